This design comes from an exercise in tuning for small area and a short achievable clock period on the open sky130 flow, not from production work. Only simulation tests tie the RTL to the original design; equivalence was not proved. The runs stand in the order in which they began. Some may have run side by side, so a run need not build on the results above it, and the first need not be the original design. The series may have gaps, and a smaller design here may also do less where the tests do not look. Power is estimated from default activity; no workload was simulated.

==> flow/design.v <==
module pipe_cpu (
    input  wire        clk,
    input  wire        rst,
    output wire [31:0] imem_addr,
    input  wire [31:0] imem_rdata,
    input  wire        host_rf_we,
    input  wire [4:0]  host_rf_waddr,
    input  wire [31:0] host_rf_wdata,
    output wire        rf_we,
    output wire [4:0]  rf_waddr,
    output wire [31:0] rf_wdata,
    output wire [31:0] dmem_addr,
    output wire        dmem_re,
    output wire        dmem_we,
    output wire [31:0] dmem_wdata,
    input  wire [31:0] dmem_rdata,
    output wire [31:0] pc,
    output wire [31:0] ifid_instr,
    output wire [31:0] idex_instr,
    output wire [31:0] exmem_instr,
    output wire [31:0] memwb_instr
);
    localparam [5:0] OP_RTYPE = 6'h00;
    localparam [5:0] OP_J     = 6'h02;
    localparam [5:0] OP_BEQ   = 6'h04;
    localparam [5:0] OP_LW    = 6'h23;
    localparam [5:0] OP_SW    = 6'h2B;
    localparam [3:0] ALU_AND     = 4'h0;
    localparam [3:0] ALU_OR      = 4'h1;
    localparam [3:0] ALU_ADD     = 4'h2;
    localparam [3:0] ALU_SUB     = 4'h6;
    localparam [3:0] ALU_SLT     = 4'h7;
    localparam [3:0] ALU_NOR     = 4'hC;
    localparam [3:0] ALU_INVALID = 4'hF;
    reg [31:0] pc_q;
    reg [31:0] ifid_instr_q;
    reg [31:0] idex_next_pc;
    reg        idex_regWrite;
    reg        idex_memRead;
    reg        idex_memWrite;
    reg        idex_memToReg;
    reg [3:0]  idex_aluCtl;
    reg        idex_aluSrc;
    reg        idex_regDest;
    reg        idex_isBranch;
    reg        idex_isJump;
    reg [4:0]  idex_rsIdx;
    reg [4:0]  idex_rtIdx;
    reg [4:0]  idex_rdIdx;
    reg [31:0] idex_rsVal;
    reg [31:0] idex_rtVal;
    reg [31:0] idex_imm;
    reg [31:0] idex_instr_q;
    reg        exmem_regWrite;
    reg        exmem_memRead;
    reg        exmem_memWrite;
    reg        exmem_memToReg;
    reg [31:0] exmem_aluResult;
    reg [31:0] exmem_writeData;
    reg [4:0]  exmem_registerNum;
    reg [31:0] exmem_instr_q;
    reg        memwb_regWrite;
    reg [4:0]  memwb_registerNum;
    reg [31:0] memwb_regWrData;
    reg [31:0] memwb_instr_q;
    reg [31:0] regs [0:31];
    assign imem_addr = idex_next_pc;
    wire [31:0] if_instr = imem_rdata;
    wire [31:0] id_instr  = ifid_instr_q;
    wire [5:0]  id_opcode = id_instr[31:26];
    wire [4:0]  id_rs     = id_instr[25:21];
    wire [4:0]  id_rt     = id_instr[20:16];
    wire [4:0]  id_rd     = id_instr[15:11];
    wire [5:0]  id_funct  = id_instr[5:0];
    wire [31:0] id_imm    = {{16{id_instr[15]}}, id_instr[15:0]};
    wire [25:0] id_target = id_instr[25:0];
    reg [3:0] id_aluCtl;
    always @(*) begin
        case (id_opcode)
            OP_LW, OP_SW: id_aluCtl = ALU_ADD;
            OP_BEQ:       id_aluCtl = ALU_SUB;
            OP_RTYPE: begin
                case (id_funct)
                    6'h20:   id_aluCtl = ALU_ADD;
                    6'h22:   id_aluCtl = ALU_SUB;
                    6'h24:   id_aluCtl = ALU_AND;
                    6'h25:   id_aluCtl = ALU_OR;
                    6'h2A:   id_aluCtl = ALU_SLT;
                    default: id_aluCtl = ALU_INVALID;
                endcase
            end
            default:      id_aluCtl = ALU_INVALID;
        endcase
    end
    reg id_aluSrc, id_regDest, id_isBranch, id_isJump;
    reg id_memRead, id_memWrite, id_memToReg, id_regWrite;
    always @(*) begin
        id_aluSrc   = 1'b0;
        id_regDest  = 1'b0;
        id_isBranch = 1'b0;
        id_isJump   = 1'b0;
        id_memRead  = 1'b0;
        id_memWrite = 1'b0;
        id_memToReg = 1'b0;
        id_regWrite = 1'b0;
        case (id_opcode)
            OP_RTYPE: begin
                id_regDest  = 1'b1;
                id_regWrite = 1'b1;
            end
            OP_LW: begin
                id_aluSrc   = 1'b1;
                id_memRead  = 1'b1;
                id_memToReg = 1'b1;
                id_regWrite = 1'b1;
            end
            OP_SW: begin
                id_aluSrc   = 1'b1;
                id_memWrite = 1'b1;
            end
            OP_BEQ: id_isBranch = 1'b1;
            OP_J:   id_isJump   = 1'b1;
            default: ;
        endcase
    end
    wire [31:0] id_rsVal = (id_rs == 5'd0) ? 32'd0 :
                           (memwb_regWrite && memwb_registerNum == id_rs) ? memwb_regWrData :
                           regs[id_rs];
    wire [31:0] id_rtVal = (id_rt == 5'd0) ? 32'd0 :
                           (memwb_regWrite && memwb_registerNum == id_rt) ? memwb_regWrData :
                           regs[id_rt];
    wire [31:0] id_eqA = (exmem_regWrite && exmem_registerNum == id_rs && id_rs != 5'd0)
                         ? exmem_aluResult : id_rsVal;
    wire [31:0] id_eqB = (exmem_regWrite && exmem_registerNum == id_rt && id_rt != 5'd0)
                         ? exmem_aluResult : id_rtVal;
    wire        id_equal = (id_eqA == id_eqB);
    wire [31:0] id_pc         = idex_next_pc;
    wire [31:0] id_pcPlus4    = id_pc + 32'd4;
    wire [31:0] id_branchAddr = id_pcPlus4 + (id_imm << 2);
    wire [31:0] id_jumpAddr   = (id_pcPlus4 & 32'hF0000000) | ({6'd0, id_target} << 2);
    wire [31:0] id_np         = (id_isBranch && id_equal) ? id_branchAddr : id_pcPlus4;
    wire [31:0] id_next_pc    = id_isJump ? id_jumpAddr : id_np;
    wire [31:0] ex_opA =
        (exmem_regWrite && exmem_registerNum == idex_rsIdx && idex_rsIdx != 5'd0) ? exmem_aluResult :
        (memwb_regWrite && memwb_registerNum == idex_rsIdx && idex_rsIdx != 5'd0) ? memwb_regWrData :
        idex_rsVal;
    wire [31:0] ex_fwdB =
        (exmem_regWrite && exmem_registerNum == idex_rtIdx && idex_rtIdx != 5'd0) ? exmem_aluResult :
        (memwb_regWrite && memwb_registerNum == idex_rtIdx && idex_rtIdx != 5'd0) ? memwb_regWrData :
        idex_rtVal;
    wire [31:0] ex_opB = idex_aluSrc ? idex_imm : ex_fwdB;
    reg [31:0] ex_aluResult;
    always @(*) begin
        case (idex_aluCtl)
            ALU_AND: ex_aluResult = ex_opA & ex_opB;
            ALU_OR:  ex_aluResult = ex_opA | ex_opB;
            ALU_ADD: ex_aluResult = ex_opA + ex_opB;
            ALU_SUB: ex_aluResult = ex_opA - ex_opB;
            ALU_SLT: ex_aluResult = (ex_opA < ex_opB) ? 32'd1 : 32'd0;
            ALU_NOR: ex_aluResult = ~(ex_opA | ex_opB);
            default: ex_aluResult = 32'd0;
        endcase
    end
    wire [4:0] ex_dest = idex_regDest ? idex_rdIdx : idex_rtIdx;
    assign dmem_addr  = exmem_aluResult;
    assign dmem_re    = exmem_memRead;
    assign dmem_we    = exmem_memWrite;
    assign dmem_wdata = exmem_writeData;
    wire [31:0] mem_wbValue = exmem_memToReg ? dmem_rdata : exmem_aluResult;
    assign rf_we    = memwb_regWrite;
    assign rf_waddr = memwb_registerNum;
    assign rf_wdata = memwb_regWrData;
    always @(posedge clk) begin
        if (rst) begin
            if (host_rf_we && host_rf_waddr != 5'd0)
                regs[host_rf_waddr] <= host_rf_wdata;
        end else begin
            if (memwb_regWrite && memwb_registerNum != 5'd0)
                regs[memwb_registerNum] <= memwb_regWrData;
        end
    end
    assign pc          = pc_q;
    assign ifid_instr  = ifid_instr_q;
    assign idex_instr  = idex_instr_q;
    assign exmem_instr = exmem_instr_q;
    assign memwb_instr = memwb_instr_q;
    always @(posedge clk) begin
        if (rst) begin
            pc_q              <= 32'd0;
            ifid_instr_q      <= 32'd0;
            idex_next_pc      <= 32'd0;
            idex_regWrite     <= 1'b0;
            idex_memRead      <= 1'b0;
            idex_memWrite     <= 1'b0;
            idex_memToReg     <= 1'b0;
            idex_aluCtl       <= 4'd0;
            idex_aluSrc       <= 1'b0;
            idex_regDest      <= 1'b0;
            idex_isBranch     <= 1'b0;
            idex_isJump       <= 1'b0;
            idex_rsIdx        <= 5'd0;
            idex_rtIdx        <= 5'd0;
            idex_rdIdx        <= 5'd0;
            idex_rsVal        <= 32'd0;
            idex_rtVal        <= 32'd0;
            idex_imm          <= 32'd0;
            idex_instr_q      <= 32'd0;
            exmem_regWrite    <= 1'b0;
            exmem_memRead     <= 1'b0;
            exmem_memWrite    <= 1'b0;
            exmem_memToReg    <= 1'b0;
            exmem_aluResult   <= 32'd0;
            exmem_writeData   <= 32'd0;
            exmem_registerNum <= 5'd0;
            exmem_instr_q     <= 32'd0;
            memwb_regWrite    <= 1'b0;
            memwb_registerNum <= 5'd0;
            memwb_regWrData   <= 32'd0;
            memwb_instr_q     <= 32'd0;
        end else begin
            pc_q              <= id_next_pc;
            ifid_instr_q      <= if_instr;
            idex_next_pc      <= id_next_pc;
            idex_regWrite     <= id_regWrite;
            idex_memRead      <= id_memRead;
            idex_memWrite     <= id_memWrite;
            idex_memToReg     <= id_memToReg;
            idex_aluCtl       <= id_aluCtl;
            idex_aluSrc       <= id_aluSrc;
            idex_regDest      <= id_regDest;
            idex_isBranch     <= id_isBranch;
            idex_isJump       <= id_isJump;
            idex_rsIdx        <= id_rs;
            idex_rtIdx        <= id_rt;
            idex_rdIdx        <= id_rd;
            idex_rsVal        <= id_rsVal;
            idex_rtVal        <= id_rtVal;
            idex_imm          <= id_imm;
            idex_instr_q      <= id_instr;
            exmem_regWrite    <= idex_regWrite;
            exmem_memRead     <= idex_memRead;
            exmem_memWrite    <= idex_memWrite;
            exmem_memToReg    <= idex_memToReg;
            exmem_aluResult   <= ex_aluResult;
            exmem_writeData   <= ex_fwdB;
            exmem_registerNum <= ex_dest;
            exmem_instr_q     <= idex_instr_q;
            memwb_regWrite    <= exmem_regWrite;
            memwb_registerNum <= exmem_registerNum;
            memwb_regWrData   <= mem_wbValue;
            memwb_instr_q     <= exmem_instr_q;
        end
    end
endmodule
==> flow/run.sh <==
#!/bin/bash
# synth_recipe.tcl (not shown) runs the flow's synth.tcl, then flattens the netlist and writes it again
# the make line also repeats each setting of config.mk as NAME=value (left out here)
make -C /OpenROAD-flow-scripts/flow DESIGN_CONFIG=/design/flow/config.mk WORK_HOME=/design/flow/orfs CLKGATE_MAP_FILE= SYNTH_SCRIPT=/design/flow/synth_recipe.tcl finish
==> flow/config.mk <==
export PLATFORM = sky130hd
export DESIGN_NAME = pipe_cpu
export DESIGN_NICKNAME = pipe_cpu
export VERILOG_FILES = /design/flow/design.v
export SDC_FILE = /design/flow/constraint.sdc
export NUM_CORES = 4
export LEC_CHECK = 0
export CAP_MARGIN = 20
export CORE_MARGIN = 2
export CORE_UTILIZATION = 40
export SLEW_MARGIN = 20
==> flow/constraint.sdc <==
create_clock -name core_clock -period 7.0 [get_ports {clk}]
set_input_delay 1.4000 -clock core_clock [delete_from_list [all_inputs] [get_ports {clk}]]
set_output_delay 1.4000 -clock core_clock [all_outputs]
set_load 0.01 [all_outputs]
==> summary.md, run 1 <==
| Metric | Value |
|---|---|
| CP max-delay cell | o41ai_1 |
| Initial antenna violation count | 7 |
| Post-Syn Instances | 5097 |
| Cell Pwr Density | 242 mW/mm^2 |
| Post-synthesis cell area | 0.0692 mm^2 |
| CTS tree | built |
| Detailed Route WL | 263 mm |
| # Max-Cap Violations | 0 |
| Top cell type's share of synthesized area | 44.4% |
| Crit-path max cell delay | 600 ps |
| Worst Setup SP | idex_rtIdx[3]$_SDFF_PP0_ |
| Asr flop ratio synth | 0% |
| CORE AREA | 0.172 mm^2 |
| Post-DP HPWL | 179 mm |
| Unrepaired setup endpoints after global routing | no |
| HP Class | reg2reg |
| Net count, final | 5713 |
| Avg WL per Cell | 33.2 um |
| Worst-Skew Late Latency | 830 ps |
| Synth area leader | edfxtp_1 |
| DR vias/cell | 6.27 |
| Element type at the critical path start | register |
| Fin. max-slew vios | 0 |
| Final ANT Viol Nets | 0 |
| Initial DRC count | 6859 |
| Distinct cells, synth | 99 |
| Share of cells above drive strength 1 | 18.4% |
| Status | no timing/DRC/antenna violations |
| Peak VDD IR | 0.000245 V |
| Worst endpoint required time | 7730 ps |
| Hold path cells | 1 |
| Register area | 0.0376 mm^2 |
| CTS max path bufs | 3 |
| Final Cycle Share | 91.7% |
| CP Cell Sequence | xnor2_1, nand4_1, nor3_2, buf_4, mux2i_1, nor2_1, a21oi_1, o21ai_0, ha_1, or2_2, a221oi_1, o31a_1, o22ai_1, o41ai_1, a31oi_1, o21ba_2, o21ai_1, a41oi_1, nor4_1, o31a_1, o21ai_1, a21oi_1 |
| Flop2flop setup slack | 580 ps |
| Final setup vio count | 0 |
| Die Footprint | 0.176 mm^2 |
| Mapped Avg Cell Area | 13.6 um^2 |
| Chip width | 420 um |
| First-pass GRT wire length | 366 mm |
| Syn-to-layout area delta | 17.1% |
| CP Capture Type | register |
| Row cnt | 152 |
| Critical Path AT | 7150 ps |
| Clock Skew | 52.7 ps |
| # resized after CTS | 0 |
| Seq/Total Area, Yosys | 54.3% |
| Gr ovfl total | 0 |
| YS warnings | 1 |
| Dpl ws | 693 ps |
| Initial Util | 40.3% |
| Leak | 27.0 nW |
| Worst R2R Path Depth | 22 |
| Number of global-route vias before repair | 47.7k |
| Commonest cells after routing, fill and taps aside | edfxtp_1, mux4_2, clkdlybuf4s50_1, mux2i_1, nor2_1 |
| CP Class | reg2reg |
| Drt first pass iters | 7 |
| RePlAce Congestion | 0.947 |
| Min Clock Period, post-route | 6420 ps |
| H-tree Lvls | 4 |
| EDFF count, synth | 1024 |
| CTS buffer count | 150 |
| Most common cell after layout, fill and taps aside | edfxtp_1 |
| Post-CTS setup buffers | 0 |
| TNS Setup | 0 ps |
| Synth area leaders | edfxtp_1, mux4_2, dfxtp_1 |
| Worst R2R Start | idex_rtIdx[3]$_SDFF_PP0_ |
| Total GRT Usage | 29.4% |
| Pin count of the biggest net entering global routing | 110 |
| CTS root buffer | clkbuf_16 |
| Seq cells post-synth | 1365 |
| Worst Hold Launch | idex_memRead$_SDFF_PP0_ |
| Multi-input gate area | 0.0295 mm^2 |
| IO Count | 400 |
| Tightest Pin Transition | 1230 ps |
| CTS Hold Bufs | 0 |
| Max-slew headroom | 17.7% |
| # fillers | 15.1k |
| Final WS setup | 580 ps |
| Worst Path Max Fanout | 27 |
| CTS clk-pin slew, worst paths | 60 ps |
| Port buffer count | 395 |
| # clock sinks | 1365 |
| F_max | 156 MHz |
| DIE HEIGHT | 420 um |
| Vias | 49.7k |
| Final Hold Fails | 0 |
| Top_reg_cell synth | edfxtp_1 |
| Drt drc | 0 |
==> synth_stat cells (10+ instances only) <==
| cell type | n |
|---|---|
| buf_1 | 30 |
| nor2b_1 | 165 |
| a22oi_1 | 47 |
| a2bb2oi_1 | 10 |
| nor3_1 | 80 |
| ha_1 | 117 |
| a21o_1 | 25 |
| o221ai_1 | 55 |
| a221oi_1 | 52 |
| o21bai_1 | 13 |
| nand2b_1 | 16 |
| a31oi_1 | 28 |
| o21ai_0 | 130 |
| xnor2_1 | 106 |
| a21oi_1 | 231 |
| a211o_1 | 18 |
| nand4_1 | 28 |
| edfxtp_1 | 1024 |
| inv_1 | 114 |
| and3_1 | 38 |
| nor2_1 | 370 |
| o21a_1 | 32 |
| o211ai_1 | 24 |
| mux4_2 | 435 |
| buf_2 | 81 |
| or2_2 | 13 |
| mux2_2 | 76 |
| nand2_1 | 279 |
| buf_4 | 66 |
| mux2i_1 | 337 |
| xor2_1 | 40 |
| o22ai_1 | 38 |
| a22o_1 | 26 |
| o31ai_1 | 28 |
| buf_6 | 40 |
| clkbuf_1 | 169 |
| a211oi_1 | 67 |
| nand3_1 | 64 |
| and2_1 | 33 |
| dfxtp_1 | 341 |
==> metal layers <==
metal  vias up  GRT usage [%]  routed length (um)
met5         -              0                  10
li1      20700              -                   -
met4         2           15.3               15200
met1     25300           37.7              100000
met3       606           5.39               24600
met2      3108           47.5              124000
==> worst max-delay path: cells and delay by family, from the launching register on <==
kind | cells | cell delay (ps)
AO/OA/AOI/OAI | 13 | 3160
XOR/XNOR | 1 | 170
adder cells (fa/ha/maj) | 1 | 420
buffers and inverters | 1 | 470
flip-flops | 1 | 470
multiplexers | 1 | 260
AND/OR/NAND/NOR | 5 | 1410
==> metrics by stage <==
stage / util (%) / hold slack, ps / power [mW] / instance area (um^2) / instances
after floorplan: - / 414 / 10.7 / 69300 / 5132
after global placement: 44.3 / 428 / 11.7 / 76100 / 7647
after detailed placement: 44.3 / 436 / 11.7 / 76100 / 7647
after CTS: 47.2 / 446 / 19.6 / 81000 / 7921
after global routing: 47.2 / 451 / 20.1 / 81000 / 7926
final: 47.2 / 445 / 19.6 / 81000 / 7931
==> cells by family (layout without fill, tap and decap cells) <==
| kind of cell | Yosys count | after routing | share of synthesized area (%) |
|---|---|---|---|
| AO/OA/AOI/OAI | 960 | 960 | 9.61 |
| multiplexers | 850 | 850 | 20.3 |
| adder cells (fa/ha/maj) | 120 | 120 | 2.20 |
| flip-flops | 1365 | 1365 | 54.3 |
| buffers and inverters | 509 | 988 | 3.78 |
| other | 1 | 46 | 0.00542 |
| XOR/XNOR | 146 | 146 | 1.85 |
| AND/OR/NAND/NOR | 1146 | 1146 | 7.89 |
==> registers in the layout (all words and copies together) (netlist names), 4 cells and up <==
name	count
regs	1024
exmem_aluResult	32
exmem_instr_q	32
exmem_writeData	32
idex_rsVal	32
idex_rtVal	32
ifid_instr_q	32
memwb_instr_q	32
memwb_regWrData	32
idex_next_pc	30
idex_instr_q	13
idex_imm	11
exmem_registerNum	5
memwb_registerNum	5
idex_aluCtl	4
idex_rdIdx	4
idex_rtIdx	4
==> worst paths after layout <==
path / end
worst min register to register: exmem_memToReg$_SDFF_PP0_
worst max register to register: exmem_aluResult[30]$_SDFF_PP0_
worst max-delay path: exmem_aluResult[30]$_SDFF_PP0_
worst min-delay path: exmem_memToReg$_SDFF_PP0_
==> report_power, final <==
part	internal, mW	leakage, nW	switching (mW)	total, mW
combinational	1.04	12.6	1.54	2.58
sequential	8.82	12.0	0.183	9.01
clock	4.64	2.40	3.36	8.00
total	14.5	27.0	5.08	19.6
==> area by class of cell <==
class | instances | share of cell area (%)
inverter | 116 | 0.538
clock buffer | 186 | 4.92
antenna | 10 | 0.0309
timing repair buffer | 598 | 7.00
tap | 2310 | 3.57
clock inverter | 88 | 1.13
multi-input combinational | 3258 | 36.4
sequential | 1365 | 46.4
==> inputs of run 2 (changes only) <==
==> flow/design.v (replaced) <==
module pipe_cpu (
    input  wire        clk,
    input  wire        rst,
    output wire [31:0] imem_addr,
    input  wire [31:0] imem_rdata,
    input  wire        host_rf_we,
    input  wire [4:0]  host_rf_waddr,
    input  wire [31:0] host_rf_wdata,
    output wire        rf_we,
    output wire [4:0]  rf_waddr,
    output wire [31:0] rf_wdata,
    output wire [31:0] dmem_addr,
    output wire        dmem_re,
    output wire        dmem_we,
    output wire [31:0] dmem_wdata,
    input  wire [31:0] dmem_rdata,
    output wire [31:0] pc,
    output wire [31:0] ifid_instr,
    output wire [31:0] idex_instr,
    output wire [31:0] exmem_instr,
    output wire [31:0] memwb_instr
);
    localparam [5:0] OP_RTYPE = 6'h00;
    localparam [5:0] OP_J     = 6'h02;
    localparam [5:0] OP_BEQ   = 6'h04;
    localparam [5:0] OP_LW    = 6'h23;
    localparam [5:0] OP_SW    = 6'h2B;
    reg [31:2] pc_q;                  
    reg [31:0] ifid_q;
    reg [31:0] idex_q;
    reg [31:0] exmem_q;
    reg [31:0] memwb_q;
    reg [31:1] dsA_row, dsB_row;      
    reg        dsA_mw,  dsB_mw;       
    reg        dsA_ex,  dsB_ex;       
    reg        xA_ex, xA_mw, xA_rf;   
    reg        xB_ex, xB_mw, xB_rf, xB_imm;  
    reg        xS_ex, xS_mw, xS_rf;   
    reg        x_sub;                 
    reg [31:0] idex_a, idex_b;
    reg [31:0] exmem_alu;
    reg [31:0] exmem_sd;
    reg        exmem_re, exmem_we;
    reg        memwb_wr;
    reg [4:0]  memwb_rd;
    reg [31:0] memwb_val;
    wire        bank_we   = rst ? host_rf_we    : memwb_wr;
    wire [4:0]  bank_wa   = rst ? host_rf_waddr : memwb_rd;
    wire [31:0] bank_wd   = rst ? host_rf_wdata : memwb_val;
    wire [32*32-1:0] bank;
    assign bank[31:0] = 32'd0;
    genvar gi;
    generate
        for (gi = 1; gi < 32; gi = gi + 1) begin : row
            reg [31:0] q;
            always @(posedge clk)
                if (bank_we && bank_wa == gi) q <= bank_wd;
            assign bank[gi*32 +: 32] = q;
        end
    endgenerate
    function automatic [4:0] dest_of(input [31:0] w);
        dest_of = w[31] ? w[20:16] : w[15:11];
    endfunction
    function automatic writes_of(input [31:0] w);
        writes_of = (w[31:26] == OP_RTYPE) || (w[31:26] == OP_LW);
    endfunction
    wire [4:0] idex_dest  = dest_of(idex_q);
    wire       idex_wr    = writes_of(idex_q);
    wire [4:0] exmem_dest = dest_of(exmem_q);
    wire       exmem_wr   = writes_of(exmem_q);
    wire [4:0] f_rs = imem_rdata[25:21];
    wire [4:0] f_rt = imem_rdata[20:16];
    wire f_exA = idex_wr  && idex_dest  == f_rs && f_rs != 5'd0;
    wire f_exB = idex_wr  && idex_dest  == f_rt && f_rt != 5'd0;
    wire f_mwA = exmem_wr && exmem_dest == f_rs && f_rs != 5'd0;
    wire f_mwB = exmem_wr && exmem_dest == f_rt && f_rt != 5'd0;
    wire [31:0] f_rsHot = 32'd1 << f_rs;
    wire [31:0] f_rtHot = 32'd1 << f_rt;
    wire [5:0]  id_op = ifid_q[31:26];
    wire [4:0]  id_rs = ifid_q[25:21];
    wire [4:0]  id_rt = ifid_q[20:16];
    wire [5:0]  id_fn = ifid_q[5:0];
    reg [31:0] id_a, id_b;
    integer k;
    always @(*) begin
        id_a = ({32{dsA_mw}} & memwb_val) | ({32{dsA_ex}} & exmem_alu);
        id_b = ({32{dsB_mw}} & memwb_val) | ({32{dsB_ex}} & exmem_alu);
        for (k = 1; k < 32; k = k + 1) begin
            id_a = id_a | ({32{dsA_row[k]}} & bank[k*32 +: 32]);
            id_b = id_b | ({32{dsB_row[k]}} & bank[k*32 +: 32]);
        end
    end
    wire id_equal = (id_a == id_b);
    wire [31:2] id_pc4 = pc_q + 30'd1;
    wire [31:2] id_br  = pc_q + {{14{ifid_q[15]}}, ifid_q[15:0]} + 30'd1;
    wire [31:2] id_jmp = {id_pc4[31:28], ifid_q[25:0]};
    wire        id_isJ = (id_op == OP_J);
    wire        id_isB = (id_op == OP_BEQ);
    wire [31:2] id_seq = id_isJ ? id_jmp : id_pc4;
    wire [31:2] id_npc = (id_isB && id_equal) ? id_br : id_seq;
    wire d_exA = idex_wr && idex_dest == id_rs && id_rs != 5'd0;
    wire d_exB = idex_wr && idex_dest == id_rt && id_rt != 5'd0;
    wire d_mwA = dsA_ex;    
    wire d_mwB = dsB_ex;
    wire d_src = (id_op == OP_LW) || (id_op == OP_SW);
    wire d_sub = (id_op == OP_RTYPE) && (id_fn == 6'h22 || id_fn == 6'h2A);
    wire [31:0] ex_imm = {{16{idex_q[15]}}, idex_q[15:0]};
    wire [31:0] ex_a = ({32{xA_ex}} & exmem_alu) | ({32{xA_mw}} & memwb_val) |
                       ({32{xA_rf}} & idex_a);
    wire [31:0] ex_b = ({32{xB_ex}} & exmem_alu) | ({32{xB_mw}} & memwb_val) |
                       ({32{xB_rf}} & idex_b)    | ({32{xB_imm}} & ex_imm);
    wire [31:0] ex_sd = ({32{xS_ex}} & exmem_alu) | ({32{xS_mw}} & memwb_val) |
                        ({32{xS_rf}} & idex_b);
    wire [32:0] ex_sum = {1'b0, ex_a} + {1'b0, ex_b ^ {32{x_sub}}} + {32'd0, x_sub};
    wire        ex_lt  = ~ex_sum[32];
    wire [5:0] ex_op = idex_q[31:26];
    wire [5:0] ex_fn = idex_q[5:0];
    wire ex_rt   = (ex_op == OP_RTYPE);
    wire ex_mem  = ex_op[5];    
    wire ex_selS = ex_mem || (ex_rt && (ex_fn == 6'h20 || ex_fn == 6'h22));
    wire ex_selA = ex_rt && ex_fn == 6'h24;
    wire ex_selO = ex_rt && ex_fn == 6'h25;
    wire ex_selL = ex_rt && ex_fn == 6'h2A;
    wire [31:0] ex_res = ({32{ex_selS}} & ex_sum[31:0]) |
                         ({32{ex_selA}} & (ex_a & ex_b)) |
                         ({32{ex_selO}} & (ex_a | ex_b)) |
                         {31'd0, ex_selL & ex_lt};
    assign dmem_addr  = exmem_alu;
    assign dmem_re    = exmem_re;
    assign dmem_we    = exmem_we;
    assign dmem_wdata = exmem_sd;
    wire [31:0] mem_val = exmem_re ? dmem_rdata : exmem_alu;
    assign rf_we    = memwb_wr;
    assign rf_waddr = memwb_rd;
    assign rf_wdata = memwb_val;
    assign pc          = {pc_q, 2'b00};
    assign imem_addr   = {pc_q, 2'b00};
    assign ifid_instr  = ifid_q;
    assign idex_instr  = idex_q;
    assign exmem_instr = exmem_q;
    assign memwb_instr = memwb_q;
    always @(posedge clk) begin
        dsA_row   <= f_rsHot[31:1] & {31{~f_exA & ~f_mwA}};
        dsB_row   <= f_rtHot[31:1] & {31{~f_exB & ~f_mwB}};
        dsA_mw    <= f_mwA & ~f_exA;
        dsB_mw    <= f_mwB & ~f_exB;
        dsA_ex    <= f_exA;
        dsB_ex    <= f_exB;
        idex_a    <= id_a;
        idex_b    <= id_b;
        xA_ex     <= d_exA;
        xA_mw     <= d_mwA & ~d_exA;
        xA_rf     <= ~d_mwA & ~d_exA;
        xB_ex     <= d_exB & ~d_src;
        xB_mw     <= d_mwB & ~d_exB & ~d_src;
        xB_rf     <= ~d_mwB & ~d_exB & ~d_src;
        xB_imm    <= d_src;
        xS_ex     <= d_exB;
        xS_mw     <= d_mwB & ~d_exB;
        xS_rf     <= ~d_mwB & ~d_exB;
        x_sub     <= d_sub;
        exmem_alu <= ex_res;
        exmem_sd  <= ex_sd;
        memwb_val <= mem_val;
        memwb_rd  <= exmem_dest;
    end
    always @(posedge clk) begin
        if (rst) begin
            pc_q     <= 30'd0;
            ifid_q   <= 32'd0;
            idex_q   <= 32'd0;
            exmem_q  <= 32'd0;
            memwb_q  <= 32'd0;
            exmem_re <= 1'b0;
            exmem_we <= 1'b0;
            memwb_wr <= 1'b0;
        end else begin
            pc_q     <= id_npc;
            ifid_q   <= imem_rdata;
            idex_q   <= ifid_q;
            exmem_q  <= idex_q;
            memwb_q  <= exmem_q;
            exmem_re <= (idex_q[31:26] == OP_LW);
            exmem_we <= (idex_q[31:26] == OP_SW);
            memwb_wr <= exmem_wr;
        end
    end
endmodule
==> summary.md, run 2 <==
| Metric | Value |
|---|---|
| # Max-Cap Violations | 0 (unchanged) |
| F_max | 173 MHz (+11%) |
| Final ANT Viol Nets | 0 (unchanged) |
| Die Footprint | 0.151 mm^2 (-14%) |
| NetSw | 5.50 mW (+8.2%) |
| Avg WL per Cell | 42.7 um (+29%) |
| Comb pwr share | 11.3% (-1.9 points) |
| Detailed Route WL | 297 mm (+13%) |
| Tightest Pin Transition | 1250 ps (+15.6 ps) |
| Fin Hold WS | 464 ps (+19.3 ps) |
| YS warnings | 1 (unchanged) |
| Worst endpoint required time | 7660 ps (-70 ps) |
| Cell Pwr Density | 285 mW/mm^2 (+18%) |
| Number of global-route vias before repair | 47.6k (-0.20%) |
| Post-synthesis cell area | 0.0593 mm^2 (-14%) |
| Biggest register | row.q |
| Peak VDD IR | 0.000305 V (+24%) |
| DR vias/cell | 7.39 (+18%) |
| Asr flop ratio synth | 0% (unchanged) |
| Initial Util | 40.2% (-0.097 points) |
| Top cell type's share of synthesized area | 50.3% (+5.8 points) |
| Min Clock Period, post-route | 5770 ps (-655 ps) |
| Synth area leader | edfxtp_1 |
| H-tree Lvls | 4 (unchanged) |
| Critical Path AT | 6420 ps (-730 ps) |
| Initial DRC count | 10.9k (+59%) |
| Vias | 51.4k (+3.4%) |
| IO Count | 400 (unchanged) |
| Port buffer count | 395 (unchanged) |
| Design Area, Final | 0.0709 mm^2 (-12%) |
| Distinct cells, synth | 68 (-31%) |
| Max reg flops | 992 (-3.1%) |
| Total GRT Usage | 37.9% (+8.5 points) |
| Row cnt | 141 (-7.2%) |
| CTS buffer count | 150 (unchanged) |
| Final Cycle Share | 82.4% (-9.4 points) |
| CTS clk-pin slew, worst paths | 60 ps (about the same) |
| Unrepaired setup endpoints after global routing | no |
| CP Class | reg2reg |
| Post-DP HPWL | 180 mm (+0.69%) |
| Flop pwr share | 48.3% (+2.3 points) |
| Share of cells above drive strength 1 | 11.5% (-6.9 points) |
| Final Hold Fails | 0 (unchanged) |
| Chip width | 389 um (-7.4%) |
| RePlAce Congestion | 1.02 (+7.3%) |
| Syn-to-layout area delta | 19.6% |
| Pin count of the biggest net entering global routing | 79 (-28%) |
| Post-DP Area | 0.0658 mm^2 (-14%) |
| Worst-Skew Late Latency | 830 ps (about the same) |
| CTS Hold Bufs | 0 (unchanged) |
| Initial antenna violation count | 25 (+18) |
| P_int | 14.7 mW (+1.4%) |
| CORE AREA | 0.147 mm^2 (-14%) |
| First-pass GRT wire length | 396 mm (+8.0%) |
| CTS tree | built |
| Commonest cells post-synth | edfxtp_1, a22oi_1, dfxtp_1 |
| Final setup vio count | 0 (unchanged) |
| # clock sinks | 1395 (+2.2%) |
| Fin. max-slew vios | 0 (unchanged) |
| Element type at the critical path start | register |
| HP Class | reg2reg |
| Commonest cells after routing, fill and taps aside | edfxtp_1, a22oi_1, clkdlybuf4s50_1, dfxtp_1, a22o_1 |
| Sw Ratio | 27.2% (+1.3 points) |
| DIE HEIGHT | 389 um (-7.4%) |
| Post-CTS setup buffers | 0 (unchanged) |
| Clock Skew | 40.0 ps (-12.8 ps) |
| Mapped Avg Cell Area | 13.2 um^2 (-3.1%) |
| Synth area leaders | edfxtp_1, dfxtp_1, a22oi_1 |
| Seq cells post-synth | 1395 (+2.2%) |
| CTS max path bufs | 3 (unchanged) |
| Seq/Total Area, Yosys | 63.9% (+9.6 points) |
| Top_reg_cell synth | edfxtp_1 |
| # resized after CTS | 0 (unchanged) |
| Max-slew headroom | 16.6% (-1.0 points) |
| Post-Syn Instances | 4506 (-12%) |
| Clock network fraction of design power | 40.3% (-0.5 points) |
| Leak | 24.6 nW (-9.0%) |
| Net count, final | 5037 (-12%) |
| Drt first pass iters | 14 (+7) |
| Most common cell after layout, fill and taps aside | edfxtp_1 |
| TNS Setup | 0 ps (unchanged) |
| Drt drc | 0 (unchanged) |
| Most common cell in the synthesized netlist | edfxtp_1 |
| CTS root buffer | clkbuf_16 |
| Status | no timing/DRC/antenna violations |
| Worst Path Max Fanout | 28 (+3.7%) |
| Gr ovfl total | 0 (unchanged) |
| CP Capture Type | register |
| EDFF count, synth | 992 (-3.1%) |
run 2: cell families (layout without fill, tap and decap cells):
| kind of cell | count (synthesis) | in the layout | synth area share [%] |
|---|---|---|---|
| AO/OA/AOI/OAI | 1406 | 1406 | 19.1 |
| AND/OR/NAND/NOR | 962 | 962 | 8.33 |
| buffers and inverters | 408 | 894 | 2.95 |
| adder cells (fa/ha/maj) | 94 | 94 | 1.88 |
| multiplexers | 80 | 80 | 1.50 |
| XOR/XNOR | 160 | 160 | 2.36 |
| flip-flops | 1395 | 1395 | 63.9 |
| other | 1 | 31 | 0.00633 |
run 2: final timing paths:
| check | endpoint | cells past startpoint | from | slack [ps] |
|---|---|---|---|---|
| max | pc_q[12]$_SDFF_PP0_ | 12 | dsA_mw$_DFF_P_ | 1230 |
| min | exmem_q[24]$_SDFF_PP0_ | 1 | idex_q[24]$_SDFF_PP0_ | 460 |
| max reg2reg | pc_q[12]$_SDFF_PP0_ | 12 | dsA_mw$_DFF_P_ | 1230 |
| min reg2reg | exmem_q[24]$_SDFF_PP0_ | 1 | idex_q[24]$_SDFF_PP0_ | 460 |
run 2: power groups by stage:
| stage | logic (mW) | registers (mW) | clock network (mW) |
|---|---|---|---|
| final | 2.28 | 9.76 | 8.15 |
| after global routing | 2.40 | 9.73 | 8.44 |
| after CTS | 2.20 | 9.69 | 8.11 |
| after detailed placement | 2.19 | 9.87 | 0 |
| after global placement | 2.18 | 9.87 | 0 |
| after floorplan | 1.20 | 9.58 | 0 |
run 2: metal layers:
metal / routed length [um] / global-route usage (%) / up-vias
met5: 952 / 3.35 / -
met1: 97900 / 45.1 / 24600
met3: 53200 / 19.4 / 1946
met4: 25400 / 23.3 / 33
li1: - / - / 19000
met2: 119000 / 53.7 / 5768
run 2: worst max-delay path: stages, from the launching register on:
cell,delay (ps)
dfxtp_2,1160
buf_4,480
a221oi_1,160
nand4_1,160
or3_1,480
xor2_1,140
nor4_1,820
nand3_1,630
nor4_4,670
buf_4,330
buf_4,340
a211o_1,150
a21oi_1,70
run 2: area by class of cell:
class / instances / area [um^2]
clock buffers: 198 / 4210
diodes: 27 / 67.6
repair buffers: 545 / 5190
multi-input cells: 2706 / 20000
flip-flops and latches: 1395 / 38000
inverters: 72 / 270
well taps: 1930 / 2410
fillers: 12800 / 76600
clock inverters: 79 / 763
run 2: through the flow:
stage / util [%] / setup WS [ps] / std cells / total power, mW
final: 48.1 / 1230 / 6952 / 20.2
after floorplan: - / 2880 / 4509 / 10.8
after global placement: 44.6 / 1620 / 6643 / 12.1
after detailed placement: 44.6 / 1780 / 6646 / 12.1
after global routing: 48.0 / 1410 / 6927 / 20.6
after CTS: 48.0 / 1800 / 6923 / 20.0
==> inputs of run 3 (changes only) <==
--- a/flow/config.mk
+++ b/flow/config.mk
@@ -6,6 +6,8 @@
 export NUM_CORES = 4
 export LEC_CHECK = 0
+export ABC_CLOCK_PERIOD_IN_PS = 3000
 export CAP_MARGIN = 20
 export CORE_MARGIN = 2
 export CORE_UTILIZATION = 40
+export SETUP_SLACK_MARGIN = 4.0
 export SLEW_MARGIN = 20
==> summary.md, run 3 <==
| Metric | Value |
|---|---|
| TNS Setup | 0 ps (unchanged) |
| Final Cycle Share | 56.3% (-26 points) |
| Net count, final | 5390 (+7.0%) |
| Most used cell, CP | nand4_1 |
| Unrepaired setup endpoints after global routing | yes |
| Dpl ws | 2340 ps (+554 ps) |
| Leak | 28.5 nW (+16%) |
| CTS tree | built |
| CP Capture Type | register |
| IO Count | 400 (unchanged) |
| DR vias/cell | 7.35 (-0.59%) |
| F_max | 254 MHz (+46%) |
| Delay-heaviest family, CP | simple AND/OR/NAND/NOR gates |
| Most common cell after layout, fill and taps aside | edfxtp_1 |
| DIE HEIGHT | 389 um (unchanged) |
| Distinct cells, synth | 68 (unchanged) |
| HP Class | reg2reg |
| Top_reg_cell synth | edfxtp_1 |
| Drt drc | 0 (unchanged) |
| Finished Core Util | 52.3% (+4.2 points) |
| CTS max path bufs | 3 (unchanged) |
| WP buf/inv | 2 (-1) |
| Vias | 53.6k (+4.3%) |
| Tightest Pin Transition | 1100 ps (-153 ps) |
| CTS buffer count | 151 (+0.67%) |
| Final WS setup | 3060 ps (+1830 ps) |
| Total power | 21.0 mW (+4.0%) |
| Max reg flops | 992 (unchanged) |
| Final setup vio count | 0 (unchanged) |
| Peak VDD IR | 0.000242 V (-21%) |
| Fin. max-slew vios | 0 (unchanged) |
| CP Cell Sequence | buf_12, a22o_1, a221oi_1, nand4_1, nor3_1, nand2_1, xnor2_2, nand4_1, nor4_4, buf_8, mux2i_1, mux2_1 |
| Biggest register | row.q |
| H-tree Lvls | 4 (unchanged) |
| Commonest cells after routing, fill and taps aside | edfxtp_1, a22oi_1, a22o_1, a221oi_1, buf_4 |
| Post-synthesis cell area | 0.0593 mm^2 (unchanged) |
| Seq cells post-synth | 1395 (unchanged) |
| # clock sinks | 1395 (unchanged) |
| Seq/Total Area, Yosys | 63.9% (unchanged) |
| Initial antenna violation count | 17 (-32%) |
| Min Clock Period, post-route | 3940 ps (-1830 ps) |
| Max-slew headroom | 26.8% (+10 points) |
| Share of cells above drive strength 1 | 24.5% (+13 points) |
| Chip width | 389 um (unchanged) |
| Cell Pwr Density | 272 mW/mm^2 (-4.4%) |
| Final Hold Fails | 0 (unchanged) |
| Post-Syn Instances | 4506 (unchanged) |
| Mapped Avg Cell Area | 13.2 um^2 (unchanged) |
| Commonest cells post-synth | edfxtp_1, a22oi_1, dfxtp_1 |
| Asr flop ratio synth | 0% (unchanged) |
| Detailed Route WL | 319 mm (+7.4%) |
| Initial Util | 40.2% (unchanged) |
| CP max-delay cell | dfxtp_4 |
| Avg WL per Cell | 43.7 um (+2.4%) |
| Clock Skew | 48.6 ps (+8.65 ps) |
| Post-DP HPWL | 188 mm (+4.2%) |
| Worst-Skew Late Latency | 820 ps (about the same) |
| Initial DRC count | 11.6k (+5.8%) |
| CTS root buffer | clkbuf_16 |
| CP Class | reg2reg |
| EDFF count, synth | 992 (unchanged) |
| YS warnings | 1 (unchanged) |
| Final ANT Viol Nets | 0 (unchanged) |
| Syn-to-layout area delta | 30.1% |
| Critical Path AT | 4610 ps (-1810 ps) |
| First-pass GRT wire length | 421 mm (+6.5%) |
| Synth area leaders | edfxtp_1, dfxtp_1, a22oi_1 |
| RePlAce Congestion | 1.02 (+0.66%) |
| Pin count of the biggest net entering global routing | 83 (+5.1%) |
| Number of global-route vias before repair | 49.5k (+3.9%) |
| Top cell type's share of synthesized area | 50.3% (unchanged) |
| Synth area leader | edfxtp_1 |
| Worst endpoint required time | 7670 ps (about the same) |
| Status | no timing/DRC/antenna violations |
| Crit-path max cell delay | 440 ps (-720 ps) |
| Post-DP Area | 0.0661 mm^2 (+0.49%) |
| Drt first pass iters | 20 (+6) |
| Port buffer count | 395 (unchanged) |
| Element type at the critical path start | register |
| # Max-Cap Violations | 0 (unchanged) |
| Total GRT Usage | 40.5% (+2.6 points) |
| Most common cell in the synthesized netlist | edfxtp_1 |
| CTS clk-pin slew, worst paths | 70 ps (about the same) |
| Row cnt | 141 (unchanged) |
| Design Area, Final | 0.0771 mm^2 (+8.7%) |
| Gr ovfl total | 0 (unchanged) |
| Worst Path Max Fanout | 22 (-21%) |
| CORE AREA | 0.147 mm^2 (unchanged) |
| Die Footprint | 0.151 mm^2 (unchanged) |
-- run 3: cell types whose count changed in the layout (fill, tap and decap cells not counted), moves of 114 or more --
cell | before | now
dlygate4sd2_1 | 0 | 255
buf_4 | 144 | 275
clkdlybuf4s50_1 | 394 | 95
dfxtp_1 | 333 | 194
dfxtp_4 | 33 | 156
buf_6 | 0 | 114
-- run 3: power by group --
| group | switching [mW] | internal (mW) | total, mW |
|---|---|---|---|
| Clock | 3.47 | 4.85 | 8.32 |
| Combinational | 1.80 | 1.21 | 3.00 |
| Sequential | 0.473 | 9.20 | 9.67 |
| Total | 5.74 | 15.3 | 21.0 |
-- run 3: what timing repair did --
item	in CTS	in global routing
setup buffers	287	45
gates resized for setup	1058	128
setup endpoints to repair	1316	248
hold buffers	0	0
pin swaps	105	75
gates cloned	14	2
-- run 3: logic make-up (layout without fill, tap and decap cells) --
family | count (synthesis) | after routing | share of synthesized area, %
AO/OA/AOI/OAI | 1406 | 1406 | 19.1
AND/OR/NAND/NOR | 962 | 963 | 8.33
buffers and inverters | 408 | 1245 | 2.95
adder cells (fa/ha/maj) | 94 | 94 | 1.88
XOR/XNOR | 160 | 160 | 2.36
multiplexers | 80 | 80 | 1.50
other | 1 | 20 | 0.00633
flip-flops | 1395 | 1395 | 63.9
-- run 3: path summary, 6_finish.rpt --
kind	startpoint	end	slack, ps	cells after the start
hold reg to reg	idex_q[20]$_SDFF_PP0_	exmem_q[20]$_SDFF_PP0_	460	1
setup reg to reg	dsB_row[30]$_DFF_P_	pc_q[31]$_SDFF_PP0_	3060	12
hold / removal	idex_q[20]$_SDFF_PP0_	exmem_q[20]$_SDFF_PP0_	460	1
setup / recovery	dsB_row[30]$_DFF_P_	pc_q[31]$_SDFF_PP0_	3060	12
-- run 3: metal layers --
metal	global-route usage [%]	wire length (um)	vias to the layer above
li1	-	-	19800
met1	47.8	106000	26100
met2	57.4	128000	5871
met3	21.6	56000	1868
met4	25.1	28300	28
met5	1.34	579	-
-- run 3: final cells by class --
type	count	area [um^2]
multi-input cells	2707	21400
well taps	1930	2410
fillers	12400	70400
inverters	72	273
repair buffers	896	9390
diodes	16	40.0
clock inverters	69	808
flip-flops and latches	1395	38500
clock buffers	208	4280
-- run 3: metrics by stage --
| step | hold slack [ps] | cells |
|---|---|---|
| final | 457 | 7293 |
| after global routing | 478 | 7277 |
| after CTS | 455 | 7229 |
| after detailed placement | 453 | 6651 |
| after global placement | 450 | 6647 |
| after floorplan | 437 | 4509 |
==> inputs of run 4 (changes only) <==
--- a/flow/design.v
+++ b/flow/design.v
@@ -31,12 +31,11 @@
     reg [31:0] exmem_q;
     reg [31:0] memwb_q;
-    reg [31:1] dsA_row, dsB_row;      
-    reg        dsA_mw,  dsB_mw;       
+    reg [31:0] ifid_a,  ifid_b;
     reg        dsA_ex,  dsB_ex;       
-    reg        xA_ex, xA_mw, xA_rf;   
-    reg        xB_ex, xB_mw, xB_rf, xB_imm;  
-    reg        xS_ex, xS_mw, xS_rf;   
+    reg [31:0] idex_a, idex_b;
+    reg        xA_ex;                 
+    reg        xS_ex;                 
+    reg        xB_ex, xB_rf, xB_imm;  
     reg        x_sub;                 
-    reg [31:0] idex_a, idex_b;
     reg [31:0] exmem_alu;
     reg [31:0] exmem_sd;
@@ -59,4 +58,47 @@
         end
     endgenerate
+    function automatic [32:0] add32(input [31:0] a, input [31:0] b, input cin);
+        reg [32:0] g, p;
+        reg [31:0] x;
+        integer i, d;
+        begin
+            x = a ^ b;
+            g = {a & b, cin};
+            p = {x, 1'b0};
+            for (d = 1; d < 33; d = d * 2)
+                for (i = 32; i >= d; i = i - 1) begin
+                    g[i] = g[i] | (p[i] & g[i-d]);
+                    p[i] = p[i] & p[i-d];
+                end
+            add32 = {g[32], x ^ g[31:0]};
+        end
+    endfunction
+    function automatic [29:0] add30p1(input [29:0] a, input [29:0] b);
+        reg [30:0] g, p;
+        reg [29:0] x;
+        integer i, d;
+        begin
+            x = a ^ b;
+            g = {a & b, 1'b1};
+            p = {x, 1'b0};
+            for (d = 1; d < 31; d = d * 2)
+                for (i = 30; i >= d; i = i - 1) begin
+                    g[i] = g[i] | (p[i] & g[i-d]);
+                    p[i] = p[i] & p[i-d];
+                end
+            add30p1 = x ^ g[29:0];
+        end
+    endfunction
+    function automatic [29:0] inc30(input [29:0] a);
+        reg [29:0] p;
+        integer i, d;
+        begin
+            p = a;
+            for (d = 1; d < 30; d = d * 2)
+                for (i = 29; i >= d; i = i - 1)
+                    p[i] = p[i] & p[i-d];
+            inc30 = a ^ {p[28:0], 1'b1};
+        end
+    endfunction
     function automatic [4:0] dest_of(input [31:0] w);
         dest_of = w[31] ? w[20:16] : w[15:11];
@@ -69,4 +111,5 @@
     wire [4:0] exmem_dest = dest_of(exmem_q);
     wire       exmem_wr   = writes_of(exmem_q);
+    wire [31:0] mem_val = exmem_re ? dmem_rdata : exmem_alu;
     wire [4:0] f_rs = imem_rdata[25:21];
     wire [4:0] f_rt = imem_rdata[20:16];
@@ -75,23 +118,29 @@
     wire f_mwA = exmem_wr && exmem_dest == f_rs && f_rs != 5'd0;
     wire f_mwB = exmem_wr && exmem_dest == f_rt && f_rt != 5'd0;
+    wire f_wbA = memwb_wr && memwb_rd == f_rs && f_rs != 5'd0;
+    wire f_wbB = memwb_wr && memwb_rd == f_rt && f_rt != 5'd0;
     wire [31:0] f_rsHot = 32'd1 << f_rs;
     wire [31:0] f_rtHot = 32'd1 << f_rt;
+    reg  [31:0] f_rdA, f_rdB;
+    integer k;
+    always @(*) begin
+        f_rdA = 32'd0;
+        f_rdB = 32'd0;
+        for (k = 1; k < 32; k = k + 1) begin
+            f_rdA = f_rdA | ({32{f_rsHot[k]}} & bank[k*32 +: 32]);
+            f_rdB = f_rdB | ({32{f_rtHot[k]}} & bank[k*32 +: 32]);
+        end
+    end
+    wire [31:0] f_a = f_mwA ? mem_val : f_wbA ? memwb_val : f_rdA;
+    wire [31:0] f_b = f_mwB ? mem_val : f_wbB ? memwb_val : f_rdB;
     wire [5:0]  id_op = ifid_q[31:26];
     wire [4:0]  id_rs = ifid_q[25:21];
     wire [4:0]  id_rt = ifid_q[20:16];
     wire [5:0]  id_fn = ifid_q[5:0];
-    reg [31:0] id_a, id_b;
-    integer k;
-    always @(*) begin
-        id_a = ({32{dsA_mw}} & memwb_val) | ({32{dsA_ex}} & exmem_alu);
-        id_b = ({32{dsB_mw}} & memwb_val) | ({32{dsB_ex}} & exmem_alu);
-        for (k = 1; k < 32; k = k + 1) begin
-            id_a = id_a | ({32{dsA_row[k]}} & bank[k*32 +: 32]);
-            id_b = id_b | ({32{dsB_row[k]}} & bank[k*32 +: 32]);
-        end
-    end
+    wire [31:0] id_a = dsA_ex ? exmem_alu : ifid_a;
+    wire [31:0] id_b = dsB_ex ? exmem_alu : ifid_b;
     wire id_equal = (id_a == id_b);
-    wire [31:2] id_pc4 = pc_q + 30'd1;
-    wire [31:2] id_br  = pc_q + {{14{ifid_q[15]}}, ifid_q[15:0]} + 30'd1;
+    wire [31:2] id_pc4 = inc30(pc_q);
+    wire [31:2] id_br  = add30p1(pc_q, {{14{ifid_q[15]}}, ifid_q[15:0]});
     wire [31:2] id_jmp = {id_pc4[31:28], ifid_q[25:0]};
     wire        id_isJ = (id_op == OP_J);
@@ -101,16 +150,14 @@
     wire d_exA = idex_wr && idex_dest == id_rs && id_rs != 5'd0;
     wire d_exB = idex_wr && idex_dest == id_rt && id_rt != 5'd0;
-    wire d_mwA = dsA_ex;    
-    wire d_mwB = dsB_ex;
+    wire [31:0] d_a = dsA_ex ? mem_val : ifid_a;
+    wire [31:0] d_b = dsB_ex ? mem_val : ifid_b;
     wire d_src = (id_op == OP_LW) || (id_op == OP_SW);
     wire d_sub = (id_op == OP_RTYPE) && (id_fn == 6'h22 || id_fn == 6'h2A);
     wire [31:0] ex_imm = {{16{idex_q[15]}}, idex_q[15:0]};
-    wire [31:0] ex_a = ({32{xA_ex}} & exmem_alu) | ({32{xA_mw}} & memwb_val) |
-                       ({32{xA_rf}} & idex_a);
-    wire [31:0] ex_b = ({32{xB_ex}} & exmem_alu) | ({32{xB_mw}} & memwb_val) |
-                       ({32{xB_rf}} & idex_b)    | ({32{xB_imm}} & ex_imm);
-    wire [31:0] ex_sd = ({32{xS_ex}} & exmem_alu) | ({32{xS_mw}} & memwb_val) |
-                        ({32{xS_rf}} & idex_b);
-    wire [32:0] ex_sum = {1'b0, ex_a} + {1'b0, ex_b ^ {32{x_sub}}} + {32'd0, x_sub};
+    wire [31:0] ex_a  = xA_ex ? exmem_alu : idex_a;
+    wire [31:0] ex_sd = xS_ex ? exmem_alu : idex_b;
+    wire [31:0] ex_b  = ({32{xB_ex}} & exmem_alu) | ({32{xB_rf}} & idex_b) |
+                        ({32{xB_imm}} & ex_imm);
+    wire [32:0] ex_sum = add32(ex_a, ex_b ^ {32{x_sub}}, x_sub);
     wire        ex_lt  = ~ex_sum[32];
     wire [5:0] ex_op = idex_q[31:26];
@@ -130,5 +177,4 @@
     assign dmem_we    = exmem_we;
     assign dmem_wdata = exmem_sd;
-    wire [31:0] mem_val = exmem_re ? dmem_rdata : exmem_alu;
     assign rf_we    = memwb_wr;
     assign rf_waddr = memwb_rd;
@@ -141,22 +187,15 @@
     assign memwb_instr = memwb_q;
     always @(posedge clk) begin
-        dsA_row   <= f_rsHot[31:1] & {31{~f_exA & ~f_mwA}};
-        dsB_row   <= f_rtHot[31:1] & {31{~f_exB & ~f_mwB}};
-        dsA_mw    <= f_mwA & ~f_exA;
-        dsB_mw    <= f_mwB & ~f_exB;
+        ifid_a    <= f_a;
+        ifid_b    <= f_b;
         dsA_ex    <= f_exA;
         dsB_ex    <= f_exB;
-        idex_a    <= id_a;
-        idex_b    <= id_b;
+        idex_a    <= d_a;
+        idex_b    <= d_b;
         xA_ex     <= d_exA;
-        xA_mw     <= d_mwA & ~d_exA;
-        xA_rf     <= ~d_mwA & ~d_exA;
+        xS_ex     <= d_exB;
         xB_ex     <= d_exB & ~d_src;
-        xB_mw     <= d_mwB & ~d_exB & ~d_src;
-        xB_rf     <= ~d_mwB & ~d_exB & ~d_src;
+        xB_rf     <= ~d_exB & ~d_src;
         xB_imm    <= d_src;
-        xS_ex     <= d_exB;
-        xS_mw     <= d_mwB & ~d_exB;
-        xS_rf     <= ~d_mwB & ~d_exB;
         x_sub     <= d_sub;
         exmem_alu <= ex_res;
--- a/flow/config.mk
+++ b/flow/config.mk
@@ -6,8 +6,7 @@
 export NUM_CORES = 4
 export LEC_CHECK = 0
-export ABC_CLOCK_PERIOD_IN_PS = 3000
 export CAP_MARGIN = 20
 export CORE_MARGIN = 2
 export CORE_UTILIZATION = 40
-export SETUP_SLACK_MARGIN = 4.0
+export SETUP_SLACK_MARGIN = 4.2
 export SLEW_MARGIN = 20
==> summary.md, run 4 <==
| Metric | Value |
|---|---|
| Status | no timing/DRC/antenna violations |
| Detailed Route WL | 325 mm (+1.9%) |
| Syn-to-layout area delta | 32.1% |
| Port buffer count | 395 (unchanged) |
| Top_reg_cell synth | edfxtp_1 |
| CTS root buffer | clkbuf_16 |
| Pin count of the biggest net entering global routing | 84 (+1.2%) |
| Max reg flops | 992 (unchanged) |
| H-tree Lvls | 4 (unchanged) |
| Unrepaired setup endpoints after global routing | yes |
| Leak | 29.6 nW (+3.8%) |
| CTS tree | built |
| Initial DRC count | 11.6k (+0.58%) |
| Largest family of logic cells by synthesized area | compound AO/OA/AOI/OAI gates |
| CTS buffer count | 146 (-3.3%) |
| Gr ovfl total | 0 (unchanged) |
| Simple-Gate Fraction of Synth Area | 8.06% (-0.27 points) |
| Row cnt | 143 (+1.4%) |
| # clock sinks | 1390 (-0.36%) |
| Commonest cells post-synth | edfxtp_1, a22oi_1, dfxtp_1 |
| NetSw | 5.87 mW (+2.2%) |
| Dpl ws | 1910 ps (-430 ps) |
| Worst endpoint required time | 7700 ps (+30 ps) |
| F_max | 286 MHz (+13%) |
| Register area | 0.0384 mm^2 (-0.34%) |
| Fin. max-slew vios | 0 (unchanged) |
| # Max-Cap Violations | 0 (unchanged) |
| Net count, final | 5837 (+8.3%) |
| Most common cell in the synthesized netlist | edfxtp_1 |
| Sw Ratio | 27.8% (+0.41 points) |
| Chip width | 394 um (+1.2%) |
| Synth area leader | edfxtp_1 |
| XOR/XNOR Fraction of Synth Area | 2.52% (+0.16 points) |
| Synth area leaders | edfxtp_1, dfxtp_1, a22oi_1 |
| Met1 wire length | 106 mm (-0.37%) |
| Mux cell area share after synthesis | 3.71% (+2.2 points) |
| CP Cell Sequence | buf_12, a222oi_1, xnor2_1, ha_1, a21o_1, a21o_1, a21o_1, a22oi_2, nand2_4, and3_4, o2111ai_4, a31oi_4, buf_6, xnor2_2, o22ai_1 |
| Share of cells above drive strength 1 | 31.8% (+7.3 points) |
| Cell Pwr Density | 264 mW/mm^2 (-3.2%) |
| Drt drc | 0 (unchanged) |
| Comb pwr share | 15.5% (+1.2 points) |
| YS warnings | 1 (unchanged) |
| DR vias/cell | 7.13 (-3.1%) |
| Most used cell, CP | a21o_1 |
| Number of global-route vias before repair | 51.9k (+4.9%) |
| Final WS setup | 3500 ps (+439 ps) |
| Tightest Pin Transition | 1300 ps (+201 ps) |
| First-pass GRT wire length | 432 mm (+2.6%) |
| Vias | 55.9k (+4.2%) |
| Seq/Total Area, Yosys | 62.1% (-1.7 points) |
| Initial antenna violation count | 27 (+10) |
| Clock Skew | 40.1 ps (-8.56 ps) |
| Top cell type's share of synthesized area | 49.0% (-1.2 points) |
| DIE HEIGHT | 394 um (+1.2%) |
| Post-DP HPWL | 188 mm (about the same) |
| Met3 wire len | 55.2 mm (-1.4%) |
| IO Count | 400 (unchanged) |
| RePlAce Congestion | 1.02 (+0.19%) |
| Initial Util | 40.1% (-0.054 points) |
| Most common cell after layout, fill and taps aside | edfxtp_1 |
| DR top layer | met5 |
| Mapped Avg Cell Area | 12.6 um^2 (-3.8%) |
| Die Footprint | 0.155 mm^2 (+2.5%) |
| Final ANT Viol Nets | 0 (unchanged) |
| Critical Path AT | 4210 ps (-400 ps) |
| # fillers | 12.7k (+2.9%) |
| CP Capture Type | register |
| Peak VDD IR | 0.000294 V (+21%) |
| Distinct cells, synth | 73 (+7.4%) |
| Final setup vio count | 0 (unchanged) |
| CP max-delay cell | a222oi_1 |
| Total power | 21.1 mW (+0.70%) |
| Total GRT Usage | 40.2% (-0.29 points) |
| Flop2flop setup slack | 3500 ps (+440 ps) |
| Max-slew headroom | 10.9% (-16 points) |
| Multi-input gate area | 0.0238 mm^2 (+11%) |
| Asr flop ratio synth | 0% (unchanged) |
| Post-synthesis cell area | 0.0608 mm^2 (+2.5%) |
| Wire length on met2 | 129 mm (+1.1%) |
| CTS Hold Bufs | 0 (unchanged) |
| Final Cycle Share | 50.0% (-6.3 points) |
| Avg WL per Cell | 41.4 um (-5.2%) |
| HP Class | reg2reg |
| Worst Path Max Fanout | 7 (-68%) |
| CTS clk-pin slew, worst paths | 60 ps (about the same) |
| Adder-cell share of the synthesized area | 1.82% (-0.054 points) |
| Worst-Skew Late Latency | 830 ps (about the same) |
| Clock network fraction of design power | 38.8% (-0.8 points) |
| CTS max path bufs | 3 (unchanged) |
| Post-Syn Instances | 4803 (+6.6%) |
| Seq cells post-synth | 1390 (-0.36%) |
| P_int | 15.3 mW (+0.12%) |
| Flop pwr share | 45.7% (-0.4 points) |
| Crit-path max cell delay | 420 ps (-20 ps) |
| CP Class | reg2reg |
| Min Clock Period, post-route | 3500 ps (-439 ps) |
| Biggest register | row.q |
| Element type at the critical path start | register |
| Post-synthesis compound-gate area fraction | 18.8% (-0.30 points) |
| Commonest cells after routing, fill and taps aside | edfxtp_1, a22oi_1, buf_4, nor2_1, dfxtp_1 |
| Drt first pass iters | 13 (-35%) |
| Final Hold Fails | 0 (unchanged) |
| TNS Setup | 0 ps (unchanged) |
| CORE AREA | 0.151 mm^2 (+2.6%) |
| EDFF count, synth | 992 (unchanged) |
==> run 4: cell types whose count changed in the layout (fill, tap and decap cells not counted), moves of 46 or more <==
cell / previous run / this run
a21oi_1: 59 / 124
a221oi_1: 276 / 110
a22o_1: 320 / 212
a22oi_1: 397 / 535
buf_2: 14 / 158
buf_4: 275 / 474
dlygate4sd2_1: 255 / 2
mux2i_1: 10 / 118
nand2_1: 190 / 85
nor2_1: 131 / 224
nor2_4: 35 / 107
o22ai_1: 3 / 66
xnor2_1: 52 / 98
==> run 4: cell type report <==
type                            instances  share of cell area [%]
Antenna cell                           18                  0.0561
Clock buffer                          191                    4.99
Inverter                               79                   0.385
Multi-Input combinational cell       2981                    29.7
Tap cell                             2030                    3.17
Timing Repair Buffer                 1072                    12.6
Clock inverter                         77                    1.23
Sequential cell                      1390                    47.8
==> run 4: path summary, 6_finish.rpt <==
kind,endpoint,from,depth (start not counted)
max,exmem_alu[30]$_DFF_P_,xB_rf$_DFF_P_,15
max reg2reg,exmem_alu[30]$_DFF_P_,xB_rf$_DFF_P_,15
min,exmem_q[22]$_SDFF_PP0_,idex_q[22]$_SDFF_PP0_,1
min reg2reg,exmem_q[22]$_SDFF_PP0_,idex_q[22]$_SDFF_PP0_,1
==> run 4: timing repair <==
item                        CTS  global route
gates cloned                 13             1
pin swaps                   132            66
resized for setup          1726           233
setup endpoints to repair  1402           559
setup buffers               396            77
==> run 4: critical path, delay by kind of cell, from the launching register on <==
family / cells / cell delay (ps)
xor gates and xnor gates: 2 / 240
AOI/OAI and AO/OA: 8 / 1790
and+or+nand+nor: 2 / 280
buffers and inverters: 2 / 310
adders and majority gates: 1 / 350
DFF: 1 / 390
==> run 4: cells by family (layout without fill, tap and decap cells) <==
| kind of cell | after synthesis | in the layout |
|---|---|---|
| AOI/OAI and AO/OA | 1508 | 1508 |
| DFF | 1390 | 1390 |
| and+or+nand+nor | 982 | 985 |
| buffers and inverters | 438 | 1419 |
| muxes | 214 | 214 |
| xor gates and xnor gates | 175 | 175 |
| adders and majority gates | 95 | 95 |
| other | 1 | 22 |
==> run 4: routing by layer <==
layer / global-route usage [%] / vias up
met3: 19.7 / 2101
met4: 31.5 / 20
met2: 56.2 / 6080
met1: 46.8 / 26700
met5: 0 / -
li1: - / 21000
==> run 4: power by group through the flow <==
stage | registers (mW) | clock network, mW | logic [mW]
after floorplan | 9.67 | 0 | 1.62
after global placement | 9.87 | 0 | 2.60
after detailed placement | 9.87 | 0 | 2.62
after CTS | 9.62 | 8.16 | 3.02
after global routing | 9.67 | 8.50 | 3.42
final | 9.67 | 8.20 | 3.28
==> run 4: metrics by stage <==
stage	area (um^2)	std cells	util [%]	hold slack (ps)
after floorplan	63300	4806	-	447
after global placement	68900	7056	45.5	452
after detailed placement	69100	7065	45.6	450
after CTS	79000	7742	52.2	455
after global routing	80200	7831	53.0	463
final	80200	7838	53.0	455
==> inputs of run 5 (changes only) <==
--- a/flow/design.v
+++ b/flow/design.v
@@ -41,8 +41,10 @@
     reg [31:0] exmem_sd;
     reg        exmem_re, exmem_we;
-    reg        memwb_wr;
+    reg        exmem_wnz;             
+    reg [4:0]  exmem_rd;              
+    reg        memwb_wnz;             
     reg [4:0]  memwb_rd;
     reg [31:0] memwb_val;
-    wire        bank_we   = rst ? host_rf_we    : memwb_wr;
+    wire        bank_we   = rst ? host_rf_we    : memwb_wnz;
     wire [4:0]  bank_wa   = rst ? host_rf_waddr : memwb_rd;
     wire [31:0] bank_wd   = rst ? host_rf_wdata : memwb_val;
@@ -58,12 +60,10 @@
         end
     endgenerate
-    function automatic [32:0] add32(input [31:0] a, input [31:0] b, input cin);
+    function automatic [32:0] carry32(input [31:0] a, input [31:0] b, input cin);
         reg [32:0] g, p;
-        reg [31:0] x;
         integer i, d;
         begin
-            x = a ^ b;
             g = {a & b, cin};
-            p = {x, 1'b0};
+            p = {a | b, 1'b0};
             for (d = 1; d < 33; d = d * 2)
                 for (i = 32; i >= d; i = i - 1) begin
@@ -71,5 +71,5 @@
                     p[i] = p[i] & p[i-d];
                 end
-            add32 = {g[32], x ^ g[31:0]};
+            carry32 = g;
         end
     endfunction
@@ -109,6 +109,4 @@
     wire [4:0] idex_dest  = dest_of(idex_q);
     wire       idex_wr    = writes_of(idex_q);
-    wire [4:0] exmem_dest = dest_of(exmem_q);
-    wire       exmem_wr   = writes_of(exmem_q);
     wire [31:0] mem_val = exmem_re ? dmem_rdata : exmem_alu;
     wire [4:0] f_rs = imem_rdata[25:21];
@@ -116,20 +114,22 @@
     wire f_exA = idex_wr  && idex_dest  == f_rs && f_rs != 5'd0;
     wire f_exB = idex_wr  && idex_dest  == f_rt && f_rt != 5'd0;
-    wire f_mwA = exmem_wr && exmem_dest == f_rs && f_rs != 5'd0;
-    wire f_mwB = exmem_wr && exmem_dest == f_rt && f_rt != 5'd0;
-    wire f_wbA = memwb_wr && memwb_rd == f_rs && f_rs != 5'd0;
-    wire f_wbB = memwb_wr && memwb_rd == f_rt && f_rt != 5'd0;
-    wire [31:0] f_rsHot = 32'd1 << f_rs;
-    wire [31:0] f_rtHot = 32'd1 << f_rt;
-    reg  [31:0] f_rdA, f_rdB;
-    integer k;
-    always @(*) begin
-        f_rdA = 32'd0;
-        f_rdB = 32'd0;
-        for (k = 1; k < 32; k = k + 1) begin
-            f_rdA = f_rdA | ({32{f_rsHot[k]}} & bank[k*32 +: 32]);
-            f_rdB = f_rdB | ({32{f_rtHot[k]}} & bank[k*32 +: 32]);
-        end
-    end
+    wire f_mwA = exmem_wnz && exmem_rd == f_rs;
+    wire f_mwB = exmem_wnz && exmem_rd == f_rt;
+    wire f_wbA = memwb_wnz && memwb_rd == f_rs;
+    wire f_wbB = memwb_wnz && memwb_rd == f_rt;
+    wire [31:0] f_rsDec = 32'd1 << f_rs;
+    wire [31:0] f_rtDec = 32'd1 << f_rt;
+    wire [31:0] f_rdA, f_rdB;
+    genvar gb, gr;
+    generate
+        for (gb = 0; gb < 32; gb = gb + 1) begin : rd
+            wire [31:1] col;
+            for (gr = 1; gr < 32; gr = gr + 1) begin : c
+                assign col[gr] = bank[gr*32 + gb];
+            end
+            pipe_cpu_rd31 ua (.s(f_rsDec[31:1]), .d(col), .y(f_rdA[gb]));
+            pipe_cpu_rd31 ub (.s(f_rtDec[31:1]), .d(col), .y(f_rdB[gb]));
+        end
+    endgenerate
     wire [31:0] f_a = f_mwA ? mem_val : f_wbA ? memwb_val : f_rdA;
     wire [31:0] f_b = f_mwB ? mem_val : f_wbB ? memwb_val : f_rdB;
@@ -138,7 +138,8 @@
     wire [4:0]  id_rt = ifid_q[20:16];
     wire [5:0]  id_fn = ifid_q[5:0];
-    wire [31:0] id_a = dsA_ex ? exmem_alu : ifid_a;
-    wire [31:0] id_b = dsB_ex ? exmem_alu : ifid_b;
-    wire id_equal = (id_a == id_b);
+    wire id_eqRR = (ifid_a == ifid_b);
+    wire id_eqXR = (exmem_alu == ifid_b);
+    wire id_eqRX = (ifid_a == exmem_alu);
+    wire id_equal = dsA_ex ? (dsB_ex | id_eqXR) : (dsB_ex ? id_eqRX : id_eqRR);
     wire [31:2] id_pc4 = inc30(pc_q);
     wire [31:2] id_br  = add30p1(pc_q, {{14{ifid_q[15]}}, ifid_q[15:0]});
@@ -157,8 +158,8 @@
     wire [31:0] ex_a  = xA_ex ? exmem_alu : idex_a;
     wire [31:0] ex_sd = xS_ex ? exmem_alu : idex_b;
-    wire [31:0] ex_b  = ({32{xB_ex}} & exmem_alu) | ({32{xB_rf}} & idex_b) |
+    wire [31:0] ex_bn = ({32{xB_ex}} & (exmem_alu ^ {32{x_sub}})) | ({32{xB_rf}} & idex_b) |
                         ({32{xB_imm}} & ex_imm);
-    wire [32:0] ex_sum = add32(ex_a, ex_b ^ {32{x_sub}}, x_sub);
-    wire        ex_lt  = ~ex_sum[32];
+    wire [32:0] ex_c  = carry32(ex_a, ex_bn, x_sub);
+    wire [31:0] ex_x  = ex_a ^ ex_bn;
     wire [5:0] ex_op = idex_q[31:26];
     wire [5:0] ex_fn = idex_q[5:0];
@@ -169,13 +170,16 @@
     wire ex_selO = ex_rt && ex_fn == 6'h25;
     wire ex_selL = ex_rt && ex_fn == 6'h2A;
-    wire [31:0] ex_res = ({32{ex_selS}} & ex_sum[31:0]) |
-                         ({32{ex_selA}} & (ex_a & ex_b)) |
-                         ({32{ex_selO}} & (ex_a | ex_b)) |
-                         {31'd0, ex_selL & ex_lt};
+    wire [31:0] ex_oth = ({32{ex_selA}} & (ex_a & ex_bn)) |
+                         ({32{ex_selO}} & (ex_a | ex_bn));
+    wire [31:0] ex_r0  = ({32{ex_selS}} &  ex_x) | ex_oth;    
+    wire [31:0] ex_r1  = ({32{ex_selS}} & ~ex_x) | ex_oth;    
+    wire [31:0] ex_res0 = ex_c[0] ? ex_r1 : ex_r0;
+    wire        ex_b0   = ex_c[32] ? ex_res0[0] : (ex_res0[0] | ex_selL);
+    wire [31:0] ex_res  = {(ex_r1[31:1] & ex_c[31:1]) | (ex_r0[31:1] & ~ex_c[31:1]), ex_b0};
     assign dmem_addr  = exmem_alu;
     assign dmem_re    = exmem_re;
     assign dmem_we    = exmem_we;
     assign dmem_wdata = exmem_sd;
-    assign rf_we    = memwb_wr;
+    assign rf_we    = memwb_wnz;
     assign rf_waddr = memwb_rd;
     assign rf_wdata = memwb_val;
@@ -192,5 +196,5 @@
         dsB_ex    <= f_exB;
         idex_a    <= d_a;
-        idex_b    <= d_b;
+        idex_b    <= d_b ^ {32{d_sub}};
         xA_ex     <= d_exA;
         xS_ex     <= d_exB;
@@ -202,5 +206,6 @@
         exmem_sd  <= ex_sd;
         memwb_val <= mem_val;
-        memwb_rd  <= exmem_dest;
+        exmem_rd  <= idex_dest;
+        memwb_rd  <= exmem_rd;
     end
     always @(posedge clk) begin
@@ -213,5 +218,6 @@
             exmem_re <= 1'b0;
             exmem_we <= 1'b0;
-            memwb_wr <= 1'b0;
+            exmem_wnz <= 1'b0;
+            memwb_wnz <= 1'b0;
         end else begin
             pc_q     <= id_npc;
@@ -222,6 +228,40 @@
             exmem_re <= (idex_q[31:26] == OP_LW);
             exmem_we <= (idex_q[31:26] == OP_SW);
-            memwb_wr <= exmem_wr;
+            exmem_wnz <= idex_wr && idex_dest != 5'd0;
+            memwb_wnz <= exmem_wnz;
         end
     end
 endmodule
+module pipe_cpu_rd31 (
+    input  wire [31:1] s,
+    input  wire [31:1] d,
+    output wire        y
+);
+    wire [11:0] n;
+    genvar g;
+    generate
+        for (g = 0; g < 10; g = g + 1) begin : grp
+            pipe_cpu_aoi222 u (.a1(s[3*g+1]), .b1(d[3*g+1]), .a2(s[3*g+2]), .b2(d[3*g+2]),
+                               .a3(s[3*g+3]), .b3(d[3*g+3]), .y(n[g]));
+        end
+    endgenerate
+    assign n[10] = ~(s[31] & d[31]);
+    assign n[11] = 1'b1;
+    wire [2:0] m;
+    pipe_cpu_and4 u0 (.a(n[3:0]),  .y(m[0]));
+    pipe_cpu_and4 u1 (.a(n[7:4]),  .y(m[1]));
+    pipe_cpu_and4 u2 (.a(n[11:8]), .y(m[2]));
+    assign y = ~(&m);
+endmodule
+module pipe_cpu_and4 (
+    input  wire [3:0] a,
+    output wire       y
+);
+    assign y = &a;
+endmodule
+module pipe_cpu_aoi222 (
+    input  wire a1, b1, a2, b2, a3, b3,
+    output wire y
+);
+    assign y = ~((a1 & b1) | (a2 & b2) | (a3 & b3));
+endmodule
==> flow/flow/run.sh (new file) <==
#!/bin/bash
# Own layout flow: the standard ORFS flow (standard.sh, unchanged synthesis,
# floorplan, power grid and tap cells), with two placement/CTS choices changed:
#  - the port buffers are buf_2 cells instead of the default pick (a 10 um2
#    delay buffer); every input and output port still gets its own buffer;
#  - CTS does not add dummy loads to the clock tree.
set -euo pipefail
cd "$(dirname "$0")/.."
export BUFFER_PORTS_ARGS="-buffer_cell sky130_fd_sc_hd__buf_2"
export CTS_ARGS="-sink_clustering_enable -repair_clock_nets -dont_use_dummy_load"
bash standard.sh > flow_make.log 2>&1
==> flow/standard.sh (new file) <==
#!/bin/bash
# synth_recipe.tcl (not shown) runs the flow's synth.tcl, then flattens the netlist and writes it again
# the make line also repeats each setting of config.mk as NAME=value (left out here)
make -C /OpenROAD-flow-scripts/flow DESIGN_CONFIG=/design/flow/config.mk WORK_HOME=/design/flow/orfs CLKGATE_MAP_FILE= SYNTH_SCRIPT=/design/flow/synth_recipe.tcl "${@:-finish}"
--- a/flow/config.mk
+++ b/flow/config.mk
@@ -11,2 +11,3 @@
 export SETUP_SLACK_MARGIN = 4.2
 export SLEW_MARGIN = 20
+export SYNTH_HIERARCHICAL = 1
removed: flow/run.sh
==> summary.md, run 5 <==
| Metric | Value |
|---|---|
| Post-synthesis cell area | 0.0604 mm^2 (-0.66%) |
| # fillers | 12.6k (-0.62%) |
| Final Hold Fails | 0 (unchanged) |
| CP Cell Sequence | buf_12, buf_8, buf_4, xor2_1, a222oi_1, ha_2, inv_2, a21oi_2, o31ai_4, a31oi_4, a31oi_2, o22ai_2, buf_4, o2111ai_4, or4b_1, nand3_1 |
| Flop2flop setup slack | 3600 ps (+100 ps) |
| Commonest cells after routing, fill and taps aside | edfxtp_1, a222oi_1, buf_2, dfxtp_1, buf_4 |
| Status | no timing/DRC/antenna violations |
| Die Footprint | 0.154 mm^2 (-0.65%) |
| CTS max path bufs | 3 (unchanged) |
| Seq cells post-synth | 1396 (+0.43%) |
| Drt first pass iters | 14 (+1) |
| Detailed Route WL | 264 mm (-19%) |
| Crit-path max cell delay | 480 ps (+60 ps) |
| CP max-delay cell | or4b_1 |
| Hold path endpoint | memwb_rd[1]$_DFF_P_ |
| Clock Skew | 84.6 ps (+44.5 ps) |
| Max reg flops | 992 (unchanged) |
| Final Cycle Share | 48.6% (-1.4 points) |
| Most common cell in the synthesized netlist | edfxtp_1 |
| Avg WL per Cell | 36.1 um (-13%) |
| # Max-Cap Violations | 0 (unchanged) |
| Number of global-route vias before repair | 45.9k (-12%) |
| Worst R2R Start | x_sub$_DFF_P_ |
| Total GRT Usage | 32.2% (-8.0 points) |
| DIE HEIGHT | 392 um (-0.33%) |
| IO Count | 400 (unchanged) |
| Design Area, Final | 0.0759 mm^2 (-5.4%) |
| Asr flop ratio synth | 0% (unchanged) |
| Initial antenna violation count | 12 (-56%) |
| Distinct cells, synth | 70 (-4.1%) |
| First-pass GRT wire length | 351 mm (-19%) |
| Port buffer count | 395 (unchanged) |
| Critical Path AT | 4100 ps (-110 ps) |
| Capture point of the worst reg-to-reg path | exmem_alu[24]$_DFF_P_ |
| Worst Hold Launch | exmem_rd[1]$_DFF_P_ |
| Non-filler instance count after layout | 7317 (-6.6%) |
| Share of cells above drive strength 1 | 29.6% (-2.1 points) |
| HP Class | reg2reg |
| Cell Pwr Density | 248 mW/mm^2 (-5.7%) |
| Net count, final | 5493 (-5.9%) |
| Drt drc | 0 (unchanged) |
| Initial DRC count | 10.6k (-8.6%) |
| # clock sinks | 1396 (+0.43%) |
| Worst R2R Path Depth | 16 (+1) |
| Top_reg_cell synth | edfxtp_1 |
| Leak | 26.4 nW (-11%) |
| Tightest Pin Transition | 1070 ps (-226 ps) |
| Total power | 18.9 mW (-11%) |
| CORE AREA | 0.150 mm^2 (-1.1%) |
| Fin. max-slew vios | 0 (unchanged) |
| Row cnt | 142 (-0.70%) |
| Most common cell after layout, fill and taps aside | edfxtp_1 |
| Seq/Total Area, Yosys | 62.8% (+0.61 points) |
| CTS clk-pin slew, worst paths | 50 ps (about the same) |
| Min Clock Period, post-route | 3400 ps (-96.9 ps) |
| CP Capture Type | register |
| Worst endpoint required time | 7700 ps (about the same) |
| DR vias/cell | 6.78 (-4.8%) |
| Vias | 49.6k (-11%) |
| Final ANT Viol Nets | 0 (unchanged) |
| RePlAce Congestion | 0.927 (-9.5%) |
| Post-Syn Instances | 4501 (-6.3%) |
| H-tree Lvls | 4 (unchanged) |
| CTS buffer count | 145 (-0.68%) |
| Biggest register | row.q |
| Initial Util | 40.3% (+0.16 points) |
| TNS Setup | 0 ps (unchanged) |
| Post-DP HPWL | 156 mm (-17%) |
| YS warnings | 7 (+6) |
| Final setup vio count | 0 (unchanged) |
| Max-slew headroom | 26.4% (+15 points) |
| Most used cell, CP | buf_4 |
| Synth area leader | edfxtp_1 |
| Pin count of the biggest net entering global routing | 85 (+1.2%) |
| Worst-Skew Late Latency | 800 ps (-30 ps) |
| Chip width | 392 um (-0.33%) |
| Placed insts | 6861 (-2.9%) |
| Worst Path Max Fanout | 8 (+1) |
| Element type at the critical path start | register |
| Top cell type's share of synthesized area | 49.4% (+0.32 points) |
| Peak VDD IR | 0.000189 V (-36%) |
| Post-DP Area | 0.0661 mm^2 (-4.3%) |
| CTS tree | built |
| Mapped Avg Cell Area | 13.4 um^2 (+6.0%) |
| Hold path cells | 0 (-1) |
| Gr ovfl total | 0 (unchanged) |
| Unrepaired setup endpoints after global routing | yes |
| Commonest cells post-synth | edfxtp_1, a222oi_1, dfxtp_1 |
| F_max | 294 MHz (+2.8%) |
| Syn-to-layout area delta | 25.8% |
| Fin Hold WS | 400 ps (-55.4 ps) |
| EDFF count, synth | 992 (unchanged) |
| Synth area leaders | edfxtp_1, dfxtp_1, a222oi_1 |
| CP Class | reg2reg |
| CTS root buffer | clkbuf_16 |
## run 5: cell count changes in the layout (fill, tap and decap cells not counted), sizes merged, moves of 91 or more
cell	delta
a222oi	+582
a22oi	-544
a22o	-212
a221oi	-192
and4	+192
nand4	-127
buf	-115
nand2	+111
clkdlybuf4s50	-91
## run 5: worst max path at each step
stage	startpoint	to	slack, ps	cells past startpoint
global route	x_sub$_DFF_P_	exmem_alu[28]$_DFF_P_	3470	17
CTS	xB_ex$_DFF_P_	exmem_alu[24]$_DFF_P_	3650	12
floorplan	imem_rdata[23]	ifid_a[0]$_DFF_P_	3790	9
finish	x_sub$_DFF_P_	exmem_alu[24]$_DFF_P_	3600	16
global placement	imem_rdata[17]	ifid_b[26]$_DFF_P_	2490	9
detailed placement	imem_rdata[17]	ifid_b[26]$_DFF_P_	2520	9
## run 5: report_power, final
group | internal, mW | switching, mW | total, mW
sequential | 9.21 | 0.383 | 9.59
clock | 3.62 | 2.99 | 6.61
combinational | 1.03 | 1.63 | 2.66
total | 13.9 | 5.01 | 18.9
## run 5: layout make-up
cell class / count / area, um^2 / area share, %
Sequential cell: 1396 / 38300 / 50.4
Multi-Input combinational cell: 2801 / 23600 / 31.1
Antenna cell: 9 / 22.5 / 0.0297
Timing Repair Buffer: 809 / 7280 / 9.59
Tap cell: 2016 / 2520 / 3.32
Inverter: 141 / 529 / 0.697
Clock buffer: 145 / 3630 / 4.78
## run 5: logic make-up after synthesis
kind of cell / synth area share, %
other cells: 0.404
flops: 62.8
xor+xnor: 3.50
fa+ha+maj: 1.97
simple gates: 9.78
mux: 4.19
compound gates: 15.2
buf+inv: 2.22
## run 5: modules after synthesis, one instance, submodules excluded
module | flops+latches | area [um^2]
pipe_cpu | 1396 | 51500
pipe_cpu_and4 | 0 | 8.76
pipe_cpu_aoi222 | 0 | 10.0
pipe_cpu_rd31 | 0 | 12.5
## run 5: routing by layer
metal,GRT usage [%],up-vias,share of wire (%)
met5,0,-,0.015
met4,18.7,6,7.9
met3,10.3,963,14
met2,50.8,4223,44
met1,38.7,24400,34
li1,-,20000,-
## run 5: timing repair
action | CTS | global route
setup buffers | 192 | 65
hold buffers | 0 | 0
pin swaps | 159 | 203
gates cloned | 26 | 18
endpoints found under the setup margin | 1250 | 431
endpoints found under the hold margin | 0 | 0
resized for setup | 551 | 241
## run 5: stage by stage
stage	utilization, %	worst slack (ps)
finish	50.7	3600
CTS	49.4	3650
detailed placement	44.1	2520
global placement	44.1	2490
global route	50.7	3470
floorplan	-	3790
## run 5: worst max-delay path: cells and delay by family (launching register included)
kind	cells	cell delay, ps
AO/OA/AOI/OAI	7	1330
XOR/XNOR	1	130
adder cells (fa/ha/maj)	1	300
buffers and inverters	5	650
flip-flops	1	350
AND/OR/NAND/NOR	2	570
==> inputs of run 6 (changes only) <==
--- a/flow/design.v
+++ b/flow/design.v
@@ -138,15 +138,31 @@
     wire [4:0]  id_rt = ifid_q[20:16];
     wire [5:0]  id_fn = ifid_q[5:0];
-    wire id_eqRR = (ifid_a == ifid_b);
-    wire id_eqXR = (exmem_alu == ifid_b);
-    wire id_eqRX = (ifid_a == exmem_alu);
+    wire id_eqRR, id_eqXR, id_eqRX;
+    pipe_cpu_eq32 u_eqRR (.a(ifid_a),    .b(ifid_b),    .y(id_eqRR));
+    pipe_cpu_eq32 u_eqXR (.a(exmem_alu), .b(ifid_b),    .y(id_eqXR));
+    pipe_cpu_eq32 u_eqRX (.a(ifid_a),    .b(exmem_alu), .y(id_eqRX));
     wire id_equal = dsA_ex ? (dsB_ex | id_eqXR) : (dsB_ex ? id_eqRX : id_eqRR);
     wire [31:2] id_pc4 = inc30(pc_q);
-    wire [31:2] id_br  = add30p1(pc_q, {{14{ifid_q[15]}}, ifid_q[15:0]});
+    wire [29:0] id_bimm = {{14{ifid_q[15]}}, ifid_q[15:0]};
+    wire [32:0] id_bc;
+    pipe_cpu_carry33 u_bcarry (.a({2'b00, pc_q}), .b({2'b00, id_bimm}), .cin(1'b1), .c(id_bc));
+    wire [31:2] id_bx  = pc_q ^ id_bimm;
     wire [31:2] id_jmp = {id_pc4[31:28], ifid_q[25:0]};
     wire        id_isJ = (id_op == OP_J);
     wire        id_isB = (id_op == OP_BEQ);
     wire [31:2] id_seq = id_isJ ? id_jmp : id_pc4;
-    wire [31:2] id_npc = (id_isB && id_equal) ? id_br : id_seq;
+    wire        id_take = id_isB && id_equal;
+    wire [31:2] id_npc;
+    genvar gp;
+    generate
+        for (gp = 2; gp < 32; gp = gp + 1) begin : npc
+            wire br, r0, r1, sq;
+            assign r0 = ~rst & id_bx[gp];
+            assign r1 = ~rst & ~id_bx[gp];
+            assign sq = ~rst & id_seq[gp];
+            pipe_cpu_mux2 ub (.s(id_bc[gp-2]), .a0(r0), .a1(r1), .y(br));
+            pipe_cpu_mux2 un (.s(id_take), .a0(sq), .a1(br), .y(id_npc[gp]));
+        end
+    endgenerate
     wire d_exA = idex_wr && idex_dest == id_rs && id_rs != 5'd0;
     wire d_exB = idex_wr && idex_dest == id_rt && id_rt != 5'd0;
@@ -160,5 +176,6 @@
     wire [31:0] ex_bn = ({32{xB_ex}} & (exmem_alu ^ {32{x_sub}})) | ({32{xB_rf}} & idex_b) |
                         ({32{xB_imm}} & ex_imm);
-    wire [32:0] ex_c  = carry32(ex_a, ex_bn, x_sub);
+    wire [32:0] ex_c;
+    pipe_cpu_carry33 u_carry (.a(ex_a), .b(ex_bn), .cin(x_sub), .c(ex_c));
     wire [31:0] ex_x  = ex_a ^ ex_bn;
     wire [5:0] ex_op = idex_q[31:26];
@@ -175,6 +192,14 @@
     wire [31:0] ex_r1  = ({32{ex_selS}} & ~ex_x) | ex_oth;    
     wire [31:0] ex_res0 = ex_c[0] ? ex_r1 : ex_r0;
-    wire        ex_b0   = ex_c[32] ? ex_res0[0] : (ex_res0[0] | ex_selL);
-    wire [31:0] ex_res  = {(ex_r1[31:1] & ex_c[31:1]) | (ex_r0[31:1] & ~ex_c[31:1]), ex_b0};
+    wire        ex_b0;
+    pipe_cpu_mux2 u_b0 (.s(ex_c[32]), .a0(ex_res0[0] | ex_selL), .a1(ex_res0[0]), .y(ex_b0));
+    wire [31:1] ex_rh;
+    genvar gm;
+    generate
+        for (gm = 1; gm < 32; gm = gm + 1) begin : csel
+            pipe_cpu_mux2 u (.s(ex_c[gm]), .a0(ex_r0[gm]), .a1(ex_r1[gm]), .y(ex_rh[gm]));
+        end
+    endgenerate
+    wire [31:0] ex_res  = {ex_rh, ex_b0};
     assign dmem_addr  = exmem_alu;
     assign dmem_re    = exmem_re;
@@ -203,4 +228,5 @@
         xB_imm    <= d_src;
         x_sub     <= d_sub;
+        pc_q      <= id_npc;
         exmem_alu <= ex_res;
         exmem_sd  <= ex_sd;
@@ -211,5 +237,4 @@
     always @(posedge clk) begin
         if (rst) begin
-            pc_q     <= 30'd0;
             ifid_q   <= 32'd0;
             idex_q   <= 32'd0;
@@ -221,5 +246,4 @@
             memwb_wnz <= 1'b0;
         end else begin
-            pc_q     <= id_npc;
             ifid_q   <= imem_rdata;
             idex_q   <= ifid_q;
@@ -238,5 +262,5 @@
     output wire        y
 );
-    wire [11:0] n;
+    wire [10:0] n;
     genvar g;
     generate
@@ -247,11 +271,16 @@
     endgenerate
     assign n[10] = ~(s[31] & d[31]);
-    assign n[11] = 1'b1;
     wire [2:0] m;
     pipe_cpu_and4 u0 (.a(n[3:0]),  .y(m[0]));
     pipe_cpu_and4 u1 (.a(n[7:4]),  .y(m[1]));
-    pipe_cpu_and4 u2 (.a(n[11:8]), .y(m[2]));
+    pipe_cpu_and3 u2 (.a(n[10:8]), .y(m[2]));
     assign y = ~(&m);
 endmodule
+module pipe_cpu_and3 (
+    input  wire [2:0] a,
+    output wire       y
+);
+    assign y = &a;
+endmodule
 module pipe_cpu_and4 (
     input  wire [3:0] a,
@@ -266,2 +295,98 @@
     assign y = ~((a1 & b1) | (a2 & b2) | (a3 & b3));
 endmodule
+module pipe_cpu_carry33 (
+    input  wire [31:0] a,
+    input  wire [31:0] b,
+    input  wire        cin,
+    output wire [32:0] c
+);
+    wire [32:0] gn0, pn0;
+    assign gn0[0] = ~cin;
+    assign pn0[0] = 1'b1;
+    genvar i;
+    generate
+        for (i = 0; i < 32; i = i + 1) begin : l0
+            pipe_cpu_nand2 ug (.a(a[i]), .b(b[i]), .y(gn0[i+1]));
+            pipe_cpu_nor2  up (.a(a[i]), .b(b[i]), .y(pn0[i+1]));
+        end
+        wire [32:0] g1, p1;
+        for (i = 0; i < 33; i = i + 1) begin : l1
+            if (i >= 1) begin : n
+                pipe_cpu_oai21 ug (.a(gn0[i]), .b(pn0[i]), .c(gn0[i-1]), .y(g1[i]));
+                pipe_cpu_nor2  up (.a(pn0[i]), .b(pn0[i-1]), .y(p1[i]));
+            end else begin : w
+                pipe_cpu_inv   ug (.a(gn0[i]), .y(g1[i]));
+                assign p1[i] = 1'b0;
+            end
+        end
+        wire [32:0] gn2, pn2;
+        for (i = 0; i < 33; i = i + 1) begin : l2
+            if (i >= 2) begin : n
+                pipe_cpu_aoi21 ug (.a(g1[i]), .b(p1[i]), .c(g1[i-2]), .y(gn2[i]));
+                pipe_cpu_nand2 up (.a(p1[i]), .b(p1[i-2]), .y(pn2[i]));
+            end else begin : w
+                pipe_cpu_inv   ug (.a(g1[i]), .y(gn2[i]));
+                assign pn2[i] = 1'b1;
+            end
+        end
+        wire [32:0] g3, p3;
+        for (i = 0; i < 33; i = i + 1) begin : l3
+            if (i >= 4) begin : n
+                pipe_cpu_oai21 ug (.a(gn2[i]), .b(pn2[i]), .c(gn2[i-4]), .y(g3[i]));
+                pipe_cpu_nor2  up (.a(pn2[i]), .b(pn2[i-4]), .y(p3[i]));
+            end else begin : w
+                pipe_cpu_inv   ug (.a(gn2[i]), .y(g3[i]));
+                assign p3[i] = 1'b0;
+            end
+        end
+        wire [32:0] gn4, pn4;
+        for (i = 0; i < 33; i = i + 1) begin : l4
+            if (i >= 8) begin : n
+                pipe_cpu_aoi21 ug (.a(g3[i]), .b(p3[i]), .c(g3[i-8]), .y(gn4[i]));
+                pipe_cpu_nand2 up (.a(p3[i]), .b(p3[i-8]), .y(pn4[i]));
+            end else begin : w
+                pipe_cpu_inv   ug (.a(g3[i]), .y(gn4[i]));
+                assign pn4[i] = 1'b1;
+            end
+        end
+        wire [32:0] g5, p5;
+        for (i = 0; i < 33; i = i + 1) begin : l5
+            if (i >= 16) begin : n
+                pipe_cpu_oai21 ug (.a(gn4[i]), .b(pn4[i]), .c(gn4[i-16]), .y(g5[i]));
+                if (i == 32) begin : pp
+                    pipe_cpu_nor2  up (.a(pn4[i]), .b(pn4[i-16]), .y(p5[i]));
+                end else begin : np
+                    assign p5[i] = 1'b0;
+                end
+            end else begin : w
+                pipe_cpu_inv   ug (.a(gn4[i]), .y(g5[i]));
+                assign p5[i] = 1'b0;
+            end
+        end
+        wire cn6;
+        pipe_cpu_aoi21 uc (.a(g5[32]), .b(p5[32]), .c(g5[0]), .y(cn6));
+        pipe_cpu_inv   uo (.a(cn6), .y(c[32]));
+        assign c[31:0] = g5[31:0];
+    endgenerate
+endmodule
+module pipe_cpu_nand2 (input wire a, b, output wire y);
+    assign y = ~(a & b);
+endmodule
+module pipe_cpu_nor2 (input wire a, b, output wire y);
+    assign y = ~(a | b);
+endmodule
+module pipe_cpu_inv (input wire a, output wire y);
+    assign y = ~a;
+endmodule
+module pipe_cpu_aoi21 (input wire a, b, c, output wire y);
+    assign y = ~(a | (b & c));
+endmodule
+module pipe_cpu_oai21 (input wire a, b, c, output wire y);
+    assign y = ~(a & (b | c));
+endmodule
+module pipe_cpu_mux2 (input wire s, a0, a1, output wire y);
+    assign y = s ? a1 : a0;
+endmodule
+module pipe_cpu_eq32 (input wire [31:0] a, input wire [31:0] b, output wire y);
+    assign y = (a == b);
+endmodule
==> summary.md, run 6 <==
| Metric | Value |
|---|---|
| Cell Pwr Density | 256 mW/mm^2 (+3.1%) |
| Number of global-route vias before repair | 50.3k (+9.5%) |
| Pin count of the biggest net entering global routing | 111 (+31%) |
| Drt first pass iters | 17 (+3) |
| Drt drc | 0 (unchanged) |
| Row cnt | 146 (+2.8%) |
| Worst endpoint required time | 7680 ps (-20 ps) |
| Tightest Pin Transition | 1070 ps (-7.59 ps) |
| F_max | 345 MHz (+17%) |
| Final Cycle Share | 41.5% (-7.2 points) |
| Avg WL per Cell | 34.9 um (-3.2%) |
| Port buffer count | 395 (unchanged) |
| First-pass GRT wire length | 377 mm (+7.5%) |
| Commonest cells after routing, fill and taps aside | edfxtp_1, a222oi_1, nand2_1, buf_2, buf_4 |
| DR vias/cell | 6.78 (about the same) |
| Critical Path AT | 3580 ps (-520 ps) |
| CP Class | reg2reg |
| # Max-Cap Violations | 0 (unchanged) |
| RePlAce Congestion | 1.02 (+10%) |
| CTS tree | built |
| DIE HEIGHT | 402 um (+2.5%) |
| Initial antenna violation count | 17 (+5) |
| Detailed Route WL | 274 mm (+3.8%) |
| Leak | 26.7 nW (+1.1%) |
| Final Hold Fails | 0 (unchanged) |
| Gr ovfl total | 0 (unchanged) |
| Post-Syn Instances | 5082 (+13%) |
| Die Footprint | 0.162 mm^2 (+5.0%) |
| TNS Setup | 0 ps (unchanged) |
| Initial DRC count | 10.7k (+1.1%) |
| Clock Skew | 85.2 ps (+0.675 ps) |
| Syn-to-layout area delta | 20.9% |
| Min Clock Period, post-route | 2900 ps (-501 ps) |
| Max reg flops | 992 (unchanged) |
| CORE AREA | 0.158 mm^2 (+5.4%) |
| Element type at the critical path start | register |
| Chip width | 402 um (+2.5%) |
| CTS Hold Bufs | 0 (unchanged) |
| CTS root buffer | clkbuf_16 |
| Total GRT Usage | 32.5% (+0.26 points) |
| Post-synthesis cell area | 0.0634 mm^2 (+5.1%) |
| Biggest register | row.q |
| Vias | 53.2k (+7.1%) |
| IO Count | 400 (unchanged) |
| Worst R2R Path Depth | 12 (-4) |
| Peak VDD IR | 0.000261 V (+38%) |
| Fin. max-slew vios | 0 (unchanged) |
| CTS buffer count | 144 (-0.69%) |
| Final setup vio count | 0 (unchanged) |
| Worst Path Max Fanout | 32 (+24) |
| Max-slew headroom | 29.0% (+2.6 points) |
| Share of cells above drive strength 1 | 29.0% (-0.67 points) |
| Unrepaired setup endpoints after global routing | yes |
| Fin Hold WS | 385 ps (-14.7 ps) |
| Worst-Skew Late Latency | 800 ps (about the same) |
| Status | no timing/DRC/antenna violations |
| # clock sinks | 1396 (unchanged) |
| Post-DP HPWL | 170 mm (+9.0%) |
| Final ANT Viol Nets | 0 (unchanged) |
| CTS max path bufs | 3 (unchanged) |
| CTS clk-pin slew, worst paths | 60 ps (about the same) |
| Hold path cells | 0 (unchanged) |
| CP Capture Type | register |
| HP Class | reg2reg |
| Net count, final | 5931 (+8.0%) |
| H-tree Lvls | 4 (unchanged) |
| Mapped Avg Cell Area | 12.5 um^2 (-6.9%) |
| Initial Util | 40.2% (-0.12 points) |
| Most common cell after layout, fill and taps aside | edfxtp_1 |
| YS warnings | 7 (unchanged) |
## run 6: final cells by class
cell class              instances  area [um^2]
fillers                     13800        81100
flip-flops and latches       1396        38400
multi-input cells            3245        25200
repair buffers                781         6190
clock buffers                 144         3600
well taps                    2072         2590
inverters                     194          728
diodes                         11         27.5
## run 6: stage by stage
stage | cell area [um^2] | setup slack (ps) | power [mW] | util, % | instances
after floorplan | 64600 | 3820 | 11.5 | - | 5085
final | 76700 | 4100 | 19.6 | 48.6 | 7843
after global routing | 76700 | 4050 | 20.1 | 48.6 | 7834
after CTS | 75800 | 3810 | 19.4 | 48.0 | 7797
after global placement | 68500 | 2480 | 12.6 | 43.4 | 7409
after detailed placement | 68500 | 2430 | 12.7 | 43.4 | 7409
## run 6: worst paths after layout
| path | start | to | slack (ps) |
|---|---|---|---|
| worst min-delay path | exmem_rd[4]$_DFF_P_ | memwb_rd[4]$_DFF_P_ | 380 |
| worst min register to register | exmem_rd[4]$_DFF_P_ | memwb_rd[4]$_DFF_P_ | 380 |
| worst max register to register | xA_ex$_DFF_P_ | exmem_alu[0]$_DFF_P_ | 4100 |
| worst max-delay path | xA_ex$_DFF_P_ | exmem_alu[0]$_DFF_P_ | 4100 |
## run 6: repair_timing
action,CTS,global route
pin swaps,94,110
cloned,25,2
setup buffers,219,33
setup endpoints to repair,1419,387
resized for setup,462,187
## run 6: critical path, stage by stage (launching register included)
cell	delay, ps
dfxtp_2	340
buf_12	250
mux2i_1	500
inv_1	170
nor2_2	240
o21ai_2	110
a21oi_2	180
o21ai_2	100
a21oi_2	170
o21ai_2	70
a21oi_2	210
inv_1	90
mux2_4	290
## run 6: report_power, final
| group | switching (mW) | total [mW] | internal [mW] |
|---|---|---|---|
| registers | 0.470 | 9.77 | 9.30 |
| logic | 2.11 | 3.30 | 1.18 |
| clock network | 2.99 | 6.58 | 3.60 |
| total | 5.57 | 19.6 | 14.1 |
## run 6: layer usage
| metal | up-vias | wire length [um] | GRT usage (%) |
|---|---|---|---|
| li1 | 21700 | - | - |
| met1 | 25800 | 93000 | 39.2 |
| met2 | 4590 | 122000 | 51.0 |
| met3 | 1053 | 36700 | 8.97 |
| met4 | 6 | 22200 | 21.0 |
| met5 | - | 42 | 0 |
==> inputs of run 7 (changes only) <==
==> flow/flow/run.sh (replaced) <==
#!/bin/bash
# Own layout flow: the standard ORFS flow (standard.sh, unchanged synthesis,
# floorplan, power grid and tap cells), with placement/CTS choices changed:
#  - the port buffers are buf_2 cells instead of the default pick (a 10 um2
#    delay buffer); every input and output port still gets its own buffer;
#  - CTS adds no dummy loads and clusters up to 25 flip-flops per leaf buffer.
set -euo pipefail
cd "$(dirname "$0")/.."
export BUFFER_PORTS_ARGS="-buffer_cell sky130_fd_sc_hd__buf_2"
export CTS_ARGS="-sink_clustering_enable -repair_clock_nets -dont_use_dummy_load -sink_clustering_size 25 -sink_clustering_max_diameter 100"
bash standard.sh > flow_make.log 2>&1
==> summary.md, run 7 <==
| Metric | Value |
|---|---|
| Initial antenna violation count | 22 (+5) |
| NetSw | 5.16 mW (-7.3%) |
| CTS root buffer | clkbuf_16 |
| F_max | 344 MHz (-0.24%) |
| Multi-input gate area | 0.0252 mm^2 (+0.22%) |
| H-tree Lvls | 3 (-1) |
| Final setup vio count | 0 (unchanged) |
| Unrepaired setup endpoints after global routing | yes |
| # Max-Cap Violations | 0 (unchanged) |
| CP max-delay cell | and4_2 |
| Pin count of the biggest net entering global routing | 111 (unchanged) |
| DR vias/cell | 6.79 (about the same) |
| CORE AREA | 0.158 mm^2 (unchanged) |
| CP Capture Type | register |
| Final WS setup | 4090 ps (-6.94 ps) |
| YS warnings | 7 (unchanged) |
| CTS buffer count | 69 (-52%) |
| Syn-to-layout area delta | 18.1% |
| Vias | 52.7k (-0.88%) |
| CTS clk-pin slew, worst paths | 100 ps (+40 ps) |
| Row cnt | 146 (unchanged) |
| Leak | 25.8 nW (-3.4%) |
| WP buf/inv | 4 (+1) |
| Crit-path max cell delay | 380 ps (-120 ps) |
| RePlAce Congestion | 1.02 (unchanged) |
| Gr ovfl total | 0 (unchanged) |
| Total GRT Usage | 31.9% (-0.57 points) |
| Final ANT Viol Nets | 0 (unchanged) |
| Delay-heaviest family, CP | simple AND/OR/NAND/NOR gates |
| CTS Hold Bufs | 0 (unchanged) |
| Max-slew headroom | 30.1% (+1.1 points) |
| # fillers | 13.9k (+1.1%) |
| Die Footprint | 0.162 mm^2 (unchanged) |
| Flop pwr share | 56.4% (+6.7 points) |
| Drt first pass iters | 15 (-2) |
| Worst Path Max Fanout | 13 (-59%) |
| HP Class | reg2reg |
| Initial Util | 40.2% (unchanged) |
| Clock network fraction of design power | 25.1% (-8.4 points) |
| Dpl ws | 2430 ps (unchanged) |
| Register area | 0.0382 mm^2 (-0.55%) |
| Final Hold Fails | 0 (unchanged) |
| Port buffer count | 395 (unchanged) |
| Element type at the critical path start | input port |
| Share of cells above drive strength 1 | 27.6% (-1.3 points) |
| DIE HEIGHT | 402 um (unchanged) |
| Post-DP HPWL | 170 mm (unchanged) |
| CP Cell Sequence | buf_16, nand3b_1, buf_12, nor2_4, buf_4, clkbuf_16, a222oi_1, and4_2, nand3_1, o21ai_1, a31oi_1 |
| Detailed Route WL | 272 mm (-0.67%) |
| Chip width | 402 um (unchanged) |
| Mapped Avg Cell Area | 12.5 um^2 (unchanged) |
| Min Clock Period, post-route | 2910 ps (+6.94 ps) |
| Status | no timing/DRC/antenna violations |
| Worst endpoint required time | 7510 ps (-170 ps) |
| Sw Ratio | 29.7% (+1.3 points) |
| Critical Path AT | 3420 ps (-160 ps) |
| Initial DRC count | 11.1k (+3.4%) |
| Most common cell after layout, fill and taps aside | edfxtp_1 |
| Clock Skew | 84.8 ps (-0.416 ps) |
| Number of global-route vias before repair | 48.9k (-2.6%) |
| TNS Setup | 0 ps (unchanged) |
| CTS max path bufs | 3 (unchanged) |
| Fin. max-slew vios | 0 (unchanged) |
| Comb pwr share | 18.5% (+1.7 points) |
| Worst-Skew Late Latency | 720 ps (-80 ps) |
| IO Count | 400 (unchanged) |
| CTS tree | built |
| Design Area, Final | 0.0749 mm^2 (-2.4%) |
| First-pass GRT wire length | 371 mm (-1.5%) |
| Finished Core Util | 47.4% (-1.1 points) |
| Post-synthesis cell area | 0.0634 mm^2 (unchanged) |
| Peak VDD IR | 0.000170 V (-35%) |
| P_int | 12.2 mW (-13%) |
| Biggest register | row.q |
| Tightest Pin Transition | 1050 ps (-17.1 ps) |
| Net count, final | 5853 (-1.3%) |
| Commonest cells after routing, fill and taps aside | edfxtp_1, a222oi_1, nand2_1, buf_2, buf_4 |
| Max reg flops | 992 (unchanged) |
| # clock sinks | 1396 (unchanged) |
| Post-Syn Instances | 5082 (unchanged) |
| Total power | 17.4 mW (-11%) |
| CP Class | in2reg |
| Avg WL per Cell | 35.0 um (+0.32%) |
| Final Cycle Share | 41.6% (+0.099 points) |
| Drt drc | 0 (unchanged) |
| Post-DP Area | 0.0685 mm^2 (unchanged) |
| Cell Pwr Density | 232 mW/mm^2 (-9.3%) |
==> run 7: what timing repair did <==
item,4_1_cts,5_1_grt
setup buffers,173,73
endpoints found under the setup margin,1423,380
cloned,23,7
gates resized for setup,418,203
pin swaps,102,123
==> run 7: worst paths after layout <==
kind,start,cells after the start,end,slack (ps)
setup / recovery,imem_rdata[25],11,ifid_a[16]$_DFF_P_,4090
hold / removal,exmem_rd[4]$_DFF_P_,0,memwb_rd[4]$_DFF_P_,390
hold reg to reg,exmem_rd[4]$_DFF_P_,0,memwb_rd[4]$_DFF_P_,390
setup reg to reg,x_sub$_DFF_P_,13,exmem_alu[0]$_DFF_P_,4150
==> run 7: final cells by class <==
cell class / instances / area share [%]
tap: 2072 / 3.46
sequential: 1396 / 51.0
antenna: 12 / 0.0401
multi-input combinational: 3245 / 33.7
timing repair buffer: 778 / 8.56
clock buffer: 69 / 2.31
inverter: 194 / 0.972
==> run 7: power groups by stage <==
stage | Sequential (mW) | Combinational (mW) | Clock (mW)
after floorplan | 9.71 | 1.81 | 0
after global placement | 9.95 | 2.70 | 0
after detailed placement | 9.94 | 2.73 | 0
after CTS | 9.77 | 2.99 | 4.37
after global routing | 9.81 | 3.39 | 4.64
final | 9.80 | 3.22 | 4.37
==> run 7: metal layers <==
| layer | part of all wire, % | up-vias | track usage (%) |
|---|---|---|---|
| li1 | - | 21600 | - |
| met5 | 0.058 | - | 0.119 |
| met4 | 7.7 | 12 | 19.4 |
| met1 | 35 | 25800 | 39.2 |
| met3 | 13 | 979 | 8.67 |
| met2 | 44 | 4403 | 50.0 |
==> run 7: stage by stage <==
| stage | hold slack [ps] | instances |
|---|---|---|
| 6_report | 393 | 7766 |
| 5_1_grt | 404 | 7757 |
| 4_1_cts | 394 | 7674 |
| 3_5_place_dp | 384 | 7409 |
| 3_3_place_gp | 381 | 7409 |
| 2_1_floorplan | 375 | 5085 |
==> inputs of run 8 (changes only) <==
--- a/flow/design.v
+++ b/flow/design.v
@@ -120,5 +120,5 @@
     wire [31:0] f_rsDec = 32'd1 << f_rs;
     wire [31:0] f_rtDec = 32'd1 << f_rt;
-    wire [31:0] f_rdA, f_rdB;
+    wire [31:0] f_mA0, f_mA1, f_mA2, f_mB0, f_mB1, f_mB2;
     genvar gb, gr;
     generate
@@ -128,10 +128,22 @@
                 assign col[gr] = bank[gr*32 + gb];
             end
-            pipe_cpu_rd31 ua (.s(f_rsDec[31:1]), .d(col), .y(f_rdA[gb]));
-            pipe_cpu_rd31 ub (.s(f_rtDec[31:1]), .d(col), .y(f_rdB[gb]));
+            pipe_cpu_rd31 ua (.s(f_rsDec[31:1]), .d(col), .m({f_mA2[gb], f_mA1[gb], f_mA0[gb]}));
+            pipe_cpu_rd31 ub (.s(f_rtDec[31:1]), .d(col), .m({f_mB2[gb], f_mB1[gb], f_mB0[gb]}));
+        end
+    endgenerate
+    wire        f_bypA = f_mwA | f_wbA;
+    wire        f_bypB = f_mwB | f_wbB;
+    wire [31:0] f_xA = ~(({32{f_mwA}} & mem_val) | ({32{f_wbA & ~f_mwA}} & memwb_val));
+    wire [31:0] f_xB = ~(({32{f_mwB}} & mem_val) | ({32{f_wbB & ~f_mwB}} & memwb_val));
+    wire [31:0] f_a, f_b;
+    generate
+        for (gb = 0; gb < 32; gb = gb + 1) begin : rdo
+            wire oa, ob;
+            pipe_cpu_a31o  ua (.a(f_mA0[gb]), .b(f_mA1[gb]), .c(f_mA2[gb]), .d(f_bypA), .y(oa));
+            pipe_cpu_nand2 na (.a(oa), .b(f_xA[gb]), .y(f_a[gb]));
+            pipe_cpu_a31o  ub (.a(f_mB0[gb]), .b(f_mB1[gb]), .c(f_mB2[gb]), .d(f_bypB), .y(ob));
+            pipe_cpu_nand2 nb (.a(ob), .b(f_xB[gb]), .y(f_b[gb]));
         end
     endgenerate
-    wire [31:0] f_a = f_mwA ? mem_val : f_wbA ? memwb_val : f_rdA;
-    wire [31:0] f_b = f_mwB ? mem_val : f_wbB ? memwb_val : f_rdB;
     wire [5:0]  id_op = ifid_q[31:26];
     wire [4:0]  id_rs = ifid_q[25:21];
@@ -260,5 +272,5 @@
     input  wire [31:1] s,
     input  wire [31:1] d,
-    output wire        y
+    output wire [2:0]  m       
 );
     wire [10:0] n;
@@ -271,9 +283,7 @@
     endgenerate
     assign n[10] = ~(s[31] & d[31]);
-    wire [2:0] m;
     pipe_cpu_and4 u0 (.a(n[3:0]),  .y(m[0]));
     pipe_cpu_and4 u1 (.a(n[7:4]),  .y(m[1]));
     pipe_cpu_and3 u2 (.a(n[10:8]), .y(m[2]));
-    assign y = ~(&m);
 endmodule
 module pipe_cpu_and3 (
@@ -391,2 +401,5 @@
     assign y = (a == b);
 endmodule
+module pipe_cpu_a31o (input wire a, b, c, d, output wire y);
+    assign y = (a & b & c) | d;
+endmodule
==> summary.md, run 8 <==
| Metric | Value |
|---|---|
| CTS Hold Bufs | 0 (unchanged) |
| DIE HEIGHT | 401 um (-0.33%) |
| IO Count | 400 (unchanged) |
| CTS tree | built |
| Commonest cells after routing, fill and taps aside | edfxtp_1, a222oi_1, nand2_1, buf_2, dfxtp_1 |
| Post-DP HPWL | 167 mm (-1.9%) |
| Total GRT Usage | 31.7% (-0.16 points) |
| Row cnt | 145 (-0.68%) |
| Drt drc | 0 (unchanged) |
| Non-filler instance count after layout | 7538 (-2.9%) |
| Pin count of the biggest net entering global routing | 104 (-6.3%) |
| Avg WL per Cell | 35.5 um (+1.5%) |
| Share of cells above drive strength 1 | 26.6% (-1.0 points) |
| Peak VDD IR | 0.000159 V (-6.3%) |
| Max reg flops | 992 (unchanged) |
| CP Class | in2reg |
| Clock Skew | 93.8 ps (+8.95 ps) |
| Most common cell after layout, fill and taps aside | edfxtp_1 |
| Worst Setup SP | imem_rdata[16] |
| Worst Path Max Fanout | 9 (-4) |
| Vias | 51.1k (-3.0%) |
| Chip width | 401 um (-0.33%) |
| Biggest register | row.q |
| Tightest Pin Transition | 1090 ps (+37.3 ps) |
| Post-Syn Instances | 4906 (-3.5%) |
| Max-slew headroom | 27.6% (-2.5 points) |
| F_max | 343 MHz (-0.18%) |
| RePlAce Congestion | 0.974 (-4.7%) |
| # clock sinks | 1396 (unchanged) |
| Critical Path AT | 3520 ps (+100 ps) |
| Final setup vio count | 0 (unchanged) |
| Net count, final | 5640 (-3.6%) |
| Worst endpoint required time | 7600 ps (+90 ps) |
| Port buffer count | 395 (unchanged) |
| Die Footprint | 0.161 mm^2 (-0.66%) |
| Cell Pwr Density | 234 mW/mm^2 (+0.75%) |
| Total power | 17.2 mW (-0.94%) |
| Final ANT Viol Nets | 0 (unchanged) |
| First-pass GRT wire length | 366 mm (-1.3%) |
| Post-DP Area | 0.0680 mm^2 (-0.79%) |
| HP Class | reg2reg |
| CTS clk-pin slew, worst paths | 110 ps (about the same) |
| CORE AREA | 0.156 mm^2 (-0.91%) |
| # fillers | 13.8k (-0.66%) |
| Post-synthesis cell area | 0.0630 mm^2 (-0.67%) |
| DR vias/cell | 6.78 (-0.11%) |
| Mapped Avg Cell Area | 12.8 um^2 (+2.9%) |
| Initial antenna violation count | 21 (-4.5%) |
| Finished Core Util | 47.1% (-0.37 points) |
| Worst-Skew Late Latency | 730 ps (about the same) |
| CTS max path bufs | 3 (unchanged) |
| CTS buffer count | 69 (unchanged) |
| Worst Hold Launch | exmem_rd[2]$_DFF_P_ |
| Gr ovfl total | 0 (unchanged) |
| Leak | 25.4 nW (-1.6%) |
| Design Area, Final | 0.0736 mm^2 (-1.7%) |
| TNS Setup | 0 ps (unchanged) |
| Unrepaired setup endpoints after global routing | yes |
| H-tree Lvls | 3 (unchanged) |
| # Max-Cap Violations | 0 (unchanged) |
| Syn-to-layout area delta | 16.9% |
| Final Hold Fails | 0 (unchanged) |
| Initial DRC count | 10.7k (-3.5%) |
| Worst R2R Start | idex_q[15]$_SDFF_PP0_ |
| Element type at the critical path start | input port |
| CP Capture Type | register |
| Final Cycle Share | 41.6% (+0.073 points) |
| Drt first pass iters | 13 (-2) |
| Status | no timing/DRC/antenna violations |
| YS warnings | 7 (unchanged) |
| Min Clock Period, post-route | 2910 ps (+5.14 ps) |
| CTS root buffer | clkbuf_16 |
| Fin. max-slew vios | 0 (unchanged) |
| Number of global-route vias before repair | 47.4k (-3.2%) |
| Initial Util | 40.3% (+0.10 points) |
| Placed insts | 7234 (-2.4%) |
| Detailed Route WL | 268 mm (-1.5%) |
-- run 8: final timing paths --
path	to	slack, ps	depth (start not counted)
setup / recovery	ifid_b[1]$_DFF_P_	4090	10
hold / removal	memwb_rd[2]$_DFF_P_	400	0
setup reg to reg	exmem_alu[28]$_DFF_P_	4170	9
hold reg to reg	memwb_rd[2]$_DFF_P_	400	0
-- run 8: timing repair --
item,in CTS,in global routing
setup buffers,154,40
gates cloned,28,2
pin swaps,79,52
setup endpoints to repair,1162,274
resized for setup,364,139
-- run 8: metal layers --
layer / part of all wire [%] / GRT usage [%]
met5: 0.041 / 0
met4: 6.6 / 16.1
met3: 14 / 10.3
met2: 44 / 49.3
met1: 35 / 39.6
-- run 8: layout make-up --
class                           instances  area [um^2]  area share (%)
Clock buffer                           69         1730            2.34
Inverter                              190          726           0.986
Multi-Input combinational cell       3109        24800            33.7
Sequential cell                      1396        38200            51.9
Timing Repair Buffer                  705         5530            7.52
Tap cell                             2058         2570            3.50
Antenna cell                           11         27.5          0.0374
-- run 8: worst max-delay path: stages --
cell and delay [ps]:
buf_6 190, nand2b_4 270, buf_4 170, buf_4 200, nor2_4 60, buf_4 220
a222oi_1 420, and3_2 310, a31o_1 180, nand2_1 60
-- run 8: stage by stage --
step	hold WS [ps]	worst slack, ps
3_5_place_dp	384	2470
5_1_grt	410	4150
6_report	403	4090
4_1_cts	399	4170
2_1_floorplan	373	3920
3_3_place_gp	393	2500
-- run 8: power breakdown --
group          switching (mW)  internal, mW
Clock                    2.62          1.77
Combinational            2.02          1.07
Sequential              0.464          9.28
Total                    5.11          12.1
==> inputs of run 9 (changes only) <==
--- a/flow/design.v
+++ b/flow/design.v
@@ -46,6 +46,7 @@
     reg [4:0]  memwb_rd;
     reg [31:0] memwb_val;
-    wire        bank_we   = rst ? host_rf_we    : memwb_wnz;
-    wire [4:0]  bank_wa   = rst ? host_rf_waddr : memwb_rd;
+    wire [31:0] host_dec  = {31'd0, host_rf_we} << host_rf_waddr;
+    wire [31:0] wb_dec    = {31'd0, memwb_wnz}  << memwb_rd;
+    wire [31:1] bank_en   = rst ? host_dec[31:1] : wb_dec[31:1];
     wire [31:0] bank_wd   = rst ? host_rf_wdata : memwb_val;
     wire [32*32-1:0] bank;
@@ -56,5 +57,5 @@
             reg [31:0] q;
             always @(posedge clk)
-                if (bank_we && bank_wa == gi) q <= bank_wd;
+                if (bank_en[gi]) q <= bank_wd;
             assign bank[gi*32 +: 32] = q;
         end
@@ -164,5 +165,5 @@
     wire        id_isB = (id_op == OP_BEQ);
     wire [31:2] id_seq = id_isJ ? id_jmp : id_pc4;
-    wire        id_take = id_isB && id_equal;
+    wire        id_take = id_isB && id_equal && !rst;
     wire [31:2] id_npc;
     genvar gp;
@@ -170,6 +171,6 @@
         for (gp = 2; gp < 32; gp = gp + 1) begin : npc
             wire br, r0, r1, sq;
-            assign r0 = ~rst & id_bx[gp];
-            assign r1 = ~rst & ~id_bx[gp];
+            assign r0 = id_bx[gp];
+            assign r1 = ~id_bx[gp];
             assign sq = ~rst & id_seq[gp];
             pipe_cpu_mux2 ub (.s(id_bc[gp-2]), .a0(r0), .a1(r1), .y(br));
==> summary.md, run 9 <==
| Metric | Value |
|---|---|
| Status | no timing/DRC/antenna violations |
| Most common cell after layout, fill and taps aside | edfxtp_1 |
| CTS tree | built |
| Avg WL per Cell | 35.3 um (-0.80%) |
| CP Class | in2reg |
| CTS max path bufs | 3 (unchanged) |
| Capture point of the worst reg-to-reg path | pc_q[4]$_DFF_P_ |
| RePlAce Congestion | 0.940 (-3.5%) |
| DR top layer | met5 |
| Element type at the critical path start | input port |
| Critical Path AT | 3450 ps (-70 ps) |
| F_max | 350 MHz (+1.9%) |
| Vias | 50.4k (-1.4%) |
| TNS Setup | 0 ps (unchanged) |
| Wire length on met2 | 117 mm (-0.72%) |
| Row cnt | 145 (unchanged) |
| Register area | 0.0382 mm^2 (about the same) |
| Mapped Avg Cell Area | 12.9 um^2 (+0.12%) |
| Delay-heaviest family, CP | simple AND/OR/NAND/NOR gates |
| Clock Skew | 115 ps (+21.2 ps) |
| Initial antenna violation count | 15 (-29%) |
| First-pass GRT wire length | 355 mm (-3.0%) |
| CTS buffer count | 69 (unchanged) |
| Met3 wire len | 35.8 mm (-5.2%) |
| Cell Pwr Density | 234 mW/mm^2 (about the same) |
| WP buf/inv | 3 (-1) |
| # fillers | 13.8k (-0.051%) |
| CP Cell Sequence | buf_8, or3_4, buf_12, nor2_4, buf_12, a222oi_1, and4_1, a31o_1, nand2_1 |
| Worst Path Max Fanout | 21 (+12) |
| WP depth | 9 (-1) |
| Total GRT Usage | 31.2% (-0.57 points) |
| Met1 wire length | 92.5 mm (-1.9%) |
| Total power | 17.1 mW (-0.82%) |
| Pin count of the biggest net entering global routing | 96 (-7.7%) |
| Worst R2R Start | ifid_b[28]$_DFF_P_ |
| IO Count | 400 (unchanged) |
| Most used cell, CP | buf_12 |
| Final ANT Viol Nets | 0 (unchanged) |
| Fin. max-slew vios | 0 (unchanged) |
| CP Capture Type | register |
| Leak | 25.3 nW (-0.60%) |
| Max reg flops | 992 (unchanged) |
| Final setup vio count | 0 (unchanged) |
| # clock sinks | 1396 (unchanged) |
| Net count, final | 5558 (-1.5%) |
| Number of global-route vias before repair | 46.7k (-1.5%) |
| Worst endpoint required time | 7590 ps (about the same) |
| Worst Setup SP | imem_rdata[16] |
| Post-synthesis cell area | 0.0628 mm^2 (-0.33%) |
| DR vias/cell | 6.76 (-0.30%) |
| Worst-Skew Late Latency | 720 ps (about the same) |
| Drt first pass iters | 13 (unchanged) |
| Drt drc | 0 (unchanged) |
| CP max-delay cell | and4_1 |
| Syn-to-layout area delta | 16.3% |
| # Max-Cap Violations | 0 (unchanged) |
| Die Footprint | 0.160 mm^2 (-0.32%) |
| CTS Hold Bufs | 0 (unchanged) |
| Gr ovfl total | 0 (unchanged) |
| Detailed Route WL | 263 mm (-1.9%) |
| Multi-input gate area | 0.0245 mm^2 (-1.4%) |
| YS warnings | 7 (unchanged) |
| Port buffer count | 395 (unchanged) |
| Tightest Pin Transition | 1110 ps (+23.3 ps) |
| Worst setup endpoint | ifid_b[0]$_DFF_P_ |
| Max-slew headroom | 24.0% (-3.7 points) |
| Min Clock Period, post-route | 2860 ps (-55.3 ps) |
| H-tree Lvls | 3 (unchanged) |
| Post-Syn Instances | 4884 (-0.45%) |
| Chip width | 400 um (-0.16%) |
| Commonest cells after routing, fill and taps aside | edfxtp_1, a222oi_1, nand2_1, buf_2, dfxtp_1 |
| Initial Util | 40.2% (about the same) |
| Crit-path max cell delay | 470 ps (+50 ps) |
| Unrepaired setup endpoints after global routing | yes |
| HP Class | reg2reg |
| CTS root buffer | clkbuf_16 |
| CORE AREA | 0.156 mm^2 (-0.23%) |
| Peak VDD IR | 0.000168 V (+5.4%) |
| Share of cells above drive strength 1 | 26.3% (-0.34 points) |
| CTS clk-pin slew, worst paths | 100 ps (about the same) |
| Final Cycle Share | 40.8% (-0.79 points) |
| Flop2flop setup slack | 4230 ps (+60 ps) |
| Final Hold Fails | 0 (unchanged) |
| Biggest register | row.q |
| Finished Core Util | 46.8% (-0.28 points) |
| Initial DRC count | 10.0k (-6.3%) |
| Post-DP HPWL | 166 mm (-0.90%) |
| Worst R2R Path Depth | 10 (+1) |
| DIE HEIGHT | 400 um (-0.16%) |
run 9: repair_timing:
action	in CTS	in global routing
setup buffers	94	38
cloned	10	8
pin swaps	58	87
endpoints found under the setup margin	1376	159
gates resized for setup	353	187
run 9: per-stage QoR:
| step | setup WS, ps | instance area (um^2) | hold slack [ps] | cells |
|---|---|---|---|---|
| global route | 4150 | 73000 | 403 | 7448 |
| finish | 4140 | 73000 | 401 | 7455 |
| CTS | 4190 | 72000 | 396 | 7399 |
| detailed placement | 2350 | 68200 | 387 | 7226 |
| floorplan | 3450 | 64100 | 373 | 4887 |
| global placement | 2400 | 68000 | 391 | 7219 |
run 9: report_power, final:
part	internal, mW	switching, mW	leakage (nW)
logic	1.04	1.89	11.9
registers	9.29	0.508	12.5
clock network	1.77	2.59	0.850
total	12.1	4.99	25.3
run 9: worst reg2reg max path, stage by stage (launching register included):
cell and delay [ps]:
dfxtp_4 390, xor2_1 170, nor4_1 340, nand4_1 280, nor2_1 210, mux2i_1 120, o21ai_4 180, buf_12 140
and3_4 270, buf_12 150, mux2_4 300
run 9: cell type report:
cell class                 count  share of cell area (%)
antenna                       10                  0.0343
tap                         2058                    3.53
sequential                  1396                    52.3
timing repair buffer         656                    7.10
inverter                     216                    1.12
multi-input combinational   3050                    33.5
clock buffer                  69                    2.36
run 9: how the worst min path moves through the flow:
stage | from | endpoint | slack (ps) | depth (start not counted)
2_1_floorplan | exmem_rd[0]$_DFF_P_ | memwb_rd[0]$_DFF_P_ | 370 | 0
3_3_place_gp | exmem_rd[1]$_DFF_P_ | memwb_rd[1]$_DFF_P_ | 390 | 0
3_5_place_dp | exmem_rd[4]$_DFF_P_ | memwb_rd[4]$_DFF_P_ | 390 | 0
4_1_cts | exmem_rd[0]$_DFF_P_ | memwb_rd[0]$_DFF_P_ | 400 | 0
5_1_grt | exmem_rd[0]$_DFF_P_ | memwb_rd[0]$_DFF_P_ | 400 | 0
6_report | exmem_rd[1]$_DFF_P_ | memwb_rd[1]$_DFF_P_ | 400 | 0
run 9: routing by layer:
layer,global-route usage (%),vias to the layer above
met2,49.1,4054
met4,16.7,8
met1,38.7,24800
met3,8.83,790
met5,0,-
li1,-,20800
==> inputs of run 10 (changes only) <==
--- a/flow/config.mk
+++ b/flow/config.mk
@@ -9,4 +9,5 @@
 export CORE_MARGIN = 2
 export CORE_UTILIZATION = 40
+export PLACE_DENSITY = 0.75
 export SETUP_SLACK_MARGIN = 4.2
 export SLEW_MARGIN = 20
==> summary.md, run 10 <==
| Metric | Value |
|---|---|
| Finished Core Util | 46.7% (-0.073 points) |
| Die Footprint | 0.160 mm^2 (unchanged) |
| Commonest cells after routing, fill and taps aside | edfxtp_1, a222oi_1, nand2_1, buf_2, dfxtp_1 |
| CP Capture Type | register |
| Max-slew headroom | 10.9% (-13 points) |
| TNS Setup | 0 ps (unchanged) |
| Most common cell after layout, fill and taps aside | edfxtp_1 |
| Final Hold Fails | 0 (unchanged) |
| Net count, final | 5579 (+0.38%) |
| Share of cells above drive strength 1 | 25.1% (-1.2 points) |
| Comb pwr share | 17.2% (about the same) |
| Final ANT Viol Nets | 0 (unchanged) |
| P_int | 12.0 mW (-0.47%) |
| Clock network fraction of design power | 25.2% (-0.3 points) |
| Total power | 17.0 mW (-0.39%) |
| CORE AREA | 0.156 mm^2 (unchanged) |
| Tightest Pin Transition | 1300 ps (+191 ps) |
| Worst Setup SP | imem_rdata[22] |
| Post-Syn Instances | 4884 (unchanged) |
| Total GRT Usage | 30.9% (-0.27 points) |
| Element type at the critical path start | input port |
| Initial Util | 40.2% (unchanged) |
| Initial antenna violation count | 19 (+4) |
| IO Count | 400 (unchanged) |
| NetSw | 4.97 mW (-0.22%) |
| F_max | 295 MHz (-16%) |
| Critical Path AT | 4000 ps (+550 ps) |
| Register area | 0.0382 mm^2 (about the same) |
| Drt drc | 0 (unchanged) |
| Vias | 52.6k (+4.3%) |
| Clock Skew | 80.8 ps (-34.2 ps) |
| DIE HEIGHT | 400 um (unchanged) |
| Final Cycle Share | 48.4% (+7.5 points) |
| # clock sinks | 1396 (unchanged) |
| Biggest register | row.q |
| Drt first pass iters | 22 (+9) |
| CTS root buffer | clkbuf_16 |
| Gr ovfl total | 0 (unchanged) |
| CTS clk-pin slew, worst paths | 100 ps (about the same) |
| Fin. max-slew vios | 0 (unchanged) |
| Initial DRC count | 12.6k (+25%) |
| CTS max path bufs | 3 (unchanged) |
| Status | no timing/DRC/antenna violations |
| Final setup vio count | 0 (unchanged) |
| Dpl ws | 2360 ps (+8.83 ps) |
| Mapped Avg Cell Area | 12.9 um^2 (unchanged) |
| Max reg flops | 992 (unchanged) |
| Pin count of the biggest net entering global routing | 96 (unchanged) |
| Worst Path Max Fanout | 16 (-24%) |
| CTS tree | built |
| H-tree Lvls | 3 (unchanged) |
| Port buffer count | 395 (unchanged) |
| DR vias/cell | 7.03 (+3.9%) |
| YS warnings | 7 (unchanged) |
| CP Class | in2reg |
| RePlAce Congestion | 1.03 (+9.9%) |
| First-pass GRT wire length | 354 mm (-0.29%) |
| Worst-Skew Late Latency | 710 ps (about the same) |
| Worst Hold Launch | exmem_rd[1]$_DFF_P_ |
| Multi-input gate area | 0.0245 mm^2 (about the same) |
| Row cnt | 145 (unchanged) |
| Final WS setup | 3610 ps (-527 ps) |
| CTS buffer count | 68 (-1.4%) |
| Worst endpoint required time | 7610 ps (+20 ps) |
| Detailed Route WL | 264 mm (+0.30%) |
| Number of global-route vias before repair | 48.6k (+4.0%) |
| Post-synthesis cell area | 0.0628 mm^2 (unchanged) |
| Sw Ratio | 29.2% (+0.052 points) |
| Leak | 25.2 nW (-0.14%) |
| Avg WL per Cell | 35.3 um (about the same) |
| Peak VDD IR | 0.000195 V (+16%) |
| Post-DP HPWL | 161 mm (-2.7%) |
| Worst R2R Start | ifid_b[7]$_DFF_P_ |
| HP Class | reg2reg |
| # fillers | 13.5k (-2.1%) |
| Syn-to-layout area delta | 16.1% |
| Flop pwr share | 57.6% (+0.3 points) |
| Min Clock Period, post-route | 3390 ps (+527 ps) |
| # Max-Cap Violations | 0 (unchanged) |
| Chip width | 400 um (unchanged) |
| Unrepaired setup endpoints after global routing | yes |
| Cell Pwr Density | 233 mW/mm^2 (-0.24%) |
-- run 10: critical path: stages --
cell and delay, ps:
buf_6 160, nand2b_1 170, buf_12 230, nor2_4 70, buf_12 180, a222oi_1 1110, and4_4 440, a31o_1 150
nand2_1 50
-- run 10: stage by stage --
| step | cells | hold slack (ps) | area [um^2] |
|---|---|---|---|
| after floorplan | 4887 | 373 | 64100 |
| after global placement | 7208 | 384 | 67900 |
| after detailed placement | 7208 | 387 | 67900 |
| after CTS | 7410 | 395 | 71900 |
| after global routing | 7469 | 409 | 72900 |
| final | 7479 | 394 | 72900 |
-- run 10: power by group through the flow --
| stage | Combinational (mW) | Sequential [mW] | Clock (mW) |
|---|---|---|---|
| floorplan | 1.76 | 9.72 | 0 |
| global placement | 2.55 | 9.95 | 0 |
| CTS | 2.73 | 9.76 | 4.28 |
| detailed placement | 2.60 | 9.95 | 0 |
| global route | 3.08 | 9.79 | 4.54 |
| finish | 2.92 | 9.80 | 4.30 |
-- run 10: timing repair --
action | in CTS | in global routing
resized for setup | 299 | 139
hold buffers | 0 | 0
setup buffers | 109 | 47
endpoints found under the setup margin | 2101 | 411
gates cloned | 25 | 9
pin swaps | 63 | 49
-- run 10: final timing paths --
| check | to | slack [ps] | cells after the start |
|---|---|---|---|
| worst max-delay path | ifid_a[31]$_DFF_P_ | 3610 | 9 |
| worst min-delay path | memwb_rd[1]$_DFF_P_ | 390 | 0 |
| worst max register to register | pc_q[20]$_DFF_P_ | 4110 | 10 |
| worst min register to register | memwb_rd[1]$_DFF_P_ | 390 | 0 |
-- run 10: final cells by class --
cell class              instances  share of cell area [%]
inverters                     216                    1.12
well taps                    2058                    3.53
flip-flops and latches       1396                    52.4
multi-input cells            3067                    33.6
clock buffers                  68                    2.33
diodes                         13                  0.0446
repair buffers                661                    6.99
-- run 10: per-layer routing --
metal | share of wire, % | up-vias | track usage, % | routed length, um
li1 | - | 20800 | - | -
met1 | 32 | 25100 | 37.0 | 84900
met5 | 0.25 | - | 1.85 | 651
met3 | 17 | 1321 | 12.2 | 45000
met2 | 41 | 5346 | 45.4 | 109000
met4 | 9.1 | 14 | 21.3 | 24000
==> inputs of run 11 (changes only) <==
--- a/flow/design.v
+++ b/flow/design.v
@@ -119,6 +119,9 @@
     wire f_wbA = memwb_wnz && memwb_rd == f_rs;
     wire f_wbB = memwb_wnz && memwb_rd == f_rt;
-    wire [31:0] f_rsDec = 32'd1 << f_rs;
-    wire [31:0] f_rtDec = 32'd1 << f_rt;
+    wire [31:1] f_rsDecL, f_rsDecH, f_rtDecL, f_rtDecH;
+    pipe_cpu_dec5 u_dAL (.a(f_rs), .y(f_rsDecL));
+    pipe_cpu_dec5 u_dAH (.a(f_rs), .y(f_rsDecH));
+    pipe_cpu_dec5 u_dBL (.a(f_rt), .y(f_rtDecL));
+    pipe_cpu_dec5 u_dBH (.a(f_rt), .y(f_rtDecH));
     wire [31:0] f_mA0, f_mA1, f_mA2, f_mB0, f_mB1, f_mB2;
     genvar gb, gr;
@@ -129,6 +132,8 @@
                 assign col[gr] = bank[gr*32 + gb];
             end
-            pipe_cpu_rd31 ua (.s(f_rsDec[31:1]), .d(col), .m({f_mA2[gb], f_mA1[gb], f_mA0[gb]}));
-            pipe_cpu_rd31 ub (.s(f_rtDec[31:1]), .d(col), .m({f_mB2[gb], f_mB1[gb], f_mB0[gb]}));
+            pipe_cpu_rd31 ua (.s(gb < 16 ? f_rsDecL : f_rsDecH), .d(col),
+                              .m({f_mA2[gb], f_mA1[gb], f_mA0[gb]}));
+            pipe_cpu_rd31 ub (.s(gb < 16 ? f_rtDecL : f_rtDecH), .d(col),
+                              .m({f_mB2[gb], f_mB1[gb], f_mB0[gb]}));
         end
     endgenerate
@@ -405,2 +410,6 @@
     assign y = (a & b & c) | d;
 endmodule
+module pipe_cpu_dec5 (input wire [4:0] a, output wire [31:1] y);
+    wire [31:0] h = 32'd1 << a;
+    assign y = h[31:1];
+endmodule
--- a/flow/config.mk
+++ b/flow/config.mk
@@ -9,5 +9,4 @@
 export CORE_MARGIN = 2
 export CORE_UTILIZATION = 40
-export PLACE_DENSITY = 0.75
 export SETUP_SLACK_MARGIN = 4.2
 export SLEW_MARGIN = 20
==> summary.md, run 11 <==
| Metric | Value |
|---|---|
| Status | no timing/DRC/antenna violations |
| Final WS setup | 3990 ps (+372 ps) |
| Mapped Avg Cell Area | 12.9 um^2 (about the same) |
| CP Class | in2reg |
| CTS Hold Bufs | 0 (unchanged) |
| # Max-Cap Violations | 0 (unchanged) |
| Detailed Route WL | 261 mm (-1.1%) |
| Max-slew headroom | 16.5% (+5.6 points) |
| Placed insts | 7182 (-0.36%) |
| Post-synthesis cell area | 0.0630 mm^2 (+0.33%) |
| Unrepaired setup endpoints after global routing | yes |
| Most common cell after layout, fill and taps aside | edfxtp_1 |
| CTS clk-pin slew, worst paths | 110 ps (about the same) |
| Fin. max-slew vios | 0 (unchanged) |
| IO Count | 400 (unchanged) |
| F_max | 332 MHz (+12%) |
| Drt first pass iters | 13 (-41%) |
| CORE AREA | 0.156 mm^2 (+0.23%) |
| Final Cycle Share | 43.1% (-5.3 points) |
| Avg WL per Cell | 34.8 um (-1.3%) |
| HP Class | reg2reg |
| Non-filler instance count after layout | 7494 (+0.20%) |
| Worst endpoint required time | 7590 ps (-20 ps) |
| TNS Setup | 0 ps (unchanged) |
| Initial DRC count | 9911 (-21%) |
| Initial Util | 40.3% (about the same) |
| Port buffer count | 395 (unchanged) |
| YS warnings | 7 (unchanged) |
| Net count, final | 5598 (+0.34%) |
| CTS max path bufs | 3 (unchanged) |
| Die Footprint | 0.161 mm^2 (+0.33%) |
| Fin Hold WS | 394 ps (-0.336 ps) |
| Chip width | 401 um (+0.16%) |
| RePlAce Congestion | 0.973 (-5.8%) |
| Total GRT Usage | 30.6% (-0.33 points) |
| CTS tree | built |
| H-tree Lvls | 3 (unchanged) |
| Row cnt | 145 (unchanged) |
| Max reg flops | 992 (unchanged) |
| Share of cells above drive strength 1 | 27.7% (+2.6 points) |
| Tightest Pin Transition | 1250 ps (-47.1 ps) |
| CTS buffer count | 68 (unchanged) |
| Total power | 17.4 mW (+2.0%) |
| Number of global-route vias before repair | 46.1k (-5.0%) |
| Design Area, Final | 0.0742 mm^2 (+1.8%) |
| Min Clock Period, post-route | 3010 ps (-372 ps) |
| Vias | 50.5k (-3.9%) |
| Final ANT Viol Nets | 0 (unchanged) |
| Post-DP Area | 0.0680 mm^2 (about the same) |
| Commonest cells after routing, fill and taps aside | edfxtp_1, a222oi_1, buf_2, nand2_1, dfxtp_1 |
| First-pass GRT wire length | 354 mm (about the same) |
| Worst Path Max Fanout | 8 (-8) |
| Worst-Skew Late Latency | 720 ps (about the same) |
| Drt drc | 0 (unchanged) |
| # clock sinks | 1396 (unchanged) |
| DR vias/cell | 6.74 (-4.1%) |
| Element type at the critical path start | input port |
| Pin count of the biggest net entering global routing | 92 (-4.2%) |
| Syn-to-layout area delta | 17.8% |
| Dpl ws | 2600 ps (+245 ps) |
| Gr ovfl total | 0 (unchanged) |
| Leak | 25.2 nW (about the same) |
| Final setup vio count | 0 (unchanged) |
| Post-DP HPWL | 175 mm (+8.5%) |
| Post-Syn Instances | 4900 (+0.33%) |
| Peak VDD IR | 0.000171 V (-12%) |
| CP Capture Type | register |
| Finished Core Util | 47.5% (+0.73 points) |
| DIE HEIGHT | 401 um (+0.16%) |
| Critical Path AT | 3610 ps (-390 ps) |
| Initial antenna violation count | 22 (+3) |
| Cell Pwr Density | 234 mW/mm^2 (+0.15%) |
| Final Hold Fails | 0 (unchanged) |
| Biggest register | row.q |
| CTS root buffer | clkbuf_16 |
| Clock Skew | 80.2 ps (-0.657 ps) |
[run 11: layout make-up]
cell class,instances,area (um^2)
inverters,216,811
well taps,2058,2570
repair buffers,681,5540
fillers,13700,82200
multi-input cells,3066,25400
flip-flops and latches,1396,38200
clock buffers,68,1700
diodes,9,22.5
[run 11: critical path, stage by stage]
cell	delay, ps
buf_16	130
or3b_4	300
nor2_4	70
buf_4	140
a222oi_1	990
and4_1	370
a31o_1	150
nand2_1	50
[run 11: where the power goes]
| group | switching [mW] | internal (mW) |
|---|---|---|
| Clock | 2.59 | 1.75 |
| Combinational | 2.09 | 1.14 |
| Sequential | 0.495 | 9.28 |
[run 11: path summary, 6_finish.rpt]
kind,cells after the start,slack [ps],start,end
max,8,3990,imem_rdata[20],ifid_b[7]$_DFF_P_
min reg2reg,0,390,exmem_rd[4]$_DFF_P_,memwb_rd[4]$_DFF_P_
max reg2reg,9,4200,ifid_b[21]$_DFF_P_,pc_q[23]$_DFF_P_
min,0,390,exmem_rd[4]$_DFF_P_,memwb_rd[4]$_DFF_P_
[run 11: routing by layer]
layer  wire [um]  track usage (%)  vias to the layer above
met5         100                0                        -
met4       15400             14.3                       14
met3       35200             8.95                      620
met2      116000             47.5                     3861
met1       94500             39.2                    25100
li1            -                -                    20900
[run 11: repair_timing]
action	in CTS	in global routing
gates resized for setup	390	177
setup buffers	135	81
pin swaps	72	107
endpoints found under the setup margin	1249	125
gates cloned	9	10
==> inputs of run 12 (changes only) <==
--- a/flow/design.v
+++ b/flow/design.v
@@ -119,9 +119,6 @@
     wire f_wbA = memwb_wnz && memwb_rd == f_rs;
     wire f_wbB = memwb_wnz && memwb_rd == f_rt;
-    wire [31:1] f_rsDecL, f_rsDecH, f_rtDecL, f_rtDecH;
-    pipe_cpu_dec5 u_dAL (.a(f_rs), .y(f_rsDecL));
-    pipe_cpu_dec5 u_dAH (.a(f_rs), .y(f_rsDecH));
-    pipe_cpu_dec5 u_dBL (.a(f_rt), .y(f_rtDecL));
-    pipe_cpu_dec5 u_dBH (.a(f_rt), .y(f_rtDecH));
+    wire [31:0] f_rsDec = 32'd1 << f_rs;
+    wire [31:0] f_rtDec = 32'd1 << f_rt;
     wire [31:0] f_mA0, f_mA1, f_mA2, f_mB0, f_mB1, f_mB2;
     genvar gb, gr;
@@ -132,8 +129,6 @@
                 assign col[gr] = bank[gr*32 + gb];
             end
-            pipe_cpu_rd31 ua (.s(gb < 16 ? f_rsDecL : f_rsDecH), .d(col),
-                              .m({f_mA2[gb], f_mA1[gb], f_mA0[gb]}));
-            pipe_cpu_rd31 ub (.s(gb < 16 ? f_rtDecL : f_rtDecH), .d(col),
-                              .m({f_mB2[gb], f_mB1[gb], f_mB0[gb]}));
+            pipe_cpu_rd31 ua (.s(f_rsDec[31:1]), .d(col), .m({f_mA2[gb], f_mA1[gb], f_mA0[gb]}));
+            pipe_cpu_rd31 ub (.s(f_rtDec[31:1]), .d(col), .m({f_mB2[gb], f_mB1[gb], f_mB0[gb]}));
         end
     endgenerate
@@ -410,6 +405,2 @@
     assign y = (a & b & c) | d;
 endmodule
-module pipe_cpu_dec5 (input wire [4:0] a, output wire [31:1] y);
-    wire [31:0] h = 32'd1 << a;
-    assign y = h[31:1];
-endmodule
--- a/flow/config.mk
+++ b/flow/config.mk
@@ -9,4 +9,5 @@
 export CORE_MARGIN = 2
 export CORE_UTILIZATION = 40
+export PLACE_DENSITY = 0.5
 export SETUP_SLACK_MARGIN = 4.2
 export SLEW_MARGIN = 20
==> summary.md, run 12 <==
| Metric | Value |
|---|---|
| Status | no timing/DRC/antenna violations |
| Worst Setup SP | imem_rdata[24] |
| Net count, final | 5638 (+0.71%) |
| Leak | 25.7 nW (+2.2%) |
| Total power | 17.4 mW (+0.28%) |
| CTS max path bufs | 3 (unchanged) |
| HP Class | reg2reg |
| Initial antenna violation count | 18 (-18%) |
| Detailed Route WL | 276 mm (+6.0%) |
| CP Class | in2reg |
| Drt first pass iters | 14 (+1) |
| Mapped Avg Cell Area | 12.9 um^2 (about the same) |
| Tightest Pin Transition | 1010 ps (-237 ps) |
| Final Cycle Share | 41.1% (-2.0 points) |
| Worst endpoint required time | 7610 ps (+20 ps) |
| Element type at the critical path start | input port |
| Die Footprint | 0.160 mm^2 (-0.32%) |
| Unrepaired setup endpoints after global routing | yes |
| Flop2flop setup slack | 4170 ps (-30 ps) |
| CTS Hold Bufs | 0 (unchanged) |
| # clock sinks | 1396 (unchanged) |
| H-tree Lvls | 3 (unchanged) |
| Commonest cells after routing, fill and taps aside | edfxtp_1, a222oi_1, nand2_1, buf_2, dfxtp_1 |
| First-pass GRT wire length | 372 mm (+5.0%) |
| CTS buffer count | 71 (+4.4%) |
| CP Capture Type | register |
| Row cnt | 145 (unchanged) |
| CORE AREA | 0.156 mm^2 (-0.23%) |
| Most common cell after layout, fill and taps aside | edfxtp_1 |
| Post-Syn Instances | 4884 (-0.33%) |
| # Max-Cap Violations | 0 (unchanged) |
| Initial DRC count | 9368 (-5.5%) |
| Cell Pwr Density | 235 mW/mm^2 (+0.49%) |
| YS warnings | 7 (unchanged) |
| Post-DP HPWL | 179 mm (+2.3%) |
| Avg WL per Cell | 36.7 um (+5.4%) |
| Final Hold Fails | 0 (unchanged) |
| RePlAce Congestion | 0.940 (-3.5%) |
| F_max | 348 MHz (+4.8%) |
| Max reg flops | 992 (unchanged) |
| Worst R2R Start | x_sub$_DFF_P_ |
| Port buffer count | 395 (unchanged) |
| CTS root buffer | clkbuf_16 |
| Syn-to-layout area delta | 18.0% |
| Vias | 49.9k (-1.2%) |
| Clock Skew | 121 ps (+41.3 ps) |
| Chip width | 400 um (-0.16%) |
| TNS Setup | 0 ps (unchanged) |
| Worst Path Max Fanout | 25 (+17) |
| Worst-Skew Late Latency | 760 ps (+40 ps) |
| Fin. max-slew vios | 0 (unchanged) |
| Final ANT Viol Nets | 0 (unchanged) |
| Share of cells above drive strength 1 | 27.5% (-0.20 points) |
| Total GRT Usage | 33.2% (+2.6 points) |
| Post-synthesis cell area | 0.0628 mm^2 (-0.33%) |
| Max-slew headroom | 30.4% (+14 points) |
| Final setup vio count | 0 (unchanged) |
| Biggest register | row.q |
| Gr ovfl total | 0 (unchanged) |
| Initial Util | 40.2% (about the same) |
| CTS tree | built |
| Drt drc | 0 (unchanged) |
| DIE HEIGHT | 400 um (-0.16%) |
| CTS clk-pin slew, worst paths | 100 ps (about the same) |
| # fillers | 14.0k (+2.1%) |
| DR vias/cell | 6.62 (-1.7%) |
| Number of global-route vias before repair | 46.5k (+0.80%) |
| Critical Path AT | 3490 ps (-120 ps) |
| Worst Hold Launch | exmem_rd[1]$_DFF_P_ |
| Capture point of the worst reg-to-reg path | exmem_alu[0]$_DFF_P_ |
| Peak VDD IR | 0.000196 V (+15%) |
| Min Clock Period, post-route | 2880 ps (-138 ps) |
| Worst setup endpoint | ifid_a[13]$_DFF_P_ |
| Pin count of the biggest net entering global routing | 170 (+85%) |
| IO Count | 400 (unchanged) |
| Worst R2R Path Depth | 12 (+3) |
[run 12: area by class of cell]
| class | instances | area, um^2 | area share, % |
|---|---|---|---|
| Antenna cell | 12 | 30.0 | 0.0405 |
| Sequential cell | 1396 | 38200 | 51.6 |
| Multi-Input combinational cell | 3056 | 24800 | 33.5 |
| Inverter | 216 | 816 | 1.10 |
| Clock buffer | 71 | 1780 | 2.40 |
| Tap cell | 2058 | 2570 | 3.48 |
| Timing Repair Buffer | 728 | 5880 | 7.93 |
[run 12: worst min path at each step]
stage | cells past startpoint | end | slack [ps]
6_report | 0 | memwb_rd[1]$_DFF_P_ | 400
5_1_grt | 0 | memwb_rd[2]$_DFF_P_ | 420
4_1_cts | 0 | memwb_rd[1]$_DFF_P_ | 400
3_5_place_dp | 0 | memwb_rd[4]$_DFF_P_ | 390
3_3_place_gp | 0 | memwb_rd[4]$_DFF_P_ | 400
2_1_floorplan | 0 | memwb_rd[0]$_DFF_P_ | 370
[run 12: stage by stage]
step | instances | hold WS (ps) | area [um^2] | setup slack, ps | utilization [%]
final | 7537 | 403 | 74100 | 4120 | 47.5
after CTS | 7471 | 403 | 72800 | 4200 | 46.6
after floorplan | 4887 | 373 | 64100 | 3450 | -
after global placement | 7223 | 399 | 68100 | 2390 | 43.6
after detailed placement | 7232 | 393 | 68300 | 2340 | 43.8
after global routing | 7525 | 419 | 74000 | 4030 | 47.5
[run 12: report_power, final]
group / switching, mW / internal [mW] / leakage [nW]
combinational: 2.00 / 1.12 / 12.4
clock: 2.69 / 1.82 / 0.875
sequential: 0.484 / 9.28 / 12.5
total: 5.17 / 12.2 / 25.7
[run 12: critical path, cell delays in order]
cell,delay [ps]
buf_6,180
nand3b_1,140
buf_4,180
nor2_4,90
buf_6,220
a222oi_1,580
and4_4,390
a31o_4,180
nand2_1,60
[run 12: per-layer routing]
metal	routed length [um]	vias up	track usage [%]
met2	127000	3194	53.8
met4	14800	14	14.5
met3	29900	568	7.42
met1	105000	25200	42.5
met5	91	-	0
li1	-	20900	-
[run 12: timing repair]
action	CTS	global route
setup buffers	151	48
setup endpoints to repair	1560	518
pin swaps	77	87
resized for setup	390	187
cloned	17	6
==> inputs of run 13 (changes only) <==
--- a/flow/design.v
+++ b/flow/design.v
@@ -133,6 +133,6 @@
         end
     endgenerate
-    wire        f_bypA = f_mwA | f_wbA;
-    wire        f_bypB = f_mwB | f_wbB;
+    wire        f_nbA = ~(f_mwA | f_wbA);
+    wire        f_nbB = ~(f_mwB | f_wbB);
     wire [31:0] f_xA = ~(({32{f_mwA}} & mem_val) | ({32{f_wbA & ~f_mwA}} & memwb_val));
     wire [31:0] f_xB = ~(({32{f_mwB}} & mem_val) | ({32{f_wbB & ~f_mwB}} & memwb_val));
@@ -141,7 +141,7 @@
         for (gb = 0; gb < 32; gb = gb + 1) begin : rdo
             wire oa, ob;
-            pipe_cpu_a31o  ua (.a(f_mA0[gb]), .b(f_mA1[gb]), .c(f_mA2[gb]), .d(f_bypA), .y(oa));
+            pipe_cpu_o31ai ua (.a(f_mA0[gb]), .b(f_mA1[gb]), .c(f_mA2[gb]), .d(f_nbA), .y(oa));
             pipe_cpu_nand2 na (.a(oa), .b(f_xA[gb]), .y(f_a[gb]));
-            pipe_cpu_a31o  ub (.a(f_mB0[gb]), .b(f_mB1[gb]), .c(f_mB2[gb]), .d(f_bypB), .y(ob));
+            pipe_cpu_o31ai ub (.a(f_mB0[gb]), .b(f_mB1[gb]), .c(f_mB2[gb]), .d(f_nbB), .y(ob));
             pipe_cpu_nand2 nb (.a(ob), .b(f_xB[gb]), .y(f_b[gb]));
         end
@@ -284,19 +284,19 @@
     endgenerate
     assign n[10] = ~(s[31] & d[31]);
-    pipe_cpu_and4 u0 (.a(n[3:0]),  .y(m[0]));
-    pipe_cpu_and4 u1 (.a(n[7:4]),  .y(m[1]));
-    pipe_cpu_and3 u2 (.a(n[10:8]), .y(m[2]));
+    pipe_cpu_nand4 u0 (.a(n[3:0]),  .y(m[0]));
+    pipe_cpu_nand4 u1 (.a(n[7:4]),  .y(m[1]));
+    pipe_cpu_nand3 u2 (.a(n[10:8]), .y(m[2]));
 endmodule
-module pipe_cpu_and3 (
+module pipe_cpu_nand3 (
     input  wire [2:0] a,
     output wire       y
 );
-    assign y = &a;
+    assign y = ~(&a);
 endmodule
-module pipe_cpu_and4 (
+module pipe_cpu_nand4 (
     input  wire [3:0] a,
     output wire       y
 );
-    assign y = &a;
+    assign y = ~(&a);
 endmodule
 module pipe_cpu_aoi222 (
@@ -402,5 +402,5 @@
     assign y = (a == b);
 endmodule
-module pipe_cpu_a31o (input wire a, b, c, d, output wire y);
-    assign y = (a & b & c) | d;
+module pipe_cpu_o31ai (input wire a, b, c, d, output wire y);
+    assign y = ~((a | b | c) & d);
 endmodule
--- a/flow/config.mk
+++ b/flow/config.mk
@@ -9,5 +9,4 @@
 export CORE_MARGIN = 2
 export CORE_UTILIZATION = 40
-export PLACE_DENSITY = 0.5
 export SETUP_SLACK_MARGIN = 4.2
 export SLEW_MARGIN = 20
==> summary.md, run 13 <==
| Metric | Value |
|---|---|
| Status | no timing/DRC/antenna violations |
| Vias | 52.0k (+4.1%) |
| # fillers | 13.8k (-1.3%) |
| CTS max path bufs | 3 (unchanged) |
| Post-DP HPWL | 175 mm (-2.1%) |
| H-tree Lvls | 3 (unchanged) |
| CP Capture Type | register |
| Delay-heaviest family, CP | simple AND/OR/NAND/NOR gates |
| # Max-Cap Violations | 0 (unchanged) |
| Mapped Avg Cell Area | 12.8 um^2 (-0.31%) |
| Tightest Pin Transition | 1090 ps (+71.7 ps) |
| Worst endpoint required time | 7570 ps (-40 ps) |
| Hold path cells | 0 (unchanged) |
| Initial DRC count | 11.7k (+25%) |
| Peak VDD IR | 0.000197 V (+0.82%) |
| Row cnt | 145 (unchanged) |
| Share of cells above drive strength 1 | 27.7% (+0.24 points) |
| Cell Pwr Density | 235 mW/mm^2 (about the same) |
| Element type at the critical path start | input port |
| CTS buffer count | 69 (-2.8%) |
| Initial Util | 40.2% (-0.062 points) |
| Wire length on met2 | 120 mm (-5.7%) |
| Unrepaired setup endpoints after global routing | yes |
| DR top layer | met5 |
| First-pass GRT wire length | 378 mm (+1.4%) |
| Max-slew headroom | 25.5% (-4.9 points) |
| Worst Path Max Fanout | 13 (-48%) |
| IO Count | 400 (unchanged) |
| Total power | 17.2 mW (-1.0%) |
| WP depth | 8 (-1) |
| Total GRT Usage | 33.5% (+0.32 points) |
| Syn-to-layout area delta | 17.1% |
| Most common cell after layout, fill and taps aside | edfxtp_1 |
| HP Class | reg2reg |
| TNS Setup | 0 ps (unchanged) |
| Commonest cells after routing, fill and taps aside | edfxtp_1, a222oi_1, nand2_1, buf_2, dfxtp_1 |
| Max reg flops | 992 (unchanged) |
| Clock Skew | 80.7 ps (-40.8 ps) |
| RePlAce Congestion | 0.929 (-1.2%) |
| YS warnings | 7 (unchanged) |
| Final setup vio count | 0 (unchanged) |
| Worst-Skew Late Latency | 740 ps (-20 ps) |
| Worst Hold Launch | exmem_rd[0]$_DFF_P_ |
| Number of global-route vias before repair | 48.4k (+4.0%) |
| Post-synthesis cell area | 0.0626 mm^2 (-0.27%) |
| Worst R2R Path Depth | 10 (-2) |
| Avg WL per Cell | 37.3 um (+1.7%) |
| Met1 wire length | 95.4 mm (-9.0%) |
| Drt drc | 0 (unchanged) |
| Met3 wire len | 41.6 mm (+39%) |
| WP buf/inv | 2 (-1) |
| CTS clk-pin slew, worst paths | 100 ps (about the same) |
| Final Hold Fails | 0 (unchanged) |
| # clock sinks | 1396 (unchanged) |
| Worst Setup SP | imem_rdata[24] |
| Die Footprint | 0.160 mm^2 (-0.27%) |
| Pin count of the biggest net entering global routing | 78 (-54%) |
| Gr ovfl total | 0 (unchanged) |
| Detailed Route WL | 280 mm (+1.4%) |
| Leak | 26.2 nW (+1.9%) |
| F_max | 344 MHz (-0.91%) |
| DR vias/cell | 6.92 (+4.5%) |
| CORE AREA | 0.156 mm^2 (-0.12%) |
| CP Cell Sequence | buf_16, or3b_4, nor2_4, buf_8, a222oi_1, nand4_1, o31ai_4, nand2_1 |
| CP max-delay cell | o31ai_4 |
| CP Class | in2reg |
| Fin. max-slew vios | 0 (unchanged) |
| Worst R2R Start | ifid_b[28]$_DFF_P_ |
| CTS root buffer | clkbuf_16 |
| Finished Core Util | 47.1% (-0.42 points) |
| Chip width | 400 um (-0.13%) |
| Post-Syn Instances | 4886 (+0.041%) |
| Port buffer count | 395 (unchanged) |
| CTS tree | built |
| Final Cycle Share | 41.5% (+0.38 points) |
| Crit-path max cell delay | 450 ps (-130 ps) |
| Min Clock Period, post-route | 2900 ps (+26.3 ps) |
| Biggest register | row.q |
| Final ANT Viol Nets | 0 (unchanged) |
| Initial antenna violation count | 12 (-6) |
| Net count, final | 5615 (-0.41%) |
| Critical Path AT | 3470 ps (-20 ps) |
| DIE HEIGHT | 400 um (-0.13%) |
| Drt first pass iters | 14 (unchanged) |
run 13: layout make-up:
type / count / area (um^2) / area share [%]
tap: 2058 / 2570 / 3.51
antenna: 11 / 27.5 / 0.0375
sequential: 1396 / 38200 / 52.1
clock buffer: 69 / 1730 / 2.35
inverter: 216 / 811 / 1.11
timing repair buffer: 716 / 5610 / 7.66
multi-input combinational: 3047 / 24300 / 33.2
run 13: report_power, final:
group	leakage, nW	switching [mW]	internal [mW]
clock network	0.850	2.62	1.77
logic	12.9	1.94	1.07
registers	12.5	0.538	9.28
run 13: layer usage:
layer  track usage (%)  up-vias
met5             0.817        -
met4              23.2       12
met2              50.3     4658
met1              40.7    25400
li1                  -    20800
met3              10.8     1115
run 13: worst register-to-register path: stages (launching register included):
cell and delay [ps]:
dfxtp_1 660, xor2_1 140, nor4_1 250, nand4_1 250, nor2_1 140, mux2i_1 120
o21ai_4 220, buf_12 150, and3_4 210, buf_12 170, mux2_4 320
run 13: what timing repair did:
action                                  in CTS  in global routing
pin swaps                                   80                115
resized for setup                          365                190
endpoints found under the setup margin    1434                145
cloned                                       8                  8
hold buffers                                 0                  0
setup buffers                              136                 50
run 13: path summary, 6_finish.rpt:
kind	to	slack [ps]
max	ifid_a[30]$_DFF_P_	4100
min	memwb_rd[0]$_DFF_P_	400
max reg2reg	pc_q[28]$_DFF_P_	4200
min reg2reg	memwb_rd[0]$_DFF_P_	400
run 13: per-stage QoR:
step | instance area [um^2] | hold slack (ps) | instances | setup slack [ps]
after floorplan | 63700 | 373 | 4889 | 3450
after global placement | 67900 | 383 | 7231 | 2510
after detailed placement | 67900 | 387 | 7231 | 2430
after CTS | 72000 | 398 | 7444 | 4070
after global routing | 73300 | 411 | 7502 | 4110
final | 73300 | 399 | 7513 | 4100
==> inputs of run 14 (changes only) <==
--- a/flow/design.v
+++ b/flow/design.v
@@ -133,6 +133,6 @@
         end
     endgenerate
-    wire        f_nbA = ~(f_mwA | f_wbA);
-    wire        f_nbB = ~(f_mwB | f_wbB);
+    wire        f_bypA = f_mwA | f_wbA;
+    wire        f_bypB = f_mwB | f_wbB;
     wire [31:0] f_xA = ~(({32{f_mwA}} & mem_val) | ({32{f_wbA & ~f_mwA}} & memwb_val));
     wire [31:0] f_xB = ~(({32{f_mwB}} & mem_val) | ({32{f_wbB & ~f_mwB}} & memwb_val));
@@ -141,7 +141,7 @@
         for (gb = 0; gb < 32; gb = gb + 1) begin : rdo
             wire oa, ob;
-            pipe_cpu_o31ai ua (.a(f_mA0[gb]), .b(f_mA1[gb]), .c(f_mA2[gb]), .d(f_nbA), .y(oa));
+            pipe_cpu_a31o  ua (.a(f_mA0[gb]), .b(f_mA1[gb]), .c(f_mA2[gb]), .d(f_bypA), .y(oa));
             pipe_cpu_nand2 na (.a(oa), .b(f_xA[gb]), .y(f_a[gb]));
-            pipe_cpu_o31ai ub (.a(f_mB0[gb]), .b(f_mB1[gb]), .c(f_mB2[gb]), .d(f_nbB), .y(ob));
+            pipe_cpu_a31o  ub (.a(f_mB0[gb]), .b(f_mB1[gb]), .c(f_mB2[gb]), .d(f_bypB), .y(ob));
             pipe_cpu_nand2 nb (.a(ob), .b(f_xB[gb]), .y(f_b[gb]));
         end
@@ -284,19 +284,19 @@
     endgenerate
     assign n[10] = ~(s[31] & d[31]);
-    pipe_cpu_nand4 u0 (.a(n[3:0]),  .y(m[0]));
-    pipe_cpu_nand4 u1 (.a(n[7:4]),  .y(m[1]));
-    pipe_cpu_nand3 u2 (.a(n[10:8]), .y(m[2]));
+    pipe_cpu_and4 u0 (.a(n[3:0]),  .y(m[0]));
+    pipe_cpu_and4 u1 (.a(n[7:4]),  .y(m[1]));
+    pipe_cpu_and3 u2 (.a(n[10:8]), .y(m[2]));
 endmodule
-module pipe_cpu_nand3 (
+module pipe_cpu_and3 (
     input  wire [2:0] a,
     output wire       y
 );
-    assign y = ~(&a);
+    assign y = &a;
 endmodule
-module pipe_cpu_nand4 (
+module pipe_cpu_and4 (
     input  wire [3:0] a,
     output wire       y
 );
-    assign y = ~(&a);
+    assign y = &a;
 endmodule
 module pipe_cpu_aoi222 (
@@ -402,5 +402,5 @@
     assign y = (a == b);
 endmodule
-module pipe_cpu_o31ai (input wire a, b, c, d, output wire y);
-    assign y = ~((a | b | c) & d);
+module pipe_cpu_a31o (input wire a, b, c, d, output wire y);
+    assign y = (a & b & c) | d;
 endmodule
--- a/flow/config.mk
+++ b/flow/config.mk
@@ -9,5 +9,5 @@
 export CORE_MARGIN = 2
 export CORE_UTILIZATION = 40
-export SETUP_SLACK_MARGIN = 4.2
+export SETUP_SLACK_MARGIN = 4.3
 export SLEW_MARGIN = 20
 export SYNTH_HIERARCHICAL = 1
==> summary.md, run 14 <==
| Metric | Value |
|---|---|
| Mapped Avg Cell Area | 12.9 um^2 (+0.31%) |
| Worst Hold Launch | exmem_rd[3]$_DFF_P_ |
| F_max | 345 MHz (+0.27%) |
| Peak VDD IR | 0.000178 V (-9.6%) |
| Critical Path AT | 3480 ps (about the same) |
| CORE AREA | 0.156 mm^2 (+0.12%) |
| Avg WL per Cell | 36.1 um (-3.2%) |
| Post-DP Area | 0.0681 mm^2 (+0.27%) |
| Register area | 0.0384 mm^2 (+0.48%) |
| Design Area, Final | 0.0755 mm^2 (+3.0%) |
| H-tree Lvls | 3 (unchanged) |
| Total GRT Usage | 32.7% (-0.79 points) |
| Die Footprint | 0.160 mm^2 (+0.27%) |
| Clock Skew | 136 ps (+54.9 ps) |
| Element type at the critical path start | input port |
| Post-synthesis cell area | 0.0628 mm^2 (+0.27%) |
| TNS Setup | 0 ps (unchanged) |
| Capture point of the worst reg-to-reg path | exmem_alu[0]$_DFF_P_ |
| Biggest register | row.q |
| Total power | 17.5 mW (+1.5%) |
| Clock network fraction of design power | 25.3% (-0.2 points) |
| Unrepaired setup endpoints after global routing | yes |
| Placed insts | 7221 (-0.14%) |
| # fillers | 13.6k (-1.5%) |
| Flop pwr share | 55.6% (-1.4 points) |
| CP Capture Type | register |
| CTS buffer count | 69 (unchanged) |
| Post-DP HPWL | 164 mm (-6.2%) |
| First-pass GRT wire length | 370 mm (-2.0%) |
| Final Hold Fails | 0 (unchanged) |
| HP Class | reg2reg |
| # clock sinks | 1396 (unchanged) |
| Final ANT Viol Nets | 0 (unchanged) |
| Final Cycle Share | 41.4% (-0.11 points) |
| Max reg flops | 992 (unchanged) |
| Worst Path Max Fanout | 7 (-6) |
| Gr ovfl total | 0 (unchanged) |
| Vias | 51.9k (-0.22%) |
| Worst-Skew Late Latency | 760 ps (+20 ps) |
| Worst endpoint required time | 7590 ps (+20 ps) |
| Cell Pwr Density | 231 mW/mm^2 (-1.5%) |
| IO Count | 400 (unchanged) |
| Commonest cells after routing, fill and taps aside | edfxtp_1, a222oi_1, nand2_1, buf_2, buf_4 |
| YS warnings | 7 (unchanged) |
| Flop2flop setup slack | 4190 ps (about the same) |
| CP Cell Sequence | buf_16, or3b_4, buf_12, nor2_4, buf_12, a222oi_1, and4_4, a31o_1, nand2_1 |
| Share of cells above drive strength 1 | 29.8% (+2.1 points) |
| Leak | 26.5 nW (+0.84%) |
| Hold path cells | 0 (unchanged) |
| Fin Hold WS | 394 ps (-5.06 ps) |
| Most used cell, CP | buf_12 |
| Net count, final | 5736 (+2.2%) |
| Drt first pass iters | 14 (unchanged) |
| Row cnt | 145 (unchanged) |
| RePlAce Congestion | 0.959 (+3.3%) |
| Final setup vio count | 0 (unchanged) |
| Initial Util | 40.2% (+0.062 points) |
| CTS root buffer | clkbuf_16 |
| Dpl ws | 2050 ps (-382 ps) |
| Syn-to-layout area delta | 20.3% |
| CTS tree | built |
| # Max-Cap Violations | 0 (unchanged) |
| Initial antenna violation count | 13 (+1) |
| Initial DRC count | 11.0k (-6.2%) |
| Non-filler instance count after layout | 7641 (+1.7%) |
| Worst R2R Start | x_sub$_DFF_P_ |
| Worst R2R Path Depth | 13 (+3) |
| CTS max path bufs | 3 (unchanged) |
| Tightest Pin Transition | 1080 ps (-4.72 ps) |
| Sw Ratio | 29.8% (+0.23 points) |
| Status | no timing/DRC/antenna violations |
| CP max-delay cell | a222oi_1 |
| Final WS setup | 4100 ps (+7.91 ps) |
| Crit-path max cell delay | 470 ps (+20 ps) |
| Most common cell after layout, fill and taps aside | edfxtp_1 |
| Multi-input gate area | 0.0247 mm^2 (+1.6%) |
| Drt drc | 0 (unchanged) |
| WP buf/inv | 3 (+1) |
| Comb pwr share | 19.1% (+1.6 points) |
| DR vias/cell | 6.79 (-1.9%) |
| Detailed Route WL | 276 mm (-1.5%) |
| P_int | 12.3 mW (+1.1%) |
| Min Clock Period, post-route | 2900 ps (-7.91 ps) |
| Chip width | 400 um (+0.13%) |
| Number of global-route vias before repair | 48.1k (-0.49%) |
| Finished Core Util | 48.4% (+1.4 points) |
| CTS clk-pin slew, worst paths | 100 ps (about the same) |
| Fin. max-slew vios | 0 (unchanged) |
| CP Class | in2reg |
| Hold path endpoint | memwb_rd[3]$_DFF_P_ |
| Port buffer count | 395 (unchanged) |
| CTS Hold Bufs | 0 (unchanged) |
| NetSw | 5.21 mW (+2.3%) |
| Post-Syn Instances | 4884 (-0.041%) |
| DIE HEIGHT | 400 um (+0.13%) |
| Max-slew headroom | 25.8% (+0.32 points) |
| Pin count of the biggest net entering global routing | 100 (+28%) |
| Delay-heaviest family, CP | simple AND/OR/NAND/NOR gates |
run 14: worst max-delay path by stage:
stage | slack [ps] | cells after the start | endpoint | start
floorplan | 3450 | 5 | row[15].q[0]$_DFFE_PP_ | rst
global placement | 2120 | 5 | row[2].q[26]$_DFFE_PP_ | rst
detailed placement | 2050 | 5 | row[2].q[26]$_DFFE_PP_ | rst
CTS | 4240 | 1 | rf_wdata[29] | memwb_val[29]$_DFF_P_
global route | 4050 | 13 | exmem_alu[0]$_DFF_P_ | x_sub$_DFF_P_
finish | 4100 | 9 | ifid_a[6]$_DFF_P_ | imem_rdata[25]
run 14: worst reg2reg max path, cell delays in order (launching register included):
cell and delay [ps]:
dfxtp_4 370, buf_12 160, xor2_1 160, a222oi_1 410
inv_1 220, nor2_4 220, o21ai_2 110, a21oi_2 190
o21ai_2 90, a21oi_2 160, o21ai_2 70, a21oi_2 160
inv_1 80, mux2_4 290
run 14: power groups by stage:
stage / clock network, mW / logic (mW) / registers (mW)
global placement: 0 / 2.63 / 9.93
detailed placement: 0 / 2.66 / 9.93
global route: 4.67 / 3.52 / 9.71
CTS: 4.41 / 3.09 / 9.68
floorplan: 0 / 1.76 / 9.72
finish: 4.43 / 3.34 / 9.71
run 14: what timing repair did:
action / CTS / global route
setup endpoints to repair: 1385 / 383
gates resized for setup: 584 / 209
pin swaps: 90 / 111
cloned: 23 / 7
setup buffers: 246 / 57
run 14: cell type report:
cell class / instances / share of cell area (%)
Sequential cell: 1396 / 50.9
Multi-Input combinational cell: 3054 / 32.7
Timing Repair Buffer: 830 / 9.58
Tap cell: 2058 / 3.41
Clock buffer: 69 / 2.29
Inverter: 216 / 1.08
Antenna cell: 18 / 0.0596
run 14: routing by layer:
metal | vias to the layer above | track usage [%] | part of all wire, %
met5 | - | 0 | 0.024
met4 | 10 | 19.6 | 7.1
met3 | 849 | 9.72 | 14
met2 | 4346 | 50.9 | 45
met1 | 25500 | 40.0 | 34
li1 | 21100 | - | -
==> inputs of run 15 (changes only) <==
--- a/flow/design.v
+++ b/flow/design.v
@@ -119,30 +119,21 @@
     wire f_wbA = memwb_wnz && memwb_rd == f_rs;
     wire f_wbB = memwb_wnz && memwb_rd == f_rt;
-    wire [31:0] f_rsDec = 32'd1 << f_rs;
-    wire [31:0] f_rtDec = 32'd1 << f_rt;
-    wire [31:0] f_mA0, f_mA1, f_mA2, f_mB0, f_mB1, f_mB2;
+    wire [31:0] f_kill  = ({31'd0, exmem_wnz} << exmem_rd) | ({31'd0, memwb_wnz} << memwb_rd);
+    wire [31:0] f_rsDec = (32'd1 << f_rs) & ~f_kill;
+    wire [31:0] f_rtDec = (32'd1 << f_rt) & ~f_kill;
+    wire [33:1] f_selA  = {f_mwA, f_wbA & ~f_mwA, f_rsDec[31:1]};
+    wire [33:1] f_selB  = {f_mwB, f_wbB & ~f_mwB, f_rtDec[31:1]};
+    wire [31:0] f_a, f_b;
     genvar gb, gr;
     generate
         for (gb = 0; gb < 32; gb = gb + 1) begin : rd
-            wire [31:1] col;
+            wire [33:1] col;
             for (gr = 1; gr < 32; gr = gr + 1) begin : c
                 assign col[gr] = bank[gr*32 + gb];
             end
-            pipe_cpu_rd31 ua (.s(f_rsDec[31:1]), .d(col), .m({f_mA2[gb], f_mA1[gb], f_mA0[gb]}));
-            pipe_cpu_rd31 ub (.s(f_rtDec[31:1]), .d(col), .m({f_mB2[gb], f_mB1[gb], f_mB0[gb]}));
-        end
-    endgenerate
-    wire        f_bypA = f_mwA | f_wbA;
-    wire        f_bypB = f_mwB | f_wbB;
-    wire [31:0] f_xA = ~(({32{f_mwA}} & mem_val) | ({32{f_wbA & ~f_mwA}} & memwb_val));
-    wire [31:0] f_xB = ~(({32{f_mwB}} & mem_val) | ({32{f_wbB & ~f_mwB}} & memwb_val));
-    wire [31:0] f_a, f_b;
-    generate
-        for (gb = 0; gb < 32; gb = gb + 1) begin : rdo
-            wire oa, ob;
-            pipe_cpu_a31o  ua (.a(f_mA0[gb]), .b(f_mA1[gb]), .c(f_mA2[gb]), .d(f_bypA), .y(oa));
-            pipe_cpu_nand2 na (.a(oa), .b(f_xA[gb]), .y(f_a[gb]));
-            pipe_cpu_a31o  ub (.a(f_mB0[gb]), .b(f_mB1[gb]), .c(f_mB2[gb]), .d(f_bypB), .y(ob));
-            pipe_cpu_nand2 nb (.a(ob), .b(f_xB[gb]), .y(f_b[gb]));
+            assign col[32] = memwb_val[gb];
+            assign col[33] = mem_val[gb];
+            pipe_cpu_rd33 ua (.s(f_selA), .d(col), .y(f_a[gb]));
+            pipe_cpu_rd33 ub (.s(f_selB), .d(col), .y(f_b[gb]));
         end
     endgenerate
@@ -270,21 +261,22 @@
     end
 endmodule
-module pipe_cpu_rd31 (
-    input  wire [31:1] s,
-    input  wire [31:1] d,
-    output wire [2:0]  m       
+module pipe_cpu_rd33 (
+    input  wire [33:1] s,
+    input  wire [33:1] d,
+    output wire        y
 );
     wire [10:0] n;
     genvar g;
     generate
-        for (g = 0; g < 10; g = g + 1) begin : grp
+        for (g = 0; g < 11; g = g + 1) begin : grp
             pipe_cpu_aoi222 u (.a1(s[3*g+1]), .b1(d[3*g+1]), .a2(s[3*g+2]), .b2(d[3*g+2]),
                                .a3(s[3*g+3]), .b3(d[3*g+3]), .y(n[g]));
         end
     endgenerate
-    assign n[10] = ~(s[31] & d[31]);
+    wire [2:0] m;
     pipe_cpu_and4 u0 (.a(n[3:0]),  .y(m[0]));
     pipe_cpu_and4 u1 (.a(n[7:4]),  .y(m[1]));
     pipe_cpu_and3 u2 (.a(n[10:8]), .y(m[2]));
+    assign y = ~(&m);
 endmodule
 module pipe_cpu_and3 (
@@ -402,5 +394,2 @@
     assign y = (a == b);
 endmodule
-module pipe_cpu_a31o (input wire a, b, c, d, output wire y);
-    assign y = (a & b & c) | d;
-endmodule
--- a/flow/config.mk
+++ b/flow/config.mk
@@ -9,5 +9,5 @@
 export CORE_MARGIN = 2
 export CORE_UTILIZATION = 40
-export SETUP_SLACK_MARGIN = 4.3
+export SETUP_SLACK_MARGIN = 4.2
 export SLEW_MARGIN = 20
 export SYNTH_HIERARCHICAL = 1
==> summary.md, run 15 <==
| Metric | Value |
|---|---|
| Status | no timing/DRC/antenna violations |
| Avg WL per Cell | 36.1 um (about the same) |
| CP Class | in2reg |
| Min Clock Period, post-route | 2850 ps (-42.7 ps) |
| Initial antenna violation count | 16 (+3) |
| Design Area, Final | 0.0725 mm^2 (-4.0%) |
| YS warnings | 7 (unchanged) |
| Worst Hold Launch | exmem_rd[4]$_DFF_P_ |
| Total power | 17.0 mW (-2.6%) |
| Post-Syn Instances | 4769 (-2.4%) |
| Port buffer count | 395 (unchanged) |
| Chip width | 399 um (-0.30%) |
| Initial Util | 40.4% (+0.13 points) |
| # clock sinks | 1396 (unchanged) |
| Tightest Pin Transition | 1240 ps (+163 ps) |
| Critical Path AT | 3460 ps (-20 ps) |
| Post-DP HPWL | 164 mm (-0.20%) |
| Max-slew headroom | 14.6% (-11 points) |
| Fin. max-slew vios | 0 (unchanged) |
| HP Class | reg2reg |
| Unrepaired setup endpoints after global routing | yes |
| Die Footprint | 0.159 mm^2 (-0.60%) |
| Initial DRC count | 10.7k (-2.7%) |
| Final setup vio count | 0 (unchanged) |
| RePlAce Congestion | 0.939 (-2.1%) |
| CTS buffer count | 70 (+1.4%) |
| First-pass GRT wire length | 357 mm (-3.5%) |
| Row cnt | 144 (-0.69%) |
| Net count, final | 5414 (-5.6%) |
| Worst endpoint required time | 7610 ps (+20 ps) |
| Post-synthesis cell area | 0.0624 mm^2 (-0.61%) |
| Final ANT Viol Nets | 0 (unchanged) |
| DIE HEIGHT | 399 um (-0.30%) |
| Clock Skew | 106 ps (-30.0 ps) |
| H-tree Lvls | 3 (unchanged) |
| Capture point of the worst reg-to-reg path | ifid_b[6]$_DFF_P_ |
| Commonest cells after routing, fill and taps aside | edfxtp_1, a222oi_1, buf_2, nand2_1, dfxtp_1 |
| Placed insts | 7107 (-1.6%) |
| Gr ovfl total | 0 (unchanged) |
| Worst Setup SP | imem_rdata[23] |
| Cell Pwr Density | 235 mW/mm^2 (+1.5%) |
| Drt drc | 0 (unchanged) |
| Final WS setup | 4150 ps (+42.7 ps) |
| Element type at the critical path start | input port |
| Hold path cells | 0 (unchanged) |
| Total GRT Usage | 31.6% (-1.1 points) |
| CTS tree | built |
| CTS root buffer | clkbuf_16 |
| Leak | 24.8 nW (-6.3%) |
| Non-filler instance count after layout | 7292 (-4.6%) |
| Final Cycle Share | 40.8% (-0.61 points) |
| Worst R2R Start | memwb_rd[1]$_DFF_P_ |
| Worst Path Max Fanout | 32 (+25) |
| Detailed Route WL | 263 mm (-4.6%) |
| Most common cell after layout, fill and taps aside | edfxtp_1 |
| TNS Setup | 0 ps (unchanged) |
| Worst-Skew Late Latency | 750 ps (about the same) |
| Syn-to-layout area delta | 16.2% |
| Peak VDD IR | 0.000170 V (-4.8%) |
| DR vias/cell | 6.87 (+1.2%) |
| Drt first pass iters | 13 (-1) |
| Worst R2R Path Depth | 9 (-4) |
| Final Hold Fails | 0 (unchanged) |
| CP Capture Type | register |
| Mapped Avg Cell Area | 13.1 um^2 (+1.8%) |
| Fin Hold WS | 445 ps (+51.0 ps) |
| Dpl ws | 2420 ps (+374 ps) |
| Share of cells above drive strength 1 | 27.1% (-2.8 points) |
| Flop2flop setup slack | 4210 ps (+20 ps) |
| Vias | 50.1k (-3.4%) |
| CORE AREA | 0.155 mm^2 (-0.92%) |
| Max reg flops | 992 (unchanged) |
| Number of global-route vias before repair | 47.0k (-2.4%) |
| Pin count of the biggest net entering global routing | 74 (-26%) |
| F_max | 351 MHz (+1.5%) |
| Biggest register | row.q |
| # Max-Cap Violations | 0 (unchanged) |
| IO Count | 400 (unchanged) |
| Hold path endpoint | memwb_rd[4]$_DFF_P_ |
| Finished Core Util | 46.9% (-1.5 points) |
| Post-DP Area | 0.0679 mm^2 (-0.28%) |
| CTS max path bufs | 3 (unchanged) |
| CTS clk-pin slew, worst paths | 100 ps (about the same) |
run 15: worst max-delay path by stage:
stage	endpoint	slack, ps	cells past startpoint
3_5_place_dp	row[30].q[6]$_DFFE_PP_	2420	4
6_report	ifid_a[17]$_DFF_P_	4150	8
4_1_cts	ifid_a[17]$_DFF_P_	4190	7
5_1_grt	exmem_alu[0]$_DFF_P_	4150	13
2_1_floorplan	row[26].q[0]$_DFFE_PP_	3480	5
3_3_place_gp	row[30].q[8]$_DFFE_PP_	2450	4
run 15: metal layers:
layer	vias to the layer above	share of wire [%]	global-route usage (%)
met5	-	0.092	0
met4	14	7.6	20.9
met3	855	14	9.85
met2	4169	43	47.3
met1	24600	35	39.3
li1	20400	-	-
run 15: power by group:
part | internal, mW | leakage (nW) | switching [mW]
Clock | 1.79 | 0.863 | 2.64
Combinational | 0.974 | 11.5 | 1.82
Sequential | 9.27 | 12.5 | 0.532
run 15: repair_timing:
| item | 4_1_cts | 5_1_grt |
|---|---|---|
| pin swaps | 30 | 42 |
| endpoints found under the hold margin | 0 | 0 |
| setup endpoints to repair | 1318 | 411 |
| cloned | 7 | 4 |
| gates resized for setup | 420 | 158 |
| setup buffers | 70 | 29 |
| hold buffers | 0 | 0 |
run 15: cell type report:
type                    instances  area (um^2)
fillers                     13700        82100
flip-flops and latches       1396        38300
multi-input cells            2941        24700
repair buffers                622         4410
well taps                    2044         2560
clock buffers                  70         1750
inverters                     214          803
diodes                          5         12.5
run 15: critical path, stage by stage:
cell and delay, ps:
buf_2 190, xnor2_2 500, and3_4 330, nor2_4 50, buf_8 190, a222oi_1 290
and3_1 340, nand3_1 100

-- re-timing with driven ports --
How much do the figures lean on ideal ports? The routed layouts below were timed once more, with nothing changed but the port constraints. Step 1 assumes that a clkbuf_16 drives the clock port and a buf_2 every other input. Step 2 moves the port delays by t, midway between the first and last clock arrival at a register: inputs arrive t later, outputs are due t later. That takes back most of the time a late clock gives input paths. Three values: ideal, step 1, step 2; two values: the first two.
| run | shift t [ns] | slack for setup (ns) | clock arrival spread, ns | slew at the worst register clock pin (ns) |
|---|---|---|---|---|
| run 1 | 0.891 | 0.580 / 0.580 / 0.580 | 0.053 / 0.053 | 0.07 / 0.07 |
| run 2 | 0.899 | 1.235 / 1.235 / 1.235 | 0.043 / 0.043 | 0.07 / 0.07 |
| run 3 | 0.879 | 3.060 / 3.060 / 3.040 | 0.049 / 0.049 | 0.07 / 0.07 |
| run 4 | 0.899 | 3.499 / 3.499 / 3.105 | 0.048 / 0.048 | 0.07 / 0.07 |
| run 5 | 0.835 | 3.596 / 3.596 / 3.188 | 0.089 / 0.089 | 0.06 / 0.06 |
| run 6 | 0.835 | 4.097 / 4.071 / 3.236 | 0.086 / 0.086 | 0.06 / 0.06 |
| run 7 | 0.762 | 4.090 / 4.022 / 3.260 | 0.099 / 0.099 | 0.11 / 0.11 |
| run 8 | 0.754 | 4.085 / 4.050 / 3.296 | 0.094 / 0.095 | 0.11 / 0.11 |
| run 9 | 0.742 | 4.141 / 4.003 / 3.261 | 0.116 / 0.116 | 0.10 / 0.10 |
| run 10 | 0.754 | 3.614 / 3.574 / 2.821 | 0.094 / 0.093 | 0.11 / 0.11 |
| run 11 | 0.774 | 3.985 / 3.811 / 3.037 | 0.092 / 0.092 | 0.11 / 0.11 |
| run 12 | 0.786 | 4.123 / 4.041 / 3.255 | 0.129 / 0.129 | 0.11 / 0.11 |
| run 13 | 0.784 | 4.097 / 3.956 / 3.172 | 0.089 / 0.089 | 0.11 / 0.11 |
| run 14 | 0.774 | 4.105 / 4.044 / 3.269 | 0.148 / 0.147 | 0.11 / 0.11 |
| run 15 | 0.782 | 4.147 / 4.122 / 3.342 | 0.106 / 0.106 | 0.11 / 0.11 |
After both steps every run listed still meets setup and hold. For run 11, which loses most, drivers alone change the setup slack by -0.174 ns; drivers and shift together by -0.948 ns.
